What follows belongs to an exercise in optimizing a design on an open flow for small area, a short achievable clock period and few clock cycles per item; a production flow would make more cautious choices. In this exercise RTL edits were held to simulation tests only and were not proved equivalent to the original. Order is by start time. A run may have started before the one above it ended, and the first run may already hold edits. The series may have gaps, and a smaller design here may also do less where the tests do not look.

$ cat run.sh
#!/bin/bash
# synth_recipe.tcl (not shown) runs the flow's synth.tcl, then flattens the netlist and writes it again
# the make line also repeats each setting of config.mk as NAME=value (left out here)
make -C /OpenROAD-flow-scripts/flow DESIGN_CONFIG=/design/flow/config.mk WORK_HOME=/design/flow/orfs CLKGATE_MAP_FILE= SYNTH_SCRIPT=/design/flow/synth_recipe.tcl finish
$ cat config.mk
export PLATFORM = sky130hd
export DESIGN_NAME = fft16
export DESIGN_NICKNAME = fft16
export VERILOG_FILES = /design/flow/design.v
export SDC_FILE = /design/flow/constraint.sdc
export NUM_CORES = 8
export LEC_CHECK = 0
export CAP_MARGIN = 20
export CORE_MARGIN = 2
export CORE_UTILIZATION = 40
export SETUP_SLACK_MARGIN = 2
export SLEW_MARGIN = 20
$ cat constraint.sdc
create_clock -name core_clock -period 85.0 [get_ports {clk}]
set_input_delay 17.0000 -clock core_clock [delete_from_list [all_inputs] [get_ports {clk}]]
set_output_delay 17.0000 -clock core_clock [all_outputs]
set_load 0.01 [all_outputs]
$ cat design.v
module fp32_add (
    input  wire [31:0] a,
    input  wire [31:0] b,
    output reg  [31:0] y
);
    localparam [31:0] QNAN = 32'h7FC00000;
    wire        sa = a[31], sb = b[31];
    wire [7:0]  ea = a[30:23], eb = b[30:23];
    wire [22:0] fa = a[22:0], fb = b[22:0];
    wire a_nan = (ea == 8'hFF) && (fa != 0);
    wire b_nan = (eb == 8'hFF) && (fb != 0);
    wire a_inf = (ea == 8'hFF) && (fa == 0);
    wire b_inf = (eb == 8'hFF) && (fb == 0);
    wire        swap = b[30:0] > a[30:0];
    wire        s_x  = swap ? sb : sa;
    wire        s_y  = swap ? sa : sb;
    wire [7:0]  e_x  = swap ? eb : ea;
    wire [7:0]  e_y  = swap ? ea : eb;
    wire [22:0] f_x  = swap ? fb : fa;
    wire [22:0] f_y  = swap ? fa : fb;
    wire [23:0] m_x  = {(e_x != 0), f_x};
    wire [23:0] m_y  = {(e_y != 0), f_y};
    wire [7:0]  ee_x = (e_x == 0) ? 8'd1 : e_x;
    wire [7:0]  ee_y = (e_y == 0) ? 8'd1 : e_y;
    wire [7:0]  d    = ee_x - ee_y;
    wire        eff_sub = s_x ^ s_y;
    reg  [26:0] my_al;
    reg  [27:0] sum;
    reg  [4:0]  p;
    reg  signed [10:0] e_res, e_fin, i0;
    reg  [52:0] t;
    reg  [52:0] r;
    reg  [52:0] lost_mask;
    reg  [23:0] mant;
    reg         guard, sticky, rnd;
    reg  [33:0] packed_v;
    integer     i;
    always @* begin
        if (d >= 8'd27) begin
            my_al = {26'd0, (m_y != 0)};
        end else begin
            my_al = ({m_y, 3'b000} >> d);
            my_al[0] = my_al[0] | (|(({m_y, 3'b000}) & ((27'd1 << d) - 27'd1)));
        end
        sum = eff_sub ? ({1'b0, m_x, 3'b000} - {1'b0, my_al})
                      : ({1'b0, m_x, 3'b000} + {1'b0, my_al});
        p = 5'd0;
        for (i = 0; i < 28; i = i + 1)
            if (sum[i]) p = i[4:0];
        e_res = $signed({6'd0, p}) - 11'sd26 + $signed({3'd0, ee_x});
        e_fin = (e_res < 11'sd1) ? 11'sd1 : e_res;
        i0    = e_fin - $signed({3'd0, ee_x}) + 11'sd3;    
        t = {sum, 25'd0};
        r = t >> (i0 + 11'sd23);
        lost_mask = (53'd1 << (i0 + 11'sd23)) - 53'd1;
        mant   = r[25:2];
        guard  = r[1];
        sticky = r[0] | (|(t & lost_mask));
        rnd    = guard & (sticky | mant[0]);
        packed_v = {e_fin[9:0] - 10'd1, 23'd0} + {10'd0, mant} + {33'd0, rnd};
        if (a_nan || b_nan || (a_inf && b_inf && (sa != sb)))
            y = QNAN;
        else if (a_inf)
            y = {sa, 8'hFF, 23'd0};
        else if (b_inf)
            y = {sb, 8'hFF, 23'd0};
        else if (sum == 0)
            y = {(sa & sb), 31'd0};
        else if (packed_v[33:23] >= 11'd255)
            y = {s_x, 8'hFF, 23'd0};
        else
            y = {s_x, packed_v[30:0]};
    end
endmodule
module fp32_mul (
    input  wire [31:0] a,
    input  wire [31:0] b,
    output reg  [31:0] y
);
    localparam [31:0] QNAN = 32'h7FC00000;
    wire        s  = a[31] ^ b[31];
    wire [7:0]  ea = a[30:23], eb = b[30:23];
    wire [22:0] fa = a[22:0], fb = b[22:0];
    wire a_nan  = (ea == 8'hFF) && (fa != 0);
    wire b_nan  = (eb == 8'hFF) && (fb != 0);
    wire a_inf  = (ea == 8'hFF) && (fa == 0);
    wire b_inf  = (eb == 8'hFF) && (fb == 0);
    wire a_zero = (a[30:0] == 0);
    wire b_zero = (b[30:0] == 0);
    wire [23:0] ma  = {(ea != 0), fa};
    wire [23:0] mb  = {(eb != 0), fb};
    wire [7:0]  eea = (ea == 0) ? 8'd1 : ea;
    wire [7:0]  eeb = (eb == 0) ? 8'd1 : eb;
    wire [47:0] prod = ma * mb;
    reg  [5:0]  p;
    reg  signed [11:0] e_res, e_fin, i0;
    reg  [5:0]  sh;
    reg  [49:0] t;
    reg  [49:0] r;
    reg  [49:0] lost_mask;
    reg  [23:0] mant;
    reg         guard, sticky, rnd;
    reg  [34:0] packed_v;
    integer     i;
    always @* begin
        p = 6'd0;
        for (i = 0; i < 48; i = i + 1)
            if (prod[i]) p = i[5:0];
        e_res = $signed({6'd0, p}) + $signed({4'd0, eea}) + $signed({4'd0, eeb}) - 12'sd173;
        e_fin = (e_res < 12'sd1) ? 12'sd1 : e_res;
        i0    = e_fin + 12'sd150 - $signed({4'd0, eea}) - $signed({4'd0, eeb});
        sh    = (i0 > 12'sd50) ? 6'd50 : i0[5:0];
        t = {prod, 2'b00};
        r = t >> sh;
        lost_mask = (50'd1 << sh) - 50'd1;
        mant   = r[25:2];
        guard  = r[1];
        sticky = r[0] | (|(t & lost_mask));
        rnd    = guard & (sticky | mant[0]);
        packed_v = {e_fin[10:0] - 11'd1, 23'd0} + {11'd0, mant} + {34'd0, rnd};
        if (a_nan || b_nan || (a_inf && b_zero) || (b_inf && a_zero))
            y = QNAN;
        else if (a_inf || b_inf)
            y = {s, 8'hFF, 23'd0};
        else if (a_zero || b_zero)
            y = {s, 31'd0};
        else if (packed_v[34:23] >= 12'd255)
            y = {s, 8'hFF, 23'd0};
        else
            y = {s, packed_v[30:0]};
    end
endmodule
module fft16_butterfly (
    input  wire [31:0] a_re, a_im,
    input  wire [31:0] b_re, b_im,
    input  wire [31:0] w_re, w_im,
    output wire [31:0] top_re, top_im,
    output wire [31:0] bot_re, bot_im
);
    wire [31:0] d_re, d_im;
    wire [31:0] p_rr, p_ii, p_ri, p_ir;
    fp32_add u_add_re (.a(a_re), .b(b_re), .y(top_re));
    fp32_add u_add_im (.a(a_im), .b(b_im), .y(top_im));
    fp32_add u_sub_re (.a(a_re), .b({~b_re[31], b_re[30:0]}), .y(d_re));
    fp32_add u_sub_im (.a(a_im), .b({~b_im[31], b_im[30:0]}), .y(d_im));
    fp32_mul u_mul_rr (.a(d_re), .b(w_re), .y(p_rr));
    fp32_mul u_mul_ii (.a(d_im), .b(w_im), .y(p_ii));
    fp32_mul u_mul_ri (.a(d_re), .b(w_im), .y(p_ri));
    fp32_mul u_mul_ir (.a(d_im), .b(w_re), .y(p_ir));
    fp32_add u_cre (.a(p_rr), .b({~p_ii[31], p_ii[30:0]}), .y(bot_re));
    fp32_add u_cim (.a(p_ri), .b(p_ir), .y(bot_im));
endmodule
module fft16 (
    input  wire        clk,
    input  wire        rst,
    input  wire        in_valid,
    output wire        in_ready,
    input  wire [31:0] in_re,
    input  wire [31:0] in_im,
    output wire        out_valid,
    input  wire        out_ready,
    output wire [31:0] out_re,
    output wire [31:0] out_im
);
    localparam [1:0] S_LOAD = 2'd0, S_COMP = 2'd1, S_UNLOAD = 2'd2;
    reg [1:0]  state;
    reg [3:0]  cnt;        
    reg [1:0]  stage;      
    reg [2:0]  bfly;       
    reg [31:0] x_re [0:15];
    reg [31:0] x_im [0:15];
    reg [3:0] idx_top, idx_bot;
    reg [2:0] tw_idx;
    always @* begin
        case (stage)
            2'd0: begin idx_top = {1'b0, bfly};             idx_bot = idx_top + 4'd8; tw_idx = bfly;                end
            2'd1: begin idx_top = {bfly[2], 1'b0, bfly[1:0]}; idx_bot = idx_top + 4'd4; tw_idx = {bfly[1:0], 1'b0}; end
            2'd2: begin idx_top = {bfly[2:1], 1'b0, bfly[0]}; idx_bot = idx_top + 4'd2; tw_idx = {bfly[0], 2'b00};  end
            default: begin idx_top = {bfly, 1'b0};          idx_bot = idx_top + 4'd1; tw_idx = 3'd0;                end
        endcase
    end
    reg [31:0] w_re, w_im;
    always @* begin
        case (tw_idx)
            3'd0: begin w_re = 32'h3F800000; w_im = 32'h00000000; end
            3'd1: begin w_re = 32'h3F6C835E; w_im = 32'hBEC3EF15; end
            3'd2: begin w_re = 32'h3F3504F3; w_im = 32'hBF3504F3; end
            3'd3: begin w_re = 32'h3EC3EF15; w_im = 32'hBF6C835E; end
            3'd4: begin w_re = 32'h00000000; w_im = 32'hBF800000; end
            3'd5: begin w_re = 32'hBEC3EF15; w_im = 32'hBF6C835E; end
            3'd6: begin w_re = 32'hBF3504F3; w_im = 32'hBF3504F3; end
            default: begin w_re = 32'hBF6C835E; w_im = 32'hBEC3EF15; end
        endcase
    end
    wire [31:0] top_re, top_im, bot_re, bot_im;
    fft16_butterfly u_bf (
        .a_re(x_re[idx_top]), .a_im(x_im[idx_top]),
        .b_re(x_re[idx_bot]), .b_im(x_im[idx_bot]),
        .w_re(w_re), .w_im(w_im),
        .top_re(top_re), .top_im(top_im),
        .bot_re(bot_re), .bot_im(bot_im)
    );
    wire load_fire   = (state == S_LOAD) && in_valid;
    always @(posedge clk) begin
        if (rst) begin
            state <= S_LOAD;
            cnt   <= 4'd0;
            stage <= 2'd0;
            bfly  <= 3'd0;
        end else begin
            case (state)
                S_LOAD: if (in_valid) begin
                    cnt <= cnt + 4'd1;
                    if (cnt == 4'd15) begin
                        state <= S_COMP;
                        stage <= 2'd0;
                        bfly  <= 3'd0;
                    end
                end
                S_COMP: begin
                    bfly <= bfly + 3'd1;
                    if (bfly == 3'd7) begin
                        stage <= stage + 2'd1;
                        if (stage == 2'd3) begin
                            state <= S_UNLOAD;
                            cnt   <= 4'd0;
                        end
                    end
                end
                S_UNLOAD: if (out_ready) begin
                    cnt <= cnt + 4'd1;
                    if (cnt == 4'd15)
                        state <= S_LOAD;
                end
                default: state <= S_LOAD;
            endcase
        end
    end
    always @(posedge clk) begin
        if (load_fire) begin
            x_re[cnt] <= in_re;
            x_im[cnt] <= in_im;
        end else if (state == S_COMP) begin
            x_re[idx_top] <= top_re;
            x_im[idx_top] <= top_im;
            x_re[idx_bot] <= bot_re;
            x_im[idx_bot] <= bot_im;
        end
    end
    wire [3:0] rd_idx = {cnt[0], cnt[1], cnt[2], cnt[3]};
    assign in_ready  = (state == S_LOAD);
    assign out_valid = (state == S_UNLOAD);
    assign out_re    = x_re[rd_idx];
    assign out_im    = x_im[rd_idx];
endmodule
==> results.txt, run 1 <==
outcome=no timing/DRC/antenna violations; Nets=31099; CTS tree=built; fillers=57005; Crit path required time=85.43 ns; Hold Path Class=register to register; CTS Buf Count=98; WHS Path Cells=2; Worst Skew=0.0549 ns; final worst-path cycle share=92.7%; Die Width=758 um; DIE HEIGHT=758 um; worst reg2reg startpoint=stage[1]; first-pass GRT wire length=1630000 um; worst-skew pair later-pin latency=0.76 ns; starting density of the core=40.2%; # setup viols final=0; vias in the first global route=224632; hpwl dp=885000 um; fin crit period=78.76 ns; DRT Wirelength=1150000 um; CP Capture Type=register; DR pass1 iterations=13; Worst-Margin Slew=1.31 ns; #FFs+latches synth=1039; Via Count=237876; Cell variety after synth=150; R2R setup slack=6.24 ns; Worst path most repeated cell=nor2_1; register area=0.0311 sq mm; Synth area leaders=fa_1, edfxtp_1, ha_1; vias per inst=6.72; GR Util met1=51.0%; worst reg2reg path depth=320; Yosys top cell area share=16.1%; synthesized area=0.227 sq mm; Sink Count=1039; hold_sp=stage[1]; sequential fraction of the synthesis area=13.7%; CP Launch Point=stage[1]; Port Buffers=133; synthesized area per cell=7.99 sq um; Max Freq=12.7 MHz; Core Area=0.565 sq mm; EDFF count, synth=1024; pin count of the biggest net entering global routing=120; met3 usage in global routing=11.8%; share of flip-flops with an asynchronous set or reset=0%; Critical Path Max Stage Delay=0.89 ns; cells after synthesis=28432; warnings from Yosys=3; multi-input logic area=0.180 sq mm; GRT busiest layer=met2; dominant cell type by area after synthesis=fa_1; count of pins over their slew limit=0; top-count cell post-synth=nand2_1; worst hold path endpoint=stage[1]; Bufs on Longest Clock Path=3; unrepaired setup endpoints after global routing=true; Fin Setup TNS=0 ns; slowest CP cell=nor2_1; post-route ant nets=0; synth cell count leaders=nand2_1, nor2_1, inv_1; critical path class=register to register; Rows=276; H-tree Lvls=3; initial antenna violation count=76; max_slew headroom=12.6%; Syn-to-layout area delta=6.95%; WL per Instance=32.4 um; Worst-path clk slew=0.08 ns; Max Cap Viol=0; WP data arrival=79.19 ns; Final Hold Vio Count=0; Post-synth top flop=edfxtp_1; GRT Overall Usage=38.4%; DIE AREA=0.574 sq mm; GPL Wtd Cong=1.06; worst r2r dst=x_re[0][5]; CP Launch Type=register; layout cell share with drive strength beyond 1=8.84%; critical-path maximum fanout=80; GR met2 Demand/Resource=55.9%; CTS Root Cell=clkbuf_16; gr ovfl total=0; DRC violations left=0; DRT iter0 DRCs=37811; IO Count=134
-- critical path, delay by kind of cell (launching register included) --
kind / cells / cell delay [ns]
simple gates: 116 / 23.53
compound gates: 116 / 28.36
xor+xnor: 9 / 2.70
buf+inv: 35 / 7.93
fa+ha+maj: 38 / 13.47
flops: 1 / 0.57
mux: 6 / 1.41
-- worst max path at each step --
stage | slack (ns) | endpoint | depth (start not counted)
final | 6.24 | x_re[0][5] | 320
after global routing | 1.94 | x_re[1][7] | 323
after CTS | 3.94 | x_re[12][14] | 315
after detailed placement | 4.38 | x_re[3][7] | 314
after global placement | 5.04 | x_im[2][17] | 319
after floorplan | 19.26 | x_im[1][4] | 339
-- cell type report --
| cell class | instances | area share [%] |
|---|---|---|
| clock inverters | 59 | 0.198 |
| clock buffers | 122 | 1.08 |
| repair buffers | 1042 | 3.59 |
| inverters | 2701 | 4.18 |
| flip-flops and latches | 1039 | 12.8 |
| diodes | 70 | 0.0721 |
| multi-input cells | 22856 | 74.2 |
| well taps | 7506 | 3.87 |
-- cell usage in the layout (no fill, tap or decap), types with 139 or more instances in the layout --
master / Yosys / final
nand2_1: 2935 / 2923
nor2_1: 2930 / 2885
inv_1: 2668 / 2667
a21oi_1: 2106 / 2096
fa_1: 1824 / 1822
ha_1: 1469 / 1464
o21ai_0: 1370 / 1346
edfxtp_1: 1024 / 1024
buf_4: 78 / 859
mux2i_1: 835 / 833
nand3_1: 773 / 760
nor3_1: 746 / 725
xnor2_1: 536 / 497
mux4_2: 463 / 463
a211oi_1: 460 / 450
and3_1: 380 / 378
a31oi_1: 365 / 362
a21o_1: 292 / 289
o31ai_1: 292 / 287
o211ai_1: 273 / 273
nand4_1: 246 / 246
o22ai_1: 246 / 237
a22oi_1: 228 / 227
xor2_1: 247 / 225
nand2b_1: 236 / 224
nor4_1: 207 / 195
mux2_2: 195 / 194
and2_1: 197 / 190
o21ai_1: 185 / 173
o21bai_1: 154 / 154
or3_1: 152 / 151
o21a_1: 142 / 141
nor2b_1: 149 / 139
-- cells by family (layout without fill, tap and decap cells) --
family / count (synthesis) / in the layout / synth area share [%]
adder cells (fa/ha/maj): 3294 / 3294 / 24.2
flip-flops: 1039 / 1039 / 13.7
AND/OR/NAND/NOR: 9540 / 9542 / 19.4
buffers and inverters: 4543 / 3924 / 7.88
XOR/XNOR: 785 / 785 / 3.03
other: 1 / 73 / 0.00165
multiplexers: 1539 / 1539 / 9.47
AO/OA/AOI/OAI: 7691 / 7693 / 22.4
-- what timing repair did --
action,CTS,global route
hold buffers,0,0
resized for setup,0,105
endpoints found under the setup margin,0,992
setup buffers,0,9
-- sequential cells by signal, indices dropped and copies added, names as in the netlist, named ones only --
name / count
cnt: 4
x_re: 512
state: 2
stage: 2
bfly: 3
x_im: 512
-- through the flow --
step / utilization [%] / std cells / hold WS [ns] / area, sq um / worst slack, ns
finish: 43.0 / 35395 / 0.641 / 243000 / 6.24
global route: 42.9 / 35326 / 0.653 / 243000 / 1.94
CTS: 42.8 / 35310 / 0.687 / 242000 / 3.94
detailed placement: 42.3 / 35129 / 0.673 / 239000 / 4.38
global placement: 42.3 / 35125 / 0.662 / 239000 / 5.04
floorplan: - / 28434 / 0.578 / 227000 / 19.26
-- per-layer routing --
layer  share of wire (%)  wire length (um)
met5                0.12              1330
met4                 6.5             75000
met3                  13            154000
met2                  41            472000
met1                  39            445000
Testbench counts, summed over its fixed seeds: cycles 8,192, frames 128.
Power of run 1 is left out: the tool's default activity adds up to more than one toggle a clock period on the data nets, which glitch-free logic cannot reach.
--- run 2: outline of the changes from run 1 ---
design.v: 255 -> 1789 lines; modules unchanged: 0
  fp_addsub: new, 72 lines
  fft16_fix: new, 16 lines
  fp_mulk_c1: new, 331 lines, not shown
  fp_mulk_s1: new, 323 lines
  fp_mulk_cc: new, 427 lines, not shown
  fft16: edited, 103 -> 620 lines, shown in part
  removed: fp32_add, fp32_mul, fft16_butterfly
==> module fp_addsub as of run 2 <==
module fp_addsub (
    input  wire [31:0] x,
    input  wire [31:0] y,
    output reg  [31:0] s,
    output reg  [31:0] d
);
    wire        sx = x[31], sy = y[31];
    wire        swap = y[30:0] > x[30:0];
    wire [30:0] big = swap ? y[30:0] : x[30:0];
    wire [30:0] sml = swap ? x[30:0] : y[30:0];
    wire [7:0]  eb = big[30:23], es = sml[30:23];
    wire        nb = |eb, ns = |es;
    wire [23:0] mb = {nb, big[22:0]};
    wire [23:0] ms = {ns, sml[22:0]};
    wire [7:0]  de = eb - es - {7'd0, nb & ~ns};
    wire [4:0]  sh = (de > 8'd27) ? 5'd27 : de[4:0];
    wire [53:0] al_w = {ms, 3'b000, 27'd0} >> sh;
    wire [26:0] al = {al_w[53:28], al_w[27] | (|al_w[26:0])};
    wire [27:0] sum = {1'b0, mb, 3'b000} + {1'b0, al};
    wire        ov  = sum[27];
    wire [23:0] am  = ov ? sum[27:4] : sum[26:3];
    wire        ag  = ov ? sum[3] : sum[2];
    wire        ast = ov ? (|sum[2:0]) : (|sum[1:0]);
    wire        ar  = ag & (ast | am[0]);
    wire [7:0]  ebb = eb | {7'd0, ~nb};
    wire [8:0]  ae  = {1'b0, ebb} + {8'd0, ov} - 9'd1;
    wire [32:0] apk = {1'b0, ae, 23'd0} + {9'd0, am} + {32'd0, ar};
    wire        aov = apk[31:23] >= 9'd255;
    wire [26:0] dif = {mb, 3'b000} - al;
    reg  [4:0]  lz;
    integer     i;
    always @* begin
        lz = 5'd27;
        for (i = 0; i < 27; i = i + 1)
            if (dif[i]) lz = 5'd26 - i[4:0];
    end
    wire [7:0]  lim = ebb - 8'd1;
    wire [4:0]  ls  = ({3'd0, lz} > lim) ? lim[4:0] : lz;
    wire [26:0] nd  = dif << ls;
    wire [23:0] sm  = nd[26:3];
    wire        sr  = nd[2] & ((|nd[1:0]) | sm[0]);
    wire [7:0]  se  = ebb - {3'd0, ls} - 8'd1;
    wire [31:0] spk = {1'b0, se, 23'd0} + {8'd0, sm} + {31'd0, sr};
    wire        sz  = (dif == 27'd0);
    wire x_nan = (x[30:23] == 8'hFF) && (x[22:0] != 0);
    wire y_nan = (y[30:23] == 8'hFF) && (y[22:0] != 0);
    wire x_inf = (x[30:23] == 8'hFF) && (x[22:0] == 0);
    wire y_inf = (y[30:23] == 8'hFF) && (y[22:0] == 0);
    wire [30:0] addv = aov ? {8'hFF, 23'd0} : apk[30:0];
    wire [30:0] subv = sz ? 31'd0 : spk[30:0];
    wire        same = ~(sx ^ sy);
    wire        s_sg = swap ? sy : sx;
    wire        d_sg = swap ? ~sy : sx;
    always @* begin
        if (x_nan || y_nan || (x_inf && y_inf && !same))
            s = 32'h7FC00000;
        else if (x_inf || y_inf)
            s = {s_sg, 8'hFF, 23'd0};
        else if (same)
            s = {s_sg, addv};
        else
            s = {s_sg & ~sz, subv};
        if (x_nan || y_nan || (x_inf && y_inf && same))
            d = 32'h7FC00000;
        else if (x_inf || y_inf)
            d = {d_sg, 8'hFF, 23'd0};
        else if (!same)
            d = {d_sg, addv};
        else
            d = {d_sg & ~sz, subv};
    end
endmodule
==> module fft16_fix as of run 2 <==
module fft16_fix (
    input  wire [31:0] v,
    input  wire [31:0] p,
    input  wire        en,
    input  wire        neg,
    input  wire        flip,
    output wire [31:0] y
);
    wire sv = v[31] ^ neg;
    wire pn = &p[30:23];
    wire vz = ~|v[30:0];
    wire zs = sv & (p[31] ^ flip);
    assign y = !en ? v :
               pn  ? 32'h7FC00000 :
               vz  ? {zs, 31'd0} : {sv, v[30:0]};
endmodule
==> module fp_mulk_s1 as of run 2 <==
module fp_mulk_s1 (
    input  wire [31:0] x,
    output reg  [31:0] y
);
    wire        sx = x[31];
    wire [7:0]  ex = x[30:23];
    wire        nx = |ex;
    wire [23:0] mx = {nx, x[22:0]};
    wire n1 = mx[22] ^ mx[20] ^ mx[18];
    wire n2 = (mx[22] & mx[20]) | (mx[22] & mx[18]) | (mx[20] & mx[18]);
    wire n3 = mx[23] ^ mx[21] ^ mx[19];
    wire n4 = (mx[23] & mx[21]) | (mx[23] & mx[19]) | (mx[21] & mx[19]);
    wire n5 = mx[22] ^ mx[20] ^ ~mx[16];
    wire n6 = (mx[22] & mx[20]) | (mx[22] & ~mx[16]) | (mx[20] & ~mx[16]);
    wire n7 = mx[23] ^ mx[21] ^ ~mx[17];
    wire n8 = (mx[23] & mx[21]) | (mx[23] & ~mx[17]) | (mx[21] & ~mx[17]);
    wire n9 = mx[22] ^ ~mx[18];
    wire n10 = mx[22] & ~mx[18];
    wire n11 = mx[23] ^ ~mx[19];
    wire n12 = mx[23] & ~mx[19];
    wire n13 = mx[8] ^ mx[6];
    wire n14 = mx[8] & mx[6];
    wire n15 = mx[9] ^ mx[7];
    wire n16 = mx[9] & mx[7];
    wire n17 = mx[10] ^ mx[8];
    wire n18 = mx[10] & mx[8];
    wire n19 = mx[11] ^ mx[9];
    wire n20 = mx[11] & mx[9];
    wire n21 = mx[12] ^ mx[10] ^ mx[8];
    wire n22 = (mx[12] & mx[10]) | (mx[12] & mx[8]) | (mx[10] & mx[8]);
    wire n23 = ~mx[4] ^ ~mx[0];
    wire n24 = ~mx[4] & ~mx[0];
    wire n25 = mx[13] ^ mx[11] ^ mx[9];
    wire n26 = (mx[13] & mx[11]) | (mx[13] & mx[9]) | (mx[11] & mx[9]);
    wire n27 = ~mx[5] ^ ~mx[1];
    wire n28 = ~mx[5] & ~mx[1];
    wire n29 = mx[14] ^ mx[12] ^ mx[10];
    wire n30 = (mx[14] & mx[12]) | (mx[14] & mx[10]) | (mx[12] & mx[10]);
    wire n31 = ~mx[6] ^ ~mx[2];
    wire n32 = ~mx[6] & ~mx[2];
    wire n33 = mx[15] ^ mx[13] ^ mx[11];
    wire n34 = (mx[15] & mx[13]) | (mx[15] & mx[11]) | (mx[13] & mx[11]);
    wire n35 = ~mx[7] ^ ~mx[3];
    wire n36 = ~mx[7] & ~mx[3];
    wire n37 = mx[16] ^ mx[14] ^ mx[12];
    wire n38 = (mx[16] & mx[14]) | (mx[16] & mx[12]) | (mx[14] & mx[12]);
    wire n39 = ~mx[8] ^ ~mx[4];
    wire n40 = ~mx[8] & ~mx[4];
    wire n41 = mx[17] ^ mx[15] ^ mx[13];
    wire n42 = (mx[17] & mx[15]) | (mx[17] & mx[13]) | (mx[15] & mx[13]);
    wire n43 = ~mx[9] ^ ~mx[5];
    wire n44 = ~mx[9] & ~mx[5];
    wire n45 = mx[18] ^ mx[16] ^ mx[14];
    wire n46 = (mx[18] & mx[16]) | (mx[18] & mx[14]) | (mx[16] & mx[14]);
    wire n47 = ~mx[10] ^ ~mx[6] ^ mx[0];
    wire n48 = (~mx[10] & ~mx[6]) | (~mx[10] & mx[0]) | (~mx[6] & mx[0]);
    wire n49 = mx[19] ^ mx[17] ^ mx[15];
    wire n50 = (mx[19] & mx[17]) | (mx[19] & mx[15]) | (mx[17] & mx[15]);
    wire n51 = ~mx[11] ^ ~mx[7] ^ mx[1];
    wire n52 = (~mx[11] & ~mx[7]) | (~mx[11] & mx[1]) | (~mx[7] & mx[1]);
    wire n53 = mx[20] ^ mx[18] ^ mx[16];
    wire n54 = (mx[20] & mx[18]) | (mx[20] & mx[16]) | (mx[18] & mx[16]);
    wire n55 = ~mx[12] ^ ~mx[8] ^ mx[2];
    wire n56 = (~mx[12] & ~mx[8]) | (~mx[12] & mx[2]) | (~mx[8] & mx[2]);
    wire n57 = mx[21] ^ mx[19] ^ mx[17];
    wire n58 = (mx[21] & mx[19]) | (mx[21] & mx[17]) | (mx[19] & mx[17]);
    wire n59 = ~mx[13] ^ ~mx[9] ^ mx[3];
    wire n60 = (~mx[13] & ~mx[9]) | (~mx[13] & mx[3]) | (~mx[9] & mx[3]);
    wire n61 = ~mx[14] ^ ~mx[10] ^ mx[4];
    wire n62 = (~mx[14] & ~mx[10]) | (~mx[14] & mx[4]) | (~mx[10] & mx[4]);
    wire n63 = ~mx[0] ^ 1'b1 ^ n1;
    wire n64 = (~mx[0] & 1'b1) | (~mx[0] & n1) | (1'b1 & n1);
    wire n65 = ~mx[15] ^ ~mx[11] ^ mx[5];
    wire n66 = (~mx[15] & ~mx[11]) | (~mx[15] & mx[5]) | (~mx[11] & mx[5]);
    wire n67 = ~mx[1] ^ n2 ^ n3;
    wire n68 = (~mx[1] & n2) | (~mx[1] & n3) | (n2 & n3);
    wire n69 = ~mx[12] ^ mx[6] ^ ~mx[2];
    wire n70 = (~mx[12] & mx[6]) | (~mx[12] & ~mx[2]) | (mx[6] & ~mx[2]);
    wire n71 = mx[0] ^ n4 ^ n5;
    wire n72 = (mx[0] & n4) | (mx[0] & n5) | (n4 & n5);
    wire n73 = ~mx[13] ^ mx[7] ^ ~mx[3];
    wire n74 = (~mx[13] & mx[7]) | (~mx[13] & ~mx[3]) | (mx[7] & ~mx[3]);
    wire n75 = mx[1] ^ n6 ^ n7;
    wire n76 = (mx[1] & n6) | (mx[1] & n7) | (n6 & n7);
    wire n77 = ~mx[14] ^ mx[8] ^ ~mx[4];
    wire n78 = (~mx[14] & mx[8]) | (~mx[14] & ~mx[4]) | (mx[8] & ~mx[4]);
    wire n79 = mx[2] ^ n8 ^ n9;
    wire n80 = (mx[2] & n8) | (mx[2] & n9) | (n8 & n9);
    wire n81 = ~mx[15] ^ mx[9] ^ ~mx[5];
    wire n82 = (~mx[15] & mx[9]) | (~mx[15] & ~mx[5]) | (mx[9] & ~mx[5]);
    wire n83 = mx[3] ^ n10 ^ n11;
    wire n84 = (mx[3] & n10) | (mx[3] & n11) | (n10 & n11);
    wire n85 = ~mx[20] ^ ~mx[16] ^ mx[10];
    wire n86 = (~mx[20] & ~mx[16]) | (~mx[20] & mx[10]) | (~mx[16] & mx[10]);
    wire n87 = ~mx[6] ^ mx[4] ^ n12;
    wire n88 = (~mx[6] & mx[4]) | (~mx[6] & n12) | (mx[4] & n12);
    wire n89 = ~mx[21] ^ ~mx[17] ^ mx[11];
    wire n90 = (~mx[21] & ~mx[17]) | (~mx[21] & mx[11]) | (~mx[17] & mx[11]);
    wire n91 = ~mx[7] ^ mx[5];
    wire n92 = ~mx[7] & mx[5];
    wire n93 = ~mx[22] ^ ~mx[18] ^ mx[12];
    wire n94 = (~mx[22] & ~mx[18]) | (~mx[22] & mx[12]) | (~mx[18] & mx[12]);
    wire n95 = ~mx[8] ^ mx[6];
    wire n96 = ~mx[8] & mx[6];
    wire n97 = ~mx[23] ^ ~mx[19] ^ mx[13];
    wire n98 = (~mx[23] & ~mx[19]) | (~mx[23] & mx[13]) | (~mx[19] & mx[13]);
    wire n99 = ~mx[9] ^ mx[7];
    wire n100 = ~mx[9] & mx[7];
    wire n101 = ~mx[20] ^ mx[14] ^ ~mx[10];
    wire n102 = (~mx[20] & mx[14]) | (~mx[20] & ~mx[10]) | (mx[14] & ~mx[10]);
    wire n103 = mx[8] ^ 1'b1;
    wire n104 = mx[8] & 1'b1;
    wire n105 = ~mx[21] ^ mx[15] ^ ~mx[11];
    wire n106 = (~mx[21] & mx[15]) | (~mx[21] & ~mx[11]) | (mx[15] & ~mx[11]);
    wire n107 = mx[9] ^ 1'b1;
    wire n108 = mx[9] & 1'b1;
    wire n109 = ~mx[22] ^ mx[16] ^ ~mx[12];
    wire n110 = (~mx[22] & mx[16]) | (~mx[22] & ~mx[12]) | (mx[16] & ~mx[12]);
    wire n111 = mx[10] ^ 1'b1;
    wire n112 = mx[10] & 1'b1;
    wire n113 = ~mx[23] ^ mx[17] ^ ~mx[13];
    wire n114 = (~mx[23] & mx[17]) | (~mx[23] & ~mx[13]) | (mx[17] & ~mx[13]);
    wire n115 = mx[11] ^ 1'b1;
    wire n116 = mx[11] & 1'b1;
    wire n117 = mx[18] ^ ~mx[14];
    wire n118 = mx[18] & ~mx[14];
    wire n119 = mx[19] ^ ~mx[15];
    wire n120 = mx[19] & ~mx[15];
    wire n121 = mx[20] ^ ~mx[16];
    wire n122 = mx[20] & ~mx[16];
    wire n123 = mx[21] ^ ~mx[17];
    wire n124 = mx[21] & ~mx[17];
    wire n125 = mx[22] ^ ~mx[18];
    wire n126 = mx[22] & ~mx[18];
    wire n127 = mx[23] ^ ~mx[19];
    wire n128 = mx[23] & ~mx[19];
    wire n129 = mx[4] ^ ~mx[0];
    wire n130 = mx[4] & ~mx[0];
    wire n131 = mx[5] ^ ~mx[1] ^ n14;
    wire n132 = (mx[5] & ~mx[1]) | (mx[5] & n14) | (~mx[1] & n14);
    wire n133 = mx[6] ^ ~mx[2] ^ n16;
    wire n134 = (mx[6] & ~mx[2]) | (mx[6] & n16) | (~mx[2] & n16);
    wire n135 = mx[7] ^ ~mx[3] ^ n18;
    wire n136 = (mx[7] & ~mx[3]) | (mx[7] & n18) | (~mx[3] & n18);
    wire n137 = 1'b1 ^ n20 ^ n21;
    wire n138 = (1'b1 & n20) | (1'b1 & n21) | (n20 & n21);
    wire n139 = n22 ^ n24 ^ n25;
    wire n140 = (n22 & n24) | (n22 & n25) | (n24 & n25);
    wire n141 = n26 ^ n28 ^ n29;
    wire n142 = (n26 & n28) | (n26 & n29) | (n28 & n29);
    wire n143 = n30 ^ n32 ^ n33;
    wire n144 = (n30 & n32) | (n30 & n33) | (n32 & n33);
    wire n145 = n34 ^ n36 ^ n37;
    wire n146 = (n34 & n36) | (n34 & n37) | (n36 & n37);
    wire n147 = n38 ^ n40 ^ n41;
    wire n148 = (n38 & n40) | (n38 & n41) | (n40 & n41);
    wire n149 = n42 ^ n44 ^ n45;
    wire n150 = (n42 & n44) | (n42 & n45) | (n44 & n45);
    wire n151 = n46 ^ n48 ^ n49;
    wire n152 = (n46 & n48) | (n46 & n49) | (n48 & n49);
    wire n153 = n50 ^ n52 ^ n53;
    wire n154 = (n50 & n52) | (n50 & n53) | (n52 & n53);
    wire n155 = n54 ^ n56 ^ n57;
    wire n156 = (n54 & n56) | (n54 & n57) | (n56 & n57);
    wire n157 = n58 ^ n60 ^ n61;
    wire n158 = (n58 & n60) | (n58 & n61) | (n60 & n61);
    wire n159 = n62 ^ n64 ^ n65;
    wire n160 = (n62 & n64) | (n62 & n65) | (n64 & n65);
    wire n161 = n66 ^ n68 ^ n69;
    wire n162 = (n66 & n68) | (n66 & n69) | (n68 & n69);
    wire n163 = n70 ^ n72 ^ n73;
    wire n164 = (n70 & n72) | (n70 & n73) | (n72 & n73);
    wire n165 = n74 ^ n76 ^ n77;
    wire n166 = (n74 & n76) | (n74 & n77) | (n76 & n77);
    wire n167 = n78 ^ n80 ^ n81;
    wire n168 = (n78 & n80) | (n78 & n81) | (n80 & n81);
    wire n169 = n82 ^ n84 ^ n85;
    wire n170 = (n82 & n84) | (n82 & n85) | (n84 & n85);
    wire n171 = n86 ^ n88 ^ n89;
    wire n172 = (n86 & n88) | (n86 & n89) | (n88 & n89);
    wire n173 = n90 ^ n92 ^ n93;
    wire n174 = (n90 & n92) | (n90 & n93) | (n92 & n93);
    wire n175 = n94 ^ n96 ^ n97;
    wire n176 = (n94 & n96) | (n94 & n97) | (n96 & n97);
    wire n177 = n98 ^ n100 ^ n101;
    wire n178 = (n98 & n100) | (n98 & n101) | (n100 & n101);
    wire n179 = n102 ^ n104 ^ n105;
    wire n180 = (n102 & n104) | (n102 & n105) | (n104 & n105);
    wire n181 = n106 ^ n108 ^ n109;
    wire n182 = (n106 & n108) | (n106 & n109) | (n108 & n109);
    wire n183 = n110 ^ n112 ^ n113;
    wire n184 = (n110 & n112) | (n110 & n113) | (n112 & n113);
    wire n185 = mx[12] ^ n114 ^ n116;
    wire n186 = (mx[12] & n114) | (mx[12] & n116) | (n114 & n116);
    wire n187 = mx[13] ^ 1'b1 ^ n118;
    wire n188 = (mx[13] & 1'b1) | (mx[13] & n118) | (1'b1 & n118);
    wire n189 = mx[14] ^ 1'b1 ^ n120;
    wire n190 = (mx[14] & 1'b1) | (mx[14] & n120) | (1'b1 & n120);
    wire n191 = mx[15] ^ 1'b1 ^ n122;
    wire n192 = (mx[15] & 1'b1) | (mx[15] & n122) | (1'b1 & n122);
    wire n193 = mx[16] ^ 1'b1 ^ n124;
    wire n194 = (mx[16] & 1'b1) | (mx[16] & n124) | (1'b1 & n124);
    wire n195 = mx[17] ^ 1'b1 ^ n126;
    wire n196 = (mx[17] & 1'b1) | (mx[17] & n126) | (1'b1 & n126);
    wire n197 = ~mx[20] ^ mx[18] ^ 1'b1;
    wire n198 = (~mx[20] & mx[18]) | (~mx[20] & 1'b1) | (mx[18] & 1'b1);
    wire n199 = ~mx[21] ^ mx[19];
    wire n200 = ~mx[21] & mx[19];
    wire n201 = ~mx[22] ^ mx[20];
    wire n202 = ~mx[22] & mx[20];
    wire n203 = ~mx[23] ^ mx[21];
    wire n204 = ~mx[23] & mx[21];
    wire n205 = mx[4] ^ mx[2];
    wire n206 = mx[4] & mx[2];
    wire n207 = mx[5] ^ mx[3] ^ mx[1];
    wire n208 = (mx[5] & mx[3]) | (mx[5] & mx[1]) | (mx[3] & mx[1]);
    wire n209 = mx[6] ^ mx[4] ^ mx[2];
    wire n210 = (mx[6] & mx[4]) | (mx[6] & mx[2]) | (mx[4] & mx[2]);
    wire n211 = mx[7] ^ mx[5] ^ mx[3];
    wire n212 = (mx[7] & mx[5]) | (mx[7] & mx[3]) | (mx[5] & mx[3]);
    wire n213 = 1'b1 ^ n13 ^ n129;
    wire n214 = (1'b1 & n13) | (1'b1 & n129) | (n13 & n129);
    wire n215 = n15 ^ n130 ^ n131;
    wire n216 = (n15 & n130) | (n15 & n131) | (n130 & n131);
    wire n217 = n17 ^ n132 ^ n133;
    wire n218 = (n17 & n132) | (n17 & n133) | (n132 & n133);
    wire n219 = n19 ^ n134 ^ n135;
    wire n220 = (n19 & n134) | (n19 & n135) | (n134 & n135);
    wire n221 = n23 ^ n136 ^ n137;
    wire n222 = (n23 & n136) | (n23 & n137) | (n136 & n137);
    wire n223 = n27 ^ n138 ^ n139;
    wire n224 = (n27 & n138) | (n27 & n139) | (n138 & n139);
    wire n225 = n31 ^ n140 ^ n141;
    wire n226 = (n31 & n140) | (n31 & n141) | (n140 & n141);
    wire n227 = n35 ^ n142 ^ n143;
    wire n228 = (n35 & n142) | (n35 & n143) | (n142 & n143);
    wire n229 = n39 ^ n144 ^ n145;
    wire n230 = (n39 & n144) | (n39 & n145) | (n144 & n145);
    wire n231 = n43 ^ n146 ^ n147;
    wire n232 = (n43 & n146) | (n43 & n147) | (n146 & n147);
    wire n233 = n47 ^ n148 ^ n149;
    wire n234 = (n47 & n148) | (n47 & n149) | (n148 & n149);
    wire n235 = n51 ^ n150 ^ n151;
    wire n236 = (n51 & n150) | (n51 & n151) | (n150 & n151);
    wire n237 = n55 ^ n152 ^ n153;
    wire n238 = (n55 & n152) | (n55 & n153) | (n152 & n153);
    wire n239 = n59 ^ n154 ^ n155;
    wire n240 = (n59 & n154) | (n59 & n155) | (n154 & n155);
    wire n241 = n63 ^ n156 ^ n157;
    wire n242 = (n63 & n156) | (n63 & n157) | (n156 & n157);
    wire n243 = n67 ^ n158 ^ n159;
    wire n244 = (n67 & n158) | (n67 & n159) | (n158 & n159);
    wire n245 = n71 ^ n160 ^ n161;
    wire n246 = (n71 & n160) | (n71 & n161) | (n160 & n161);
    wire n247 = n75 ^ n162 ^ n163;
    wire n248 = (n75 & n162) | (n75 & n163) | (n162 & n163);
    wire n249 = n79 ^ n164 ^ n165;
    wire n250 = (n79 & n164) | (n79 & n165) | (n164 & n165);
    wire n251 = n83 ^ n166 ^ n167;
    wire n252 = (n83 & n166) | (n83 & n167) | (n166 & n167);
    wire n253 = n87 ^ n168 ^ n169;
    wire n254 = (n87 & n168) | (n87 & n169) | (n168 & n169);
    wire n255 = n91 ^ n170 ^ n171;
    wire n256 = (n91 & n170) | (n91 & n171) | (n170 & n171);
    wire n257 = n95 ^ n172 ^ n173;
    wire n258 = (n95 & n172) | (n95 & n173) | (n172 & n173);
    wire n259 = n99 ^ n174 ^ n175;
    wire n260 = (n99 & n174) | (n99 & n175) | (n174 & n175);
    wire n261 = n103 ^ n176 ^ n177;
    wire n262 = (n103 & n176) | (n103 & n177) | (n176 & n177);
    wire n263 = n107 ^ n178 ^ n179;
    wire n264 = (n107 & n178) | (n107 & n179) | (n178 & n179);
    wire n265 = n111 ^ n180 ^ n181;
    wire n266 = (n111 & n180) | (n111 & n181) | (n180 & n181);
    wire n267 = n115 ^ n182 ^ n183;
    wire n268 = (n115 & n182) | (n115 & n183) | (n182 & n183);
    wire n269 = n117 ^ n184 ^ n185;
    wire n270 = (n117 & n184) | (n117 & n185) | (n184 & n185);
    wire n271 = n119 ^ n186 ^ n187;
    wire n272 = (n119 & n186) | (n119 & n187) | (n186 & n187);
    wire n273 = n121 ^ n188 ^ n189;
    wire n274 = (n121 & n188) | (n121 & n189) | (n188 & n189);
    wire n275 = n123 ^ n190 ^ n191;
    wire n276 = (n123 & n190) | (n123 & n191) | (n190 & n191);
    wire n277 = n125 ^ n192 ^ n193;
    wire n278 = (n125 & n192) | (n125 & n193) | (n192 & n193);
    wire n279 = n127 ^ n194 ^ n195;
    wire n280 = (n127 & n194) | (n127 & n195) | (n194 & n195);
    wire n281 = n128 ^ n196 ^ n197;
    wire n282 = (n128 & n196) | (n128 & n197) | (n196 & n197);
    wire n283 = 1'b1 ^ n198 ^ n199;
    wire n284 = (1'b1 & n198) | (1'b1 & n199) | (n198 & n199);
    wire n285 = 1'b1 ^ n200 ^ n201;
    wire n286 = (1'b1 & n200) | (1'b1 & n201) | (n200 & n201);
    wire n287 = 1'b1 ^ n202 ^ n203;
    wire n288 = (1'b1 & n202) | (1'b1 & n203) | (n202 & n203);
    wire n289 = mx[22] ^ n204;
    wire n290 = mx[22] & n204;
    wire n291 = mx[23] ^ 1'b1;
    wire n292 = mx[23] & 1'b1;
    wire [47:0] ra = {n290, n288, n286, n284, n282, n280, n278, n276, n274, n272, n270, n268, n266, n264, n262, n260, n258, n256, n254, n252, n250, n248, n246, n244, n242, n240, n238, n236, n234, n232, n230, n228, n226, n224, n222, n220, n218, n216, n214, n212, n210, n208, n206, mx[0], mx[3], mx[2], mx[1], mx[0]};
    wire [47:0] rb = {n291, n289, n287, n285, n283, n281, n279, n277, n275, n273, n271, n269, n267, n265, n263, n261, n259, n257, n255, n253, n251, n249, n247, n245, n243, n241, n239, n237, n235, n233, n231, n229, n227, n225, n223, n221, n219, n217, n215, n213, n211, n209, n207, n205, mx[1], mx[0], 1'b0, 1'b0};
    wire [22:0] lo = {1'b0, ra[21:0]} + {1'b0, rb[21:0]};
    wire [25:0] hi = ra[47:22] + rb[47:22] + {25'd0, lo[22]};
    wire [25:0] p = hi;    
    wire        p47 = p[25];
    wire signed [9:0] e = $signed({2'b00, ex | {7'd0, ~nx}}) - 10'sd2 + $signed({9'd0, p47});
    wire [1:0]  rsh = (e < 10'sd1) ? (2'd1 - e[1:0]) : 2'd0;
    wire [2:0]  amt = {2'b00, p47} + {1'b0, rsh};
    wire [27:0] r  = {2'b00, p} >> amt;
    wire [23:0] m  = r[24:1];
    wire        g  = r[0];
    wire        st = (amt == 3'd0) & (|mx[21:0]) | (amt == 3'd1) & (|mx[22:0]) | (amt == 3'd2) & (|mx[23:0]) | (amt == 3'd3) & (|mx[24:0]);
    wire        rn = g & (st | m[0]);
    wire [7:0]  ef = (e < 10'sd1) ? 8'd0 : (e[7:0] - 8'd1);
    wire [30:0] pk = {ef, 23'd0} + {7'd0, m} + {30'd0, rn};
    always @* begin
        if (ex == 8'hFF)
            y = (x[22:0] != 0) ? 32'h7FC00000 : {sx, 8'hFF, 23'd0};
        else
            y = {sx, pk};
    end
endmodule
==> module fft16 as of run 2, first 50 of 620 lines <==
module fft16 (
    input  wire        clk,
    input  wire        rst,
    input  wire        in_valid,
    output reg         in_ready,
    input  wire [31:0] in_re,
    input  wire [31:0] in_im,
    output wire        out_valid,
    input  wire        out_ready,
    output wire [31:0] out_re,
    output wire [31:0] out_im
);
    localparam [31:0] QNAN = 32'h7FC00000;
    reg  [1:0]  icnt;
    reg  [31:0] ir_re, ir_im, is_re, is_im;
    wire        ir_v = (icnt != 2'd0);
    wire        take = in_valid & in_ready;
    wire        consume;
    always @(posedge clk) begin
        if (rst) begin
            icnt <= 2'd0;
            in_ready <= 1'b0;
        end else begin
            icnt <= icnt + {1'b0, take} - {1'b0, consume};
            in_ready <= (icnt + {1'b0, take} - {1'b0, consume}) < 2'd2;
        end
        if (consume) begin
            if (icnt == 2'd2) begin ir_re <= is_re; ir_im <= is_im; end
            else if (take) begin ir_re <= in_re; ir_im <= in_im; end
        end else if (icnt == 2'd0 && take) begin
            ir_re <= in_re; ir_im <= in_im;
        end
        if (take && ((icnt == 2'd1 && !consume) || (icnt == 2'd2 && consume))) begin
            is_re <= in_re; is_im <= in_im;
        end
    end
    reg  [1:0]  ocnt;
    reg  [31:0] oh_re, oh_im, os_re, os_im;
    assign out_valid = (ocnt != 2'd0);
    assign out_re = oh_re;
    assign out_im = oh_im;
    wire        pop = out_valid & out_ready;
    wire        push;
    wire [31:0] push_re, push_im;
    always @(posedge clk) begin
        if (rst)
            ocnt <= 2'd0;
        else
            ocnt <= ocnt + {1'b0, push} - {1'b0, pop};
        if (pop && ocnt == 2'd2) begin oh_re <= os_re; oh_im <= os_im; end
--- a/config.mk
+++ b/config.mk
@@ -6,4 +6,5 @@
 export NUM_CORES = 8
 export LEC_CHECK = 0
+export ABC_AREA = 1
 export CAP_MARGIN = 20
 export CORE_MARGIN = 2
==> run 2 against run 1 <==
Compared with the run above: core utilization up 1.5 points; via count down 0.89%; die area about the same; global-route usage up 10 points; register-to-register slack better by 54 ns; sequential share of layout area up 24 points; synthesized cell count down 1.9%; final cell count up 1.1%; clock skew up 0.080 ns; wire length up 26%; critical endpoint is now G1_s_r2[17].
==> results.txt, run 2 <==
Critical Path Max Stage Delay=1.17 ns (+0.28 ns); DRT Wirelength=1440000 um (+26%); most frequent cells in the layout=nand2_1, inv_1, edfxtp_1, nand3_1, o21ai_0; Port Buffers=133 (unchanged); Synth area leaders=edfxtp_1, nand2_1, inv_1; unrepaired setup endpoints after global routing=false; final setup margin=60.23 ns (+53.99 ns); hold_sp=jp[2]; H-tree Lvls=5 (+2); starting density of the core=40.2% (about the same); # hold bufs at CTS=0 (unchanged); layout cell share with drive strength beyond 1=8.88% (+0.044 points); Core Area=0.566 sq mm (about the same); CP Launch Type=register; DIE HEIGHT=758 um (about the same); GPL Wtd Cong=1.12 (+6.0%); Final Hold Vio Count=0 (unchanged); Via Count=235768 (-0.89%); fillers=56869 (-0.24%); Bufs on Longest Clock Path=4 (+1); Worst path most repeated cell=nand2_1; max_slew headroom=4.23% (-8.3 points); synth cell count leaders=nand2_1, inv_1, edfxtp_1; critical path class=register to register; first-pass GRT wire length=1890000 um (+16%); WP data arrival=25.56 ns (-53.63 ns); WHS Path Cells=2 (unchanged); Rows=276 (unchanged); GR Util met1=60.0% (+9.0 points); # setup viols final=0 (unchanged); Yosys top cell area share=40.2% (+24 points); DRT iter0 DRCs=44792 (+18%); Cell variety after synth=103 (-31%); Worst Skew=0.135 ns (+0.0796 ns); pre-CTS setup slack=61.22 ns (+56.84 ns); EDFF count, synth=3040 (+200%); post-CTS sizing=0 (unchanged); synthesized area per cell=8.15 sq um (+2.0%); R2R setup slack=60.23 ns (+53.99 ns); DRC violations left=0 (unchanged); Syn-to-layout area delta=10.8%; WL per Instance=40.4 um (+25%); sequential fraction of the synthesis area=40.4% (+27 points); CTS tree=built; dpl cell area=0.240 sq mm (+0.32%); GRT Overall Usage=48.5% (+10 points); CTS Root Cell=clkbuf_16; synthesized area=0.227 sq mm (about the same); GRT busiest layer=met2; Placed Cells=34974 (-0.44%); Sink Count=3068 (+200%); cells after synthesis=27901 (-1.9%); worst reg2reg path depth=92 (-71%); Die Width=758 um (about the same); worst hold path endpoint=jp[2]; register area=0.0919 sq mm (+200%); critical-path maximum fanout=91 (+14%); #FFs+latches synth=3068 (+200%); multi-input logic area=0.116 sq mm (-36%); Max Cap Viol=0 (unchanged); Worst-path clk slew=0.06 ns (-0.02 ns); DIE AREA=0.574 sq mm (about the same); initial antenna violation count=198 (+160%); pin count of the biggest net entering global routing=92 (-23%); Hold Path Class=register to register; vias per inst=6.59 (-1.9%); worst reg2reg startpoint=slot[0]; CTS Buf Count=354 (+260%); outcome=no timing/DRC/antenna violations; gr ovfl total=0 (unchanged); Crit path required time=85.79 ns (+0.36 ns); Fin Setup TNS=0 ns (unchanged); worst-skew pair later-pin latency=1.12 ns (+0.36 ns); met3 usage in global routing=25.0% (+13 points); top-count cell post-synth=nand2_1; Worst-Margin Slew=1.43 ns (+0.122 ns); share of flip-flops with an asynchronous set or reset=0% (unchanged); IO Count=134 (unchanged); commonest non-fill, non-tap cell in the layout=nand2_1; post-CTS setup buffers=0 (unchanged); count of pins over their slew limit=0 (unchanged); final worst-path cycle share=29.1% (-64 points); Nets=29341 (-5.7%); slowest CP cell=a21oi_2; Cell Count, Final, Fillers Out=35774 (+1.1%); worst r2r dst=G1_s_r2[17]; Max Freq=40.4 MHz (+220%); vias in the first global route=210593 (-6.2%); fin crit period=24.77 ns (-53.99 ns); dominant cell type by area after synthesis=edfxtp_1; hpwl dp=1080000 um (+22%); GR met2 Demand/Resource=62.5% (+6.7 points); Post-synth top flop=edfxtp_1; post-route ant nets=0 (unchanged); warnings from Yosys=7 (+4); CP Capture Type=register; Layout Cell Area excl Fill=0.252 sq mm (+3.7%); DR pass1 iterations=13 (unchanged)
run 2: worst max-delay path by stage:
stage | startpoint | slack [ns] | to
floorplan | in_valid | 62.57 | is_im[0]
global placement | slot[0] | 61.36 | G1_s_r0[17]
detailed placement | slot[0] | 61.22 | G1_s_r1[17]
CTS | slot[0] | 61.17 | G1_s_r1[17]
global route | slot[0] | 59.11 | G1_s_r0[17]
finish | slot[0] | 60.23 | G1_s_r2[17]
run 2: metal layers:
metal	vias to the layer above	wire length, um
met1	114429	522000
met3	5157	243000
met5	-	3040
li1	95491	-
met2	20597	534000
met4	94	142000
run 2: area by class of cell:
cell class	instances	area share [%]
diodes	147	0.146
clock buffers	433	3.70
clock inverters	210	0.848
inverters	3833	5.75
multi-input cells	19606	46.1
flip-flops and latches	3068	36.5
well taps	7506	3.73
repair buffers	971	3.26
run 2: per-stage QoR:
stage	hold WS (ns)	utilization (%)
floorplan	0.422	-
global placement	0.437	42.3
global route	0.467	44.5
finish	0.455	44.5
CTS	0.451	44.4
detailed placement	0.442	42.4
run 2: cells by family (layout without fill, tap and decap cells):
kind of cell,Yosys count,in the layout,share of synthesized area [%]
AND/OR/NAND/NOR,12338,12338,23.6
flip-flops,3068,3068,40.4
XOR/XNOR,521,521,2.06
adder cells (fa/ha/maj),1439,1439,9.70
multiplexers,127,127,0.620
AO/OA/AOI/OAI,5181,5181,14.0
buffers and inverters,5227,5447,9.59
other,0,147,0
run 2: critical path: cells and delay by family, from the launching register on:
kind	cells	cell delay (ns)
AO/OA/AOI/OAI	17	5.77
XOR/XNOR	2	0.30
adder cells (fa/ha/maj)	5	2.12
buffers and inverters	19	6.08
flip-flops	1	0.38
AND/OR/NAND/NOR	49	9.42
Testbench counts for the RTL of run 2, summed over its fixed seeds: cycles 2,272, frames 128.
Power of run 2 is left out for the same reason.
--- run 3: outline of the changes from run 2 ---
design.v: 1789 -> 1679 lines; modules unchanged: 1
  fft16_fix: edited, 16 -> 16 lines
  fp_mulk2_a: new, 571 lines, shown in part
  fp_mulk2_b: new, 499 lines, not shown
  fft16: edited, 620 -> 521 lines
  removed: fp_mulk_c1, fp_mulk_s1, fp_mulk_cc
==> module fft16_fix as of run 3 <==
module fft16_fix (
    input  wire [31:0] v,
    input  wire [8:0]  p,
    input  wire        en,
    input  wire        neg,
    input  wire        flip,
    output wire [31:0] y
);
    wire sv = v[31] ^ neg;
    wire pn = &p[7:0];
    wire vz = ~|v[30:0];
    wire zs = sv & (p[8] ^ flip);
    assign y = !en ? v :
               pn  ? 32'h7FC00000 :
               vz  ? {zs, 31'd0} : {sv, v[30:0]};
endmodule
==> module fp_mulk2_a as of run 3, first 35 of 571 lines <==
module fp_mulk2_a (
    input  wire [31:0] x,
    input  wire        sel,
    output reg  [31:0] y
);
    wire        sx = x[31];
    wire [7:0]  ex = x[30:23];
    wire        nx = |ex;
    wire [23:0] mx = {nx, x[22:0]};
    wire [23:0] nmx = ~mx;
    wire        nsel = ~sel;
    wire [23:0] mxa = mx & {24{nsel}}, nmxa = nmx & {24{nsel}};
    wire [23:0] mxb = mx & {24{sel}}, nmxb = nmx & {24{sel}};
    wire [23:0] mxx = mx ^ {24{sel}}, nmxx = nmx ^ {24{sel}};
    wire n1 = mxb[18] ^ nmxx[17] ^ nmxb[14];
    wire n2 = (mxb[18] & nmxx[17]) | (mxb[18] & nmxb[14]) | (nmxx[17] & nmxb[14]);
    wire n3 = mxb[19] ^ nmxx[18] ^ nmxb[15];
    wire n4 = (mxb[19] & nmxx[18]) | (mxb[19] & nmxb[15]) | (nmxx[18] & nmxb[15]);
    wire n5 = mxb[20] ^ nmxx[19] ^ nmxb[16];
    wire n6 = (mxb[20] & nmxx[19]) | (mxb[20] & nmxb[16]) | (nmxx[19] & nmxb[16]);
    wire n7 = nmxa[15] ^ nmxa[13] ^ mxb[12];
    wire n8 = (nmxa[15] & nmxa[13]) | (nmxa[15] & mxb[12]) | (nmxa[13] & mxb[12]);
    wire n9 = mxb[21] ^ nmxx[20] ^ nmxb[17];
    wire n10 = (mxb[21] & nmxx[20]) | (mxb[21] & nmxb[17]) | (nmxx[20] & nmxb[17]);
    wire n11 = nmxa[16] ^ nmxa[14] ^ mxb[13];
    wire n12 = (nmxa[16] & nmxa[14]) | (nmxa[16] & mxb[13]) | (nmxa[14] & mxb[13]);
    wire n13 = mxb[22] ^ nmxx[21] ^ nmxb[18];
    wire n14 = (mxb[22] & nmxx[21]) | (mxb[22] & nmxb[18]) | (nmxx[21] & nmxb[18]);
    wire n15 = nmxa[17] ^ nmxa[15] ^ mxb[14];
    wire n16 = (nmxa[17] & nmxa[15]) | (nmxa[17] & mxb[14]) | (nmxa[15] & mxb[14]);
    wire n17 = mx[12] ^ nmxa[7] ^ mx[6];
    wire n18 = (mx[12] & nmxa[7]) | (mx[12] & mx[6]) | (nmxa[7] & mx[6]);
    wire n19 = mxb[23] ^ nmxx[22] ^ nmxb[19];
    wire n20 = (mxb[23] & nmxx[22]) | (mxb[23] & nmxb[19]) | (nmxx[22] & nmxb[19]);
    wire n21 = nmxa[18] ^ nmxa[16] ^ mxb[15];
==> module fft16 as of run 3 <==
module fft16 (
    input  wire        clk,
    input  wire        rst,
    input  wire        in_valid,
    output reg         in_ready,
    input  wire [31:0] in_re,
    input  wire [31:0] in_im,
    output wire        out_valid,
    input  wire        out_ready,
    output wire [31:0] out_re,
    output wire [31:0] out_im
);
    reg  [3:0]  slot;           
    reg  [15:0] oh;             
    reg  [3:0]  fv;             
    reg         live;           
    reg  [3:0]  j0;             
    reg         pend;           
    reg  [3:0]  jp;             
    reg  [5:0]  stc;            
    reg         ir_v;           
    reg  [31:0] ir_re, ir_im;
    reg  [1:0]  ocnt;           
    reg  [31:0] oh_re, oh_im, os_re, os_im;
    wire        take = in_valid & in_ready;
    wire        need_in = live && (slot >= j0);
    wire        in_stall = need_in && !ir_v;
    function automatic outv(input [15:0] o, input [3:0] f);
        outv = (o[0] & f[3]) | (o[1] & f[3]) | (o[2] & f[3]) | (o[3] & f[2]) | (o[4] & f[2]) | (o[5] & f[2]) | (o[6] & f[2]) | (o[7] & f[2]) | (o[8] & f[2]) | (o[9] & f[2]) | (o[10] & f[2]) | (o[11] & f[2]) | (o[12] & f[2]) | (o[13] & f[2]) | (o[14] & f[2]) | (o[15] & f[2]);
    endfunction
    wire        out_slot_v = outv(oh, fv);
    wire        out_stall = out_slot_v && (ocnt == 2'd2);
    wire        go = !in_stall && !out_stall;
    wire        consume = go && need_in;
    wire        push = go && out_slot_v;
    assign      out_valid = (ocnt != 2'd0);
    assign      out_re = oh_re;
    assign      out_im = oh_im;
    wire        pop = out_valid & out_ready;
    wire        idle = (fv == 4'd0) && !live;
    wire        abort = in_stall && (stc == 6'd32) && (|fv[3:1]);
    wire        ir_nv = take || (ir_v && !consume);    
    reg  [3:0]  slot_n, j0_n, jp_n;
    reg  [15:0] oh_n;
    reg  [3:0]  fv_n;
    reg         live_n, pend_n;
    always @* begin
        slot_n = slot; oh_n = oh; fv_n = fv; live_n = live; j0_n = j0; pend_n = pend; jp_n = jp;
        if (abort) begin
            fv_n[0] = 1'b0; live_n = 1'b0; pend_n = 1'b1; jp_n = slot;
        end else if (idle && ir_v) begin
            slot_n = 4'd0; oh_n = 16'd1; fv_n = 4'd1; live_n = 1'b1; j0_n = pend ? jp : 4'd0; pend_n = 1'b0;
        end else if (go) begin
            slot_n = slot + 4'd1;
            oh_n = {oh[14:0], oh[15]};
            if (consume && slot == 4'd15) live_n = 1'b0;
            if (slot == 4'd15) begin
                fv_n = {fv[2:0], 1'b0};
                if (ir_nv) begin
                    fv_n[0] = 1'b1; live_n = 1'b1; j0_n = pend ? jp : 4'd0; pend_n = 1'b0;
                end
            end
        end
    end
    wire [1:0]  ocnt_n = ocnt + {1'b0, push} - {1'b0, pop};
    wire        need_in_n = live_n && (slot_n >= j0_n);
    wire        in_ready_n = !ir_nv || (need_in_n && !(outv(oh_n, fv_n) && ocnt_n == 2'd2));
    always @(posedge clk) begin
        if (rst) begin
            slot <= 4'd0; oh <= 16'd1; fv <= 4'd0; live <= 1'b0; j0 <= 4'd0;
            pend <= 1'b0; jp <= 4'd0; stc <= 6'd0; ir_v <= 1'b0; in_ready <= 1'b0; ocnt <= 2'd0;
        end else begin
            slot <= slot_n; oh <= oh_n; fv <= fv_n; live <= live_n; j0 <= j0_n; pend <= pend_n; jp <= jp_n;
            stc <= (in_stall && !abort) ? stc + 6'd1 : 6'd0;
            ir_v <= ir_nv;
            in_ready <= in_ready_n;
            ocnt <= ocnt_n;
        end
        if (take) begin ir_re <= in_re; ir_im <= in_im; end
        if (pop && ocnt == 2'd2) begin oh_re <= os_re; oh_im <= os_im; end
        else if (push && (ocnt == 2'd0 || (ocnt == 2'd1 && pop))) begin oh_re <= push_re; oh_im <= push_im; end
        if (push && ((ocnt == 2'd1 && !pop) || (ocnt == 2'd2 && pop))) begin os_re <= push_re; os_im <= push_im; end
    end
    reg  [31:0] E_re_0, E_im_0;
    reg  [31:0] E_re_1, E_im_1;
    reg  [31:0] E_re_2, E_im_2;
    reg  [31:0] E_re_3, E_im_3;
    reg  [31:0] E_re_4, E_im_4;
    reg  [31:0] E_re_5, E_im_5;
    reg  [31:0] E_re_6, E_im_6;
    reg  [31:0] E_re_7, E_im_7;
    reg  [31:0] E_re_8, E_im_8;
    reg  [31:0] E_re_9, E_im_9;
    reg  [31:0] E_re_10, E_im_10;
    reg  [31:0] E_re_11, E_im_11;
    reg  [31:0] E_re_12, E_im_12;
    reg  [31:0] E_re_13, E_im_13;
    reg  [31:0] E_re_14, E_im_14;
    reg  [31:0] E_re_15, E_im_15;
    reg  [31:0] G0_d_r0;
    reg  [31:0] G0_d_r1;
    reg  [31:0] G0_d_r2;
    reg  [31:0] G0_d_r3;
    reg  [31:0] G0_d_r4;
    reg  [31:0] G0_d_r5;
    reg  [31:0] G0_s_r0;
    reg  [31:0] G0_s_r1;
    reg  [31:0] G0_s_r2;
    reg  [31:0] G0_s_r3;
    reg  [31:0] G1_d_r0;
    reg  [31:0] G1_d_r1;
    reg  [31:0] G1_d_r2;
    reg  [31:0] G1_d_r3;
    reg  [31:0] G1_d_r4;
    reg  [31:0] G1_d_r5;
    reg  [31:0] G1_s_r0;
    reg  [31:0] G1_s_r1;
    reg  [31:0] G1_s_r2;
    reg  [31:0] G2_d_r0;
    reg  [31:0] G2_d_r1;
    reg  [31:0] G2_d_r10;
    reg  [31:0] G2_d_r2;
    reg  [31:0] G2_d_r3;
    reg  [31:0] G2_d_r4;
    reg  [31:0] G2_d_r5;
    reg  [31:0] G2_d_r6;
    reg  [31:0] G2_d_r7;
    reg  [31:0] G2_d_r8;
    reg  [31:0] G2_d_r9;
    reg  [31:0] G2_s_r0;
    reg  [31:0] G2_s_r1;
    reg  [31:0] G2_s_r2;
    reg  [31:0] G2_s_r3;
    reg  [31:0] G3_d_r0;
    reg  [31:0] G3_d_r1;
    reg  [31:0] G3_d_r2;
    reg  [31:0] G3_d_r3;
    reg  [31:0] G3_d_r4;
    reg  [31:0] G3_d_r5;
    reg  [31:0] G3_d_r6;
    reg  [31:0] G3_d_r7;
    reg  [31:0] G3_d_r8;
    reg  [31:0] G3_d_r9;
    reg  [31:0] G3_s_r0;
    reg  [31:0] G3_s_r1;
    reg  [31:0] G3_s_r2;
    reg  [31:0] G3_s_r3;
    reg  [31:0] TW_d_r0;
    reg  [31:0] TW_d_r1;
    reg  [31:0] TW_s_r0;
    reg  [31:0] TW_s_r1;
    reg  [31:0] TW_s_r2;
    reg  [31:0] TW_s_r3;
    reg  [31:0] pa, pb;         
    reg         tfx, tfy;       
    wire [31:0] G0_xa;
    assign G0_xa = (E_re_0 & {32{oh[8]}})
        | (E_re_1 & {32{oh[9]}})
        | (E_re_2 & {32{(|(oh & 16'h0404))}})
        | (E_re_3 & {32{oh[11]}})
        | (E_re_4 & {32{oh[12]}})
        | (E_re_5 & {32{oh[13]}})
        | (E_re_6 & {32{oh[14]}})
        | (E_re_7 & {32{oh[15]}})
        | (G0_s_r1 & {32{oh[4]}})
        | (G1_d_r5 & {32{oh[5]}})
        | (G1_s_r1 & {32{oh[3]}})
        | (G2_d_r1 & {32{oh[0]}})
        | (G3_d_r9 & {32{oh[7]}})
        | (G3_s_r2 & {32{oh[6]}})
        | (TW_d_r0 & {32{oh[1]}});
    wire [31:0] G0_ya;
    assign G0_ya = (E_re_6 & {32{oh[2]}})
        | (G0_d_r3 & {32{oh[5]}})
        | (G0_d_r4 & {32{oh[7]}})
        | (G0_s_r2 & {32{oh[4]}})
        | (G1_s_r2 & {32{oh[3]}})
        | (G2_s_r2 & {32{oh[6]}})
        | (G3_d_r0 & {32{oh[0]}})
        | (TW_d_r1 & {32{oh[1]}})
        | (ir_re & {32{(|(oh & 16'hFF00))}});
    wire [8:0] G0_xp;
    assign G0_xp = (G0_d_r1[31:23] & {9{oh[7]}})
        | (G2_d_r0[31:23] & {9{oh[0]}})
        | (G2_d_r7[31:23] & {9{oh[5]}});
    wire G0_xf = (|(oh & 16'h00A1));
    wire G0_xn = 1'b0;
    wire G0_xl = oh[7];
    wire [31:0] G0_x;
    fft16_fix u_G0_fixx (.v(G0_xa), .p(G0_xp), .en(G0_xf), .neg(G0_xn), .flip(G0_xl), .y(G0_x));
    wire [8:0] G0_yp;
    assign G0_yp = (G1_d_r1[31:23] & {9{oh[7]}})
        | (G3_d_r1[31:23] & {9{(|(oh & 16'h0021))}});
    wire G0_yf = (|(oh & 16'h00A1));
    wire G0_yn = (|(oh & 16'h0021));
    wire G0_yl = 1'b0;
    wire [31:0] G0_y;
    fft16_fix u_G0_fixy (.v(G0_ya), .p(G0_yp), .en(G0_yf), .neg(G0_yn), .flip(G0_yl), .y(G0_y));
    reg  [31:0] G0_xq, G0_yq;    
    always @(posedge clk) if (go) begin G0_xq <= G0_x; G0_yq <= G0_y; end
    wire [31:0] G0_s, G0_d;
    fp_addsub u_G0 (.x(G0_xq), .y(G0_yq), .s(G0_s), .d(G0_d));
    wire [31:0] G1_xa;
    assign G1_xa = (E_im_0 & {32{(|(oh & 16'h0101))}})
        | (E_im_1 & {32{oh[9]}})
        | (E_im_2 & {32{oh[10]}})
        | (E_im_3 & {32{oh[11]}})
        | (E_im_4 & {32{oh[12]}})
        | (E_im_5 & {32{oh[13]}})
        | (E_im_6 & {32{oh[14]}})
        | (E_im_7 & {32{oh[15]}})
        | (G0_d_r2 & {32{oh[6]}})
        | (G0_s_r3 & {32{oh[3]}})
        | (G1_d_r0 & {32{oh[4]}})
        | (G2_d_r7 & {32{oh[5]}})
        | (G2_s_r0 & {32{oh[7]}})
        | (TW_s_r0 & {32{oh[2]}})
        | (TW_s_r2 & {32{oh[1]}});
    wire [31:0] G1_ya;
    assign G1_ya = (E_im_4 & {32{oh[0]}})
        | (G0_d_r0 & {32{oh[4]}})
        | (G0_s_r0 & {32{oh[7]}})
        | (G1_d_r4 & {32{oh[6]}})
        | (G2_s_r2 & {32{oh[3]}})
        | (G3_d_r1 & {32{oh[5]}})
        | (TW_s_r1 & {32{oh[2]}})
        | (TW_s_r3 & {32{oh[1]}})
        | (ir_im & {32{(|(oh & 16'hFF00))}});
    wire [8:0] G1_xp;
    assign G1_xp = (G1_d_r2[31:23] & {9{oh[6]}})
        | (G1_d_r5[31:23] & {9{oh[5]}})
        | (G3_d_r2[31:23] & {9{oh[4]}});
    wire G1_xf = (|(oh & 16'h0070));
    wire G1_xn = 1'b0;
    wire G1_xl = (|(oh & 16'h0030));
    wire [31:0] G1_x;
    fft16_fix u_G1_fixx (.v(G1_xa), .p(G1_xp), .en(G1_xf), .neg(G1_xn), .flip(G1_xl), .y(G1_x));
    wire [8:0] G1_yp;
    assign G1_yp = (G0_d_r3[31:23] & {9{oh[5]}})
        | (G2_d_r4[31:23] & {9{oh[6]}})
        | (G2_d_r5[31:23] & {9{oh[4]}});
    wire G1_yf = (|(oh & 16'h0070));
    wire G1_yn = oh[6];
    wire G1_yl = 1'b0;
    wire [31:0] G1_y;
    fft16_fix u_G1_fixy (.v(G1_ya), .p(G1_yp), .en(G1_yf), .neg(G1_yn), .flip(G1_yl), .y(G1_y));
    reg  [31:0] G1_xq, G1_yq;    
    always @(posedge clk) if (go) begin G1_xq <= G1_x; G1_yq <= G1_y; end
    wire [31:0] G1_s, G1_d;
    fp_addsub u_G1 (.x(G1_xq), .y(G1_yq), .s(G1_s), .d(G1_d));
    wire [31:0] G2_xa;
    assign G2_xa = (E_im_3 & {32{oh[3]}})
        | (E_im_8 & {32{oh[8]}})
        | (E_re_0 & {32{oh[15]}})
        | (E_re_1 & {32{oh[1]}})
        | (E_re_8 & {32{oh[9]}})
        | (G0_d_r1 & {32{oh[7]}})
        | (G1_s_r0 & {32{oh[0]}})
        | (G2_d_r10 & {32{oh[6]}})
        | (G2_s_r0 & {32{oh[14]}})
        | (G2_s_r1 & {32{(|(oh & 16'h1004))}})
        | (G2_s_r3 & {32{oh[11]}})
        | (G3_d_r2 & {32{oh[4]}})
        | (TW_d_r0 & {32{oh[13]}})
        | (TW_s_r0 & {32{(|(oh & 16'h0420))}});
    wire [31:0] G2_ya;
    assign G2_ya = (E_im_12 & {32{oh[9]}})
        | (E_im_7 & {32{oh[3]}})
        | (E_re_12 & {32{oh[8]}})
        | (E_re_4 & {32{oh[15]}})
        | (E_re_5 & {32{oh[1]}})
        | (G1_d_r1 & {32{oh[7]}})
        | (G2_d_r5 & {32{oh[4]}})
        | (G2_s_r3 & {32{oh[0]}})
        | (G3_d_r8 & {32{oh[6]}})
        | (G3_s_r0 & {32{(|(oh & 16'h4800))}})
        | (G3_s_r1 & {32{oh[12]}})
        | (G3_s_r2 & {32{oh[2]}})
        | (TW_d_r1 & {32{oh[13]}})
        | (TW_s_r2 & {32{oh[5]}})
        | (TW_s_r3 & {32{oh[10]}});
    wire [8:0] G2_xp;
    assign G2_xp = (E_im_8[31:23] & {9{oh[9]}})
        | (E_re_8[31:23] & {9{oh[8]}})
        | (G1_d_r0[31:23] & {9{oh[4]}})
        | (G2_d_r2[31:23] & {9{oh[6]}})
        | (G3_d_r9[31:23] & {9{oh[7]}});
    wire G2_xf = (|(oh & 16'h03D0));
    wire G2_xn = 1'b0;
    wire G2_xl = (|(oh & 16'h0240));
    wire [31:0] G2_x;
    fft16_fix u_G2_fixx (.v(G2_xa), .p(G2_xp), .en(G2_xf), .neg(G2_xn), .flip(G2_xl), .y(G2_x));
    wire [8:0] G2_yp;
    assign G2_yp = (E_im_12[31:23] & {9{oh[8]}})
        | (E_re_12[31:23] & {9{oh[9]}})
        | (G0_d_r0[31:23] & {9{oh[4]}})
        | (G0_d_r4[31:23] & {9{oh[7]}})
        | (G3_d_r5[31:23] & {9{oh[6]}});
    wire G2_yf = (|(oh & 16'h03D0));
    wire G2_yn = (|(oh & 16'h0190));
    wire G2_yl = 1'b0;
    wire [31:0] G2_y;
    fft16_fix u_G2_fixy (.v(G2_ya), .p(G2_yp), .en(G2_yf), .neg(G2_yn), .flip(G2_yl), .y(G2_y));
    reg  [31:0] G2_xq, G2_yq;    
    always @(posedge clk) if (go) begin G2_xq <= G2_x; G2_yq <= G2_y; end
    wire [31:0] G2_s, G2_d;
    fp_addsub u_G2 (.x(G2_xq), .y(G2_yq), .s(G2_s), .d(G2_d));
    wire [31:0] G3_xa;
    assign G3_xa = (E_im_1 & {32{oh[1]}})
        | (E_im_2 & {32{oh[2]}})
        | (E_re_3 & {32{oh[3]}})
        | (G1_d_r2 & {32{oh[5]}})
        | (G1_s_r0 & {32{oh[8]}})
        | (G2_d_r0 & {32{oh[0]}})
        | (G2_d_r2 & {32{oh[6]}})
        | (G2_s_r1 & {32{oh[15]}})
        | (G2_s_r2 & {32{oh[12]}})
        | (G3_s_r0 & {32{oh[4]}})
        | (G3_s_r2 & {32{oh[13]}})
        | (G3_s_r3 & {32{oh[14]}})
        | (TW_d_r0 & {32{oh[10]}})
        | (TW_s_r3 & {32{(|(oh & 16'h0A80))}});
    wire [31:0] G3_ya;
    assign G3_ya = (E_im_5 & {32{oh[1]}})
        | (E_im_6 & {32{oh[2]}})
        | (E_re_7 & {32{oh[3]}})
        | (G0_s_r0 & {32{oh[14]}})
        | (G1_s_r2 & {32{oh[4]}})
        | (G2_d_r4 & {32{oh[5]}})
        | (G2_s_r3 & {32{oh[12]}})
        | (G3_d_r1 & {32{oh[0]}})
        | (G3_d_r5 & {32{oh[6]}})
        | (G3_s_r1 & {32{oh[13]}})
        | (G3_s_r3 & {32{(|(oh & 16'h8100))}})
        | (TW_d_r1 & {32{oh[10]}})
        | (TW_s_r1 & {32{(|(oh & 16'h0280))}})
        | (TW_s_r2 & {32{oh[11]}});
    wire [8:0] G3_xp;
    assign G3_xp = (G0_d_r2[31:23] & {9{oh[5]}})
        | (G2_d_r10[31:23] & {9{oh[6]}})
        | (G2_d_r1[31:23] & {9{oh[0]}});
    wire G3_xf = (|(oh & 16'h0061));
    wire G3_xn = 1'b0;
    wire G3_xl = (|(oh & 16'h0021));
    wire [31:0] G3_x;
    fft16_fix u_G3_fixx (.v(G3_xa), .p(G3_xp), .en(G3_xf), .neg(G3_xn), .flip(G3_xl), .y(G3_x));
    wire [8:0] G3_yp;
    assign G3_yp = (G1_d_r4[31:23] & {9{oh[5]}})
        | (G3_d_r0[31:23] & {9{oh[0]}})
        | (G3_d_r8[31:23] & {9{oh[6]}});
    wire G3_yf = (|(oh & 16'h0061));
    wire G3_yn = oh[6];
    wire G3_yl = 1'b0;
    wire [31:0] G3_y;
    fft16_fix u_G3_fixy (.v(G3_ya), .p(G3_yp), .en(G3_yf), .neg(G3_yn), .flip(G3_yl), .y(G3_y));
    reg  [31:0] G3_xq, G3_yq;    
    always @(posedge clk) if (go) begin G3_xq <= G3_x; G3_yq <= G3_y; end
    wire [31:0] G3_s, G3_d;
    fp_addsub u_G3 (.x(G3_xq), .y(G3_yq), .s(G3_s), .d(G3_d));
    wire [31:0] tw_a;
    assign tw_a = (E_im_10 & {32{oh[5]}})
        | (E_im_11 & {32{oh[8]}})
        | (E_im_13 & {32{oh[0]}})
        | (E_im_15 & {32{oh[7]}})
        | (E_im_9 & {32{oh[1]}})
        | (E_re_11 & {32{oh[4]}})
        | (E_re_13 & {32{oh[2]}})
        | (E_re_14 & {32{oh[6]}})
        | (E_re_15 & {32{oh[3]}})
        | (E_re_9 & {32{oh[15]}})
        | (G2_d_r4 & {32{oh[14]}})
        | (G3_d_r0 & {32{oh[10]}})
        | (G3_d_r2 & {32{oh[9]}})
        | (G3_d_r6 & {32{oh[13]}});
    wire [31:0] tw_b;
    assign tw_b = (E_im_11 & {32{oh[4]}})
        | (E_im_13 & {32{oh[2]}})
        | (E_im_14 & {32{oh[6]}})
        | (E_im_15 & {32{oh[3]}})
        | (E_im_9 & {32{oh[15]}})
        | (E_re_10 & {32{oh[5]}})
        | (E_re_11 & {32{oh[8]}})
        | (E_re_13 & {32{oh[0]}})
        | (E_re_15 & {32{oh[7]}})
        | (E_re_9 & {32{oh[1]}})
        | (G2_d_r0 & {32{oh[10]}})
        | (G2_d_r5 & {32{(|(oh & 16'h2200))}})
        | (G3_d_r5 & {32{oh[14]}});
    wire tw_ka = (|(oh & 16'h6660));
    wire tw_kb = (|(oh & 16'h6660));
    wire tw_fx = (|(oh & 16'h22DC));
    wire tw_fy = (|(oh & 16'h0087));
    reg  [31:0] ta, tb;         
    reg         tka, tkb, tfx0, tfy0;
    always @(posedge clk) if (go) begin
        ta <= tw_a; tb <= tw_b; tka <= tw_ka; tkb <= tw_kb; tfx0 <= tw_fx; tfy0 <= tw_fy;
    end
    wire [31:0] ma, mb;
    fp_mulk2_a u_ma (.x(ta), .sel(tka), .y(ma));    
    fp_mulk2_b u_mb (.x(tb), .sel(tkb), .y(mb));    
    always @(posedge clk) if (go) begin
        pa <= ma; pb <= mb; tfx <= tfx0; tfy <= tfy0;
    end
    wire [31:0] TW_s, TW_d;
    fp_addsub u_tw (.x({pa[31] ^ tfx, pa[30:0]}), .y({pb[31] ^ tfy, pb[30:0]}), .s(TW_s), .d(TW_d));
    always @(posedge clk) if (go) begin
        if (oh[7]) G0_d_r0 <= G0_d;
        if (oh[1]) G0_d_r1 <= G0_d;
        if (oh[6]) G0_d_r2 <= G0_d;
        if ((|(oh & 16'h0028))) G0_d_r3 <= G0_d;
        if ((|(oh & 16'h0104))) G0_d_r4 <= G0_d;
        if (oh[4]) G0_d_r5 <= G0_d;
        if ((|(oh & 16'h0088))) G0_s_r0 <= G0_s;
        if (oh[1]) G0_s_r1 <= G0_s;
        if ((|(oh & 16'h0134))) G0_s_r2 <= G0_s;
        if (oh[6]) G0_s_r3 <= G0_s;
        if (oh[8]) G1_d_r0 <= G1_d;
        if (oh[3]) G1_d_r1 <= G1_d;
        if (oh[6]) G1_d_r2 <= G1_d;
        if (oh[4]) G1_d_r3 <= G1_d;
        if ((|(oh & 16'h0084))) G1_d_r4 <= G1_d;
        if ((|(oh & 16'h0022))) G1_d_r5 <= G1_d;
        if ((|(oh & 16'h0102))) G1_s_r0 <= G1_s;
        if (oh[6]) G1_s_r1 <= G1_s;
        if ((|(oh & 16'h00BC))) G1_s_r2 <= G1_s;
        if ((|(oh & 16'h0404))) G2_d_r0 <= G2_d;
        if (oh[9]) G2_d_r1 <= G2_d;
        if (oh[12]) G2_d_r10 <= G2_d;
        if (oh[15]) G2_d_r2 <= G2_d;
        if (oh[3]) G2_d_r3 <= G2_d;
        if ((|(oh & 16'h4040))) G2_d_r4 <= G2_d;
        if ((|(oh & 16'h2810))) G2_d_r5 <= G2_d;
        if (oh[1]) G2_d_r6 <= G2_d;
        if ((|(oh & 16'h0081))) G2_d_r7 <= G2_d;
        if (oh[8]) G2_d_r8 <= G2_d;
        if (oh[5]) G2_d_r9 <= G2_d;
        if ((|(oh & 16'h0201))) G2_s_r0 <= G2_s;
        if ((|(oh & 16'h9004))) G2_s_r1 <= G2_s;
        if ((|(oh & 16'h4050))) G2_s_r2 <= G2_s;
        if ((|(oh & 16'h2DAA))) G2_s_r3 <= G2_s;
        if ((|(oh & 16'h0404))) G3_d_r0 <= G3_d;
        if ((|(oh & 16'h0808))) G3_d_r1 <= G3_d;
        if ((|(oh & 16'h0210))) G3_d_r2 <= G3_d;
        if (oh[0]) G3_d_r3 <= G3_d;
        if (oh[5]) G3_d_r4 <= G3_d;
        if ((|(oh & 16'h4100))) G3_d_r5 <= G3_d;
        if ((|(oh & 16'h9000))) G3_d_r6 <= G3_d;
        if (oh[6]) G3_d_r7 <= G3_d;
        if (oh[13]) G3_d_r8 <= G3_d;
        if ((|(oh & 16'h0082))) G3_d_r9 <= G3_d;
        if ((|(oh & 16'h0C62))) G3_s_r0 <= G3_s;
        if ((|(oh & 16'h1011))) G3_s_r1 <= G3_s;
        if ((|(oh & 16'h2184))) G3_s_r2 <= G3_s;
        if ((|(oh & 16'hC208))) G3_s_r3 <= G3_s;
        if ((|(oh & 16'h1081))) TW_d_r0 <= TW_d;
        if ((|(oh & 16'h8900))) TW_d_r1 <= TW_d;
        if ((|(oh & 16'h0049))) TW_s_r0 <= TW_s;
        if ((|(oh & 16'h8104))) TW_s_r1 <= TW_s;
        if ((|(oh & 16'h1030))) TW_s_r2 <= TW_s;
        if ((|(oh & 16'h0E82))) TW_s_r3 <= TW_s;
    end
    reg         fq;             
    always @(posedge clk) begin
        if (rst) fq <= 1'b0;
        else if (go) fq <= consume && slot[3];
    end
    always @(posedge clk) begin
        if (consume) begin
            if (oh[0]) begin E_re_0 <= ir_re; E_im_0 <= ir_im; end
            if (oh[1]) begin E_re_1 <= ir_re; E_im_1 <= ir_im; end
            if (oh[2]) begin E_re_2 <= ir_re; E_im_2 <= ir_im; end
            if (oh[3]) begin E_re_3 <= ir_re; E_im_3 <= ir_im; end
            if (oh[4]) begin E_re_4 <= ir_re; E_im_4 <= ir_im; end
            if (oh[5]) begin E_re_5 <= ir_re; E_im_5 <= ir_im; end
            if (oh[6]) begin E_re_6 <= ir_re; E_im_6 <= ir_im; end
            if (oh[7]) begin E_re_7 <= ir_re; E_im_7 <= ir_im; end
        end
        if (go && fq) begin
            if (oh[9]) begin E_re_0 <= G0_s; E_re_8 <= G0_d; E_im_0 <= G1_s; E_im_8 <= G1_d; end
            if (oh[10]) begin E_re_1 <= G0_s; E_re_9 <= G0_d; E_im_1 <= G1_s; E_im_9 <= G1_d; end
            if (oh[11]) begin E_re_2 <= G0_s; E_re_10 <= G0_d; E_im_2 <= G1_s; E_im_10 <= G1_d; end
            if (oh[12]) begin E_re_3 <= G0_s; E_re_11 <= G0_d; E_im_3 <= G1_s; E_im_11 <= G1_d; end
            if (oh[13]) begin E_re_4 <= G0_s; E_re_12 <= G0_d; E_im_4 <= G1_s; E_im_12 <= G1_d; end
            if (oh[14]) begin E_re_5 <= G0_s; E_re_13 <= G0_d; E_im_5 <= G1_s; E_im_13 <= G1_d; end
            if (oh[15]) begin E_re_6 <= G0_s; E_re_14 <= G0_d; E_im_6 <= G1_s; E_im_14 <= G1_d; end
            if (oh[0]) begin E_re_7 <= G0_s; E_re_15 <= G0_d; E_im_7 <= G1_s; E_im_15 <= G1_d; end
        end
    end
    wire [31:0] o_a;
    assign o_a = (G0_d_r4 & {32{oh[2]}})
        | (G0_d_r5 & {32{oh[13]}})
        | (G0_s_r2 & {32{(|(oh & 16'h0420))}})
        | (G1_d_r5 & {32{oh[15]}})
        | (G1_s_r2 & {32{oh[7]}})
        | (G2_d_r6 & {32{oh[11]}})
        | (G2_d_r7 & {32{oh[0]}})
        | (G2_s_r3 & {32{(|(oh & 16'h0108))}})
        | (G3_d_r3 & {32{oh[12]}})
        | (G3_d_r4 & {32{oh[14]}})
        | (G3_d_r7 & {32{oh[1]}})
        | (G3_s_r0 & {32{(|(oh & 16'h0240))}})
        | (G3_s_r1 & {32{oh[4]}});
    wire [31:0] o_b;
    assign o_b = (G0_d_r3 & {32{oh[14]}})
        | (G0_s_r2 & {32{oh[6]}})
        | (G1_d_r3 & {32{oh[13]}})
        | (G1_d_r4 & {32{oh[1]}})
        | (G1_s_r2 & {32{(|(oh & 16'h0220))}})
        | (G2_d_r3 & {32{oh[12]}})
        | (G2_d_r8 & {32{oh[2]}})
        | (G2_d_r9 & {32{oh[15]}})
        | (G2_s_r3 & {32{(|(oh & 16'h0490))}})
        | (G3_d_r6 & {32{oh[11]}})
        | (G3_d_r9 & {32{oh[0]}})
        | (G3_s_r2 & {32{oh[8]}})
        | (G3_s_r3 & {32{oh[3]}});
    wire o_fix = (|(oh & 16'hF807));
    wire [31:0] push_re, push_im;
    fft16_fix u_ofix_re (.v(o_a), .p(o_b[31:23]), .en(o_fix), .neg(1'b0), .flip(1'b1), .y(push_re));
    fft16_fix u_ofix_im (.v(o_b), .p(o_a[31:23]), .en(o_fix), .neg(1'b0), .flip(1'b0), .y(push_im));
endmodule
==> run 3 against run 2 <==
Compared with the run above: the layout now fails its checks (antenna violations, max-capacitance violations, max-slew violations); global-route usage decreased by 5.6 points; clock skew shrank 0.046 ns; register-to-register slack better by 4.8 ns; worst setup slack improved by 4.8 ns; flip-flop and latch count up 310; worst hold slack worse by 0.022 ns.
==> results.txt, run 3 <==
outcome=failed layout checks; Failing Checks=antenna violations, max-capacitance violations, max-slew violations; CTS Root Cell=clkbuf_16; Post-synth top flop=edfxtp_1; unrepaired setup endpoints after global routing=false; commonest non-fill, non-tap cell in the layout=nand2_1; critical path class=register to register; multi-input logic area=0.110 sq mm (-4.8%); final worst-path cycle share=23.5% (-5.7 points); DIE HEIGHT=751 um (-0.90%); sequential fraction of the synthesis area=42.9% (+2.5 points); Max Freq=50.2 MHz (+24%); Worst Skew=0.0886 ns (-0.0459 ns); CTS tree=built; DIE AREA=0.564 sq mm (-1.8%); Cell variety after synth=93 (-9.7%); worst-skew pair later-pin latency=1.15 ns (+0.03 ns); hpwl dp=921000 um (-15%); register area=0.0959 sq mm (+4.4%); Syn-to-layout area delta=11.7%; initial antenna violation count=161 (-19%); #FFs+latches synth=3378 (+10%); Bufs on Longest Clock Path=4 (unchanged); CTS Buf Count=369 (+4.2%); pre-CTS setup slack=65.23 ns (+4.01 ns); share of flip-flops with an asynchronous set or reset=0% (unchanged); DRT Wirelength=1260000 um (-13%); Worst-path clk slew=0.06 ns (about the same); Via Count=225781 (-4.2%); # setup viols final=0 (unchanged); DRT iter0 DRCs=40189 (-10%); CP Launch Type=register; pin count of the biggest net entering global routing=139 (+51%); final setup margin=65.07 ns (+4.83 ns); cell family with most CP delay=simple AND/OR/NAND/NOR gates; most frequent cells in the layout=nand2_1, inv_1, edfxtp_1, nand3_1, o21ai_0; starting density of the core=40.1% (-0.067 points); Worst path most repeated cell=nand2_1; first-pass GRT wire length=1680000 um (-11%); count of pins over their slew limit=13 (+13); Port Buffers=133 (unchanged); Critical Path Max Stage Delay=1.15 ns (-0.02 ns); DRC violations left=0 (unchanged); top-count cell post-synth=nand2_1; H-tree Lvls=5 (unchanged); fillers=55103 (-3.1%); GRT Overall Usage=42.9% (-5.6 points); Sink Count=3378 (+10%); dominant cell type by area after synthesis=edfxtp_1; Final Hold Vio Count=0 (unchanged); Fin Setup TNS=0 ns (unchanged); critical-path maximum fanout=99 (+8.8%); cells after synthesis=27117 (-2.8%); Buf/Inv on CP=12 (-7); Die Width=751 um (-0.90%); Core Area=0.556 sq mm (-1.6%); synth cell count leaders=nand2_1, inv_1, edfxtp_1; synthesized area per cell=8.23 sq um (+1.0%); CP Capture Type=register; post-CTS sizing=0 (unchanged); IO Count=134 (unchanged); Hold Path Class=register to register; gr ovfl total=0 (unchanged); post-route ant nets=1 (+1); WP data arrival=20.64 ns (-4.92 ns); DR pass1 iterations=13 (unchanged); # hold bufs at CTS=0 (unchanged); EDFF count, synth=2821 (-7.2%); slowest CP cell=a21oi_2; fin crit period=19.93 ns (-4.83 ns); GPL Wtd Cong=1.08 (-3.2%); synthesized area=0.223 sq mm (-1.8%); Worst-Margin Slew=1.51 ns (+0.0756 ns); Synth area leaders=edfxtp_1, nand2_1, inv_1; vias in the first global route=202112 (-4.0%); Yosys top cell area share=37.9% (-2.2 points); Crit path required time=85.71 ns (-0.08 ns); WL per Instance=36.0 um (-11%); Rows=274 (-0.72%); layout cell share with drive strength beyond 1=8.26% (-0.62 points); post-CTS setup buffers=0 (unchanged); Max Cap Viol=1 (+1); Nets=28237 (-3.8%); vias per inst=6.46 (-2.0%); max_slew headroom=-0.539% (-4.8 points); post-layout util=44.8% (+0.29 points); warnings from Yosys=6 (-1)
## run 3: cell families (layout without fill, tap and decap cells)
kind of cell | count (synthesis) | count (layout) | share of synthesized area [%]
XOR/XNOR | 467 | 467 | 1.91
AO/OA/AOI/OAI | 5130 | 5130 | 14.9
AND/OR/NAND/NOR | 11965 | 11965 | 23.2
multiplexers | 52 | 52 | 0.259
flip-flops | 3378 | 3378 | 42.9
buffers and inverters | 4886 | 5020 | 8.55
other | 0 | 238 | 0
adder cells (fa/ha/maj) | 1239 | 1239 | 8.32
## run 3: worst paths after layout
| path | from | end | slack (ns) | cells past startpoint |
|---|---|---|---|---|
| max | G1_yq[30] | E_im_11[0] | 65.07 | 89 |
| min | tfx0 | tfx | 0.43 | 0 |
| max reg2reg | G1_yq[30] | E_im_11[0] | 65.07 | 89 |
| min reg2reg | tfx0 | tfx | 0.43 | 0 |
## run 3: layout make-up
cell class              instances  area share (%)
diodes                        238           0.239
clock buffers                 488            4.08
clock inverters               201           0.972
inverters                    3453            5.23
multi-input cells           18853            44.3
flip-flops and latches       3378            38.5
well taps                    7452            3.74
repair buffers                878            2.95
## run 3: metal layers
metal	up-vias	GRT usage, %	wire length [um]
li1	93529	-	-
met1	107834	50.8	437000
met2	19236	58.9	487000
met3	5076	20.4	202000
met4	106	34.4	132000
met5	-	2.06	1690
## run 3: through the flow
| stage | hold WS [ns] | instances | cell area (sq um) |
|---|---|---|---|
| after floorplan | 0.400 | 27117 | 223000 |
| after global placement | 0.426 | 33982 | 235000 |
| after detailed placement | 0.424 | 33990 | 236000 |
| after CTS | 0.439 | 34679 | 248000 |
| after global routing | 0.443 | 34763 | 249000 |
| final | 0.433 | 34941 | 249000 |
## run 3: worst reg2reg max path: cells and delay by family, from the launching register on
kind | cells | cell delay (ns)
fa+ha+maj | 6 | 1.88
simple gates | 54 | 9.55
buf+inv | 12 | 2.50
xor+xnor | 2 | 0.61
flops | 1 | 0.44
compound gates | 15 | 4.55
Testbench counts for the RTL of run 3, summed over its fixed seeds: cycles 2,360, frames 128.
Power of run 3 is left out for the same reason.
==> run 4, diff against run 3 <==
--- a/design.v
+++ b/design.v
@@ -1,3 +1,5 @@
-module fp_addsub (
+module fp_addsub #(parameter PIPE = 1) (
+    input  wire        clk,
+    input  wire        en,
     input  wire [31:0] x,
     input  wire [31:0] y,
@@ -5,29 +7,66 @@
     output reg  [31:0] d
 );
-    wire        sx = x[31], sy = y[31];
-    wire        swap = y[30:0] > x[30:0];
+    wire        ygt;
+    wire [30:0] cmp_s;
+    bk_add #(31, 5) u_cmp (.a(y[30:0]), .b(~x[30:0]), .ci(1'b0), .s(cmp_s), .co(ygt));   
+    wire        swap = ygt;
     wire [30:0] big = swap ? y[30:0] : x[30:0];
     wire [30:0] sml = swap ? x[30:0] : y[30:0];
-    wire [7:0]  eb = big[30:23], es = sml[30:23];
-    wire        nb = |eb, ns = |es;
-    wire [23:0] mb = {nb, big[22:0]};
+    wire [7:0]  eb_a = big[30:23], es = sml[30:23];
+    wire        nb_a = |eb_a, ns = |es;
     wire [23:0] ms = {ns, sml[22:0]};
-    wire [7:0]  de = eb - es - {7'd0, nb & ~ns};
+    wire [7:0]  de = eb_a - es - {7'd0, nb_a & ~ns};
     wire [4:0]  sh = (de > 8'd27) ? 5'd27 : de[4:0];
-    wire [53:0] al_w = {ms, 3'b000, 27'd0} >> sh;
-    wire [26:0] al = {al_w[53:28], al_w[27] | (|al_w[26:0])};
-    wire [27:0] sum = {1'b0, mb, 3'b000} + {1'b0, al};
-    wire        ov  = sum[27];
-    wire [23:0] am  = ov ? sum[27:4] : sum[26:3];
-    wire        ag  = ov ? sum[3] : sum[2];
-    wire        ast = ov ? (|sum[2:0]) : (|sum[1:0]);
+    wire [26:0] alm = {ms, 3'b000} >> sh;
+    reg  [23:0] lost;
+    integer     i;
+    always @* begin
+        for (i = 0; i < 24; i = i + 1)
+            lost[i] = ({1'b0, sh} > (i + 3));
+    end
+    wire        stk = |(ms & lost);
+    wire x_nan_a = (x[30:23] == 8'hFF) && (x[22:0] != 0);
+    wire y_nan_a = (y[30:23] == 8'hFF) && (y[22:0] != 0);
+    wire x_inf_a = (x[30:23] == 8'hFF) && (x[22:0] == 0);
+    wire y_inf_a = (y[30:23] == 8'hFF) && (y[22:0] == 0);
+    reg  [22:0] fb;
+    reg  [7:0]  eb;
+    reg  [26:0] al;
+    reg         sx, sy, sw, x_nan, y_nan, x_inf, y_inf;
+    generate if (PIPE) begin : g_pipe
+        always @(posedge clk) if (en) begin
+            fb <= big[22:0]; eb <= eb_a;
+            al <= {alm[26:1], alm[0] | stk};
+            sx <= x[31]; sy <= y[31]; sw <= swap;
+            x_nan <= x_nan_a; y_nan <= y_nan_a; x_inf <= x_inf_a; y_inf <= y_inf_a;
+        end
+    end else begin : g_comb
+        always @* begin
+            fb = big[22:0]; eb = eb_a;
+            al = {alm[26:1], alm[0] | stk};
+            sx = x[31]; sy = y[31]; sw = swap;
+            x_nan = x_nan_a; y_nan = y_nan_a; x_inf = x_inf_a; y_inf = y_inf_a;
+        end
+    end endgenerate
+    wire        nb = |eb;
+    wire [23:0] mb = {nb, fb};
+    wire [23:0] s24l;
+    wire        s24c;
+    bk_add #(24, 5) u_add (.a(mb), .b(al[26:3]), .ci(1'b0), .s(s24l), .co(s24c));
+    wire [24:0] s24 = {s24c, s24l};
+    wire        ov  = s24[24];
+    wire [23:0] am  = ov ? s24[24:1] : s24[23:0];
+    wire        ag  = ov ? s24[0] : al[2];
+    wire        ast = ov ? (|al[2:0]) : (|al[1:0]);
     wire        ar  = ag & (ast | am[0]);
-    wire [7:0]  ebb = eb | {7'd0, ~nb};
-    wire [8:0]  ae  = {1'b0, ebb} + {8'd0, ov} - 9'd1;
-    wire [32:0] apk = {1'b0, ae, 23'd0} + {9'd0, am} + {32'd0, ar};
-    wire        aov = apk[31:23] >= 9'd255;
-    wire [26:0] dif = {mb, 3'b000} - al;
+    wire [7:0]  aef = nb ? (eb + {7'd0, ov}) : {7'd0, am[23]};
+    wire [30:0] apk_l;
+    wire        apk_c;
+    bk_add #(31, 5) u_ainc (.a({aef, am[22:0]}), .b(31'd0), .ci(ar), .s(apk_l), .co(apk_c));
+    wire        aov = apk_c | (&apk_l[30:23]);
+    wire [26:0] dif;
+    wire        dco;
+    bk_add #(27, 5) u_sub (.a({mb, 3'b000}), .b(~al), .ci(1'b1), .s(dif), .co(dco));
     reg  [4:0]  lz;
-    integer     i;
     always @* begin
         lz = 5'd27;
@@ -35,21 +74,19 @@
             if (dif[i]) lz = 5'd26 - i[4:0];
     end
-    wire [7:0]  lim = ebb - 8'd1;
+    wire [7:0]  lim = nb ? (eb - 8'd1) : 8'd0;
     wire [4:0]  ls  = ({3'd0, lz} > lim) ? lim[4:0] : lz;
     wire [26:0] nd  = dif << ls;
     wire [23:0] sm  = nd[26:3];
     wire        sr  = nd[2] & ((|nd[1:0]) | sm[0]);
-    wire [7:0]  se  = ebb - {3'd0, ls} - 8'd1;
-    wire [31:0] spk = {1'b0, se, 23'd0} + {8'd0, sm} + {31'd0, sr};
+    wire [7:0]  sef = sm[23] ? ((eb | {7'd0, ~nb}) - {3'd0, ls}) : 8'd0;
+    wire [30:0] spk;
+    wire        spc;
+    bk_add #(31, 5) u_sinc (.a({sef, sm[22:0]}), .b(31'd0), .ci(sr), .s(spk), .co(spc));
     wire        sz  = (dif == 27'd0);
-    wire x_nan = (x[30:23] == 8'hFF) && (x[22:0] != 0);
-    wire y_nan = (y[30:23] == 8'hFF) && (y[22:0] != 0);
-    wire x_inf = (x[30:23] == 8'hFF) && (x[22:0] == 0);
-    wire y_inf = (y[30:23] == 8'hFF) && (y[22:0] == 0);
-    wire [30:0] addv = aov ? {8'hFF, 23'd0} : apk[30:0];
-    wire [30:0] subv = sz ? 31'd0 : spk[30:0];
+    wire [30:0] addv = aov ? {8'hFF, 23'd0} : apk_l;
+    wire [30:0] subv = sz ? 31'd0 : spk;
     wire        same = ~(sx ^ sy);
-    wire        s_sg = swap ? sy : sx;
-    wire        d_sg = swap ? ~sy : sx;
+    wire        s_sg = sw ? sy : sx;
+    wire        d_sg = sw ? ~sy : sx;
     always @* begin
         if (x_nan || y_nan || (x_inf && y_inf && !same))
@@ -71,4 +108,46 @@
     end
 endmodule
+module bk_add #(parameter W = 27, parameter L = 5) (
+    input  wire [W-1:0] a,
+    input  wire [W-1:0] b,
+    input  wire         ci,
+    output wire [W-1:0] s,
+    output wire         co
+);
+    wire [W-1:0] p0 = a ^ b;
+    wire [W-1:0] g0 = (a & b) | {{(W-1){1'b0}}, p0[0] & ci};
+    wire [W-1:0] g [0:2*L];
+    wire [W-1:0] p [0:2*L];
+    assign g[0] = g0;
+    assign p[0] = p0;
+    genvar l, i;
+    generate
+        for (l = 0; l < L; l = l + 1) begin : up
+            for (i = 0; i < W; i = i + 1) begin : b
+                if ((i % (1 << (l + 1))) == (1 << (l + 1)) - 1) begin : c
+                    assign g[l + 1][i] = g[l][i] | (p[l][i] & g[l][i - (1 << l)]);
+                    assign p[l + 1][i] = p[l][i] & p[l][i - (1 << l)];
+                end else begin : t
+                    assign g[l + 1][i] = g[l][i];
+                    assign p[l + 1][i] = p[l][i];
+                end
+            end
+        end
+        for (l = 0; l < L - 1; l = l + 1) begin : dn
+            for (i = 0; i < W; i = i + 1) begin : b
+                if ((i % (2 << (L - 2 - l))) == (1 << (L - 2 - l)) - 1 && i >= (2 << (L - 2 - l))) begin : c
+                    assign g[L + l + 1][i] = g[L + l][i] | (p[L + l][i] & g[L + l][i - (1 << (L - 2 - l))]);
+                    assign p[L + l + 1][i] = p[L + l][i] & p[L + l][i - (1 << (L - 2 - l))];
+                end else begin : t
+                    assign g[L + l + 1][i] = g[L + l][i];
+                    assign p[L + l + 1][i] = p[L + l][i];
+                end
+            end
+        end
+    endgenerate
+    wire [W-1:0] c = g[2 * L - 1];
+    assign s  = p0 ^ {c[W-2:0], ci};
+    assign co = c[W-1];
+endmodule
 module fft16_fix (
     input  wire [31:0] v,
@@ -649,6 +728,8 @@
     wire        st = sel ? (((amt == 3'd0) & (|mx[21:0])) | ((amt == 3'd1) & (|mx[22:0])) | ((amt == 3'd2) & (|mx[23:0])) | ((amt == 3'd3) & (|mx[24:0]))) : (((amt == 3'd0) & (|mx[20:0])) | ((amt == 3'd1) & (|mx[21:0])) | ((amt == 3'd2) & (|mx[22:0])) | ((amt == 3'd3) & (|mx[23:0])));
     wire        rn = g & (st | m[0]);
-    wire [7:0]  ef = (e < 10'sd1) ? 8'd0 : (e[7:0] - 8'd1);
-    wire [30:0] pk = {ef, 23'd0} + {7'd0, m} + {30'd0, rn};
+    wire [7:0]  ef = (e < 10'sd1) ? 8'd0 : e[7:0];
+    wire [30:0] pk;
+    wire        pkc;
+    bk_add #(31, 5) u_rnd (.a({ef, m[22:0]}), .b(31'd0), .ci(rn), .s(pk), .co(pkc));
     always @* begin
         if (ex == 8'hFF)
@@ -1148,6 +1229,8 @@
     wire        st = ((amt == 3'd0) & (|mx[21:0])) | ((amt == 3'd1) & (|mx[22:0])) | ((amt == 3'd2) & (|mx[23:0])) | ((amt == 3'd3) & (|mx[24:0]));
     wire        rn = g & (st | m[0]);
-    wire [7:0]  ef = (e < 10'sd1) ? 8'd0 : (e[7:0] - 8'd1);
-    wire [30:0] pk = {ef, 23'd0} + {7'd0, m} + {30'd0, rn};
+    wire [7:0]  ef = (e < 10'sd1) ? 8'd0 : e[7:0];
+    wire [30:0] pk;
+    wire        pkc;
+    bk_add #(31, 5) u_rnd (.a({ef, m[22:0]}), .b(31'd0), .ci(rn), .s(pk), .co(pkc));
     always @* begin
         if (ex == 8'hFF)
@@ -1192,5 +1275,6 @@
     wire        consume = go && need_in;
     wire        push = go && out_slot_v;
-    assign      out_valid = (ocnt != 2'd0);
+    reg         ov;             
+    assign      out_valid = ov;
     assign      out_re = oh_re;
     assign      out_im = oh_im;
@@ -1227,5 +1311,5 @@
         if (rst) begin
             slot <= 4'd0; oh <= 16'd1; fv <= 4'd0; live <= 1'b0; j0 <= 4'd0;
-            pend <= 1'b0; jp <= 4'd0; stc <= 6'd0; ir_v <= 1'b0; in_ready <= 1'b0; ocnt <= 2'd0;
+            pend <= 1'b0; jp <= 4'd0; stc <= 6'd0; ir_v <= 1'b0; in_ready <= 1'b0; ocnt <= 2'd0; ov <= 1'b0;
         end else begin
             slot <= slot_n; oh <= oh_n; fv <= fv_n; live <= live_n; j0 <= j0_n; pend <= pend_n; jp <= jp_n;
@@ -1234,6 +1318,7 @@
             in_ready <= in_ready_n;
             ocnt <= ocnt_n;
+            ov <= (ocnt_n != 2'd0);
         end
-        if (take) begin ir_re <= in_re; ir_im <= in_im; end
+        if (in_ready) begin ir_re <= in_re; ir_im <= in_im; end
         if (pop && ocnt == 2'd2) begin oh_re <= os_re; oh_im <= os_im; end
         else if (push && (ocnt == 2'd0 || (ocnt == 2'd1 && pop))) begin oh_re <= push_re; oh_im <= push_im; end
@@ -1256,297 +1341,263 @@
     reg  [31:0] E_re_14, E_im_14;
     reg  [31:0] E_re_15, E_im_15;
-    reg  [31:0] G0_d_r0;
-    reg  [31:0] G0_d_r1;
-    reg  [31:0] G0_d_r2;
-    reg  [31:0] G0_d_r3;
-    reg  [31:0] G0_d_r4;
-    reg  [31:0] G0_d_r5;
-    reg  [31:0] G0_s_r0;
-    reg  [31:0] G0_s_r1;
-    reg  [31:0] G0_s_r2;
-    reg  [31:0] G0_s_r3;
-    reg  [31:0] G1_d_r0;
-    reg  [31:0] G1_d_r1;
-    reg  [31:0] G1_d_r2;
-    reg  [31:0] G1_d_r3;
-    reg  [31:0] G1_d_r4;
-    reg  [31:0] G1_d_r5;
-    reg  [31:0] G1_s_r0;
-    reg  [31:0] G1_s_r1;
-    reg  [31:0] G1_s_r2;
-    reg  [31:0] G2_d_r0;
-    reg  [31:0] G2_d_r1;
-    reg  [31:0] G2_d_r10;
-    reg  [31:0] G2_d_r2;
-    reg  [31:0] G2_d_r3;
-    reg  [31:0] G2_d_r4;
-    reg  [31:0] G2_d_r5;
-    reg  [31:0] G2_d_r6;
-    reg  [31:0] G2_d_r7;
-    reg  [31:0] G2_d_r8;
-    reg  [31:0] G2_d_r9;
-    reg  [31:0] G2_s_r0;
-    reg  [31:0] G2_s_r1;
-    reg  [31:0] G2_s_r2;
-    reg  [31:0] G2_s_r3;
-    reg  [31:0] G3_d_r0;
-    reg  [31:0] G3_d_r1;
-    reg  [31:0] G3_d_r2;
-    reg  [31:0] G3_d_r3;
-    reg  [31:0] G3_d_r4;
-    reg  [31:0] G3_d_r5;
-    reg  [31:0] G3_d_r6;
-    reg  [31:0] G3_d_r7;
-    reg  [31:0] G3_d_r8;
-    reg  [31:0] G3_d_r9;
-    reg  [31:0] G3_s_r0;
-    reg  [31:0] G3_s_r1;
-    reg  [31:0] G3_s_r2;
-    reg  [31:0] G3_s_r3;
-    reg  [31:0] TW_d_r0;
-    reg  [31:0] TW_d_r1;
-    reg  [31:0] TW_s_r0;
-    reg  [31:0] TW_s_r1;
-    reg  [31:0] TW_s_r2;
-    reg  [31:0] TW_s_r3;
+    reg  [31:0] r0;
+    reg  [31:0] r1;
+    reg  [31:0] r10;
+    reg  [31:0] r11;
+    reg  [31:0] r12;
+    reg  [31:0] r13;
+    reg  [31:0] r14;
+    reg  [31:0] r15;
+    reg  [31:0] r16;
+    reg  [31:0] r17;
+    reg  [31:0] r18;
+    reg  [31:0] r19;
+    reg  [31:0] r2;
+    reg  [31:0] r20;
+    reg  [31:0] r21;
+    reg  [31:0] r22;
+    reg  [31:0] r23;
+    reg  [31:0] r24;
+    reg  [31:0] r25;
+    reg  [31:0] r26;
+    reg  [31:0] r27;
+    reg  [31:0] r28;
+    reg  [31:0] r29;
+    reg  [31:0] r3;
+    reg  [31:0] r30;
+    reg  [31:0] r31;
+    reg  [31:0] r32;
+    reg  [31:0] r33;
+    reg  [31:0] r34;
+    reg  [31:0] r35;
+    reg  [31:0] r36;
+    reg  [31:0] r37;
+    reg  [31:0] r38;
+    reg  [31:0] r39;
+    reg  [31:0] r4;
+    reg  [31:0] r40;
+    reg  [31:0] r41;
+    reg  [31:0] r42;
+    reg  [31:0] r43;
+    reg  [31:0] r5;
+    reg  [31:0] r6;
+    reg  [31:0] r7;
+    reg  [31:0] r8;
+    reg  [31:0] r9;
     reg  [31:0] pa, pb;         
     reg         tfx, tfy;       
     wire [31:0] G0_xa;
-    assign G0_xa = (E_re_0 & {32{oh[8]}})
+    assign G0_xa = (E_im_2 & {32{oh[2]}})
+        | (E_re_0 & {32{oh[8]}})
         | (E_re_1 & {32{oh[9]}})
-        | (E_re_2 & {32{(|(oh & 16'h0404))}})
-        | (E_re_3 & {32{oh[11]}})
+        | (E_re_2 & {32{oh[10]}})
+        | (E_re_3 & {32{(|(oh & 16'h0808))}})
         | (E_re_4 & {32{oh[12]}})
         | (E_re_5 & {32{oh[13]}})
         | (E_re_6 & {32{oh[14]}})
         | (E_re_7 & {32{oh[15]}})
-        | (G0_s_r1 & {32{oh[4]}})
-        | (G1_d_r5 & {32{oh[5]}})
-        | (G1_s_r1 & {32{oh[3]}})
-        | (G2_d_r1 & {32{oh[0]}})
-        | (G3_d_r9 & {32{oh[7]}})
-        | (G3_s_r2 & {32{oh[6]}})
-        | (TW_d_r0 & {32{oh[1]}});
+        | (r12 & {32{oh[6]}})
+        | (r14 & {32{oh[4]}})
+        | (r17 & {32{oh[0]}})
+        | (r31 & {32{oh[1]}})
+        | (r7 & {32{oh[7]}})
+        | (r9 & {32{oh[5]}});
     wire [31:0] G0_ya;
-    assign G0_ya = (E_re_6 & {32{oh[2]}})
-        | (G0_d_r3 & {32{oh[5]}})
-        | (G0_d_r4 & {32{oh[7]}})
-        | (G0_s_r2 & {32{oh[4]}})
-        | (G1_s_r2 & {32{oh[3]}})
-        | (G2_s_r2 & {32{oh[6]}})
-        | (G3_d_r0 & {32{oh[0]}})
-        | (TW_d_r1 & {32{oh[1]}})
-        | (ir_re & {32{(|(oh & 16'hFF00))}});
+    assign G0_ya = (E_im_6 & {32{oh[2]}})
+        | (E_re_7 & {32{oh[3]}})
+        | (ir_re & {32{(|(oh & 16'hFF00))}})
+        | (r25 & {32{oh[7]}})
+        | (r27 & {32{oh[1]}})
+        | (r29 & {32{oh[4]}})
+        | (r34 & {32{oh[5]}})
+        | (r6 & {32{oh[6]}})
+        | (r7 & {32{oh[0]}});
     wire [8:0] G0_xp;
-    assign G0_xp = (G0_d_r1[31:23] & {9{oh[7]}})
-        | (G2_d_r0[31:23] & {9{oh[0]}})
-        | (G2_d_r7[31:23] & {9{oh[5]}});
-    wire G0_xf = (|(oh & 16'h00A1));
+    assign G0_xp = (r11[31:23] & {9{oh[7]}})
+        | (r13[31:23] & {9{oh[6]}})
+        | (r19[31:23] & {9{oh[4]}})
+        | (r22[31:23] & {9{oh[0]}});
+    wire G0_xf = (|(oh & 16'h00D1));
     wire G0_xn = 1'b0;
-    wire G0_xl = oh[7];
+    wire G0_xl = (|(oh & 16'h00C1));
     wire [31:0] G0_x;
     fft16_fix u_G0_fixx (.v(G0_xa), .p(G0_xp), .en(G0_xf), .neg(G0_xn), .flip(G0_xl), .y(G0_x));
     wire [8:0] G0_yp;
-    assign G0_yp = (G1_d_r1[31:23] & {9{oh[7]}})
-        | (G3_d_r1[31:23] & {9{(|(oh & 16'h0021))}});
-    wire G0_yf = (|(oh & 16'h00A1));
-    wire G0_yn = (|(oh & 16'h0021));
+    assign G0_yp = (r32[31:23] & {9{oh[4]}})
+        | (r4[31:23] & {9{(|(oh & 16'h0081))}})
+        | (r5[31:23] & {9{oh[6]}});
+    wire G0_yf = (|(oh & 16'h00D1));
+    wire G0_yn = oh[4];
     wire G0_yl = 1'b0;
     wire [31:0] G0_y;
     fft16_fix u_G0_fixy (.v(G0_ya), .p(G0_yp), .en(G0_yf), .neg(G0_yn), .flip(G0_yl), .y(G0_y));
-    reg  [31:0] G0_xq, G0_yq;    
-    always @(posedge clk) if (go) begin G0_xq <= G0_x; G0_yq <= G0_y; end
-    wire [31:0] G0_s, G0_d;
-    fp_addsub u_G0 (.x(G0_xq), .y(G0_yq), .s(G0_s), .d(G0_d));
+    wire [31:0] G0_s, G0_d;    
+    fp_addsub u_G0 (.clk(clk), .en(go), .x(G0_x), .y(G0_y), .s(G0_s), .d(G0_d));
     wire [31:0] G1_xa;
     assign G1_xa = (E_im_0 & {32{(|(oh & 16'h0101))}})
         | (E_im_1 & {32{oh[9]}})
         | (E_im_2 & {32{oh[10]}})
-        | (E_im_3 & {32{oh[11]}})
+        | (E_im_3 & {32{(|(oh & 16'h0808))}})
         | (E_im_4 & {32{oh[12]}})
         | (E_im_5 & {32{oh[13]}})
         | (E_im_6 & {32{oh[14]}})
         | (E_im_7 & {32{oh[15]}})
-        | (G0_d_r2 & {32{oh[6]}})
-        | (G0_s_r3 & {32{oh[3]}})
-        | (G1_d_r0 & {32{oh[4]}})
-        | (G2_d_r7 & {32{oh[5]}})
-        | (G2_s_r0 & {32{oh[7]}})
-        | (TW_s_r0 & {32{oh[2]}})
-        | (TW_s_r2 & {32{oh[1]}});
+        | (r11 & {32{oh[7]}})
+        | (r13 & {32{oh[6]}})
+        | (r15 & {32{(|(oh & 16'h0022))}})
+        | (r26 & {32{oh[4]}})
+        | (r30 & {32{oh[2]}});
     wire [31:0] G1_ya;
     assign G1_ya = (E_im_4 & {32{oh[0]}})
-        | (G0_d_r0 & {32{oh[4]}})
-        | (G0_s_r0 & {32{oh[7]}})
-        | (G1_d_r4 & {32{oh[6]}})
-        | (G2_s_r2 & {32{oh[3]}})
-        | (G3_d_r1 & {32{oh[5]}})
-        | (TW_s_r1 & {32{oh[2]}})
-        | (TW_s_r3 & {32{oh[1]}})
-        | (ir_im & {32{(|(oh & 16'hFF00))}});
+        | (E_im_7 & {32{oh[3]}})
+        | (ir_im & {32{(|(oh & 16'hFF00))}})
+        | (r0 & {32{oh[4]}})
+        | (r3 & {32{(|(oh & 16'h0024))}})
+        | (r33 & {32{oh[1]}})
+        | (r4 & {32{oh[7]}})
+        | (r5 & {32{oh[6]}});
     wire [8:0] G1_xp;
-    assign G1_xp = (G1_d_r2[31:23] & {9{oh[6]}})
-        | (G1_d_r5[31:23] & {9{oh[5]}})
-        | (G3_d_r2[31:23] & {9{oh[4]}});
-    wire G1_xf = (|(oh & 16'h0070));
+    assign G1_xp = (r12[31:23] & {9{oh[6]}})
+        | (r7[31:23] & {9{oh[7]}});
+    wire G1_xf = (|(oh & 16'h00C0));
     wire G1_xn = 1'b0;
-    wire G1_xl = (|(oh & 16'h0030));
+    wire G1_xl = 1'b0;
     wire [31:0] G1_x;
     fft16_fix u_G1_fixx (.v(G1_xa), .p(G1_xp), .en(G1_xf), .neg(G1_xn), .flip(G1_xl), .y(G1_x));
     wire [8:0] G1_yp;
-    assign G1_yp = (G0_d_r3[31:23] & {9{oh[5]}})
-        | (G2_d_r4[31:23] & {9{oh[6]}})
-        | (G2_d_r5[31:23] & {9{oh[4]}});
-    wire G1_yf = (|(oh & 16'h0070));
-    wire G1_yn = oh[6];
+    assign G1_yp = (r25[31:23] & {9{oh[7]}})
+        | (r6[31:23] & {9{oh[6]}});
+    wire G1_yf = (|(oh & 16'h00C0));
+    wire G1_yn = (|(oh & 16'h00C0));
     wire G1_yl = 1'b0;
     wire [31:0] G1_y;
     fft16_fix u_G1_fixy (.v(G1_ya), .p(G1_yp), .en(G1_yf), .neg(G1_yn), .flip(G1_yl), .y(G1_y));
-    reg  [31:0] G1_xq, G1_yq;    
-    always @(posedge clk) if (go) begin G1_xq <= G1_x; G1_yq <= G1_y; end
-    wire [31:0] G1_s, G1_d;
-    fp_addsub u_G1 (.x(G1_xq), .y(G1_yq), .s(G1_s), .d(G1_d));
+    wire [31:0] G1_s, G1_d;    
+    fp_addsub u_G1 (.clk(clk), .en(go), .x(G1_x), .y(G1_y), .s(G1_s), .d(G1_d));
     wire [31:0] G2_xa;
-    assign G2_xa = (E_im_3 & {32{oh[3]}})
-        | (E_im_8 & {32{oh[8]}})
-        | (E_re_0 & {32{oh[15]}})
-        | (E_re_1 & {32{oh[1]}})
+    assign G2_xa = (E_im_1 & {32{oh[1]}})
+        | (E_re_2 & {32{oh[2]}})
         | (E_re_8 & {32{oh[9]}})
-        | (G0_d_r1 & {32{oh[7]}})
-        | (G1_s_r0 & {32{oh[0]}})
-        | (G2_d_r10 & {32{oh[6]}})
-        | (G2_s_r0 & {32{oh[14]}})
-        | (G2_s_r1 & {32{(|(oh & 16'h1004))}})
-        | (G2_s_r3 & {32{oh[11]}})
-        | (G3_d_r2 & {32{oh[4]}})
-        | (TW_d_r0 & {32{oh[13]}})
-        | (TW_s_r0 & {32{(|(oh & 16'h0420))}});
+        | (r0 & {32{(|(oh & 16'h0C00))}})
+        | (r1 & {32{(|(oh & 16'h1020))}})
+        | (r16 & {32{oh[14]}})
+        | (r2 & {32{(|(oh & 16'h2008))}})
+        | (r20 & {32{(|(oh & 16'h0041))}})
+        | (r22 & {32{oh[15]}})
+        | (r42 & {32{oh[7]}})
+        | (r8 & {32{(|(oh & 16'h0110))}});
     wire [31:0] G2_ya;
     assign G2_ya = (E_im_12 & {32{oh[9]}})
-        | (E_im_7 & {32{oh[3]}})
-        | (E_re_12 & {32{oh[8]}})
-        | (E_re_4 & {32{oh[15]}})
-        | (E_re_5 & {32{oh[1]}})
-        | (G1_d_r1 & {32{oh[7]}})
-        | (G2_d_r5 & {32{oh[4]}})
-        | (G2_s_r3 & {32{oh[0]}})
-        | (G3_d_r8 & {32{oh[6]}})
-        | (G3_s_r0 & {32{(|(oh & 16'h4800))}})
-        | (G3_s_r1 & {32{oh[12]}})
-        | (G3_s_r2 & {32{oh[2]}})
-        | (TW_d_r1 & {32{oh[13]}})
-        | (TW_s_r2 & {32{oh[5]}})
-        | (TW_s_r3 & {32{oh[10]}});
+        | (E_im_5 & {32{oh[1]}})
+        | (E_re_6 & {32{oh[2]}})
+        | (r10 & {32{(|(oh & 16'h2080))}})
+        | (r12 & {32{oh[10]}})
+        | (r23 & {32{oh[6]}})
+        | (r3 & {32{oh[12]}})
+        | (r33 & {32{oh[4]}})
+        | (r4 & {32{(|(oh & 16'h8108))}})
+        | (r43 & {32{oh[5]}})
+        | (r9 & {32{(|(oh & 16'h4801))}});
     wire [8:0] G2_xp;
     assign G2_xp = (E_im_8[31:23] & {9{oh[9]}})
-        | (E_re_8[31:23] & {9{oh[8]}})
-        | (G1_d_r0[31:23] & {9{oh[4]}})
-        | (G2_d_r2[31:23] & {9{oh[6]}})
-        | (G3_d_r9[31:23] & {9{oh[7]}});
-    wire G2_xf = (|(oh & 16'h03D0));
+        | (r17[31:23] & {9{oh[15]}})
+        | (r35[31:23] & {9{oh[7]}})
+        | (r37[31:23] & {9{oh[5]}});
+    wire G2_xf = (|(oh & 16'h82A0));
     wire G2_xn = 1'b0;
-    wire G2_xl = (|(oh & 16'h0240));
+    wire G2_xl = (|(oh & 16'h0220));
     wire [31:0] G2_x;
     fft16_fix u_G2_fixx (.v(G2_xa), .p(G2_xp), .en(G2_xf), .neg(G2_xn), .flip(G2_xl), .y(G2_x));
     wire [8:0] G2_yp;
-    assign G2_yp = (E_im_12[31:23] & {9{oh[8]}})
-        | (E_re_12[31:23] & {9{oh[9]}})
-        | (G0_d_r0[31:23] & {9{oh[4]}})
-        | (G0_d_r4[31:23] & {9{oh[7]}})
-        | (G3_d_r5[31:23] & {9{oh[6]}});
-    wire G2_yf = (|(oh & 16'h03D0));
-    wire G2_yn = (|(oh & 16'h0190));
+    assign G2_yp = (E_re_12[31:23] & {9{oh[9]}})
+        | (r16[31:23] & {9{oh[7]}})
+        | (r41[31:23] & {9{oh[5]}})
+        | (r7[31:23] & {9{oh[15]}});
+    wire G2_yf = (|(oh & 16'h82A0));
+    wire G2_yn = (|(oh & 16'h8080));
     wire G2_yl = 1'b0;
     wire [31:0] G2_y;
     fft16_fix u_G2_fixy (.v(G2_ya), .p(G2_yp), .en(G2_yf), .neg(G2_yn), .flip(G2_yl), .y(G2_y));
-    reg  [31:0] G2_xq, G2_yq;    
-    always @(posedge clk) if (go) begin G2_xq <= G2_x; G2_yq <= G2_y; end
-    wire [31:0] G2_s, G2_d;
-    fp_addsub u_G2 (.x(G2_xq), .y(G2_yq), .s(G2_s), .d(G2_d));
+    wire [31:0] G2_s, G2_d;    
+    fp_addsub u_G2 (.clk(clk), .en(go), .x(G2_x), .y(G2_y), .s(G2_s), .d(G2_d));
     wire [31:0] G3_xa;
-    assign G3_xa = (E_im_1 & {32{oh[1]}})
-        | (E_im_2 & {32{oh[2]}})
-        | (E_re_3 & {32{oh[3]}})
-        | (G1_d_r2 & {32{oh[5]}})
-        | (G1_s_r0 & {32{oh[8]}})
-        | (G2_d_r0 & {32{oh[0]}})
-        | (G2_d_r2 & {32{oh[6]}})
-        | (G2_s_r1 & {32{oh[15]}})
-        | (G2_s_r2 & {32{oh[12]}})
-        | (G3_s_r0 & {32{oh[4]}})
-        | (G3_s_r2 & {32{oh[13]}})
-        | (G3_s_r3 & {32{oh[14]}})
-        | (TW_d_r0 & {32{oh[10]}})
-        | (TW_s_r3 & {32{(|(oh & 16'h0A80))}});
+    assign G3_xa = (E_im_8 & {32{oh[9]}})
+        | (E_re_0 & {32{oh[15]}})
+        | (E_re_1 & {32{oh[1]}})
+        | (r1 & {32{oh[10]}})
+        | (r18 & {32{(|(oh & 16'h1001))}})
+        | (r19 & {32{oh[4]}})
+        | (r2 & {32{(|(oh & 16'h0144))}})
+        | (r23 & {32{oh[3]}})
+        | (r26 & {32{oh[13]}})
+        | (r3 & {32{(|(oh & 16'h4800))}})
+        | (r35 & {32{oh[7]}})
+        | (r37 & {32{oh[5]}});
     wire [31:0] G3_ya;
-    assign G3_ya = (E_im_5 & {32{oh[1]}})
-        | (E_im_6 & {32{oh[2]}})
-        | (E_re_7 & {32{oh[3]}})
-        | (G0_s_r0 & {32{oh[14]}})
-        | (G1_s_r2 & {32{oh[4]}})
-        | (G2_d_r4 & {32{oh[5]}})
-        | (G2_s_r3 & {32{oh[12]}})
-        | (G3_d_r1 & {32{oh[0]}})
-        | (G3_d_r5 & {32{oh[6]}})
-        | (G3_s_r1 & {32{oh[13]}})
-        | (G3_s_r3 & {32{(|(oh & 16'h8100))}})
-        | (TW_d_r1 & {32{oh[10]}})
-        | (TW_s_r1 & {32{(|(oh & 16'h0280))}})
-        | (TW_s_r2 & {32{oh[11]}});
+    assign G3_ya = (E_re_12 & {32{oh[9]}})
+        | (E_re_4 & {32{oh[15]}})
+        | (E_re_5 & {32{oh[1]}})
+        | (r13 & {32{(|(oh & 16'h0900))}})
+        | (r16 & {32{oh[7]}})
+        | (r2 & {32{oh[10]}})
+        | (r21 & {32{(|(oh & 16'h2005))}})
+        | (r31 & {32{oh[12]}})
+        | (r32 & {32{(|(oh & 16'h0018))}})
+        | (r41 & {32{oh[5]}})
+        | (r8 & {32{(|(oh & 16'h4040))}});
     wire [8:0] G3_xp;
-    assign G3_xp = (G0_d_r2[31:23] & {9{oh[5]}})
-        | (G2_d_r10[31:23] & {9{oh[6]}})
-        | (G2_d_r1[31:23] & {9{oh[0]}});
-    wire G3_xf = (|(oh & 16'h0061));
+    assign G3_xp = (E_re_8[31:23] & {9{oh[9]}})
+        | (r14[31:23] & {9{oh[4]}})
+        | (r1[31:23] & {9{oh[5]}})
+        | (r42[31:23] & {9{oh[7]}});
+    wire G3_xf = (|(oh & 16'h02B0));
     wire G3_xn = 1'b0;
-    wire G3_xl = (|(oh & 16'h0021));
+    wire G3_xl = (|(oh & 16'h0090));
     wire [31:0] G3_x;
     fft16_fix u_G3_fixx (.v(G3_xa), .p(G3_xp), .en(G3_xf), .neg(G3_xn), .flip(G3_xl), .y(G3_x));
     wire [8:0] G3_yp;
-    assign G3_yp = (G1_d_r4[31:23] & {9{oh[5]}})
-        | (G3_d_r0[31:23] & {9{oh[0]}})
-        | (G3_d_r8[31:23] & {9{oh[6]}});
-    wire G3_yf = (|(oh & 16'h0061));
-    wire G3_yn = oh[6];
+    assign G3_yp = (E_im_12[31:23] & {9{oh[9]}})
+        | (r10[31:23] & {9{oh[7]}})
+        | (r29[31:23] & {9{oh[4]}})
+        | (r43[31:23] & {9{oh[5]}});
+    wire G3_yf = (|(oh & 16'h02B0));
+    wire G3_yn = (|(oh & 16'h0220));
     wire G3_yl = 1'b0;
     wire [31:0] G3_y;
     fft16_fix u_G3_fixy (.v(G3_ya), .p(G3_yp), .en(G3_yf), .neg(G3_yn), .flip(G3_yl), .y(G3_y));
-    reg  [31:0] G3_xq, G3_yq;    
-    always @(posedge clk) if (go) begin G3_xq <= G3_x; G3_yq <= G3_y; end
-    wire [31:0] G3_s, G3_d;
-    fp_addsub u_G3 (.x(G3_xq), .y(G3_yq), .s(G3_s), .d(G3_d));
+    wire [31:0] G3_s, G3_d;    
+    fp_addsub u_G3 (.clk(clk), .en(go), .x(G3_x), .y(G3_y), .s(G3_s), .d(G3_d));
     wire [31:0] tw_a;
-    assign tw_a = (E_im_10 & {32{oh[5]}})
-        | (E_im_11 & {32{oh[8]}})
-        | (E_im_13 & {32{oh[0]}})
-        | (E_im_15 & {32{oh[7]}})
+    assign tw_a = (E_im_10 & {32{oh[4]}})
+        | (E_im_11 & {32{oh[3]}})
+        | (E_im_13 & {32{oh[15]}})
+        | (E_im_15 & {32{oh[9]}})
         | (E_im_9 & {32{oh[1]}})
-        | (E_re_11 & {32{oh[4]}})
+        | (E_re_11 & {32{oh[8]}})
         | (E_re_13 & {32{oh[2]}})
-        | (E_re_14 & {32{oh[6]}})
-        | (E_re_15 & {32{oh[3]}})
-        | (E_re_9 & {32{oh[15]}})
-        | (G2_d_r4 & {32{oh[14]}})
-        | (G3_d_r0 & {32{oh[10]}})
-        | (G3_d_r2 & {32{oh[9]}})
-        | (G3_d_r6 & {32{oh[13]}});
+        | (E_re_14 & {32{oh[5]}})
+        | (E_re_15 & {32{oh[7]}})
+        | (E_re_9 & {32{oh[0]}})
+        | (r17 & {32{oh[10]}})
+        | (r19 & {32{oh[6]}})
+        | (r5 & {32{(|(oh & 16'h4800))}});
     wire [31:0] tw_b;
-    assign tw_b = (E_im_11 & {32{oh[4]}})
+    assign tw_b = (E_im_11 & {32{oh[8]}})
         | (E_im_13 & {32{oh[2]}})
-        | (E_im_14 & {32{oh[6]}})
-        | (E_im_15 & {32{oh[3]}})
-        | (E_im_9 & {32{oh[15]}})
-        | (E_re_10 & {32{oh[5]}})
-        | (E_re_11 & {32{oh[8]}})
-        | (E_re_13 & {32{oh[0]}})
-        | (E_re_15 & {32{oh[7]}})
+        | (E_im_14 & {32{oh[5]}})
+        | (E_im_15 & {32{oh[7]}})
+        | (E_im_9 & {32{oh[0]}})
+        | (E_re_10 & {32{oh[4]}})
+        | (E_re_11 & {32{oh[3]}})
+        | (E_re_13 & {32{oh[15]}})
+        | (E_re_15 & {32{oh[9]}})
         | (E_re_9 & {32{oh[1]}})
-        | (G2_d_r0 & {32{oh[10]}})
-        | (G2_d_r5 & {32{(|(oh & 16'h2200))}})
-        | (G3_d_r5 & {32{oh[14]}});
-    wire tw_ka = (|(oh & 16'h6660));
-    wire tw_kb = (|(oh & 16'h6660));
-    wire tw_fx = (|(oh & 16'h22DC));
-    wire tw_fy = (|(oh & 16'h0087));
+        | (r0 & {32{oh[6]}})
+        | (r14 & {32{(|(oh & 16'h4800))}})
+        | (r22 & {32{oh[10]}});
+    wire tw_ka = (|(oh & 16'h4C70));
+    wire tw_kb = (|(oh & 16'h4C70));
+    wire tw_fx = (|(oh & 16'h43E4));
+    wire tw_fy = (|(oh & 16'h8206));
     reg  [31:0] ta, tb;         
     reg         tka, tkb, tfx0, tfy0;
@@ -1561,60 +1612,50 @@
     end
     wire [31:0] TW_s, TW_d;
-    fp_addsub u_tw (.x({pa[31] ^ tfx, pa[30:0]}), .y({pb[31] ^ tfy, pb[30:0]}), .s(TW_s), .d(TW_d));
+    fp_addsub #(0) u_tw (.clk(clk), .en(go), .x({pa[31] ^ tfx, pa[30:0]}), .y({pb[31] ^ tfy, pb[30:0]}), .s(TW_s), .d(TW_d));
     always @(posedge clk) if (go) begin
-        if (oh[7]) G0_d_r0 <= G0_d;
-        if (oh[1]) G0_d_r1 <= G0_d;
-        if (oh[6]) G0_d_r2 <= G0_d;
-        if ((|(oh & 16'h0028))) G0_d_r3 <= G0_d;
-        if ((|(oh & 16'h0104))) G0_d_r4 <= G0_d;
-        if (oh[4]) G0_d_r5 <= G0_d;
-        if ((|(oh & 16'h0088))) G0_s_r0 <= G0_s;
-        if (oh[1]) G0_s_r1 <= G0_s;
-        if ((|(oh & 16'h0134))) G0_s_r2 <= G0_s;
-        if (oh[6]) G0_s_r3 <= G0_s;
-        if (oh[8]) G1_d_r0 <= G1_d;
-        if (oh[3]) G1_d_r1 <= G1_d;
-        if (oh[6]) G1_d_r2 <= G1_d;
-        if (oh[4]) G1_d_r3 <= G1_d;
-        if ((|(oh & 16'h0084))) G1_d_r4 <= G1_d;
-        if ((|(oh & 16'h0022))) G1_d_r5 <= G1_d;
-        if ((|(oh & 16'h0102))) G1_s_r0 <= G1_s;
-        if (oh[6]) G1_s_r1 <= G1_s;
-        if ((|(oh & 16'h00BC))) G1_s_r2 <= G1_s;
-        if ((|(oh & 16'h0404))) G2_d_r0 <= G2_d;
-        if (oh[9]) G2_d_r1 <= G2_d;
-        if (oh[12]) G2_d_r10 <= G2_d;
-        if (oh[15]) G2_d_r2 <= G2_d;
-        if (oh[3]) G2_d_r3 <= G2_d;
-        if ((|(oh & 16'h4040))) G2_d_r4 <= G2_d;
-        if ((|(oh & 16'h2810))) G2_d_r5 <= G2_d;
-        if (oh[1]) G2_d_r6 <= G2_d;
-        if ((|(oh & 16'h0081))) G2_d_r7 <= G2_d;
-        if (oh[8]) G2_d_r8 <= G2_d;
-        if (oh[5]) G2_d_r9 <= G2_d;
-        if ((|(oh & 16'h0201))) G2_s_r0 <= G2_s;
-        if ((|(oh & 16'h9004))) G2_s_r1 <= G2_s;
-        if ((|(oh & 16'h4050))) G2_s_r2 <= G2_s;
-        if ((|(oh & 16'h2DAA))) G2_s_r3 <= G2_s;
-        if ((|(oh & 16'h0404))) G3_d_r0 <= G3_d;
-        if ((|(oh & 16'h0808))) G3_d_r1 <= G3_d;
-        if ((|(oh & 16'h0210))) G3_d_r2 <= G3_d;
-        if (oh[0]) G3_d_r3 <= G3_d;
-        if (oh[5]) G3_d_r4 <= G3_d;
-        if ((|(oh & 16'h4100))) G3_d_r5 <= G3_d;
-        if ((|(oh & 16'h9000))) G3_d_r6 <= G3_d;
-        if (oh[6]) G3_d_r7 <= G3_d;
-        if (oh[13]) G3_d_r8 <= G3_d;
-        if ((|(oh & 16'h0082))) G3_d_r9 <= G3_d;
-        if ((|(oh & 16'h0C62))) G3_s_r0 <= G3_s;
-        if ((|(oh & 16'h1011))) G3_s_r1 <= G3_s;
-        if ((|(oh & 16'h2184))) G3_s_r2 <= G3_s;
-        if ((|(oh & 16'hC208))) G3_s_r3 <= G3_s;
-        if ((|(oh & 16'h1081))) TW_d_r0 <= TW_d;
-        if ((|(oh & 16'h8900))) TW_d_r1 <= TW_d;
-        if ((|(oh & 16'h0049))) TW_s_r0 <= TW_s;
-        if ((|(oh & 16'h8104))) TW_s_r1 <= TW_s;
-        if ((|(oh & 16'h1030))) TW_s_r2 <= TW_s;
-        if ((|(oh & 16'h0E82))) TW_s_r3 <= TW_s;
+        if ((|(oh & 16'h0CD8))) r0 <= (G1_d & {32{oh[4]}}) | (G2_s & {32{(|(oh & 16'h0880))}}) | (G3_s & {32{(|(oh & 16'h0448))}});
+        if ((|(oh & 16'h2420))) r1 <= (G3_d & {32{oh[13]}}) | (TW_s & {32{(|(oh & 16'h0420))}});
+        if ((|(oh & 16'h324C))) r2 <= (TW_d & {32{(|(oh & 16'h3040))}}) | (TW_s & {32{(|(oh & 16'h020C))}});
+        if ((|(oh & 16'h1C35))) r3 <= (G0_s & {32{(|(oh & 16'h0034))}}) | (G2_s & {32{oh[10]}}) | (TW_s & {32{(|(oh & 16'h1801))}});
+        if ((|(oh & 16'h028A))) r4 <= (G2_d & {32{(|(oh & 16'h0208))}}) | (TW_s & {32{(|(oh & 16'h0082))}});
+        if ((|(oh & 16'h4880))) r5 <= G3_d;
+        if ((|(oh & 16'h8040))) r6 <= G2_d;
+        if ((|(oh & 16'h0201))) r7 <= G3_d;
+        if ((|(oh & 16'h0152))) r8 <= (G0_s & {32{oh[1]}}) | (TW_s & {32{(|(oh & 16'h0150))}});
+        if ((|(oh & 16'h6364))) r9 <= (G2_s & {32{(|(oh & 16'h6064))}}) | (G3_s & {32{(|(oh & 16'h0300))}});
+        if ((|(oh & 16'h8100))) r10 <= (G3_d & {32{oh[15]}}) | (TW_d & {32{oh[8]}});
+        if ((|(oh & 16'h0082))) r11 <= G1_d;
+        if ((|(oh & 16'h1040))) r12 <= (G0_s & {32{oh[6]}}) | (G3_d & {32{oh[12]}});
+        if ((|(oh & 16'h1380))) r13 <= (G2_d & {32{oh[12]}}) | (G2_s & {32{(|(oh & 16'h0300))}}) | (TW_d & {32{oh[7]}});
+        if ((|(oh & 16'h2011))) r14 <= G2_d;
+        if ((|(oh & 16'h2024))) r15 <= G3_s;
+        if ((|(oh & 16'h4080))) r16 <= (G2_d & {32{oh[14]}}) | (G3_s & {32{oh[7]}});
+        if ((|(oh & 16'h0404))) r17 <= G2_d;
+        if ((|(oh & 16'h1001))) r18 <= G3_s;
+        if ((|(oh & 16'h0092))) r19 <= G0_d;
+        if ((|(oh & 16'h0102))) r20 <= G1_s;
+        if ((|(oh & 16'h4805))) r21 <= (G1_d & {32{oh[2]}}) | (G3_s & {32{(|(oh & 16'h4800))}}) | (TW_d & {32{oh[0]}});
+        if ((|(oh & 16'h0404))) r22 <= G3_d;
+        if ((|(oh & 16'h0188))) r23 <= G0_s;
+        if ((|(oh & 16'h01A0))) r24 <= (G1_s & {32{(|(oh & 16'h00A0))}}) | (G2_d & {32{oh[8]}});
+        if ((|(oh & 16'h0108))) r25 <= (G0_d & {32{oh[3]}}) | (G3_d & {32{oh[8]}});
+        if ((|(oh & 16'h0011))) r26 <= G2_s;
+        if ((|(oh & 16'h8042))) r27 <= (G2_s & {32{(|(oh & 16'h8002))}}) | (G3_d & {32{oh[6]}});
+        if ((|(oh & 16'h0032))) r28 <= (G2_d & {32{oh[5]}}) | (G3_s & {32{(|(oh & 16'h0012))}});
+        if ((|(oh & 16'h0028))) r29 <= G1_d;
+        if ((|(oh & 16'h2004))) r30 <= (G0_d & {32{oh[2]}}) | (TW_s & {32{oh[13]}});
+        if ((|(oh & 16'h1008))) r31 <= G2_s;
+        if ((|(oh & 16'h8018))) r32 <= (G3_d & {32{(|(oh & 16'h0018))}}) | (G3_s & {32{oh[15]}});
+        if ((|(oh & 16'h0048))) r33 <= G1_s;
+        if ((|(oh & 16'h0034))) r34 <= (G1_s & {32{(|(oh & 16'h0014))}}) | (G3_d & {32{oh[5]}});
+        if (oh[8]) r35 <= G0_d;
+        if (oh[1]) r36 <= G3_d;
+        if (oh[7]) r37 <= G2_d;
+        if (oh[1]) r38 <= G2_d;
+        if (oh[5]) r39 <= G0_d;
+        if (oh[11]) r40 <= G2_d;
+        if (oh[6]) r41 <= G1_d;
+        if (oh[8]) r42 <= G1_d;
+        if (oh[6]) r43 <= G0_d;
     end
     reg         fq;             
@@ -1646,31 +1687,27 @@
     end
     wire [31:0] o_a;
-    assign o_a = (G0_d_r4 & {32{oh[2]}})
-        | (G0_d_r5 & {32{oh[13]}})
-        | (G0_s_r2 & {32{(|(oh & 16'h0420))}})
-        | (G1_d_r5 & {32{oh[15]}})
-        | (G1_s_r2 & {32{oh[7]}})
-        | (G2_d_r6 & {32{oh[11]}})
-        | (G2_d_r7 & {32{oh[0]}})
-        | (G2_s_r3 & {32{(|(oh & 16'h0108))}})
-        | (G3_d_r3 & {32{oh[12]}})
-        | (G3_d_r4 & {32{oh[14]}})
-        | (G3_d_r7 & {32{oh[1]}})
-        | (G3_s_r0 & {32{(|(oh & 16'h0240))}})
-        | (G3_s_r1 & {32{oh[4]}});
+    assign o_a = (r15 & {32{oh[10]}})
+        | (r19 & {32{oh[0]}})
+        | (r21 & {32{oh[11]}})
+        | (r23 & {32{oh[8]}})
+        | (r25 & {32{oh[1]}})
+        | (r28 & {32{(|(oh & 16'h4030))}})
+        | (r32 & {32{oh[13]}})
+        | (r34 & {32{(|(oh & 16'h000C))}})
+        | (r36 & {32{oh[12]}})
+        | (r6 & {32{oh[15]}})
+        | (r9 & {32{(|(oh & 16'h02C0))}});
     wire [31:0] o_b;
-    assign o_b = (G0_d_r3 & {32{oh[14]}})
-        | (G0_s_r2 & {32{oh[6]}})
-        | (G1_d_r3 & {32{oh[13]}})
-        | (G1_d_r4 & {32{oh[1]}})
-        | (G1_s_r2 & {32{(|(oh & 16'h0220))}})
-        | (G2_d_r3 & {32{oh[12]}})
-        | (G2_d_r8 & {32{oh[2]}})
-        | (G2_d_r9 & {32{oh[15]}})
-        | (G2_s_r3 & {32{(|(oh & 16'h0490))}})
-        | (G3_d_r6 & {32{oh[11]}})
-        | (G3_d_r9 & {32{oh[0]}})
-        | (G3_s_r2 & {32{oh[8]}})
-        | (G3_s_r3 & {32{oh[3]}});
+    assign o_b = (r0 & {32{(|(oh & 16'h0088))}})
+        | (r11 & {32{oh[0]}})
+        | (r13 & {32{oh[9]}})
+        | (r24 & {32{(|(oh & 16'h0142))}})
+        | (r27 & {32{(|(oh & 16'h8020))}})
+        | (r29 & {32{oh[14]}})
+        | (r3 & {32{(|(oh & 16'h0410))}})
+        | (r30 & {32{oh[12]}})
+        | (r38 & {32{oh[13]}})
+        | (r39 & {32{oh[2]}})
+        | (r40 & {32{oh[11]}});
     wire o_fix = (|(oh & 16'hF807));
     wire [31:0] push_re, push_im;
--- a/config.mk
+++ b/config.mk
@@ -7,7 +7,7 @@
 export LEC_CHECK = 0
 export ABC_AREA = 1
-export CAP_MARGIN = 20
+export CAP_MARGIN = 30
 export CORE_MARGIN = 2
 export CORE_UTILIZATION = 40
 export SETUP_SLACK_MARGIN = 2
-export SLEW_MARGIN = 20
+export SLEW_MARGIN = 30
==> run 4 against run 3 <==
Compared with the run above: the run now finishes clean; sequential share of layout area shrank 1.7 points; die area fell by 6.7%; critical path depth decreased by 88; global-route usage up 7.1 points; synthesized area down 6.7%; wire length up 9.1%; worst hold slack worse by 0.0071 ns; register-to-register slack better by 1.3 ns; highest routed layer unchanged.
==> results.txt, run 4 <==
critical-path maximum fanout=25 (-75%); dominant cell type by area after synthesis=edfxtp_1; Post-synth top flop=edfxtp_1; final worst-path cycle share=22.8% (-0.69 points); Fin Setup TNS=0 ns (unchanged); #FFs+latches synth=3063 (-9.3%); worst-skew pair later-pin latency=1.18 ns (+0.03 ns); hpwl dp=986000 um (+7.0%); Crit path required time=68.00 ns (-17.71 ns); Syn-to-layout area delta=12.9%; DIE HEIGHT=726 um (-3.4%); # setup viols final=0 (unchanged); simple-gate area share of the yosys netlist=19.2% (-4.0 points); outcome=no timing/DRC/antenna violations; Yosys top cell area share=36.1% (-1.8 points); Max Freq=51.7 MHz (+3.0%); first-pass GRT wire length=1780000 um (+6.0%); synthesized area per cell=8.21 sq um (-0.30%); critical path class=register to primary output; pin count of the biggest net entering global routing=148 (+6.5%); DIE AREA=0.527 sq mm (-6.7%); Buf/Inv on CP=1 (-11); worst reg2reg startpoint=pa[15]; top-count cell post-synth=nand2_1; post-CTS setup buffers=0 (unchanged); R2R setup slack=66.32 ns (+1.25 ns); H-tree Lvls=5 (unchanged); Core Area=0.520 sq mm (-6.6%); worst reg2reg path depth=91 (+2.2%); fin crit period=19.35 ns (-0.585 ns); post-CTS sizing=0 (unchanged); WP data arrival=2.35 ns (-18.29 ns); Max Cap Viol=0 (-1); cells after synthesis=25380 (-6.4%); count of pins over their slew limit=0 (-13); hold_sp=tfy0; initial antenna violation count=206 (+28%); Worst Skew=0.134 ns (+0.0458 ns); CP Capture Type=primary output; Rows=265 (-3.3%); post-route ant nets=0 (-1); Hold Slack=0.426 ns (-0.00705 ns); share of flip-flops with an asynchronous set or reset=0% (unchanged); EDFF count, synth=2505 (-11%); Final Hold Vio Count=0 (unchanged); gr ovfl total=0 (unchanged); Worst-path clk slew=0.06 ns (about the same); commonest non-fill, non-tap cell in the layout=nand2_1; DRC violations left=0 (unchanged); adder-cell area share of the yosys netlist=10.9% (+2.6 points); most frequent cells in the layout=nand2_1, inv_1, edfxtp_1, o21ai_0, nor2_1; unrepaired setup endpoints after global routing=false; mux contribution to synthesized area=0.183% (-0.076 points); compound-cell area share of the yosys netlist=17.9% (+3.0 points); starting density of the core=40.1% (-0.054 points); synth cell count leaders=nand2_1, inv_1, edfxtp_1; DRT Wirelength=1370000 um (+9.1%); synthesized area=0.208 sq mm (-6.7%); GRT Overall Usage=50.0% (+7.1 points); Worst-Margin Slew=1.34 ns (-0.169 ns); fillers=52233 (-5.2%); max_slew headroom=10.8% (+11 points); cell family with most CP delay=buffers and inverters; worst hold path endpoint=tfy; register area=0.0865 sq mm (-9.9%); Synth area leaders=edfxtp_1, nand2_1, inv_1; Die Width=726 um (-3.4%); warnings from Yosys=10 (+4); sequential fraction of the synthesis area=41.5% (-1.5 points); # hold bufs at CTS=0 (unchanged); Bufs on Longest Clock Path=4 (unchanged); DRT iter0 DRCs=44642 (+11%); multi-input logic area=0.106 sq mm (-4.3%); CTS Buf Count=369 (unchanged); Cell variety after synth=92 (-1.1%); Via Count=225834 (+0.023%); Sink Count=3063 (-9.3%); XOR/XNOR share of the synthesized area=1.33% (-0.58 points); GPL Wtd Cong=1.10 (+1.8%); slowest CP cell=clkdlybuf4s50_1; vias in the first global route=195350 (-3.3%); CP Launch Type=register; Nets=26808 (-5.1%); WL per Instance=41.7 um (+16%); WHS Path Cells=0 (unchanged); CTS Root Cell=clkbuf_16; Hold Path Class=register to register; CP Launch Point=in_ready; IO Count=134 (unchanged); Critical Path Max Stage Delay=0.64 ns (-0.51 ns); critical-path cell list=clkdlybuf4s50_1; Port Buffers=133 (unchanged); CTS tree=built; worst r2r dst=r2[12]; layout cell share with drive strength beyond 1=8.13% (-0.13 points); largest family of logic cells by synthesized area=simple AND/OR/NAND/NOR gates; DR pass1 iterations=15 (+2); vias per inst=6.86 (+6.1%)
run 4: cell count changes after synthesis, sizes merged, moves of 279 or more:
| cell | previous run | this run |
|---|---|---|
| a221oi | 764 | 483 |
| o22ai | 161 | 664 |
| nand3 | 2352 | 1231 |
| edfxtp | 2821 | 2505 |
| a21oi | 1244 | 965 |
| o21ai | 1622 | 2439 |
| nand2 | 7090 | 5784 |
| nand4 | 678 | 380 |
run 4: worst max-delay path by stage:
stage	cells past startpoint	to	slack, ns
CTS	1	in_ready	65.60
detailed placement	13	in_ready	65.42
global route	91	r2[12]	64.46
floorplan	4	oh_im[0]	62.49
finish	1	in_ready	65.65
global placement	13	in_ready	65.35
run 4: layout make-up:
class                   instances  share of cell area, %
diodes                        455                  0.484
clock buffers                 487                   4.30
clock inverters               196                  0.836
inverters                    3441                   5.53
multi-input cells           17398                   45.0
flip-flops and latches       3063                   36.7
well taps                    6942                   3.69
repair buffers                957                   3.46
run 4: kinds of logic after synthesis:
kind of cell,after synthesis
AND/OR/NAND/NOR,9513
AO/OA/AOI/OAI,6016
buffers and inverters,4919
flip-flops,3063
adder cells (fa/ha/maj),1515
XOR/XNOR,316
multiplexers,38
run 4: layer usage:
| layer | vias up | share of wire, % | track usage [%] |
|---|---|---|---|
| li1 | 87882 | - | - |
| met1 | 109061 | 35 | 58.9 |
| met2 | 22181 | 36 | 63.1 |
| met3 | 6624 | 17 | 30.0 |
| met4 | 86 | 11 | 40.6 |
| met5 | - | 0.31 | 9.54 |
run 4: stage by stage:
step	utilization, %	std cells	instance area (sq um)	worst slack, ns
2_1_floorplan	-	25380	208000	62.49
3_3_place_gp	42.4	31744	221000	65.35
3_5_place_dp	42.6	31767	221000	65.42
4_1_cts	44.9	32450	233000	65.60
5_1_grt	45.1	32667	235000	64.46
6_report	45.3	32939	235000	65.65
Testbench counts for the RTL of run 4, summed over its fixed seeds: cycles 2,360, frames 128.
Power of run 4 is left out for the same reason.

## afterwards: timing with drivers on the ports
How much do the figures lean on ideal ports? The routed layouts below were timed once more, with nothing changed but the port constraints.
Step 1: set_driving_cell puts a clkbuf_16 on clk and a buf_2 on each other input, an assumption about the parent block.
Step 2 times the ports against the registers' clock, not the clock port: input delays grow and output delays shrink by t, the midpoint of the rising clock arrivals with the driver on.
a / b / c = ideal / step 1 / step 2; a / b = the first two.
| run | shift t [ns] | setup slack, ns | hold slack, ns | worst setup path after step 2 | clock arrival spread, ns |
|---|---|---|---|---|---|
| run 1 | 0.801 | 6.243 / 6.243 / 6.243 | 0.641 / 0.641 / 0.641 | register to register | 0.055 / 0.055 |
| run 2 | 1.204 | 60.235 / 60.235 / 60.235 | 0.455 / 0.455 / 0.455 | register to register | 0.135 / 0.135 |
| run 3 | 1.255 | 65.067 / 65.067 / 65.067 | 0.433 / 0.433 / 0.433 | register to register | 0.091 / 0.092 |
| run 4 | 1.249 | 65.652 / 65.513 / 65.373 | 0.426 / 0.426 / 0.426 | input to register | 0.134 / 0.135 |
For run 4, which loses most, drivers alone change the setup slack by -0.139 ns; drivers and shift together by -0.279 ns.
